Source: an optimization exercise on an open RTL-to-GDS flow (aim: small area). Production flows keep margins and buffers that such runs may drop. Where RTL was checked, it was by simulation tests only, not by an equivalence proof against the original. Runs are listed by start time; runs that overlapped did not see each other's results, and the first one shown may already differ from the original design. Not every run is shown, and edits may drop behaviour that the tests do not exercise. Function not checked in runs 1 to 7: the RTL went through the layout flow alone.

[design/flow/constraint.sdc]
create_clock -name core_clock -period 40.0 [get_ports {clk}]
set_input_delay 8.0000 -clock core_clock [delete_from_list [all_inputs] [get_ports {clk}]]
set_output_delay 8.0000 -clock core_clock [all_outputs]
set_load 0.01 [all_outputs]
[design/flow/config.mk]
export PLATFORM = sky130hd
export DESIGN_NAME = blsync
export DESIGN_NICKNAME = blsync
export VERILOG_FILES = /design/flow/design.v
export SDC_FILE = /design/flow/constraint.sdc
export NUM_CORES = 4
export LEC_CHECK = 0
export CAP_MARGIN = 20
export CORE_MARGIN = 2
export CORE_UTILIZATION = 40
export SLEW_MARGIN = 20
[design/flow/run.sh]
#!/bin/bash
# synth_recipe.tcl (not shown) runs the flow's synth.tcl, then flattens the netlist and writes it again
# the make line also repeats each setting of config.mk as NAME=value (left out here)
make -C /OpenROAD-flow-scripts/flow DESIGN_CONFIG=/design/flow/config.mk WORK_HOME=/design/flow/orfs CLKGATE_MAP_FILE= SYNTH_SCRIPT=/design/flow/synth_recipe.tcl finish
[design/flow/design.v]
module blsync (
    input  wire        clk,
    input  wire        rst,             
    input  wire        host_req,
    input  wire        host_we,
    input  wire [16:0] host_addr,
    input  wire [31:0] host_wdata,
    output reg  [31:0] host_rdata,
    output wire        host_err,
    input  wire        cancel_in,
    output wire        irq_done,
    output reg         line_open,
    output reg         line_cfg_get,
    output reg         line_cfg_set,
    output reg         line_close,
    output reg  [63:0] line_cfg_wdata,
    input  wire        line_ok,
    input  wire [63:0] line_cfg_rdata,
    output reg         tx_valid,
    output reg  [7:0]  tx_data,
    input  wire        tx_ready,
    input  wire        tx_error,
    input  wire        tx_closed,
    output reg         rx_pop,
    input  wire [1:0]  rx_kind,         
    input  wire [7:0]  rx_data
);
    localparam [4:0] S_IDLE     = 5'h00;
    localparam [4:0] S_OPEN     = 5'h01;
    localparam [4:0] S_GETCFG   = 5'h02;
    localparam [4:0] S_SETCFG   = 5'h03;
    localparam [4:0] S_PULSE    = 5'h04;
    localparam [4:0] S_SETTLE   = 5'h05;
    localparam [4:0] S_HSHAKE   = 5'h06;
    localparam [4:0] S_PROBE    = 5'h07;
    localparam [4:0] S_ACK_O    = 5'h08;
    localparam [4:0] S_ACK_K    = 5'h09;
    localparam [4:0] S_DRAIN    = 5'h0A;
    localparam [4:0] S_FAILCHK  = 5'h0B;
    localparam [4:0] S_BACKOFF  = 5'h0C;
    localparam [4:0] S_INFO_TX  = 5'h0D;
    localparam [4:0] S_INFO_ACK = 5'h0E;
    localparam [4:0] S_INFO_LEN = 5'h0F;
    localparam [4:0] S_INFO_PAY = 5'h10;
    localparam [4:0] S_RESTORE  = 5'h11;
    localparam [4:0] S_DONE     = 5'h12;
    localparam [1:0] R_NONE      = 2'd0;
    localparam [1:0] R_SUCCESS   = 2'd1;
    localparam [1:0] R_CANCELLED = 2'd2;
    localparam [1:0] R_FAULT     = 2'd3;
    localparam [3:0] C_USAGE       = 4'd1;
    localparam [3:0] C_LINE_OPEN   = 4'd2;
    localparam [3:0] C_CFG_GET     = 4'd3;
    localparam [3:0] C_CFG_SET     = 4'd4;
    localparam [3:0] C_TX_IO       = 4'd5;
    localparam [3:0] C_TX_CLOSED   = 4'd6;
    localparam [3:0] C_RX_IO       = 4'd7;
    localparam [3:0] C_RX_CLOSED   = 4'd8;
    localparam [3:0] C_INFO_NAK    = 4'd9;
    localparam [3:0] C_ALLOC       = 4'd10;
    localparam [3:0] C_CFG_RESTORE = 4'd11;
    localparam [1:0] RX_EMPTY  = 2'd0;
    localparam [1:0] RX_BYTE   = 2'd1;
    localparam [1:0] RX_ERROR  = 2'd2;
    localparam [1:0] RX_CLOSED = 2'd3;
    localparam [31:0] BAUD_DEFAULT  = 32'd115200;
    localparam [16:0] SETTLE_TICKS  = 17'd656;      
    localparam [16:0] BACKOFF_TICKS = 17'd98304;    
    localparam [16:0] PROBE_TICKS   = 17'd0;        
    localparam        PAYLOAD_CAP   = 64;
    localparam [31:0] TRAILER_LEN   = 32'd3;
    reg  [4:0]  state;
    reg  [31:0] baud;
    reg  [31:0] session_baud;
    reg  [31:0] pulses;
    reg  [31:0] idx;
    reg  [31:0] attempts;
    reg         cancel_flag;
    reg         synced;
    reg  [1:0]  result;
    reg  [3:0]  fault_cause;
    reg  [31:0] fault_info;
    reg         restore_fail;
    reg  [15:0] ackb;
    reg  [7:0]  lenb;
    reg  [15:0] info_len;
    reg  [15:0] pay_count;
    reg         line_held;
    reg  [63:0] cfg_saved;
    reg         cfg_saved_valid;
    reg  [16:0] timer;
    reg  [7:0]  payload [0:PAYLOAD_CAP-1];
    wire busy = (state != S_IDLE) && (state != S_DONE);
    wire done = (state == S_DONE);
    assign irq_done = done;
    wire aligned   = (host_addr[1:0] == 2'b00);
    assign host_err = host_req && !aligned;
    wire host_wr   = !rst && host_req && host_we && aligned;
    wire ctrl_wr   = host_wr && (host_addr == 17'h00000);
    wire baud_wr   = host_wr && (host_addr == 17'h00004);
    wire start_cmd = ctrl_wr && host_wdata[0];
    wire cancel_cmd = ctrl_wr && host_wdata[1];
    wire start_ok  = start_cmd && !busy;
    wire [31:0] status = {4'd0, fault_cause, 6'd0, result, 3'd0,
                          restore_fail, cancel_flag, synced, done, busy,
                          3'd0, state};
    reg [15:0] pidx;
    reg [7:0]  pbyte;
    reg [31:0] win_word;
    integer    b;
    always @* begin
        win_word = 32'd0;
        for (b = 0; b < 4; b = b + 1) begin
            pidx  = {host_addr[15:2], b[1:0]};
            pbyte = (pidx < pay_count) ? payload[pidx[5:0]] : 8'h00;
            win_word[8*b +: 8] = pbyte;
        end
    end
    always @* begin
        if (host_addr[16]) begin
            host_rdata = win_word;
        end else begin
            case (host_addr[15:0])
                16'h0004: host_rdata = baud;
                16'h0008: host_rdata = status;
                16'h000C: host_rdata = attempts;
                16'h0010: host_rdata = pulses;
                16'h0014: host_rdata = {16'd0, info_len};
                16'h0018: host_rdata = fault_info;
                16'h001C: host_rdata = {16'd0, pay_count};
                default:  host_rdata = 32'd0;
            endcase
        end
    end
    function [7:0] hs_byte;
        input [3:0] i;
        begin
            case (i)
                4'd0:  hs_byte = 8'h50;
                4'd1:  hs_byte = 8'h00;
                4'd2:  hs_byte = 8'h08;
                4'd3:  hs_byte = 8'h00;
                4'd4:  hs_byte = 8'h38;
                4'd5:  hs_byte = 8'hF0;
                4'd6:  hs_byte = 8'h00;
                4'd7:  hs_byte = 8'h20;
                4'd8:  hs_byte = 8'h00;
                4'd9:  hs_byte = 8'h00;
                4'd10: hs_byte = 8'h00;
                4'd11: hs_byte = 8'h18;
                default: hs_byte = 8'h00;
            endcase
        end
    endfunction
    function [7:0] info_byte;
        input [1:0] i;
        begin
            info_byte = (i == 2'd0) ? 8'h10 : 8'h00;
        end
    endfunction
    wire [63:0] raw_cfg = {cfg_saved[63:42], 1'b1, 1'b1, 1'b1, 1'b0, 1'b0,
                           1'b0, 2'b00, 2'b11, session_baud};
    reg        fault;
    reg [3:0]  f_cause;
    reg [15:0] f_data;
    wire tx_fail  = tx_error || tx_closed;
    wire [3:0] tx_cause = tx_error ? C_TX_IO : C_TX_CLOSED;
    wire rx_fail  = (rx_kind == RX_ERROR) || (rx_kind == RX_CLOSED);
    wire [3:0] rx_cause = (rx_kind == RX_ERROR) ? C_RX_IO : C_RX_CLOSED;
    always @* begin
        line_open      = 1'b0;
        line_cfg_get   = 1'b0;
        line_cfg_set   = 1'b0;
        line_close     = 1'b0;
        line_cfg_wdata = 64'd0;
        tx_valid       = 1'b0;
        tx_data        = 8'h00;
        rx_pop         = 1'b0;
        fault          = 1'b0;
        f_cause        = 4'd0;
        f_data         = 16'd0;
        if (!rst) begin
            case (state)
                S_OPEN: begin
                    line_open = 1'b1;
                    if (!line_ok) begin
                        fault = 1'b1; f_cause = C_LINE_OPEN;
                    end
                end
                S_GETCFG: begin
                    line_cfg_get = 1'b1;
                    if (!line_ok) begin
                        fault = 1'b1; f_cause = C_CFG_GET;
                    end
                end
                S_SETCFG: begin
                    line_cfg_set   = 1'b1;
                    line_cfg_wdata = raw_cfg;
                    if (!line_ok) begin
                        fault = 1'b1; f_cause = C_CFG_SET;
                    end
                end
                S_PULSE: begin
                    if (idx != pulses) begin
                        tx_valid = 1'b1;
                        tx_data  = 8'h55;
                        if (tx_fail) begin
                            fault = 1'b1; f_cause = tx_cause; f_data = idx[15:0];
                        end
                    end
                end
                S_HSHAKE: begin
                    if (idx != 32'd12) begin
                        tx_valid = 1'b1;
                        tx_data  = hs_byte(idx[3:0]);
                        if (tx_fail) begin
                            fault = 1'b1; f_cause = tx_cause; f_data = idx[15:0];
                        end
                    end
                end
                S_INFO_TX: begin
                    if (idx != 32'd4) begin
                        tx_valid = 1'b1;
                        tx_data  = info_byte(idx[1:0]);
                        if (tx_fail) begin
                            fault = 1'b1; f_cause = tx_cause; f_data = idx[15:0];
                        end
                    end
                end
                S_ACK_O: begin
                    rx_pop = 1'b1;
                    if (rx_fail) begin
                        fault = 1'b1; f_cause = rx_cause; f_data = 16'd0;
                    end
                end
                S_ACK_K: begin
                    rx_pop = 1'b1;
                    if (rx_fail) begin
                        fault = 1'b1; f_cause = rx_cause; f_data = 16'd1;
                    end
                end
                S_DRAIN: begin
                    if (idx != TRAILER_LEN) begin
                        rx_pop = 1'b1;
                        if (rx_fail) begin
                            fault = 1'b1; f_cause = rx_cause; f_data = idx[15:0];
                        end
                    end
                end
                S_INFO_ACK: begin
                    if (idx != 32'd2) begin
                        rx_pop = 1'b1;
                        if (rx_fail) begin
                            fault = 1'b1; f_cause = rx_cause; f_data = idx[15:0];
                        end
                    end else if (ackb != 16'h4B4F) begin
                        fault = 1'b1; f_cause = C_INFO_NAK; f_data = ackb;
                    end
                end
                S_INFO_LEN: begin
                    if (idx != 32'd2) begin
                        rx_pop = 1'b1;
                        if (rx_fail) begin
                            fault = 1'b1; f_cause = rx_cause; f_data = idx[15:0];
                        end
                    end else if (info_len > PAYLOAD_CAP) begin
                        fault = 1'b1; f_cause = C_ALLOC; f_data = info_len;
                    end
                end
                S_INFO_PAY: begin
                    if (idx != {16'd0, info_len}) begin
                        rx_pop = 1'b1;
                        if (rx_fail) begin
                            fault = 1'b1; f_cause = rx_cause; f_data = idx[15:0];
                        end
                    end
                end
                S_RESTORE: begin
                    line_cfg_set   = 1'b1;
                    line_cfg_wdata = cfg_saved;
                    line_close     = 1'b1;
                end
                default: ;
            endcase
            if (fault && !cfg_saved_valid && line_held)
                line_close = 1'b1;
        end
    end
    always @(posedge clk) begin
        if (rst) begin
            state           <= S_IDLE;
            baud            <= BAUD_DEFAULT;
            session_baud    <= 32'd0;
            pulses          <= 32'd0;
            idx             <= 32'd0;
            attempts        <= 32'd0;
            cancel_flag     <= 1'b0;
            synced          <= 1'b0;
            result          <= R_NONE;
            fault_cause     <= 4'd0;
            fault_info      <= 32'd0;
            restore_fail    <= 1'b0;
            ackb            <= 16'd0;
            lenb            <= 8'd0;
            info_len        <= 16'd0;
            pay_count       <= 16'd0;
            line_held       <= 1'b0;
            cfg_saved_valid <= 1'b0;
            timer           <= 17'd0;
        end else begin
            if (timer != 17'd0)
                timer <= timer - 17'd1;
            if (baud_wr)
                baud <= host_wdata;
            if (start_ok) begin
                session_baud    <= baud;
                cancel_flag     <= 1'b0;
                attempts        <= 32'd0;
                pulses          <= 32'd0;
                idx             <= 32'd0;
                synced          <= 1'b0;
                result          <= R_NONE;
                fault_cause     <= 4'd0;
                fault_info      <= 32'd0;
                restore_fail    <= 1'b0;
                ackb            <= 16'd0;
                lenb            <= 8'd0;
                info_len        <= 16'd0;
                pay_count       <= 16'd0;
                line_held       <= 1'b0;
                cfg_saved_valid <= 1'b0;
                if (baud == 32'd0) begin
                    result      <= R_FAULT;
                    fault_cause <= C_USAGE;
                    fault_info  <= {11'd0, state, 16'd0};
                    state       <= S_DONE;
                end else begin
                    cancel_flag <= cancel_cmd;
                    state       <= S_OPEN;
                end
            end else begin
                if (busy && (cancel_cmd || cancel_in))
                    cancel_flag <= 1'b1;
                if (fault) begin
                    result      <= R_FAULT;
                    fault_cause <= f_cause;
                    fault_info  <= {11'd0, state, f_data};
                    if (cfg_saved_valid) begin
                        state <= S_RESTORE;
                    end else begin
                        line_held <= 1'b0;
                        state     <= S_DONE;
                    end
                end else begin
                    case (state)
                        S_OPEN: begin
                            line_held <= 1'b1;
                            state     <= S_GETCFG;
                        end
                        S_GETCFG: begin
                            cfg_saved       <= line_cfg_rdata;
                            cfg_saved_valid <= 1'b1;
                            state           <= S_SETCFG;
                        end
                        S_SETCFG: begin
                            attempts <= attempts + 32'd1;
                            pulses   <= session_baud / 32'd2000;
                            idx      <= 32'd0;
                            state    <= S_PULSE;
                        end
                        S_PULSE: begin
                            if (idx == pulses) begin
                                timer <= SETTLE_TICKS;
                                state <= S_SETTLE;
                            end else if (tx_ready) begin
                                idx <= idx + 32'd1;
                            end
                        end
                        S_SETTLE: begin
                            if (timer == 17'd0) begin
                                idx   <= 32'd0;
                                state <= S_HSHAKE;
                            end
                        end
                        S_HSHAKE: begin
                            if (idx == 32'd12) begin
                                timer <= PROBE_TICKS;
                                state <= S_PROBE;
                            end else if (tx_ready) begin
                                idx <= idx + 32'd1;
                            end
                        end
                        S_PROBE: begin
                            if (timer == 17'd0) begin
                                if (rx_kind == RX_BYTE)
                                    state <= S_ACK_O;
                                else
                                    state <= S_FAILCHK;
                            end
                        end
                        S_ACK_O: begin
                            if (rx_kind == RX_BYTE) begin
                                if (rx_data == 8'h4F)
                                    state <= S_ACK_K;
                                else
                                    state <= S_FAILCHK;
                            end
                        end
                        S_ACK_K: begin
                            if (rx_kind == RX_BYTE) begin
                                if (rx_data == 8'h4B) begin
                                    idx   <= 32'd0;
                                    state <= S_DRAIN;
                                end else begin
                                    state <= S_FAILCHK;
                                end
                            end
                        end
                        S_DRAIN: begin
                            if (idx == TRAILER_LEN) begin
                                synced <= 1'b1;
                                idx    <= 32'd0;
                                state  <= S_INFO_TX;
                            end else if (rx_kind == RX_BYTE) begin
                                idx <= idx + 32'd1;
                            end
                        end
                        S_FAILCHK: begin
                            if (cancel_flag || cancel_cmd || cancel_in) begin
                                result <= R_CANCELLED;
                                state  <= S_RESTORE;
                            end else begin
                                timer <= BACKOFF_TICKS;
                                state <= S_BACKOFF;
                            end
                        end
                        S_BACKOFF: begin
                            if (timer == 17'd0) begin
                                attempts <= attempts + 32'd1;
                                pulses   <= session_baud / 32'd2000;
                                idx      <= 32'd0;
                                state    <= S_PULSE;
                            end
                        end
                        S_INFO_TX: begin
                            if (idx == 32'd4) begin
                                idx   <= 32'd0;
                                state <= S_INFO_ACK;
                            end else if (tx_ready) begin
                                idx <= idx + 32'd1;
                            end
                        end
                        S_INFO_ACK: begin
                            if (idx == 32'd2) begin
                                idx   <= 32'd0;
                                state <= S_INFO_LEN;
                            end else if (rx_kind == RX_BYTE) begin
                                if (idx[0])
                                    ackb[15:8] <= rx_data;
                                else
                                    ackb[7:0]  <= rx_data;
                                idx <= idx + 32'd1;
                            end
                        end
                        S_INFO_LEN: begin
                            if (idx == 32'd2) begin
                                if (info_len == 16'd0) begin
                                    result <= R_SUCCESS;
                                    state  <= S_RESTORE;
                                end else begin
                                    idx   <= 32'd0;
                                    state <= S_INFO_PAY;
                                end
                            end else if (rx_kind == RX_BYTE) begin
                                if (idx[0])
                                    info_len <= {rx_data, lenb};
                                else
                                    lenb     <= rx_data;
                                idx <= idx + 32'd1;
                            end
                        end
                        S_INFO_PAY: begin
                            if (idx == {16'd0, info_len}) begin
                                result <= R_SUCCESS;
                                state  <= S_RESTORE;
                            end else if (rx_kind == RX_BYTE) begin
                                payload[idx[5:0]] <= rx_data;
                                pay_count         <= idx[15:0] + 16'd1;
                                idx               <= idx + 32'd1;
                            end
                        end
                        S_RESTORE: begin
                            cfg_saved_valid <= 1'b0;
                            if (!line_ok) begin
                                restore_fail <= 1'b1;
                                if (result != R_FAULT) begin
                                    result      <= R_FAULT;
                                    fault_cause <= C_CFG_RESTORE;
                                    fault_info  <= {11'd0, S_RESTORE, 16'd0};
                                end
                            end
                            line_held <= 1'b0;
                            state     <= S_DONE;
                        end
                        default: ;
                    endcase
                end
            end
        end
    end
endmodule
==> results of run 1 <==
## cells in the final DEF, fill, tap and decap left out, types with 27 or more instances in the layout
master,n
sky130_fd_sc_hd__o21ai_0,125
sky130_fd_sc_hd__and3_1,72
sky130_fd_sc_hd__and2_1,32
sky130_fd_sc_hd__a21oi_1,252
sky130_fd_sc_hd__nor4_1,42
sky130_fd_sc_hd__or3_1,37
sky130_fd_sc_hd__xnor2_1,89
sky130_fd_sc_hd__nand2_1,324
sky130_fd_sc_hd__nor2_1,377
sky130_fd_sc_hd__nand3_1,90
sky130_fd_sc_hd__clkdlybuf4s50_1,229
sky130_fd_sc_hd__mux2i_1,53
sky130_fd_sc_hd__dfxtp_1,265
sky130_fd_sc_hd__o211ai_1,31
sky130_fd_sc_hd__nor2b_1,50
sky130_fd_sc_hd__buf_4,64
sky130_fd_sc_hd__a211oi_1,51
sky130_fd_sc_hd__a22o_1,51
sky130_fd_sc_hd__nor3_1,74
sky130_fd_sc_hd__inv_1,67
sky130_fd_sc_hd__xor2_1,45
sky130_fd_sc_hd__edfxtp_1,576
sky130_fd_sc_hd__a22oi_1,58
sky130_fd_sc_hd__nand2b_1,32
sky130_fd_sc_hd__nand4_1,37
sky130_fd_sc_hd__o22ai_1,27
sky130_fd_sc_hd__clkbuf_16,92
sky130_fd_sc_hd__mux4_2,160
## metrics by stage
stage / instance area, µm² / worst slack [ns] / std cells
6_report: 49800 / 19.57 / 5437
5_1_grt: 49800 / 19.37 / 5437
3_3_place_gp: 46800 / 19.53 / 5268
4_1_cts: 49700 / 19.46 / 5435
3_5_place_dp: 46800 / 19.47 / 5268
2_1_floorplan: 43200 / 21.42 / 3822
## final timing paths
kind                          from             to  slack (ns)  depth (start not counted)
hold reg to reg            lenb[1]    info_len[1]        0.45                          2
setup / recovery      host_addr[5]  host_rdata[3]       19.57                         11
setup reg to reg  session_baud[27]      pulses[0]       22.26                         49
hold / removal             lenb[1]    info_len[1]        0.45                          2
## flip-flops by register name (all words and copies together), names as in the netlist, 2 cells and up, named ones only
name	flops
lenb	8
pulses	22
result	2
ackb	16
fault_cause	4
info_len	16
idx	32
session_baud	32
payload	512
attempts	32
cfg_saved	64
pay_count	16
state	5
baud	32
timer	17
fault_info	21
## per-layer routing
layer,part of all wire,vias up,GRT usage
met4,0.026,2,0.0704
met5,0.00011,-,0
met1,0.43,16900,0.359
met3,0.096,223,0.0529
met2,0.45,1566,0.378
li1,-,15000,-
## layout make-up
class,instances,area share
clock inverters,45,0.00938
well taps,1403,0.0353
flip-flops and latches,841,0.454
inverters,68,0.00513
multi-input cells,2652,0.389
repair buffers,306,0.0578
clock buffers,122,0.0497
## worst max-delay path: cells and delay by family
| kind | cells | cell delay [ns] |
|---|---|---|
| AO/OA/AOI/OAI | 2 | 0.90 |
| buffers and inverters | 4 | 1.29 |
| AND/OR/NAND/NOR | 5 | 2.21 |
## logic make-up after synthesis
| family | synth area share |
|---|---|
| buf+inv | 0.0310 |
| other cells | 0.0000868 |
| fa+ha+maj | 0.00727 |
| xor+xnor | 0.0307 |
| compound gates | 0.161 |
| flops | 0.523 |
| simple gates | 0.146 |
| mux | 0.100 |
==> metrics.md, run 1 <==
| Metric | Value |
|---|---|
| Number of hold buffers added after CTS | `0` |
| Top cells by area in the synthesized netlist | `sky130_fd_sc_hd__edfxtp_1, sky130_fd_sc_hd__dfxtp_1, sky130_fd_sc_hd__mux4_2` |
| Count of standard-cell rows | `120` |
| Flip-flop cell with the highest count after synthesis | `sky130_fd_sc_hd__edfxtp_1` |
| Final #Nets | `4,113` |
| Crit path max-delay cell type | `sky130_fd_sc_hd__nor2_1` |
| Unrepaired setup endpoints after global routing | `no` |
| Fmax achieved | `48.9 MHz` |
| X dimension of the die | `333 µm` |
| Fin Clk Skew | `0.0332 ns` |
| Fraction of final layout cells with drive strength greater than 1 | `0.124` |
| Cell with the most instances after synthesis | `sky130_fd_sc_hd__edfxtp_1` |
| Via count | `33,700` |
| Source-to-sink clock delay at the later pin of the worst-skew pair | `0.68 ns` |
| Total of max-cap violations | `0` |
| Via count of the first global-routing pass | `31,300` |
| Effective utilization at floorplan | `0.403` |
| Number of buffers inserted to repair setup after CTS | `0` |
| Floorplan die height | `333 µm` |
| Peak per-stage delay on the critical path | `0.84 ns` |
| Cell type contributing the most total cell area after synthesis | `sky130_fd_sc_hd__edfxtp_1` |
| Area used by multi-input combinational logic | `19,300 µm²` |
| Placed wire-length estimate | `98,300 µm` |
| Clock slew seen by the registers of the worst setup and hold paths | `0.06 ns` |
| Post-synthesis net count | `3,975` |
| CTS tree | `built` |
| Maximum number of pins on one net before global-route repair | `96` |
| Synthesis Warnings | `1` |
| Share of the core filled with cells in the final layout | `0.465` |
| Number of buffers inserted during clock tree synthesis | `91` |
| Count of distinct cell types in the synthesized netlist | `140` |
| Crit Path Class | `input pin to primary output` |
| Worst EP arrival | `12.43 ns` |
| Fillers | `9,796` |
| Hold Path Class | `flip-flop to flip-flop` |
| Type of destination of the critical path | `primary output` |
| Area share of the largest cell type after synthesis | `0.401` |
| Placeable core area | `107,000 µm²` |
| Critical path required time | `32.00 ns` |
| Result of the run | `complete, no violations` |
| Post-synthesis sequential area ratio | `0.523` |
| Final wirelength | `141,000 µm` |
| Number of sinks driven by the clock tree | `841` |
| List of most frequent post-synthesis cells | `sky130_fd_sc_hd__edfxtp_1, sky130_fd_sc_hd__nor2_1, sky130_fd_sc_hd__nand2_1, sky130_fd_sc_hd__dfxtp_1, sky130_fd_sc_hd__a21oi_1` |
| Synth Instances | `3,822` |
| Biggest fanout along the worst timing path | `34` |
| Final TNS setup | `0 ns` |
| Number of enable-type register cells in the synthesized netlist | `576` |
| Startpoint type of the worst setup path | `input pin` |
| Port Buffers | `242` |
| Final Slew Violations | `0` |
| Post-cts resize count | `0` |
| Fraction of the cycle the final worst path needs | `0.511` |
| Post-synthesis instance area | `43,200 µm²` |
| Overall Global Routing Usage | `0.249` |
| Root Buffer Master | `sky130_fd_sc_hd__clkbuf_16` |
| Number of antenna violations at the first check in global routing | `1` |
| Area Growth Syn to Fin | `15.3%` |
| Top-level I/O count | `244` |
| Share of flip-flops with an asynchronous set or reset after synthesis | `0` |
| Full die area | `111,000 µm²` |
| Area taken by flip-flops and latches | `22,600 µm²` |
| Vias per std cell | `6.19` |
| Weighted congestion reported at the end of routability-driven placement | `1.01` |
| Antenna diode count | `0` |
| Hold slack final | `0.455 ns` |
| Wire length of the first global-routing pass | `209,000 µm` |
| Wirelength per Cell | `25.9 µm` |
| Minimum clock period after layout | `20.43 ns` |
| Flop and latch count out of synthesis | `841` |
| 1st-iter DRT viols | `4,261` |
| First-pass DRT Iterations | `8` |
| Post-detailed-route DRC marker count | `0` |
| Max-slew headroom at the worst pin | `0.214` |
| Sequence of cells on the critical path | `buf_2 -> buf_4 -> nor4_1 -> nand4_1 -> inv_1 -> nand2_1 -> nor2_1 -> a22oi_1 -> and3_1 -> o21ai_0 -> clkdlybuf4s50_1` |
| Final-report setup violation count | `0` |
| Buffer depth of the longest clock path | `3` |
| Tightest Pin Transition | `1.17 ns` |
| Total congestion overflow | `0` |
| Maximum level of the CTS H-tree | `3` |
| Antenna violation net count after detailed routing | `0` |
| Average instance area after synthesis | `11.3 µm²` |
| Final hold violations | `0` |
Power of run 1 is not shown: the default activity estimate is doubtful for this run.
==> run 2: changes to the inputs <==
==> design/flow/design.v (replaced) <==
module blsync (
    input  wire        clk,
    input  wire        rst,             
    input  wire        host_req,
    input  wire        host_we,
    input  wire [16:0] host_addr,
    input  wire [31:0] host_wdata,
    output reg  [31:0] host_rdata,
    output wire        host_err,
    input  wire        cancel_in,
    output wire        irq_done,
    output reg         line_open,
    output reg         line_cfg_get,
    output reg         line_cfg_set,
    output reg         line_close,
    output reg  [63:0] line_cfg_wdata,
    input  wire        line_ok,
    input  wire [63:0] line_cfg_rdata,
    output reg         tx_valid,
    output reg  [7:0]  tx_data,
    input  wire        tx_ready,
    input  wire        tx_error,
    input  wire        tx_closed,
    output reg         rx_pop,
    input  wire [1:0]  rx_kind,         
    input  wire [7:0]  rx_data
);
    localparam [4:0] S_IDLE     = 5'h00;
    localparam [4:0] S_OPEN     = 5'h01;
    localparam [4:0] S_GETCFG   = 5'h02;
    localparam [4:0] S_SETCFG   = 5'h03;
    localparam [4:0] S_PULSE    = 5'h04;
    localparam [4:0] S_SETTLE   = 5'h05;
    localparam [4:0] S_HSHAKE   = 5'h06;
    localparam [4:0] S_PROBE    = 5'h07;
    localparam [4:0] S_ACK_O    = 5'h08;
    localparam [4:0] S_ACK_K    = 5'h09;
    localparam [4:0] S_DRAIN    = 5'h0A;
    localparam [4:0] S_FAILCHK  = 5'h0B;
    localparam [4:0] S_BACKOFF  = 5'h0C;
    localparam [4:0] S_INFO_TX  = 5'h0D;
    localparam [4:0] S_INFO_ACK = 5'h0E;
    localparam [4:0] S_INFO_LEN = 5'h0F;
    localparam [4:0] S_INFO_PAY = 5'h10;
    localparam [4:0] S_RESTORE  = 5'h11;
    localparam [4:0] S_DONE     = 5'h12;
    localparam [1:0] R_NONE      = 2'd0;
    localparam [1:0] R_SUCCESS   = 2'd1;
    localparam [1:0] R_CANCELLED = 2'd2;
    localparam [1:0] R_FAULT     = 2'd3;
    localparam [3:0] C_USAGE       = 4'd1;
    localparam [3:0] C_LINE_OPEN   = 4'd2;
    localparam [3:0] C_CFG_GET     = 4'd3;
    localparam [3:0] C_CFG_SET     = 4'd4;
    localparam [3:0] C_TX_IO       = 4'd5;
    localparam [3:0] C_TX_CLOSED   = 4'd6;
    localparam [3:0] C_RX_IO       = 4'd7;
    localparam [3:0] C_RX_CLOSED   = 4'd8;
    localparam [3:0] C_INFO_NAK    = 4'd9;
    localparam [3:0] C_ALLOC       = 4'd10;
    localparam [3:0] C_CFG_RESTORE = 4'd11;
    localparam [31:0] BAUD_DEFAULT = 32'd115200;
    reg  [4:0]  state;
    reg  [31:0] baud;
    reg  [31:0] sbp;           
    reg         pv;            
    reg  [21:0] idx;
    reg  [31:0] attempts;
    reg         cancel_flag;
    reg         synced;
    reg  [1:0]  result;
    reg  [3:0]  fault_cause;
    reg  [20:0] fault_info;    
    reg         restore_fail;
    reg  [15:0] info_len;
    reg         lv;            
    reg         paid;          
    reg  [63:0] cfg_saved;
    reg  [7:0]  payload [0:63];
    wire busy = (state != S_IDLE) && (state != S_DONE);
    wire done = (state == S_DONE);
    assign irq_done = done;
    wire aligned    = (host_addr[1:0] == 2'b00);
    assign host_err = host_req && !aligned;
    wire host_wr    = host_req && host_we && aligned;
    wire ctrl_wr    = host_wr && (host_addr == 17'h00000);
    wire baud_wr    = host_wr && (host_addr == 17'h00004);
    wire start_cmd  = ctrl_wr && host_wdata[0];
    wire cancel_cmd = ctrl_wr && host_wdata[1];
    wire start_ok   = start_cmd && !busy;
    wire [6:0] pay_count = paid ? idx[6:0] : 7'd0;
    wire [31:0] status = {4'd0, fault_cause, 6'd0, result, 3'd0,
                          restore_fail, cancel_flag, synced, done, busy,
                          3'd0, state};
    reg [5:0]  pidx;
    reg [31:0] win_word;
    integer    b;
    always @* begin
        win_word = 32'd0;
        for (b = 0; b < 4; b = b + 1) begin
            pidx = {host_addr[5:2], b[1:0]};
            if (host_addr[15:6] == 10'd0 && {1'b0, pidx} < pay_count)
                win_word[8*b +: 8] = payload[pidx];
        end
    end
    always @* begin
        host_rdata = 32'd0;
        if (host_addr[16]) begin
            host_rdata = win_word;
        end else if (host_addr[15:5] == 11'd0) begin
            case (host_addr[4:2])
                3'd1: host_rdata = baud;
                3'd2: host_rdata = status;
                3'd3: host_rdata = attempts;
                3'd4: if (pv) host_rdata = sbp;
                3'd5: if (lv) host_rdata = {16'd0, info_len};
                3'd6: if (result == R_FAULT) host_rdata = {11'd0, fault_info};
                3'd7: host_rdata = {25'd0, pay_count};
                default: host_rdata = 32'd0;
            endcase
        end
    end
    reg [6:0]  dv_r;
    reg [5:0]  dv_d;
    reg [5:0]  dv_q;
    reg [7:0]  dv_t;
    integer    k;
    always @* begin
        if (!busy) begin
            dv_r = {3'd0, baud[31:28]};
            dv_d = baud[27:22];
        end else begin
            dv_r = fault_info[6:0];
            case (state[1:0])
                2'd1:    dv_d = sbp[21:16];
                2'd2:    dv_d = sbp[15:10];
                default: dv_d = sbp[9:4];
            endcase
        end
        for (k = 5; k >= 0; k = k - 1) begin
            dv_t = {dv_r, dv_d[k]};
            if (dv_t >= 8'd125) begin
                dv_q[k] = 1'b1;
                dv_t    = dv_t - 8'd125;
            end else begin
                dv_q[k] = 1'b0;
            end
            dv_r = dv_t[6:0];
        end
    end
    reg [7:0] hs_byte;
    always @* begin
        case (idx[3:0])
            4'd0:  hs_byte = 8'h50;
            4'd2:  hs_byte = 8'h08;
            4'd4:  hs_byte = 8'h38;
            4'd5:  hs_byte = 8'hF0;
            4'd7:  hs_byte = 8'h20;
            4'd11: hs_byte = 8'h18;
            default: hs_byte = 8'h00;
        endcase
    end
    wire pulse_end  = (idx == sbp[21:0]);
    wire hs_end     = idx[3] & idx[2];               
    wire itx_end    = idx[2];                        
    wire drain_end  = idx[1] & idx[0];               
    wire two_end    = idx[1];                        
    wire pay_end    = (idx[6:0] == info_len[6:0]);   
    wire settle_end = idx[9] & idx[7] & idx[4];      
    wire backoff_end = idx[16] & idx[15];            
    wire [63:0] raw_cfg = {cfg_saved[63:42], 10'b11_1000_0011, sbp};
    reg        fault;
    reg [3:0]  f_cause;
    reg [15:0] f_data;
    reg        tx_act;
    reg        rx_act;
    wire       tx_fail  = tx_error || tx_closed;
    wire [3:0] tx_cause = tx_error ? C_TX_IO : C_TX_CLOSED;
    wire       rx_fail  = rx_kind[1];
    wire [3:0] rx_cause = rx_kind[0] ? C_RX_CLOSED : C_RX_IO;
    wire       rx_byte  = (rx_kind == 2'd1);
    always @* begin
        line_open      = (state == S_OPEN);
        line_cfg_get   = (state == S_GETCFG);
        line_cfg_set   = (state == S_SETCFG) || (state == S_RESTORE);
        line_close     = (state == S_RESTORE) || ((state == S_GETCFG) && !line_ok);
        line_cfg_wdata = (state == S_RESTORE) ? cfg_saved : raw_cfg;
        tx_act = 1'b0;
        rx_act = 1'b0;
        case (state)
            S_PULSE:    tx_act = !pulse_end;
            S_HSHAKE:   tx_act = !hs_end;
            S_INFO_TX:  tx_act = !itx_end;
            S_ACK_O,
            S_ACK_K:    rx_act = 1'b1;
            S_DRAIN:    rx_act = !drain_end;
            S_INFO_ACK,
            S_INFO_LEN: rx_act = !two_end;
            S_INFO_PAY: rx_act = !pay_end;
            default: ;
        endcase
        tx_valid = tx_act;
        rx_pop   = rx_act;
        case (state)
            S_PULSE:  tx_data = 8'h55;
            S_HSHAKE: tx_data = hs_byte;
            default:  tx_data = (idx[1:0] == 2'd0) ? 8'h10 : 8'h00;
        endcase
        fault   = 1'b0;
        f_cause = 4'd0;
        f_data  = 16'd0;
        if (tx_act && tx_fail) begin
            fault = 1'b1; f_cause = tx_cause; f_data = idx[15:0];
        end
        if (rx_act && rx_fail) begin
            fault = 1'b1; f_cause = rx_cause;
            f_data = (state == S_ACK_O || state == S_ACK_K) ? {15'd0, state[0]} : idx[15:0];
        end
        case (state)
            S_OPEN:   if (!line_ok) begin fault = 1'b1; f_cause = C_LINE_OPEN; end
            S_GETCFG: if (!line_ok) begin fault = 1'b1; f_cause = C_CFG_GET; end
            S_SETCFG: if (!line_ok) begin fault = 1'b1; f_cause = C_CFG_SET; end
            S_INFO_ACK:
                if (two_end && fault_info[15:0] != 16'h4B4F) begin
                    fault = 1'b1; f_cause = C_INFO_NAK; f_data = fault_info[15:0];
                end
            S_INFO_LEN:
                if (two_end && info_len > 16'd64) begin
                    fault = 1'b1; f_cause = C_ALLOC; f_data = info_len;
                end
            default: ;
        endcase
    end
    always @(posedge clk) begin
        if (!idx[6])
            payload[idx[5:0]] <= rx_data;
    end
    always @(posedge clk) begin
        if (rst) begin
            state        <= S_IDLE;
            baud         <= BAUD_DEFAULT;
            pv           <= 1'b0;
            attempts     <= 32'd0;
            cancel_flag  <= 1'b0;
            synced       <= 1'b0;
            result       <= R_NONE;
            fault_cause  <= 4'd0;
            restore_fail <= 1'b0;
            lv           <= 1'b0;
            paid         <= 1'b0;
        end else begin
            if (baud_wr)
                baud <= host_wdata;
            if (start_ok) begin
                sbp          <= baud;
                idx          <= {idx[15:0], dv_q};
                fault_info[6:0] <= dv_r;
                pv           <= 1'b0;
                cancel_flag  <= 1'b0;
                attempts     <= 32'd0;
                synced       <= 1'b0;
                result       <= R_NONE;
                fault_cause  <= 4'd0;
                restore_fail <= 1'b0;
                lv           <= 1'b0;
                paid         <= 1'b0;
                if (baud == 32'd0) begin
                    result      <= R_FAULT;
                    fault_cause <= C_USAGE;
                    fault_info  <= {state, 16'd0};
                    state       <= S_DONE;
                end else begin
                    cancel_flag <= cancel_cmd;
                    state       <= S_OPEN;
                end
            end else begin
                if (busy && (cancel_cmd || cancel_in))
                    cancel_flag <= 1'b1;
                if (fault) begin
                    result      <= R_FAULT;
                    fault_cause <= f_cause;
                    fault_info  <= {state, f_data};
                    if (state == S_OPEN || state == S_GETCFG)
                        state <= S_DONE;
                    else
                        state <= S_RESTORE;
                end else begin
                    case (state)
                        S_OPEN: begin
                            idx             <= {idx[15:0], dv_q};
                            fault_info[6:0] <= dv_r;
                            state           <= S_GETCFG;
                        end
                        S_GETCFG: begin
                            idx             <= {idx[15:0], dv_q};
                            fault_info[6:0] <= dv_r;
                            cfg_saved       <= line_cfg_rdata;
                            state           <= S_SETCFG;
                        end
                        S_SETCFG: begin
                            sbp      <= {8'd0, idx[17:0], dv_q};
                            pv       <= 1'b1;
                            attempts <= attempts + 32'd1;
                            idx      <= 22'd0;
                            state    <= S_PULSE;
                        end
                        S_PULSE: begin
                            if (pulse_end) begin
                                idx   <= 22'd0;
                                state <= S_SETTLE;
                            end else if (tx_ready) begin
                                idx <= idx + 22'd1;
                            end
                        end
                        S_SETTLE: begin
                            if (settle_end) begin
                                idx   <= 22'd0;
                                state <= S_HSHAKE;
                            end else begin
                                idx <= idx + 22'd1;
                            end
                        end
                        S_HSHAKE: begin
                            if (hs_end)
                                state <= S_PROBE;
                            else if (tx_ready)
                                idx <= idx + 22'd1;
                        end
                        S_PROBE: begin
                            if (rx_byte)
                                state <= S_ACK_O;
                            else
                                state <= S_FAILCHK;
                        end
                        S_ACK_O: begin
                            if (rx_byte) begin
                                if (rx_data == 8'h4F)
                                    state <= S_ACK_K;
                                else
                                    state <= S_FAILCHK;
                            end
                        end
                        S_ACK_K: begin
                            if (rx_byte) begin
                                if (rx_data == 8'h4B) begin
                                    idx   <= 22'd0;
                                    state <= S_DRAIN;
                                end else begin
                                    state <= S_FAILCHK;
                                end
                            end
                        end
                        S_DRAIN: begin
                            if (drain_end) begin
                                synced <= 1'b1;
                                idx    <= 22'd0;
                                state  <= S_INFO_TX;
                            end else if (rx_byte) begin
                                idx <= idx + 22'd1;
                            end
                        end
                        S_FAILCHK: begin
                            if (cancel_flag || cancel_cmd || cancel_in) begin
                                result <= R_CANCELLED;
                                state  <= S_RESTORE;
                            end else begin
                                idx   <= 22'd0;
                                state <= S_BACKOFF;
                            end
                        end
                        S_BACKOFF: begin
                            if (backoff_end) begin
                                attempts <= attempts + 32'd1;
                                idx      <= 22'd0;
                                state    <= S_PULSE;
                            end else begin
                                idx <= idx + 22'd1;
                            end
                        end
                        S_INFO_TX: begin
                            if (itx_end) begin
                                idx   <= 22'd0;
                                state <= S_INFO_ACK;
                            end else if (tx_ready) begin
                                idx <= idx + 22'd1;
                            end
                        end
                        S_INFO_ACK: begin
                            if (two_end) begin
                                idx   <= 22'd0;
                                state <= S_INFO_LEN;
                            end else if (rx_byte) begin
                                if (idx[0])
                                    fault_info[15:8] <= rx_data;
                                else
                                    fault_info[7:0]  <= rx_data;
                                idx <= idx + 22'd1;
                            end
                        end
                        S_INFO_LEN: begin
                            if (two_end) begin
                                if (info_len == 16'd0) begin
                                    result <= R_SUCCESS;
                                    state  <= S_RESTORE;
                                end else begin
                                    idx   <= 22'd0;
                                    paid  <= 1'b1;
                                    state <= S_INFO_PAY;
                                end
                            end else if (rx_byte) begin
                                if (idx[0]) begin
                                    info_len <= {rx_data, fault_info[7:0]};
                                    lv       <= 1'b1;
                                end else begin
                                    fault_info[7:0] <= rx_data;
                                end
                                idx <= idx + 22'd1;
                            end
                        end
                        S_INFO_PAY: begin
                            if (pay_end) begin
                                result <= R_SUCCESS;
                                state  <= S_RESTORE;
                            end else if (rx_byte) begin
                                idx <= idx + 22'd1;
                            end
                        end
                        S_RESTORE: begin
                            if (!line_ok) begin
                                restore_fail <= 1'b1;
                                if (result != R_FAULT) begin
                                    result      <= R_FAULT;
                                    fault_cause <= C_CFG_RESTORE;
                                    fault_info  <= {S_RESTORE, 16'd0};
                                end
                            end
                            state <= S_DONE;
                        end
                        default: ;
                    endcase
                end
            end
        end
    end
endmodule
--- a/design/flow/config.mk
+++ b/design/flow/config.mk
@@ -5,6 +5,7 @@
 export SDC_FILE = /design/flow/constraint.sdc
 export NUM_CORES = 4
 export LEC_CHECK = 0
+export ABC_AREA = 1
 export CAP_MARGIN = 20
 export CORE_MARGIN = 2
 export CORE_UTILIZATION = 40
==> run 2 against run 1 <==
  * Still clean on timing, DRC and antenna
  * Final cell count fell by 15%
  * Register-to-register slack improved by 8.8 ns
  * Critical path depth fell by 2
  * First-iteration DRC count fell by 23%
  * Clock skew rose by 0.00071 ns
  * Utilization rose by 1.2 points
  * Critical endpoint is now host_rdata[1]
  * Highest routed layer unchanged
==> metrics.md, run 2 <==
| Metric | Value |
|---|---|
| Overall Global Routing Usage | `0.272` |
| Area Growth Syn to Fin | `17.9%` |
| Final wirelength | `124,000 µm` |
| Number of buffers inserted to repair setup after CTS | `0` |
| Number of hold buffers added after CTS | `0` |
| List of most frequent post-synthesis cells | `sky130_fd_sc_hd__edfxtp_1, sky130_fd_sc_hd__nand2_1, sky130_fd_sc_hd__inv_1, sky130_fd_sc_hd__nor2_1, sky130_fd_sc_hd__o22ai_1` |
| Cell with the most instances after synthesis | `sky130_fd_sc_hd__edfxtp_1` |
| Flip-flop cell with the highest count after synthesis | `sky130_fd_sc_hd__edfxtp_1` |
| Fillers | `7,825` |
| Wirelength per Cell | `26.7 µm` |
| Simple-gate share of the synthesized area | `0.148` |
| Synth Instances | `3,225` |
| Final TNS setup | `0 ns` |
| Fin Clk Skew | `0.0339 ns` |
| Crit path max-delay cell type | `sky130_fd_sc_hd__o41ai_1` |
| Post-synthesis net count | `3,379` |
| Post-detailed-route DRC marker count | `0` |
| Source-to-sink clock delay at the later pin of the worst-skew pair | `0.65 ns` |
| Tightest Pin Transition | `1.15 ns` |
| Via count | `27,300` |
| Count of standard-cell rows | `107` |
| Area taken by flip-flops and latches | `21,700 µm²` |
| First-pass DRT Iterations | `8` |
| Number of sinks driven by the clock tree | `748` |
| Share of flip-flops with an asynchronous set or reset after synthesis | `0` |
| Reg-to-reg setup timing slack | `31.11 ns` |
| Critical path required time | `32.00 ns` |
| Placeable core area | `85,300 µm²` |
| Origin of the worst setup path | `host_addr[3]` |
| Final-report setup violation count | `0` |
| Post-cts resize count | `0` |
| Cell type contributing the most total cell area after synthesis | `sky130_fd_sc_hd__edfxtp_1` |
| Flop and latch count out of synthesis | `748` |
| Weighted congestion reported at the end of routability-driven placement | `1.04` |
| Most common cell after layout, fill and taps aside | `sky130_fd_sc_hd__edfxtp_1` |
| Main combinational cell family by area after synthesis | `compound AO/OA/AOI/OAI gates` |
| Top cells by area in the synthesized netlist | `sky130_fd_sc_hd__edfxtp_1, sky130_fd_sc_hd__nand2_1, sky130_fd_sc_hd__dfxtp_1` |
| Crit Path Class | `input pin to primary output` |
| Average instance area after synthesis | `10.7 µm²` |
| Multiplexer area fraction after synthesis | `0` |
| Total of max-cap violations | `0` |
| Cell family with the largest share of critical-path delay | `buffers and inverters` |
| Parity-gate share of the synthesized area counting xor and xnor cells | `0.00686` |
| Peak per-stage delay on the critical path | `1.04 ns` |
| Post-synthesis sequential area ratio | `0.628` |
| Type of destination of the critical path | `primary output` |
| 1st-iter DRT viols | `3,274` |
| Full die area | `88,600 µm²` |
| Root Buffer Master | `sky130_fd_sc_hd__clkbuf_16` |
| CTS tree | `built` |
| Synthesized-area fraction occupied by ao, oa, aoi and oai cells | `0.150` |
| Final #Nets | `3,586` |
| Worst EP arrival | `12.46 ns` |
| Buffer depth of the longest clock path | `3` |
| Most used cells in the layout excluding fill and tap cells | `sky130_fd_sc_hd__edfxtp_1, sky130_fd_sc_hd__nand2_1, sky130_fd_sc_hd__inv_1` |
| Max-slew headroom at the worst pin | `0.223` |
| Clock slew seen by the registers of the worst setup and hold paths | `0.06 ns` |
| Count of distinct cell types in the synthesized netlist | `64` |
| Sequence of cells on the critical path | `clkdlybuf4s50_1 -> nor2_2 -> inv_4 -> nor2_1 -> clkinv_1 -> o21ai_0 -> o41ai_1 -> o21ai_0 -> clkdlybuf4s50_1` |
| Floorplan die height | `298 µm` |
| Reg2reg start | `state[0]` |
| Adder-cell share of the synthesized area | `0.00798` |
| Startpoint type of the worst setup path | `input pin` |
| Critical hold path startpoint | `fault_info[7]` |
| Number of antenna violations at the first check in global routing | `3` |
| Total congestion overflow | `0` |
| Top-level I/O count | `244` |
| Number of buffers inserted during clock tree synthesis | `79` |
| Final Slew Violations | `0` |
| Crit path buf inv count | `4` |
| Port Buffers | `242` |
| Vias per std cell | `5.88` |
| Biggest fanout along the worst timing path | `64` |
| Synthesis Warnings | `1` |
| Final hold violations | `0` |
| Fraction of the cycle the final worst path needs | `0.512` |
| Number of enable-type register cells in the synthesized netlist | `667` |
| Unrepaired setup endpoints after global routing | `no` |
| Fmax achieved | `48.9 MHz` |
| Hold Path Class | `flip-flop to flip-flop` |
| Post-synthesis instance area | `34,500 µm²` |
| Number of flip-flops under the largest register name | `512` |
| X dimension of the die | `298 µm` |
| Wire length of the first global-routing pass | `178,000 µm` |
| Effective utilization at floorplan | `0.404` |
| Via count of the first global-routing pass | `25,900` |
| Area share of the largest cell type after synthesis | `0.581` |
| Maximum level of the CTS H-tree | `3` |
| Placed wire-length estimate | `87,000 µm` |
| Area used by multi-input combinational logic | `10,900 µm²` |
| Result of the run | `complete, no violations` |
| Minimum clock period after layout | `20.46 ns` |
| Fraction of final layout cells with drive strength greater than 1 | `0.0806` |
| Antenna violation net count after detailed routing | `0` |
| Maximum number of pins on one net before global-route repair | `73` |
## run 2: changes by cell type after synthesis, moves of 80 or more
cell                       change
sky130_fd_sc_hd__inv_1       +250
sky130_fd_sc_hd__o22ai_1     +198
sky130_fd_sc_hd__dfxtp_1     -184
sky130_fd_sc_hd__mux4_2      -160
sky130_fd_sc_hd__nand2_1     +154
sky130_fd_sc_hd__a21oi_1     -128
sky130_fd_sc_hd__nor2_1      -107
sky130_fd_sc_hd__edfxtp_1     +91
sky130_fd_sc_hd__xnor2_1      -80
## run 2: metal layers
layer / up-vias / track usage / share of wire
li1: 12200 / - / -
met1: 13400 / 0.375 / 0.41
met2: 1464 / 0.430 / 0.45
met3: 250 / 0.0507 / 0.095
met4: 4 / 0.0974 / 0.040
met5: - / 0 / 0.00021
## run 2: final cells by class
type	instances	area share
diodes	1	0.0000615
clock buffers	100	0.0539
clock inverters	46	0.0122
inverters	340	0.0315
multi-input cells	1973	0.267
flip-flops and latches	748	0.533
well taps	1144	0.0352
repair buffers	290	0.0674
## run 2: metrics by stage
| step | instance area [µm²] | instances | worst slack (ns) | hold slack [ns] | utilization |
|---|---|---|---|---|---|
| 4_1_cts | 40700 | 4641 | 19.68 | 0.457 | 0.477 |
| 2_1_floorplan | 34500 | 3225 | 22.22 | 0.426 | - |
| 6_report | 40700 | 4642 | 19.54 | 0.457 | 0.477 |
| 3_5_place_dp | 38000 | 4495 | 19.69 | 0.452 | 0.445 |
| 5_1_grt | 40700 | 4641 | 19.47 | 0.460 | 0.477 |
| 3_3_place_gp | 38000 | 4494 | 19.73 | 0.446 | 0.445 |
## run 2: cell families (layout without fill, tap and decap cells)
logic type / count (synthesis) / in the layout
simple gates: 1115 / 1115
flops: 748 / 748
fa+ha+maj: 22 / 22
buf+inv: 504 / 776
compound gates: 808 / 808
xor+xnor: 27 / 27
other cells: 1 / 2
## run 2: final timing paths
path                                       to  cells after the start
worst max register to register  fault_info[6]                     54
worst min register to register    info_len[7]                      0
worst max-delay path            host_rdata[1]                      9
worst min-delay path              info_len[7]                      0
Power of run 2 is not shown: the default activity estimate is doubtful for this run.
==> run 3: changes to the inputs <==
--- a/design/flow/design.v
+++ b/design/flow/design.v
@@ -70,7 +70,7 @@
     reg         synced;
     reg  [1:0]  result;
     reg  [3:0]  fault_cause;
-    reg  [20:0] fault_info;    
+    reg  [4:0]  fstate;        
     reg         restore_fail;
     reg  [15:0] info_len;
     reg         lv;            
@@ -89,18 +89,34 @@
     wire cancel_cmd = ctrl_wr && host_wdata[1];
     wire start_ok   = start_cmd && !busy;
     wire [6:0] pay_count = paid ? idx[6:0] : 7'd0;
+    reg [15:0] fdata;
+    always @* begin
+        case (fault_cause)
+            C_TX_IO, C_TX_CLOSED: fdata = idx[15:0];
+            C_RX_IO, C_RX_CLOSED:
+                fdata = (fstate == S_ACK_O || fstate == S_ACK_K) ? {15'd0, fstate[0]} : idx[15:0];
+            C_INFO_NAK, C_ALLOC: fdata = info_len;
+            default: fdata = 16'd0;
+        endcase
+    end
     wire [31:0] status = {4'd0, fault_cause, 6'd0, result, 3'd0,
                           restore_fail, cancel_flag, synced, done, busy,
                           3'd0, state};
     reg [5:0]  pidx;
     reg [31:0] win_word;
-    integer    b;
+    reg [3:0]  lane_ok;
+    integer    b, w;
     always @* begin
         win_word = 32'd0;
+        for (w = 0; w < 16; w = w + 1)
+            if (host_addr[5:2] == w[3:0])
+                for (b = 0; b < 4; b = b + 1)
+                    win_word[8*b +: 8] = win_word[8*b +: 8] | payload[4*w + b];
         for (b = 0; b < 4; b = b + 1) begin
             pidx = {host_addr[5:2], b[1:0]};
-            if (host_addr[15:6] == 10'd0 && {1'b0, pidx} < pay_count)
-                win_word[8*b +: 8] = payload[pidx];
+            lane_ok[b] = (host_addr[15:6] == 10'd0) && ({1'b0, pidx} < pay_count);
+            if (!lane_ok[b])
+                win_word[8*b +: 8] = 8'h00;
         end
     end
     always @* begin
@@ -114,7 +130,7 @@
                 3'd3: host_rdata = attempts;
                 3'd4: if (pv) host_rdata = sbp;
                 3'd5: if (lv) host_rdata = {16'd0, info_len};
-                3'd6: if (result == R_FAULT) host_rdata = {11'd0, fault_info};
+                3'd6: if (result == R_FAULT) host_rdata = {11'd0, fstate, fdata};
                 3'd7: host_rdata = {25'd0, pay_count};
                 default: host_rdata = 32'd0;
             endcase
@@ -130,7 +146,7 @@
             dv_r = {3'd0, baud[31:28]};
             dv_d = baud[27:22];
         end else begin
-            dv_r = fault_info[6:0];
+            dv_r = info_len[6:0];
             case (state[1:0])
                 2'd1:    dv_d = sbp[21:16];
                 2'd2:    dv_d = sbp[15:10];
@@ -171,7 +187,6 @@
     wire [63:0] raw_cfg = {cfg_saved[63:42], 10'b11_1000_0011, sbp};
     reg        fault;
     reg [3:0]  f_cause;
-    reg [15:0] f_data;
     reg        tx_act;
     reg        rx_act;
     wire       tx_fail  = tx_error || tx_closed;
@@ -208,25 +223,23 @@
         endcase
         fault   = 1'b0;
         f_cause = 4'd0;
-        f_data  = 16'd0;
         if (tx_act && tx_fail) begin
-            fault = 1'b1; f_cause = tx_cause; f_data = idx[15:0];
+            fault = 1'b1; f_cause = tx_cause;
         end
         if (rx_act && rx_fail) begin
             fault = 1'b1; f_cause = rx_cause;
-            f_data = (state == S_ACK_O || state == S_ACK_K) ? {15'd0, state[0]} : idx[15:0];
         end
         case (state)
             S_OPEN:   if (!line_ok) begin fault = 1'b1; f_cause = C_LINE_OPEN; end
             S_GETCFG: if (!line_ok) begin fault = 1'b1; f_cause = C_CFG_GET; end
             S_SETCFG: if (!line_ok) begin fault = 1'b1; f_cause = C_CFG_SET; end
             S_INFO_ACK:
-                if (two_end && fault_info[15:0] != 16'h4B4F) begin
-                    fault = 1'b1; f_cause = C_INFO_NAK; f_data = fault_info[15:0];
+                if (two_end && info_len != 16'h4B4F) begin
+                    fault = 1'b1; f_cause = C_INFO_NAK;
                 end
             S_INFO_LEN:
                 if (two_end && info_len > 16'd64) begin
-                    fault = 1'b1; f_cause = C_ALLOC; f_data = info_len;
+                    fault = 1'b1; f_cause = C_ALLOC;
                 end
             default: ;
         endcase
@@ -254,7 +267,7 @@
             if (start_ok) begin
                 sbp          <= baud;
                 idx          <= {idx[15:0], dv_q};
-                fault_info[6:0] <= dv_r;
+                info_len[6:0] <= dv_r;
                 pv           <= 1'b0;
                 cancel_flag  <= 1'b0;
                 attempts     <= 32'd0;
@@ -267,7 +280,7 @@
                 if (baud == 32'd0) begin
                     result      <= R_FAULT;
                     fault_cause <= C_USAGE;
-                    fault_info  <= {state, 16'd0};
+                    fstate      <= state;
                     state       <= S_DONE;
                 end else begin
                     cancel_flag <= cancel_cmd;
@@ -279,7 +292,7 @@
                 if (fault) begin
                     result      <= R_FAULT;
                     fault_cause <= f_cause;
-                    fault_info  <= {state, f_data};
+                    fstate      <= state;
                     if (state == S_OPEN || state == S_GETCFG)
                         state <= S_DONE;
                     else
@@ -288,12 +301,12 @@
                     case (state)
                         S_OPEN: begin
                             idx             <= {idx[15:0], dv_q};
-                            fault_info[6:0] <= dv_r;
+                            info_len[6:0] <= dv_r;
                             state           <= S_GETCFG;
                         end
                         S_GETCFG: begin
                             idx             <= {idx[15:0], dv_q};
-                            fault_info[6:0] <= dv_r;
+                            info_len[6:0] <= dv_r;
                             cfg_saved       <= line_cfg_rdata;
                             state           <= S_SETCFG;
                         end
@@ -391,9 +404,9 @@
                                 state <= S_INFO_LEN;
                             end else if (rx_byte) begin
                                 if (idx[0])
-                                    fault_info[15:8] <= rx_data;
+                                    info_len[15:8] <= rx_data;
                                 else
-                                    fault_info[7:0]  <= rx_data;
+                                    info_len[7:0]  <= rx_data;
                                 idx <= idx + 22'd1;
                             end
                         end
@@ -409,10 +422,10 @@
                                 end
                             end else if (rx_byte) begin
                                 if (idx[0]) begin
-                                    info_len <= {rx_data, fault_info[7:0]};
-                                    lv       <= 1'b1;
+                                    info_len[15:8] <= rx_data;
+                                    lv             <= 1'b1;
                                 end else begin
-                                    fault_info[7:0] <= rx_data;
+                                    info_len[7:0]  <= rx_data;
                                 end
                                 idx <= idx + 22'd1;
                             end
@@ -431,7 +444,7 @@
                                 if (result != R_FAULT) begin
                                     result      <= R_FAULT;
                                     fault_cause <= C_CFG_RESTORE;
-                                    fault_info  <= {S_RESTORE, 16'd0};
+                                    fstate      <= S_RESTORE;
                                 end
                             end
                             state <= S_DONE;
==> design/flow/flow/run.sh (new file) <==
#!/bin/bash
# Own layout flow: the standard ORFS flow with three changes.
#  1. Synthesis is the standard flow's (synth_recipe.tcl, unchanged) except that Yosys's
#     abc call gets an area-oriented ABC script (flow/abc.script); the
#     registers come from the same dfflibmap step, so they are unchanged.
#  2. Port buffers are sky130_fd_sc_hd__buf_1 (BUFFER_PORTS_ARGS).
#  3. CTS options from flow/cts_args.txt.
# Each tool's output goes to a log file in this folder (make.log) and to
# ORFS's own per-step logs under orfs/logs.
set -euo pipefail
HERE=$(pwd)
ABC_SCRIPT=$(tr -d '\n' < "$HERE/flow/abc.script")
{
  printf 'proc abc {args} {\n'
  printf '  set i [lsearch -exact $args -script]\n'
  printf '  if {$i >= 0} { set args [lreplace $args $i [expr {$i + 1}] -script {%s}] }\n' "$ABC_SCRIPT"
  printf '  yosys abc {*}$args\n'
  printf '}\n'
  cat "$HERE/synth_recipe.tcl"
} > "$HERE/own_synth.tcl"
CTS_ARGS_VAL=$(tr -d '\n' < "$HERE/flow/cts_args.txt")
sed -e "s#SYNTH_SCRIPT=[^ ]*#SYNTH_SCRIPT=$HERE/own_synth.tcl \"BUFFER_PORTS_ARGS=-buffer_cell sky130_fd_sc_hd__buf_1\" \"CTS_ARGS=$CTS_ARGS_VAL\"#" \
    "$HERE/standard.sh" > "$HERE/own_standard.sh"
bash "$HERE/own_standard.sh" finish > "$HERE/make.log" 2>&1
==> design/flow/flow/abc.script (new file) <==
+&get,-n;&st;&dch,-f;&nf,-R,1000;&put
==> design/flow/flow/cts_args.txt (new file) <==
-sink_clustering_enable -repair_clock_nets -dont_use_dummy_load -buf_list sky130_fd_sc_hd__clkbuf_16 -sink_clustering_size 20 -sink_clustering_max_diameter 60
==> design/flow/standard.sh (new file) <==
#!/bin/bash
# synth_recipe.tcl (not shown) runs the flow's synth.tcl, then flattens the netlist and writes it again
# the make line also repeats each setting of config.mk as NAME=value (left out here)
make -C /OpenROAD-flow-scripts/flow DESIGN_CONFIG=/design/flow/config.mk WORK_HOME=/design/flow/orfs CLKGATE_MAP_FILE= SYNTH_SCRIPT=/design/flow/synth_recipe.tcl "${@:-finish}"
removed: design/flow/run.sh
==> run 3 against run 2 <==
  * Still clean
  * Non-clock buffer count increased by 19
  * Maximum frequency rose by 3.4%
  * Sequential share of layout area up 6.0 points
  * Area after synthesis decreased by 8.5%
  * Utilization shrank 2.2 points
  * Clock-buffer cell count is 42 lower
  * Critical path depth is 3 higher
  * Hold slack better by 0.058 ns
  * Routed wire length decreased by 10%
  * Largest cell class unchanged
==> metrics.md, run 3 <==
| Metric | Value |
|---|---|
| 1st-iter DRT viols | `3,438` |
| Cell with the most instances after synthesis | `sky130_fd_sc_hd__edfxtp_1` |
| Fraction of the cycle the final worst path needs | `0.494` |
| Count of distinct cell types in the synthesized netlist | `57` |
| Wire length of the first global-routing pass | `160,000 µm` |
| Buffer depth of the longest clock path | `3` |
| Count of standard-cell rows | `103` |
| Placeable core area | `78,600 µm²` |
| Via count of the first global-routing pass | `23,200` |
| Share of flip-flops with an asynchronous set or reset after synthesis | `0` |
| Maximum number of pins on one net before global-route repair | `68` |
| Number of cells traversed by the worst register-to-register path | `41` |
| Number of antenna violations at the first check in global routing | `6` |
| Fmax achieved | `50.6 MHz` |
| Overall Global Routing Usage | `0.267` |
| Parity-gate share of the synthesized area counting xor and xnor cells | `0.0261` |
| First-pass DRT Iterations | `9` |
| Via count | `24,200` |
| Number of buffers inserted during clock tree synthesis | `58` |
| Number of sinks driven by the clock tree | `732` |
| Type of destination of the critical path | `primary output` |
| Fraction of final layout cells with drive strength greater than 1 | `0.0580` |
| Total of max-cap violations | `0` |
| Weighted congestion reported at the end of routability-driven placement | `0.956` |
| Simple-gate share of the synthesized area | `0.136` |
| Final wirelength | `111,000 µm` |
| Average instance area after synthesis | `12.8 µm²` |
| Area used by multi-input combinational logic | `10,200 µm²` |
| Area share of the largest cell type after synthesis | `0.619` |
| Post-detailed-route DRC marker count | `0` |
| Main combinational cell family by area after synthesis | `compound AO/OA/AOI/OAI gates` |
| Synthesized-area fraction occupied by ao, oa, aoi and oai cells | `0.145` |
| Source-to-sink clock delay at the later pin of the worst-skew pair | `0.67 ns` |
| Top cells by area in the synthesized netlist | `sky130_fd_sc_hd__edfxtp_1, sky130_fd_sc_hd__dfxtp_1, sky130_fd_sc_hd__nor2_1` |
| Startpoint type of the worst setup path | `input pin` |
| Floorplan die height | `285 µm` |
| Result of the run | `complete, no violations` |
| Critical path required time | `32.00 ns` |
| CTS tree | `built` |
| Crit Path Class | `input pin to primary output` |
| Post-Place Cells | `3,800` |
| Hold Path Class | `flip-flop to flip-flop` |
| Final-report setup violation count | `0` |
| Maximum level of the CTS H-tree | `2` |
| Final hold violations | `0` |
| Area taken by flip-flops and latches | `21,200 µm²` |
| Post-synthesis net count | `2,619` |
| Clock slew seen by the registers of the worst setup and hold paths | `0.05 ns` |
| Fin Clk Skew | `0.0913 ns` |
| Post-synthesis sequential area ratio | `0.671` |
| Number of instances on the worst hold path | `2` |
| Area Growth Syn to Fin | `13.2%` |
| X dimension of the die | `285 µm` |
| Adder-cell share of the synthesized area | `0.00872` |
| Biggest fanout along the worst timing path | `21` |
| Flop and latch count out of synthesis | `732` |
| Placed wire-length estimate | `76,700 µm` |
| Cell type contributing the most total cell area after synthesis | `sky130_fd_sc_hd__edfxtp_1` |
| Worst EP arrival | `11.78 ns` |
| Synth Instances | `2,465` |
| Top-level I/O count | `244` |
| Minimum clock period after layout | `19.78 ns` |
| Unrepaired setup endpoints after global routing | `no` |
| Flip-flop cell with the highest count after synthesis | `sky130_fd_sc_hd__edfxtp_1` |
| Final Slew Violations | `0` |
| Most common cell after layout, fill and taps aside | `sky130_fd_sc_hd__edfxtp_1` |
| Total congestion overflow | `0` |
| List of most frequent post-synthesis cells | `sky130_fd_sc_hd__edfxtp_1, sky130_fd_sc_hd__nor2_1, sky130_fd_sc_hd__nand2_1, sky130_fd_sc_hd__a21oi_1` |
| Vias per std cell | `6.27` |
| Max-slew headroom at the worst pin | `0.185` |
| Post-cts resize count | `0` |
| Synthesis Warnings | `1` |
| Post-synthesis instance area | `31,600 µm²` |
| Post-route non-filler standard cell count | `3,862` |
| Port Buffers | `242` |
| Number of flip-flops under the largest register name | `512` |
| Final #Nets | `2,964` |
| Antenna violation net count after detailed routing | `0` |
| Tightest Pin Transition | `1.22 ns` |
| Number of hold buffers added after CTS | `0` |
| Effective utilization at floorplan | `0.402` |
| Number of enable-type register cells in the synthesized netlist | `651` |
| Most used cells in the layout excluding fill and tap cells | `sky130_fd_sc_hd__edfxtp_1, sky130_fd_sc_hd__nor2_1, sky130_fd_sc_hd__nand2_1` |
| Final TNS setup | `0 ns` |
| Root Buffer Master | `sky130_fd_sc_hd__clkbuf_16` |
| Fillers | `7,168` |
| Wirelength per Cell | `28.8 µm` |
| Multiplexer area fraction after synthesis | `0.00492` |
| Number of buffers inserted to repair setup after CTS | `0` |
| Full die area | `81,200 µm²` |
run 3: changes by cell type in the layout (fill, tap and decap cells not counted), sizes merged, moves of 33 or more:
cell / change
inv: -332
xnor2: +53
a222oi: +62
buf: +244
a22oi: +42
clkbuf: -33
a221o: +73
clkdlybuf4s50: -234
nand3: -43
a221oi: +39
nand2: -280
o22ai: -194
nor2: +72
o21ai: -131
run 3: final timing paths:
path	slack [ns]	from	to
max	20.22	host_addr[4]	host_rdata[7]
min	0.52	baud[19]	baud[19]
max reg2reg	28.76	state[3]	info_len[4]
min reg2reg	0.52	baud[19]	baud[19]
run 3: critical path, cell delays in order:
cell and delay (ns):
sky130_fd_sc_hd__buf_1 0.71, sky130_fd_sc_hd__nor3_2 0.34, sky130_fd_sc_hd__buf_4 0.34, sky130_fd_sc_hd__a221o_1 0.38, sky130_fd_sc_hd__a221o_1 0.27, sky130_fd_sc_hd__a221o_1 0.29
sky130_fd_sc_hd__a221o_1 0.29, sky130_fd_sc_hd__a221o_1 0.27, sky130_fd_sc_hd__a221o_1 0.26, sky130_fd_sc_hd__a221oi_1 0.31, sky130_fd_sc_hd__o22ai_1 0.12, sky130_fd_sc_hd__buf_1 0.18
run 3: cells by family after synthesis:
family / after synthesis
other cells: 1
compound gates: 613
fa+ha+maj: 22
flops: 732
xor+xnor: 94
buf+inv: 50
simple gates: 938
mux: 15
run 3: stage by stage:
step	utilization	setup WS, ns	area [µm²]	hold slack (ns)
2_1_floorplan	-	20.20	31600	0.429
3_3_place_gp	0.435	20.39	34200	0.499
3_5_place_dp	0.436	20.29	34300	0.506
4_1_cts	0.454	20.25	35700	0.519
5_1_grt	0.454	19.95	35700	0.563
6_report	0.454	20.22	35700	0.516
run 3: final cells by class:
| class | instances | share of cell area |
|---|---|---|
| clock buffers | 58 | 0.0406 |
| inverters | 26 | 0.00273 |
| diodes | 4 | 0.000280 |
| well taps | 1050 | 0.0368 |
| flip-flops and latches | 732 | 0.593 |
| multi-input cells | 1683 | 0.287 |
| repair buffers | 309 | 0.0404 |
run 3: layer usage:
metal | track usage | vias up | wire length (µm)
met4 | 0.0721 | 8 | 2860
li1 | - | 10500 | -
met1 | 0.378 | 12000 | 46000
met2 | 0.419 | 1506 | 50400
met3 | 0.0523 | 187 | 12000
met5 | 0 | - | 44
Power of run 3 is not shown: the default activity estimate is doubtful for this run.
==> run 4: changes to the inputs <==
==> design/flow/flow/cts_args.txt (replaced) <==
-sink_clustering_enable -repair_clock_nets -dont_use_dummy_load -buf_list sky130_fd_sc_hd__clkbuf_16 -sink_clustering_size 30 -sink_clustering_max_diameter 80
==> run 4 against run 3 <==
  * Final area shrank 1.3%
  * Critical endpoint unchanged
  * Synthesized cell count is the same
  * Utilization decreased by 0.61 points
  * Sequential cell count is the same
  * Routed wire length is 0.63% lower
==> metrics.md, run 4 <==
| Metric | Value |
|---|---|
| Result of the run | `complete, no violations` |
| Most frequent CP cell | `sky130_fd_sc_hd__a221o_1` |
| Final wirelength | `111,000 µm` |
| X dimension of the die | `285 µm` |
| Sequence of cells on the critical path | `buf_1 -> nor3_2 -> buf_4 -> a221o_1 -> a221o_1 -> a221o_1 -> a221o_1 -> a221o_1 -> a221o_1 -> a221oi_1 -> o22ai_1 -> buf_1` |
| Number of flip-flops under the largest register name | `512` |
| Total of max-cap violations | `0` |
| Reg2reg start | `state[3]` |
| Average instance area after synthesis | `12.8 µm²` |
| 1st-iter DRT viols | `3,582` |
| Most used cells in the layout excluding fill and tap cells | `sky130_fd_sc_hd__edfxtp_1, sky130_fd_sc_hd__nor2_1, sky130_fd_sc_hd__nand2_1` |
| Most common cell after layout, fill and taps aside | `sky130_fd_sc_hd__edfxtp_1` |
| Clock slew seen by the registers of the worst setup and hold paths | `0.10 ns` |
| Startpoint type of the worst setup path | `input pin` |
| Total congestion overflow | `0` |
| Final hold violations | `0` |
| Reg-to-reg setup timing slack | `28.74 ns` |
| Crit Path Class | `input pin to primary output` |
| Cell with the most instances after synthesis | `sky130_fd_sc_hd__edfxtp_1` |
| Post-detailed-route DRC marker count | `0` |
| Synthesis Warnings | `1` |
| Cell type contributing the most total cell area after synthesis | `sky130_fd_sc_hd__edfxtp_1` |
| Fraction of the cycle the final worst path needs | `0.495` |
| Post-synthesis sequential area ratio | `0.671` |
| Root Buffer Master | `sky130_fd_sc_hd__clkbuf_16` |
| Critical path required time | `32.00 ns` |
| Hold Path Class | `flip-flop to flip-flop` |
| List of most frequent post-synthesis cells | `sky130_fd_sc_hd__edfxtp_1, sky130_fd_sc_hd__nor2_1, sky130_fd_sc_hd__nand2_1, sky130_fd_sc_hd__a21oi_1` |
| Origin of the worst setup path | `host_addr[4]` |
| Buffer depth of the longest clock path | `3` |
| Hold slack final | `0.527 ns` |
| Final TNS setup | `0 ns` |
| Final #Nets | `2,946` |
| Biggest fanout along the worst timing path | `21` |
| Post-Place Cells | `3,800` |
| Critical hold path startpoint | `baud[19]` |
| Number of enable-type register cells in the synthesized netlist | `651` |
| Fmax achieved | `50.5 MHz` |
| Worst EP arrival | `11.80 ns` |
| Final-report setup violation count | `0` |
| Wirelength per Cell | `28.8 µm` |
| Final Slew Violations | `0` |
| Fraction of final layout cells with drive strength greater than 1 | `0.0520` |
| Source-to-sink clock delay at the later pin of the worst-skew pair | `0.58 ns` |
| Placeable core area | `78,600 µm²` |
| Overall Global Routing Usage | `0.265` |
| Count of standard-cell rows | `103` |
| Flip-flop cell with the highest count after synthesis | `sky130_fd_sc_hd__edfxtp_1` |
| Type of destination of the critical path | `primary output` |
| Number of antenna violations at the first check in global routing | `5` |
| Port Buffers | `242` |
| Wire length of the first global-routing pass | `160,000 µm` |
| CTS tree | `built` |
| Area Growth Syn to Fin | `11.7%` |
| Post-synthesis net count | `2,619` |
| Number of sinks driven by the clock tree | `732` |
| Synth Instances | `2,465` |
| First-pass DRT Iterations | `8` |
| Tightest Pin Transition | `1.25 ns` |
| Peak per-stage delay on the critical path | `0.73 ns` |
| Top-level I/O count | `244` |
| Max-slew headroom at the worst pin | `0.163` |
| Flop and latch count out of synthesis | `732` |
| Floorplan die height | `285 µm` |
| Effective utilization at floorplan | `0.402` |
| Via count of the first global-routing pass | `23,000` |
| Post-route non-filler standard cell count | `3,841` |
| Weighted congestion reported at the end of routability-driven placement | `0.956` |
| Count of distinct cell types in the synthesized netlist | `57` |
| Number of buffers inserted to repair setup after CTS | `0` |
| Antenna violation net count after detailed routing | `0` |
| Post-cts resize count | `0` |
| Fin Clk Skew | `0.0664 ns` |
| Full die area | `81,200 µm²` |
| Maximum level of the CTS H-tree | `2` |
| Share of flip-flops with an asynchronous set or reset after synthesis | `0` |
| Vias per std cell | `6.25` |
| Number of buffers inserted during clock tree synthesis | `39` |
| Unrepaired setup endpoints after global routing | `no` |
| Number of hold buffers added after CTS | `0` |
| Area share of the largest cell type after synthesis | `0.619` |
| Minimum clock period after layout | `19.80 ns` |
| Top cells by area in the synthesized netlist | `sky130_fd_sc_hd__edfxtp_1, sky130_fd_sc_hd__dfxtp_1, sky130_fd_sc_hd__nor2_1` |
| Via count | `24,000` |
| Post-synthesis instance area | `31,600 µm²` |
| Placed wire-length estimate | `76,700 µm` |
| Fillers | `7,209` |
| Crit path max-delay cell type | `sky130_fd_sc_hd__buf_1` |
| Maximum number of pins on one net before global-route repair | `68` |
run 4: path summary, 6_finish.rpt:
kind         cells after the start            end
min reg2reg                      2       baud[19]
min                              2       baud[19]
max reg2reg                     41    info_len[4]
max                             12  host_rdata[7]
run 4: cell type report:
cell class | instances | area (µm²) | share of cell area
clock buffer | 39 | 976 | 0.0277
sequential | 732 | 21200 | 0.601
inverter | 26 | 97.6 | 0.00277
timing repair buffer | 310 | 1450 | 0.0411
tap | 1050 | 1310 | 0.0373
antenna | 1 | 2.50 | 0.0000710
multi-input combinational | 1683 | 10200 | 0.290
run 4: metrics by stage:
| step | utilization | cell area (µm²) | setup WS, ns |
|---|---|---|---|
| final | 0.448 | 35200 | 20.20 |
| after floorplan | - | 31600 | 20.20 |
| after detailed placement | 0.436 | 34300 | 20.29 |
| after global placement | 0.435 | 34200 | 20.39 |
| after global routing | 0.448 | 35200 | 19.95 |
| after CTS | 0.448 | 35200 | 20.25 |
run 4: critical path: cells and delay by family:
family / cells / cell delay, ns
buffers and inverters: 3 / 1.25
AO/OA/AOI/OAI: 8 / 2.16
AND/OR/NAND/NOR: 1 / 0.36
run 4: cell families (layout without fill, tap and decap cells):
| logic type | Yosys count | after routing | synth area share |
|---|---|---|---|
| xor+xnor | 94 | 94 | 0.0261 |
| simple gates | 938 | 938 | 0.136 |
| buf+inv | 50 | 375 | 0.00880 |
| fa+ha+maj | 22 | 22 | 0.00872 |
| other cells | 1 | 2 | 0.000119 |
| mux | 15 | 15 | 0.00492 |
| compound gates | 613 | 613 | 0.145 |
| flops | 732 | 732 | 0.671 |
run 4: layer usage:
layer | track usage | part of all wire
met5 | 0 | 0.00027
met4 | 0.0774 | 0.031
met3 | 0.0482 | 0.11
met2 | 0.416 | 0.45
met1 | 0.377 | 0.41
Power of run 4 is not shown: the default activity estimate is doubtful for this run.
==> run 5: changes to the inputs <==
==> design/flow/design.v (replaced) <==
module blsync (
    input  wire        clk,
    input  wire        rst,             
    input  wire        host_req,
    input  wire        host_we,
    input  wire [16:0] host_addr,
    input  wire [31:0] host_wdata,
    output reg  [31:0] host_rdata,
    output wire        host_err,
    input  wire        cancel_in,
    output wire        irq_done,
    output reg         line_open,
    output reg         line_cfg_get,
    output reg         line_cfg_set,
    output reg         line_close,
    output reg  [63:0] line_cfg_wdata,
    input  wire        line_ok,
    input  wire [63:0] line_cfg_rdata,
    output reg         tx_valid,
    output reg  [7:0]  tx_data,
    input  wire        tx_ready,
    input  wire        tx_error,
    input  wire        tx_closed,
    output reg         rx_pop,
    input  wire [1:0]  rx_kind,         
    input  wire [7:0]  rx_data
);
    localparam [4:0] S_IDLE     = 5'h00;
    localparam [4:0] S_OPEN     = 5'h01;
    localparam [4:0] S_GETCFG   = 5'h02;
    localparam [4:0] S_SETCFG   = 5'h03;
    localparam [4:0] S_PULSE    = 5'h04;
    localparam [4:0] S_SETTLE   = 5'h05;
    localparam [4:0] S_HSHAKE   = 5'h06;
    localparam [4:0] S_PROBE    = 5'h07;
    localparam [4:0] S_ACK_O    = 5'h08;
    localparam [4:0] S_ACK_K    = 5'h09;
    localparam [4:0] S_DRAIN    = 5'h0A;
    localparam [4:0] S_FAILCHK  = 5'h0B;
    localparam [4:0] S_BACKOFF  = 5'h0C;
    localparam [4:0] S_INFO_TX  = 5'h0D;
    localparam [4:0] S_INFO_ACK = 5'h0E;
    localparam [4:0] S_INFO_LEN = 5'h0F;
    localparam [4:0] S_INFO_PAY = 5'h10;
    localparam [4:0] S_RESTORE  = 5'h11;
    localparam [4:0] S_DONE     = 5'h12;
    localparam [1:0] R_NONE      = 2'd0;
    localparam [1:0] R_SUCCESS   = 2'd1;
    localparam [1:0] R_CANCELLED = 2'd2;
    localparam [1:0] R_FAULT     = 2'd3;
    localparam [3:0] C_USAGE       = 4'd1;
    localparam [3:0] C_LINE_OPEN   = 4'd2;
    localparam [3:0] C_CFG_GET     = 4'd3;
    localparam [3:0] C_CFG_SET     = 4'd4;
    localparam [3:0] C_TX_IO       = 4'd5;
    localparam [3:0] C_TX_CLOSED   = 4'd6;
    localparam [3:0] C_RX_IO       = 4'd7;
    localparam [3:0] C_RX_CLOSED   = 4'd8;
    localparam [3:0] C_INFO_NAK    = 4'd9;
    localparam [3:0] C_ALLOC       = 4'd10;
    localparam [3:0] C_CFG_RESTORE = 4'd11;
    localparam [31:0] BAUD_DEFAULT = 32'd115200;
    reg  [4:0]  state;
    reg  [31:0] baud;
    reg  [31:0] cfg_lo;        
    reg  [31:0] pul;           
    reg         pv;            
    reg  [31:0] cfg_hi;        
    reg  [21:0] idx;
    reg  [31:0] attempts;
    reg         cancel_flag;
    reg         synced;
    reg  [1:0]  result;
    reg  [3:0]  fault_cause;
    reg  [4:0]  fstate;        
    reg         restore_fail;
    reg  [15:0] info_len;
    reg         lv;            
    reg         paid;          
    reg  [7:0]  payload [0:63];
    wire busy = (state != S_IDLE) && (state != S_DONE);
    wire done = (state == S_DONE);
    assign irq_done = done;
    wire aligned    = (host_addr[1:0] == 2'b00);
    assign host_err = host_req && !aligned;
    wire host_wr    = host_req && host_we && aligned;
    wire ctrl_wr    = host_wr && (host_addr == 17'h00000);
    wire baud_wr    = host_wr && (host_addr == 17'h00004);
    wire start_cmd  = ctrl_wr && host_wdata[0];
    wire cancel_cmd = ctrl_wr && host_wdata[1];
    wire start_ok   = start_cmd && !busy;
    wire [6:0] pay_count = paid ? idx[6:0] : 7'd0;
    reg [15:0] fdata;
    always @* begin
        case (fault_cause)
            C_TX_IO, C_TX_CLOSED: fdata = idx[15:0];
            C_RX_IO, C_RX_CLOSED:
                fdata = (fstate == S_ACK_O || fstate == S_ACK_K) ? {15'd0, fstate[0]} : idx[15:0];
            C_INFO_NAK, C_ALLOC: fdata = info_len;
            default: fdata = 16'd0;
        endcase
    end
    wire [31:0] status = {4'd0, fault_cause, 6'd0, result, 3'd0,
                          restore_fail, cancel_flag, synced, done, busy,
                          3'd0, state};
    reg [5:0]  pidx;
    reg [31:0] win_word;
    integer    b, w;
    always @* begin
        win_word = 32'd0;
        for (w = 0; w < 16; w = w + 1)
            if (host_addr[5:2] == w[3:0])
                for (b = 0; b < 4; b = b + 1)
                    win_word[8*b +: 8] = win_word[8*b +: 8] | payload[4*w + b];
        for (b = 0; b < 4; b = b + 1) begin
            pidx = {host_addr[5:2], b[1:0]};
            if (!((host_addr[15:6] == 10'd0) && ({1'b0, pidx} < pay_count)))
                win_word[8*b +: 8] = 8'h00;
        end
    end
    always @* begin
        host_rdata = 32'd0;
        if (host_addr[16]) begin
            host_rdata = win_word;
        end else if (host_addr[15:5] == 11'd0) begin
            case (host_addr[4:2])
                3'd1: host_rdata = baud;
                3'd2: host_rdata = status;
                3'd3: host_rdata = attempts;
                3'd4: if (pv) host_rdata = {10'd0, pul[21:0]};
                3'd5: if (lv) host_rdata = {16'd0, info_len};
                3'd6: if (result == R_FAULT) host_rdata = {11'd0, fstate, fdata};
                3'd7: host_rdata = {25'd0, pay_count};
                default: host_rdata = 32'd0;
            endcase
        end
    end
    reg [6:0]  dv_r;
    reg [5:0]  dv_d;
    reg [5:0]  dv_q;
    reg [7:0]  dv_t;
    integer    k;
    always @* begin
        if (!busy) begin
            dv_r = {3'd0, baud[31:28]};
            dv_d = baud[27:22];
        end else begin
            dv_r = info_len[6:0];
            case (state[1:0])
                2'd1:    dv_d = cfg_lo[21:16];
                2'd2:    dv_d = cfg_lo[15:10];
                default: dv_d = cfg_lo[9:4];
            endcase
        end
        for (k = 5; k >= 0; k = k - 1) begin
            dv_t = {dv_r, dv_d[k]};
            if (dv_t >= 8'd125) begin
                dv_q[k] = 1'b1;
                dv_t    = dv_t - 8'd125;
            end else begin
                dv_q[k] = 1'b0;
            end
            dv_r = dv_t[6:0];
        end
    end
    reg [7:0] hs_byte;
    always @* begin
        case (idx[3:0])
            4'd0:  hs_byte = 8'h50;
            4'd2:  hs_byte = 8'h08;
            4'd4:  hs_byte = 8'h38;
            4'd5:  hs_byte = 8'hF0;
            4'd7:  hs_byte = 8'h20;
            4'd11: hs_byte = 8'h18;
            default: hs_byte = 8'h00;
        endcase
    end
    wire pulse_end   = (idx == pul[21:0]);
    wire hs_end      = idx[3] & idx[2];               
    wire itx_end     = idx[2];                        
    wire drain_end   = idx[1] & idx[0];               
    wire two_end     = idx[1];                        
    wire pay_end     = (idx[6:0] == info_len[6:0]);   
    wire settle_end  = idx[9] & idx[7] & idx[4];      
    wire backoff_end = idx[16] & idx[15];             
    reg        fault;
    reg [3:0]  f_cause;
    reg        tx_act;
    reg        rx_act;
    reg [4:0]  nstate;
    reg        idx_inc, idx_clr, idx_div;
    reg        begin_att;
    reg        len_wr;
    reg        res_ok, res_cancel;
    reg        set_synced, set_paid;
    wire       tx_fail    = tx_error || tx_closed;
    wire [3:0] tx_cause   = tx_error ? C_TX_IO : C_TX_CLOSED;
    wire       rx_fail    = rx_kind[1];
    wire [3:0] rx_cause   = rx_kind[0] ? C_RX_CLOSED : C_RX_IO;
    wire       rx_byte    = (rx_kind == 2'd1);
    wire       cancel_now = cancel_flag || cancel_cmd || cancel_in;
    always @* begin
        line_open      = (state == S_OPEN);
        line_cfg_get   = (state == S_GETCFG);
        line_cfg_set   = (state == S_SETCFG) || (state == S_RESTORE);
        line_close     = (state == S_RESTORE) || ((state == S_GETCFG) && !line_ok);
        line_cfg_wdata = {cfg_hi[31:10],
                          (state == S_RESTORE) ? cfg_hi[9:0] : 10'b11_1000_0011,
                          cfg_lo};
        tx_act = 1'b0;
        rx_act = 1'b0;
        case (state)
            S_PULSE:    tx_act = !pulse_end;
            S_HSHAKE:   tx_act = !hs_end;
            S_INFO_TX:  tx_act = !itx_end;
            S_ACK_O,
            S_ACK_K:    rx_act = 1'b1;
            S_DRAIN:    rx_act = !drain_end;
            S_INFO_ACK,
            S_INFO_LEN: rx_act = !two_end;
            S_INFO_PAY: rx_act = !pay_end;
            default: ;
        endcase
        tx_valid = tx_act;
        rx_pop   = rx_act;
        case (state)
            S_PULSE:  tx_data = 8'h55;
            S_HSHAKE: tx_data = hs_byte;
            default:  tx_data = (idx[1:0] == 2'd0) ? 8'h10 : 8'h00;
        endcase
        fault   = 1'b0;
        f_cause = 4'd0;
        if (tx_act && tx_fail) begin
            fault = 1'b1; f_cause = tx_cause;
        end
        if (rx_act && rx_fail) begin
            fault = 1'b1; f_cause = rx_cause;
        end
        case (state)
            S_OPEN:   if (!line_ok) begin fault = 1'b1; f_cause = C_LINE_OPEN; end
            S_GETCFG: if (!line_ok) begin fault = 1'b1; f_cause = C_CFG_GET; end
            S_SETCFG: if (!line_ok) begin fault = 1'b1; f_cause = C_CFG_SET; end
            S_INFO_ACK:
                if (two_end && info_len != 16'h4B4F) begin
                    fault = 1'b1; f_cause = C_INFO_NAK;
                end
            S_INFO_LEN:
                if (two_end && info_len > 16'd64) begin
                    fault = 1'b1; f_cause = C_ALLOC;
                end
            default: ;
        endcase
        nstate     = state;
        idx_inc    = 1'b0;
        idx_clr    = 1'b0;
        idx_div    = 1'b0;
        begin_att  = 1'b0;
        len_wr     = 1'b0;
        res_ok     = 1'b0;
        res_cancel = 1'b0;
        set_synced = 1'b0;
        set_paid   = 1'b0;
        if (fault) begin
            nstate = (state == S_OPEN || state == S_GETCFG) ? S_DONE : S_RESTORE;
        end else begin
            case (state)
                S_OPEN: begin
                    idx_div = 1'b1;
                    nstate  = S_GETCFG;
                end
                S_GETCFG: begin
                    idx_div = 1'b1;
                    nstate  = S_SETCFG;
                end
                S_SETCFG: begin
                    begin_att = 1'b1;
                    idx_clr   = 1'b1;
                    nstate    = S_PULSE;
                end
                S_PULSE:
                    if (pulse_end) begin
                        idx_clr = 1'b1;
                        nstate  = S_SETTLE;
                    end else begin
                        idx_inc = tx_ready;
                    end
                S_SETTLE:
                    if (settle_end) begin
                        idx_clr = 1'b1;
                        nstate  = S_HSHAKE;
                    end else begin
                        idx_inc = 1'b1;
                    end
                S_HSHAKE:
                    if (hs_end)
                        nstate = S_PROBE;
                    else
                        idx_inc = tx_ready;
                S_PROBE:
                    nstate = rx_byte ? S_ACK_O : S_FAILCHK;
                S_ACK_O:
                    if (rx_byte)
                        nstate = (rx_data == 8'h4F) ? S_ACK_K : S_FAILCHK;
                S_ACK_K:
                    if (rx_byte) begin
                        if (rx_data == 8'h4B) begin
                            idx_clr = 1'b1;
                            nstate  = S_DRAIN;
                        end else begin
                            nstate  = S_FAILCHK;
                        end
                    end
                S_DRAIN:
                    if (drain_end) begin
                        set_synced = 1'b1;
                        idx_clr    = 1'b1;
                        nstate     = S_INFO_TX;
                    end else begin
                        idx_inc = rx_byte;
                    end
                S_FAILCHK:
                    if (cancel_now) begin
                        res_cancel = 1'b1;
                        nstate     = S_RESTORE;
                    end else begin
                        idx_clr = 1'b1;
                        nstate  = S_BACKOFF;
                    end
                S_BACKOFF:
                    if (backoff_end) begin
                        begin_att = 1'b1;
                        idx_clr   = 1'b1;
                        nstate    = S_PULSE;
                    end else begin
                        idx_inc = 1'b1;
                    end
                S_INFO_TX:
                    if (itx_end) begin
                        idx_clr = 1'b1;
                        nstate  = S_INFO_ACK;
                    end else begin
                        idx_inc = tx_ready;
                    end
                S_INFO_ACK:
                    if (two_end) begin
                        idx_clr = 1'b1;
                        nstate  = S_INFO_LEN;
                    end else begin
                        len_wr  = rx_byte;
                        idx_inc = rx_byte;
                    end
                S_INFO_LEN:
                    if (two_end) begin
                        if (info_len == 16'd0) begin
                            res_ok = 1'b1;
                            nstate = S_RESTORE;
                        end else begin
                            idx_clr  = 1'b1;
                            set_paid = 1'b1;
                            nstate   = S_INFO_PAY;
                        end
                    end else begin
                        len_wr  = rx_byte;
                        idx_inc = rx_byte;
                    end
                S_INFO_PAY:
                    if (pay_end) begin
                        res_ok = 1'b1;
                        nstate = S_RESTORE;
                    end else begin
                        idx_inc = rx_byte;
                    end
                S_RESTORE:
                    nstate = S_DONE;
                default: ;
            endcase
        end
    end
    always @(posedge clk) begin
        if (!idx[6])
            payload[idx[5:0]] <= rx_data;
    end
    always @(posedge clk) begin
        if (start_ok || idx_div)
            idx <= {idx[15:0], dv_q};
        else if (idx_clr)
            idx <= 22'd0;
        else if (idx_inc)
            idx <= idx + 22'd1;
        if (start_ok || idx_div)
            info_len[6:0] <= dv_r;
        else if (len_wr) begin
            if (idx[0])
                info_len[15:8] <= rx_data;
            else
                info_len[7:0]  <= rx_data;
        end
        if (start_ok)
            cfg_lo <= baud;
        else if (state == S_SETCFG)
            cfg_lo <= pul;
        if (state == S_GETCFG) begin
            cfg_hi <= line_cfg_rdata[63:32];
            pul    <= line_cfg_rdata[31:0];
        end else if (begin_att && state == S_SETCFG) begin
            pul[21:0] <= {idx[15:0], dv_q};
        end
    end
    always @(posedge clk) begin
        if (rst) begin
            state        <= S_IDLE;
            baud         <= BAUD_DEFAULT;
            pv           <= 1'b0;
            attempts     <= 32'd0;
            cancel_flag  <= 1'b0;
            synced       <= 1'b0;
            result       <= R_NONE;
            fault_cause  <= 4'd0;
            restore_fail <= 1'b0;
            lv           <= 1'b0;
            paid         <= 1'b0;
        end else begin
            if (baud_wr)
                baud <= host_wdata;
            if (start_ok) begin
                pv           <= 1'b0;
                cancel_flag  <= cancel_cmd && (baud != 32'd0);
                attempts     <= 32'd0;
                synced       <= 1'b0;
                result       <= R_NONE;
                fault_cause  <= 4'd0;
                restore_fail <= 1'b0;
                lv           <= 1'b0;
                paid         <= 1'b0;
                if (baud == 32'd0) begin
                    result      <= R_FAULT;
                    fault_cause <= C_USAGE;
                    fstate      <= state;
                    state       <= S_DONE;
                end else begin
                    state       <= S_OPEN;
                end
            end else begin
                if (busy && (cancel_cmd || cancel_in))
                    cancel_flag <= 1'b1;
                state <= nstate;
                if (fault) begin
                    result      <= R_FAULT;
                    fault_cause <= f_cause;
                    fstate      <= state;
                end
                if (begin_att) begin
                    attempts <= attempts + 32'd1;
                    pv       <= 1'b1;
                end
                if (set_synced)
                    synced <= 1'b1;
                if (set_paid)
                    paid <= 1'b1;
                if (len_wr && idx[0] && state == S_INFO_LEN)
                    lv <= 1'b1;
                if (res_ok)
                    result <= R_SUCCESS;
                if (res_cancel)
                    result <= R_CANCELLED;
                if (state == S_RESTORE && !line_ok) begin
                    restore_fail <= 1'b1;
                    if (result != R_FAULT) begin
                        result      <= R_FAULT;
                        fault_cause <= C_CFG_RESTORE;
                        fstate      <= S_RESTORE;
                    end
                end
            end
        end
    end
endmodule
--- a/design/flow/flow/run.sh
+++ b/design/flow/flow/run.sh
@@ -1,8 +1,10 @@
 #!/bin/bash
 # Own layout flow: the standard ORFS flow with three changes.
 #  1. Synthesis is the standard flow's (synth_recipe.tcl, unchanged) except that Yosys's
-#     abc call gets an area-oriented ABC script (flow/abc.script); the
-#     registers come from the same dfflibmap step, so they are unchanged.
+#     abc call gets an area-oriented ABC script (flow/abc.script) and the
+#     full-adder extraction is skipped (flow/synth_pre.tcl), so adders are
+#     mapped by ABC too; the registers come from the same dfflibmap step,
+#     so they are unchanged.
 #  2. Port buffers are sky130_fd_sc_hd__buf_1 (BUFFER_PORTS_ARGS).
 #  3. CTS options from flow/cts_args.txt.
 # Each tool's output goes to a log file in this folder (make.log) and to
@@ -11,6 +13,7 @@
 HERE=$(pwd)
 ABC_SCRIPT=$(tr -d '\n' < "$HERE/flow/abc.script")
 {
+  cat "$HERE/flow/synth_pre.tcl"
   printf 'proc abc {args} {\n'
   printf '  set i [lsearch -exact $args -script]\n'
   printf '  if {$i >= 0} { set args [lreplace $args $i [expr {$i + 1}] -script {%s}] }\n' "$ABC_SCRIPT"
==> design/flow/flow/synth_pre.tcl (new file) <==
proc extract_fa {args} {}
--- a/design/flow/config.mk
+++ b/design/flow/config.mk
@@ -6,7 +6,7 @@
 export NUM_CORES = 4
 export LEC_CHECK = 0
 export ABC_AREA = 1
-export CAP_MARGIN = 20
+export CAP_MARGIN = 0
 export CORE_MARGIN = 2
 export CORE_UTILIZATION = 40
-export SLEW_MARGIN = 20
+export SLEW_MARGIN = 0
==> run 5 against run 4 <==
  * Still clean on timing, DRC and antenna
  * Die area fell by 3.4%
  * Routed wire length fell by 6.0%
  * Hold slack got worse by 0.038 ns
  * Largest cell class unchanged
  * Highest routed layer unchanged
==> metrics.md, run 5 <==
| Metric | Value |
|---|---|
| Result of the run | `complete, no violations` |
| Unrepaired setup endpoints after global routing | `no` |
| Number of flip-flops under the largest register name | `512` |
| Cell type contributing the most total cell area after synthesis | `sky130_fd_sc_hd__edfxtp_1` |
| First-pass DRT Iterations | `9` |
| Post-synthesis instance area | `30,500 µm²` |
| Final Slew Violations | `0` |
| Post-synthesis sequential area ratio | `0.694` |
| Minimum clock period after layout | `19.59 ns` |
| Maximum level of the CTS H-tree | `2` |
| Main combinational cell family by area after synthesis | `compound AO/OA/AOI/OAI gates` |
| Root Buffer Master | `sky130_fd_sc_hd__clkbuf_16` |
| Effective utilization at floorplan | `0.403` |
| Placeable core area | `75,700 µm²` |
| 1st-iter DRT viols | `3,234` |
| Final TNS setup | `0 ns` |
| Number of instances on the worst hold path | `2` |
| Post-synthesis net count | `2,470` |
| Top cells by area in the synthesized netlist | `sky130_fd_sc_hd__edfxtp_1, sky130_fd_sc_hd__dfxtp_1, sky130_fd_sc_hd__nor2_1` |
| Reg-to-reg setup timing slack | `28.51 ns` |
| Floorplan die height | `280 µm` |
| Final wirelength | `104,000 µm` |
| Sink of the worst hold path | `synced` |
| X dimension of the die | `280 µm` |
| Via count of the first global-routing pass | `21,400` |
| Source-to-sink clock delay at the later pin of the worst-skew pair | `0.62 ns` |
| Most frequent CP cell | `sky130_fd_sc_hd__a221o_1` |
| Via count | `22,600` |
| List of most frequent post-synthesis cells | `sky130_fd_sc_hd__edfxtp_1, sky130_fd_sc_hd__nor2_1, sky130_fd_sc_hd__nand2_1, sky130_fd_sc_hd__a22oi_1, sky130_fd_sc_hd__a21oi_1` |
| Type of destination of the critical path | `primary output` |
| Simple-gate share of the synthesized area | `0.133` |
| Number of antenna violations at the first check in global routing | `4` |
| Number of cells traversed by the worst register-to-register path | `43` |
| Port Buffers | `242` |
| Area share of the largest cell type after synthesis | `0.641` |
| Fmax achieved | `51.0 MHz` |
| Crit path max-delay cell type | `sky130_fd_sc_hd__a221oi_1` |
| Tightest Pin Transition | `1.35 ns` |
| Clock slew seen by the registers of the worst setup and hold paths | `0.07 ns` |
| FF-to-FF End | `info_len[4]` |
| Worst EP arrival | `11.59 ns` |
| Multiplexer area fraction after synthesis | `0.00131` |
| Wire length of the first global-routing pass | `148,000 µm` |
| Max-slew headroom at the worst pin | `0.0988` |
| Fraction of the cycle the final worst path needs | `0.490` |
| Sequence of cells on the critical path | `buf_1 -> or2_0 -> nor3_2 -> buf_4 -> a22oi_1 -> nand2_1 -> a221o_1 -> a221o_1 -> a221o_1 -> a221o_1 -> a221o_1 -> a221oi_1 -> o22ai_1 -> buf_1` |
| Area Growth Syn to Fin | `11.4%` |
| Total of max-cap violations | `0` |
| Top-level I/O count | `244` |
| Number of buffers inserted during clock tree synthesis | `38` |
| Startpoint type of the worst setup path | `input pin` |
| Final hold violations | `0` |
| Biggest fanout along the worst timing path | `32` |
| Most common cell after layout, fill and taps aside | `sky130_fd_sc_hd__edfxtp_1` |
| Number of sinks driven by the clock tree | `732` |
| Placed wire-length estimate | `72,300 µm` |
| Flip-flop cell with the highest count after synthesis | `sky130_fd_sc_hd__edfxtp_1` |
| Critical hold path startpoint | `synced` |
| Fin Clk Skew | `0.0736 ns` |
| Synthesized-area fraction occupied by ao, oa, aoi and oai cells | `0.140` |
| Fraction of final layout cells with drive strength greater than 1 | `0.0501` |
| Synth Instances | `2,338` |
| Number of hold buffers added after CTS | `0` |
| Overall Global Routing Usage | `0.258` |
| Average instance area after synthesis | `13.0 µm²` |
| Crit Path Class | `input pin to primary output` |
| Cell with the most instances after synthesis | `sky130_fd_sc_hd__edfxtp_1` |
| Final #Nets | `2,788` |
| Buffer depth of the longest clock path | `3` |
| Critical path required time | `32.00 ns` |
| CTS tree | `built` |
| Count of standard-cell rows | `101` |
| Maximum number of pins on one net before global-route repair | `70` |
| Most used cells in the layout excluding fill and tap cells | `sky130_fd_sc_hd__edfxtp_1, sky130_fd_sc_hd__nor2_1, sky130_fd_sc_hd__nand2_1` |
| Flop and latch count out of synthesis | `732` |
| Final-report setup violation count | `0` |
| Number of buffers inserted to repair setup after CTS | `0` |
| Weighted congestion reported at the end of routability-driven placement | `0.950` |
| Adder-cell share of the synthesized area | `0.000328` |
| Peak per-stage delay on the critical path | `0.42 ns` |
| Total congestion overflow | `0` |
| Vias per std cell | `6.22` |
| Hold Path Class | `flip-flop to flip-flop` |
| Synthesis Warnings | `1` |
| Count of distinct cell types in the synthesized netlist | `57` |
| Share of flip-flops with an asynchronous set or reset after synthesis | `0` |
| Parity-gate share of the synthesized area counting xor and xnor cells | `0.0230` |
| Full die area | `78,400 µm²` |
| Post-cts resize count | `0` |
| Number of enable-type register cells in the synthesized netlist | `651` |
| Post-detailed-route DRC marker count | `0` |
| Antenna violation net count after detailed routing | `0` |
| Wirelength per Cell | `28.6 µm` |
| Reg2reg start | `state[0]` |
## run 5: changes by cell type after synthesis, sizes merged, moves of 7 or more
cell	change
mux2i	-7
o21ai	+16
nand3	-7
nor2	-27
a221oi	-14
a22o	-18
ha	-22
a21oi	-24
nand2	+14
xor2	+13
a221o	-8
nand4	-13
a22oi	+23
xnor2	-27
## run 5: logic make-up (layout without fill, tap and decap cells)
family,after synthesis,after routing
and+or+nand+nor,895,895
DFF,732,732
AOI/OAI and AO/OA,581,581
xor gates and xnor gates,80,80
buffers and inverters,44,360
muxes,4,4
adders and majority gates,1,1
other,1,3
## run 5: layout make-up
type	instances	area [µm²]
Fill cell	6916	41700
Antenna cell	2	5.00
Sequential cell	732	21200
Inverter	20	75.1
Tap cell	978	1220
Timing Repair Buffer	302	1370
Clock buffer	38	951
Multi-Input combinational cell	1562	9160
## run 5: worst max path at each step
stage	endpoint	cells past startpoint	slack, ns	startpoint
floorplan	host_rdata[22]	11	20.77	host_addr[3]
global placement	host_rdata[23]	13	20.57	host_addr[5]
detailed placement	host_rdata[23]	14	20.52	host_addr[3]
CTS	host_rdata[23]	14	20.51	host_addr[2]
global route	host_rdata[22]	14	20.17	host_addr[2]
finish	host_rdata[23]	14	20.41	host_addr[2]
## run 5: layer usage
metal  up-vias  track usage  wire length [µm]
li1       9853            -                 -
met1     11200        0.359             42600
met2      1323        0.409             47400
met3       186       0.0436              9680
met4         8       0.0946              4210
met5         -            0                49
## run 5: critical path, delay by kind of cell
kind | cells | cell delay (ns)
buffers and inverters | 3 | 0.85
AND/OR/NAND/NOR | 3 | 0.52
AO/OA/AOI/OAI | 8 | 2.20
## run 5: through the flow
step / hold slack, ns / setup slack, ns / utilization / area, µm² / std cells
detailed placement: 0.456 / 20.52 / 0.436 / 33000 / 3594
global route: 0.519 / 20.17 / 0.448 / 33900 / 3632
floorplan: 0.432 / 20.77 / - / 30500 / 2338
CTS: 0.488 / 20.51 / 0.448 / 33900 / 3632
finish: 0.489 / 20.41 / 0.449 / 34000 / 3634
global placement: 0.459 / 20.57 / 0.436 / 33000 / 3594
Power of run 5 is not shown: the default activity estimate is doubtful for this run.
==> run 6: changes to the inputs <==
--- a/design/flow/config.mk
+++ b/design/flow/config.mk
@@ -6,7 +6,7 @@
 export NUM_CORES = 4
 export LEC_CHECK = 0
 export ABC_AREA = 1
-export CAP_MARGIN = 0
+export CAP_MARGIN = 20
 export CORE_MARGIN = 2
 export CORE_UTILIZATION = 40
-export SLEW_MARGIN = 0
+export SLEW_MARGIN = 20
==> run 6 against run 5 <==
  * Non-clock buffer count increased by 3
  * Via count decreased by 0.15%
  * Clock-buffer cell count stayed put
  * Largest cell class unchanged
==> metrics.md, run 6 <==
| Metric | Value |
|---|---|
| Minimum clock period after layout | `19.62 ns` |
| Fraction of final layout cells with drive strength greater than 1 | `0.0519` |
| Final hold violations | `0` |
| Reg-to-reg setup timing slack | `28.60 ns` |
| Hold Path Class | `flip-flop to flip-flop` |
| Cell with the most instances after synthesis | `sky130_fd_sc_hd__edfxtp_1` |
| Critical path required time | `32.00 ns` |
| Placed wire-length estimate | `72,300 µm` |
| Clock slew seen by the registers of the worst setup and hold paths | `0.05 ns` |
| FF-to-FF End | `info_len[4]` |
| Total congestion overflow | `0` |
| Result of the run | `complete, no violations` |
| Cell family with the largest share of critical-path delay | `compound AO/OA/AOI/OAI gates` |
| Maximum level of the CTS H-tree | `2` |
| Sink of the worst hold path | `synced` |
| Final wirelength | `104,000 µm` |
| Number of sinks driven by the clock tree | `732` |
| Crit Path Class | `input pin to primary output` |
| Area taken by flip-flops and latches | `21,200 µm²` |
| Overall Global Routing Usage | `0.259` |
| Top cells by area in the synthesized netlist | `sky130_fd_sc_hd__edfxtp_1, sky130_fd_sc_hd__dfxtp_1, sky130_fd_sc_hd__nor2_1` |
| Biggest fanout along the worst timing path | `32` |
| CTS tree | `built` |
| Most used cells in the layout excluding fill and tap cells | `sky130_fd_sc_hd__edfxtp_1, sky130_fd_sc_hd__nor2_1, sky130_fd_sc_hd__nand2_1` |
| First-pass DRT Iterations | `8` |
| Via count | `22,600` |
| Number of instances on the worst hold path | `2` |
| Area Growth Syn to Fin | `11.5%` |
| Final #Nets | `2,791` |
| Tightest Pin Transition | `1.14 ns` |
| Fillers | `6,963` |
| Most frequent CP cell | `sky130_fd_sc_hd__a221o_1` |
| Via count of the first global-routing pass | `21,400` |
| List of most frequent post-synthesis cells | `sky130_fd_sc_hd__edfxtp_1, sky130_fd_sc_hd__nor2_1, sky130_fd_sc_hd__nand2_1, sky130_fd_sc_hd__a22oi_1, sky130_fd_sc_hd__a21oi_1` |
| Full die area | `78,400 µm²` |
| Wire length of the first global-routing pass | `149,000 µm` |
| Buffer depth of the longest clock path | `3` |
| Number of enable-type register cells in the synthesized netlist | `651` |
| Root Buffer Master | `sky130_fd_sc_hd__clkbuf_16` |
| Max-slew headroom at the worst pin | `0.243` |
| Number of hold buffers added after CTS | `0` |
| Maximum number of pins on one net before global-route repair | `70` |
| Wirelength per Cell | `28.6 µm` |
| Peak per-stage delay on the critical path | `0.41 ns` |
| Crit path max-delay cell type | `sky130_fd_sc_hd__a221oi_1` |
| Placeable core area | `75,700 µm²` |
| Flop and latch count out of synthesis | `732` |
| Post-synthesis sequential area ratio | `0.694` |
| Final Slew Violations | `0` |
| Fraction of the cycle the final worst path needs | `0.491` |
| Number of buffers inserted to repair setup after CTS | `0` |
| Antenna violation net count after detailed routing | `0` |
| Fin Clk Skew | `0.0939 ns` |
| Critical hold path startpoint | `synced` |
| Source-to-sink clock delay at the later pin of the worst-skew pair | `0.64 ns` |
| Synthesis Warnings | `1` |
| X dimension of the die | `280 µm` |
| Count of distinct cell types in the synthesized netlist | `57` |
| Total of max-cap violations | `0` |
| 1st-iter DRT viols | `3,413` |
| Effective utilization at floorplan | `0.403` |
| Number of buffers inserted during clock tree synthesis | `38` |
| Final TNS setup | `0 ns` |
| Number of cells traversed by the worst register-to-register path | `43` |
| Floorplan die height | `280 µm` |
| Unrepaired setup endpoints after global routing | `no` |
| Synth Instances | `2,338` |
| Number of antenna violations at the first check in global routing | `4` |
| Startpoint type of the worst setup path | `input pin` |
| Sequence of cells on the critical path | `buf_1 -> or2_0 -> nor3_2 -> buf_4 -> a22oi_1 -> nand2_1 -> a221o_1 -> a221o_1 -> a221o_1 -> a221o_1 -> a221o_1 -> a221oi_1 -> o22ai_1 -> buf_1` |
| Post-synthesis net count | `2,470` |
| Final-report setup violation count | `0` |
| Reg2reg start | `state[0]` |
| Share of flip-flops with an asynchronous set or reset after synthesis | `0` |
| Vias per std cell | `6.21` |
| Number of flip-flops under the largest register name | `512` |
| Cell type contributing the most total cell area after synthesis | `sky130_fd_sc_hd__edfxtp_1` |
| Worst EP arrival | `11.62 ns` |
| Crit path buf inv count | `3` |
| Post-synthesis instance area | `30,500 µm²` |
| Top-level I/O count | `244` |
| Port Buffers | `242` |
| Area used by multi-input combinational logic | `9170 µm²` |
| Post-cts resize count | `0` |
| Type of destination of the critical path | `primary output` |
| Area share of the largest cell type after synthesis | `0.641` |
| Post-detailed-route DRC marker count | `0` |
| Average instance area after synthesis | `13.0 µm²` |
| Count of standard-cell rows | `101` |
| Flip-flop cell with the highest count after synthesis | `sky130_fd_sc_hd__edfxtp_1` |
| Most common cell after layout, fill and taps aside | `sky130_fd_sc_hd__edfxtp_1` |
| Fmax achieved | `51.0 MHz` |
| Weighted congestion reported at the end of routability-driven placement | `0.950` |
[run 6: cell counts after synthesis]
Identical to the previous run, type by type.
[run 6: worst max path at each step]
stage                 start              to  slack, ns  cells after the start
2_1_floorplan  host_addr[3]  host_rdata[22]      20.77                     11
3_3_place_gp   host_addr[5]  host_rdata[23]      20.57                     13
3_5_place_dp   host_addr[2]  host_rdata[23]      20.49                     14
4_1_cts        host_addr[2]  host_rdata[23]      20.48                     14
5_1_grt        host_addr[2]  host_rdata[22]      20.14                     14
6_report       host_addr[2]  host_rdata[23]      20.38                     14
[run 6: per-stage QoR]
step | util | setup WS (ns) | area, µm² | instances | hold slack [ns]
after floorplan | - | 20.77 | 30500 | 2338 | 0.432
after global placement | 0.436 | 20.57 | 33000 | 3594 | 0.459
after detailed placement | 0.436 | 20.49 | 33000 | 3595 | 0.465
after CTS | 0.449 | 20.48 | 34000 | 3633 | 0.483
after global routing | 0.449 | 20.14 | 34000 | 3636 | 0.517
final | 0.449 | 20.38 | 34000 | 3636 | 0.488
[run 6: worst reg2reg max path, delay by kind of cell, from the launching register on]
family,cells,cell delay [ns]
AND/OR/NAND/NOR,24,4.82
XOR/XNOR,3,0.73
flip-flops,1,0.66
buffers and inverters,6,1.50
AO/OA/AOI/OAI,9,3.00
multiplexers,1,0.46
[run 6: metal layers]
layer / part of all wire / GRT usage / routed length [µm] / up-vias
met2: 0.46 / 0.415 / 48000 / 1244
li1: - / - / - / 9866
met1: 0.41 / 0.361 / 42700 / 11300
met5: 0.00034 / 0 / 35 / -
met3: 0.095 / 0.0427 / 9860 / 155
met4: 0.034 / 0.0842 / 3510 / 6
[run 6: cell type report]
cell class / count / share of cell area
sequential: 732 / 0.623
multi-input combinational: 1562 / 0.270
timing repair buffer: 305 / 0.0410
tap: 978 / 0.0360
clock buffer: 38 / 0.0280
inverter: 20 / 0.00221
antenna: 1 / 0.0000736
[run 6: cell families after synthesis]
logic type               share of synthesized area
multiplexers                               0.00131
buffers and inverters                      0.00837
adder cells (fa/ha/maj)                   0.000328
flip-flops                                   0.694
AND/OR/NAND/NOR                              0.133
XOR/XNOR                                    0.0230
AO/OA/AOI/OAI                                0.140
other                                     0.000123
Power of run 6 is not shown: the default activity estimate is doubtful for this run.
==> run 7: changes to the inputs <==
--- a/design/flow/design.v
+++ b/design/flow/design.v
@@ -61,7 +61,8 @@
     localparam [3:0] C_CFG_RESTORE = 4'd11;
     localparam [31:0] BAUD_DEFAULT = 32'd115200;
     reg  [4:0]  state;
-    reg  [31:0] baud;
+    reg  [31:0] baud_r;
+    reg         bset;          
     reg  [31:0] cfg_lo;        
     reg  [31:0] pul;           
     reg         pv;            
@@ -78,6 +79,7 @@
     reg         lv;            
     reg         paid;          
     reg  [7:0]  payload [0:63];
+    wire [31:0] baud = bset ? baud_r : BAUD_DEFAULT;
     wire busy = (state != S_IDLE) && (state != S_DONE);
     wire done = (state == S_DONE);
     assign irq_done = done;
@@ -381,6 +383,8 @@
             payload[idx[5:0]] <= rx_data;
     end
     always @(posedge clk) begin
+        if (baud_wr)
+            baud_r <= host_wdata;
         if (start_ok || idx_div)
             idx <= {idx[15:0], dv_q};
         else if (idx_clr)
@@ -409,7 +413,7 @@
     always @(posedge clk) begin
         if (rst) begin
             state        <= S_IDLE;
-            baud         <= BAUD_DEFAULT;
+            bset         <= 1'b0;
             pv           <= 1'b0;
             attempts     <= 32'd0;
             cancel_flag  <= 1'b0;
@@ -421,7 +425,7 @@
             paid         <= 1'b0;
         end else begin
             if (baud_wr)
-                baud <= host_wdata;
+                bset <= 1'b1;
             if (start_ok) begin
                 pv           <= 1'b0;
                 cancel_flag  <= cancel_cmd && (baud != 32'd0);
@@ -468,7 +472,7 @@
                     if (result != R_FAULT) begin
                         result      <= R_FAULT;
                         fault_cause <= C_CFG_RESTORE;
-                        fstate      <= S_RESTORE;
+                        fstate      <= state;
                     end
                 end
             end
==> design/flow/flow/abc.script (replaced) <==
+strash;ifraig;dc2;strash;&get,-n;&dch,-f;&nf,-R,1000;&put;&get,-n;&st;&dch,-f;&nf,-R,1000;&put
--- a/design/flow/config.mk
+++ b/design/flow/config.mk
@@ -6,7 +6,8 @@
 export NUM_CORES = 4
 export LEC_CHECK = 0
 export ABC_AREA = 1
-export CAP_MARGIN = 20
+export CAP_MARGIN = 0
 export CORE_MARGIN = 2
-export CORE_UTILIZATION = 40
-export SLEW_MARGIN = 20
+export CORE_UTILIZATION = 60
+export PLACE_DENSITY = 0.72
+export SLEW_MARGIN = 0
==> run 7 against run 6 <==
  * Still clean
  * Area after synthesis fell by 2.9%
  * Hold slack barely moved
  * Critical path depth fell by 7
  * Clock-buffer cell count fell by 1
  * Maximum frequency rose by 0.33%
  * Final area fell by 4.3%
  * Sequential cell count rose by 1
  * Via count fell by 3.4%
  * Die area fell by 35%
  * Critical path type unchanged
==> metrics.md, run 7 <==
| Metric | Value |
|---|---|
| Via count | `21,800` |
| Placed wire-length estimate | `64,900 µm` |
| 1st-iter DRT viols | `4,460` |
| Synthesis Warnings | `1` |
| Full die area | `51,100 µm²` |
| Number of enable-type register cells in the synthesized netlist | `683` |
| Effective utilization at floorplan | `0.606` |
| Antenna violation net count after detailed routing | `0` |
| Worst EP arrival | `11.56 ns` |
| Buffer depth of the longest clock path | `3` |
| Total congestion overflow | `0` |
| Vias per std cell | `7.12` |
| Hold Path Class | `flip-flop to flip-flop` |
| Post-detailed-route DRC marker count | `0` |
| Fillers | `3,563` |
| CTS tree | `built` |
| Routing usage on met1 | `0.542` |
| Number of flip-flops under the largest register name | `512` |
| Post-synthesis instance area | `29,600 µm²` |
| Final TNS setup | `0 ns` |
| Area Growth Syn to Fin | `9.92%` |
| Result of the run | `complete, no violations` |
| Post-placement cell area | `31,600 µm²` |
| Unrepaired setup endpoints after global routing | `no` |
| List of most frequent post-synthesis cells | `sky130_fd_sc_hd__edfxtp_1, sky130_fd_sc_hd__nor2_1, sky130_fd_sc_hd__nand2_1, sky130_fd_sc_hd__a21oi_1, sky130_fd_sc_hd__a222oi_1` |
| Post-cts resize count | `0` |
| Root Buffer Master | `sky130_fd_sc_hd__clkbuf_16` |
| Average instance area after synthesis | `14.1 µm²` |
| Share of flip-flops with an asynchronous set or reset after synthesis | `0` |
| Crit Path Class | `input pin to primary output` |
| Maximum level of the CTS H-tree | `2` |
| Critical path required time | `32.00 ns` |
| Flip-flop cell with the highest count after synthesis | `sky130_fd_sc_hd__edfxtp_1` |
| Fraction of final layout cells with drive strength greater than 1 | `0.0463` |
| X dimension of the die | `226 µm` |
| First-pass DRT Iterations | `9` |
| Total of max-cap violations | `0` |
| Minimum clock period after layout | `19.56 ns` |
| Final hold violations | `0` |
| Clock slew seen by the registers of the worst setup and hold paths | `0.05 ns` |
| Synth Instances | `2,092` |
| Most common cell after layout, fill and taps aside | `sky130_fd_sc_hd__edfxtp_1` |
| Wirelength per Cell | `31.7 µm` |
| Max-slew headroom at the worst pin | `0.0924` |
| Count of distinct cell types in the synthesized netlist | `57` |
| Wire length of the first global-routing pass | `137,000 µm` |
| Layout Cell Area excl Fill | `32,500 µm²` |
| Top cells by area in the synthesized netlist | `sky130_fd_sc_hd__edfxtp_1, sky130_fd_sc_hd__dfxtp_1, sky130_fd_sc_hd__a222oi_1` |
| Post-synthesis sequential area ratio | `0.727` |
| Overall Global Routing Usage | `0.377` |
| Number of sinks driven by the clock tree | `733` |
| Fraction of the cycle the final worst path needs | `0.489` |
| Number of buffers inserted during clock tree synthesis | `37` |
| Met2 usage | `0.567` |
| Global-route track usage on met3 | `0.0863` |
| Source-to-sink clock delay at the later pin of the worst-skew pair | `0.61 ns` |
| Floorplan die height | `226 µm` |
| Biggest fanout along the worst timing path | `19` |
| Placeable core area | `48,800 µm²` |
| Count of standard-cell rows | `81` |
| Most used cells in the layout excluding fill and tap cells | `sky130_fd_sc_hd__edfxtp_1, sky130_fd_sc_hd__nor2_1, sky130_fd_sc_hd__buf_1` |
| Area share of the largest cell type after synthesis | `0.693` |
| Final-report setup violation count | `0` |
| Fmax achieved | `51.1 MHz` |
| Share of the core filled with cells in the final layout | `0.666` |
| Number of buffers inserted to repair setup after CTS | `0` |
| Maximum number of pins on one net before global-route repair | `70` |
| Final Slew Violations | `0` |
| Port Buffers | `242` |
| Startpoint type of the worst setup path | `input pin` |
| Final wirelength | `97,200 µm` |
| Top-level I/O count | `244` |
| Number of hold buffers added after CTS | `0` |
| Final #Nets | `2,531` |
| Most utilized layer in the global route result | `met2` |
| Fin Clk Skew | `0.0538 ns` |
| Cell with the most instances after synthesis | `sky130_fd_sc_hd__edfxtp_1` |
| Post-synthesis net count | `2,224` |
| Type of destination of the critical path | `primary output` |
| Number of antenna violations at the first check in global routing | `3` |
| Weighted congestion reported at the end of routability-driven placement | `0.986` |
| Tightest Pin Transition | `1.36 ns` |
| Cell type contributing the most total cell area after synthesis | `sky130_fd_sc_hd__edfxtp_1` |
| Flop and latch count out of synthesis | `733` |
| Via count of the first global-routing pass | `20,200` |
## run 7: cell types whose count changed after synthesis, sizes merged, moves of 19 or more
| cell | change |
|---|---|
| a21oi | +25 |
| a221o | -60 |
| a222oi | +36 |
| dfxtp | -31 |
| edfxtp | +32 |
| nand2 | -81 |
| nor2 | -93 |
| o22ai | +19 |
| xor2 | -27 |
## run 7: routing by layer
metal | up-vias | wire, µm | share of wire
met2 | 1867 | 43400 | 0.45
met4 | 2 | 3750 | 0.039
met1 | 10600 | 36000 | 0.37
met5 | - | 12 | 0.00012
li1 | 9055 | - | -
met3 | 227 | 14000 | 0.14
## run 7: logic make-up after synthesis
| group | share of synthesized area |
|---|---|
| AOI/OAI and AO/OA | 0.134 |
| DFF | 0.727 |
| buffers and inverters | 0.00799 |
| xor gates and xnor gates | 0.0183 |
| and+or+nand+nor | 0.107 |
| other | 0.000127 |
| muxes | 0.00609 |
## run 7: per-stage QoR
step	setup slack, ns	std cells	hold WS, ns
finish	20.44	3062	0.488
global placement	20.64	3024	0.453
detailed placement	20.54	3024	0.472
CTS	20.52	3061	0.484
floorplan	20.40	2092	0.432
global route	20.29	3061	0.499
## run 7: final timing paths
kind                              startpoint        endpoint  slack [ns]  depth (start not counted)
worst max-delay path            host_addr[5]  host_rdata[17]       20.44                          7
worst min-delay path             attempts[6]     attempts[6]        0.49                          1
worst max register to register      state[3]     info_len[5]       28.90                         37
worst min register to register   attempts[6]     attempts[6]        0.49                          1
## run 7: worst max-delay path, cell delays in order
cell	delay (ns)
sky130_fd_sc_hd__buf_1	0.68
sky130_fd_sc_hd__o22ai_1	0.27
sky130_fd_sc_hd__o41ai_2	0.98
sky130_fd_sc_hd__clkinv_1	0.30
sky130_fd_sc_hd__a21oi_1	0.82
sky130_fd_sc_hd__o22ai_1	0.29
sky130_fd_sc_hd__buf_1	0.21
## run 7: cell type report
class                           count  area (µm²)  share of cell area
Antenna cell                        1        2.50           0.0000769
Inverter                           15        56.3             0.00173
Clock buffer                       37         926              0.0285
Multi-Input combinational cell   1320        7920               0.243
Sequential cell                   733       21500               0.661
Tap cell                          664         831              0.0255
Timing Repair Buffer              292        1290              0.0398
Power of run 7 is not shown: the default activity estimate is doubtful for this run.
==> run 8: changes to the inputs <==
--- a/design/flow/design.v
+++ b/design/flow/design.v
@@ -64,7 +64,7 @@
     reg  [31:0] baud_r;
     reg         bset;          
     reg  [31:0] cfg_lo;        
-    reg  [31:0] pul;           
+    reg  [21:0] pul;           
     reg         pv;            
     reg  [31:0] cfg_hi;        
     reg  [21:0] idx;
@@ -105,37 +105,36 @@
     wire [31:0] status = {4'd0, fault_cause, 6'd0, result, 3'd0,
                           restore_fail, cancel_flag, synced, done, busy,
                           3'd0, state};
+    reg [15:0] wsel;
+    reg [3:0]  lane_en;
     reg [5:0]  pidx;
     reg [31:0] win_word;
     integer    b, w;
     always @* begin
-        win_word = 32'd0;
         for (w = 0; w < 16; w = w + 1)
-            if (host_addr[5:2] == w[3:0])
-                for (b = 0; b < 4; b = b + 1)
-                    win_word[8*b +: 8] = win_word[8*b +: 8] | payload[4*w + b];
+            wsel[w] = (host_addr[5:2] == w[3:0]);
         for (b = 0; b < 4; b = b + 1) begin
             pidx = {host_addr[5:2], b[1:0]};
-            if (!((host_addr[15:6] == 10'd0) && ({1'b0, pidx} < pay_count)))
-                win_word[8*b +: 8] = 8'h00;
+            lane_en[b] = host_addr[16] && (host_addr[15:6] == 10'd0) && ({1'b0, pidx} < pay_count);
         end
+        win_word = 32'd0;
+        for (w = 0; w < 16; w = w + 1)
+            for (b = 0; b < 4; b = b + 1)
+                win_word[8*b +: 8] = win_word[8*b +: 8] | ({8{wsel[w]}} & payload[4*w + b]);
+        for (b = 0; b < 4; b = b + 1)
+            win_word[8*b +: 8] = win_word[8*b +: 8] & {8{lane_en[b]}};
     end
+    wire       reg_page = !host_addr[16] && (host_addr[15:5] == 11'd0);
+    wire [7:0] rsel = {8{reg_page}} & (8'd1 << host_addr[4:2]);
     always @* begin
-        host_rdata = 32'd0;
-        if (host_addr[16]) begin
-            host_rdata = win_word;
-        end else if (host_addr[15:5] == 11'd0) begin
-            case (host_addr[4:2])
-                3'd1: host_rdata = baud;
-                3'd2: host_rdata = status;
-                3'd3: host_rdata = attempts;
-                3'd4: if (pv) host_rdata = {10'd0, pul[21:0]};
-                3'd5: if (lv) host_rdata = {16'd0, info_len};
-                3'd6: if (result == R_FAULT) host_rdata = {11'd0, fstate, fdata};
-                3'd7: host_rdata = {25'd0, pay_count};
-                default: host_rdata = 32'd0;
-            endcase
-        end
+        host_rdata = win_word
+                   | ({32{rsel[1]}} & baud)
+                   | ({32{rsel[2]}} & status)
+                   | ({32{rsel[3]}} & attempts)
+                   | ({32{rsel[4] & pv}} & {10'd0, pul})
+                   | ({32{rsel[5] & lv}} & {16'd0, info_len})
+                   | ({32{rsel[6] & (result == R_FAULT)}} & {11'd0, fstate, fdata})
+                   | ({32{rsel[7]}} & {25'd0, pay_count});
     end
     reg [6:0]  dv_r;
     reg [5:0]  dv_d;
@@ -177,7 +176,7 @@
             default: hs_byte = 8'h00;
         endcase
     end
-    wire pulse_end   = (idx == pul[21:0]);
+    wire pulse_end   = (idx == pul);
     wire hs_end      = idx[3] & idx[2];               
     wire itx_end     = idx[2];                        
     wire drain_end   = idx[1] & idx[0];               
@@ -385,12 +384,16 @@
     always @(posedge clk) begin
         if (baud_wr)
             baud_r <= host_wdata;
-        if (start_ok || idx_div)
+        if (state == S_GETCFG)
+            idx <= {line_cfg_rdata[31:26], idx[9:0], dv_q};
+        else if (start_ok || idx_div)
             idx <= {idx[15:0], dv_q};
         else if (idx_clr)
             idx <= 22'd0;
         else if (idx_inc)
             idx <= idx + 22'd1;
+        if (state == S_GETCFG)
+            info_len[15:12] <= line_cfg_rdata[25:22];
         if (start_ok || idx_div)
             info_len[6:0] <= dv_r;
         else if (len_wr) begin
@@ -402,12 +405,12 @@
         if (start_ok)
             cfg_lo <= baud;
         else if (state == S_SETCFG)
-            cfg_lo <= pul;
+            cfg_lo <= {idx[21:16], info_len[15:12], pul};
         if (state == S_GETCFG) begin
             cfg_hi <= line_cfg_rdata[63:32];
-            pul    <= line_cfg_rdata[31:0];
+            pul    <= line_cfg_rdata[21:0];
         end else if (begin_att && state == S_SETCFG) begin
-            pul[21:0] <= {idx[15:0], dv_q};
+            pul    <= {idx[15:0], dv_q};
         end
     end
     always @(posedge clk) begin
==> design/flow/flow/abc.script (replaced) <==
+strash;ifraig;dc2;strash;&get,-n;&deepsyn,-T,60;&put;dc2;&get,-n;&dch,-f;&nf,-R,1000;&put
--- a/design/flow/config.mk
+++ b/design/flow/config.mk
@@ -7,7 +7,7 @@
 export LEC_CHECK = 0
 export ABC_AREA = 1
 export CAP_MARGIN = 0
-export CORE_MARGIN = 2
+export CORE_MARGIN = 5
 export CORE_UTILIZATION = 60
 export PLACE_DENSITY = 0.72
 export SLEW_MARGIN = 0
==> run 8 against run 7 <==
  * Still clean on timing, DRC and antenna
  * Final area shrank 2.4%
  * Clock-buffer cell count shrank 2
  * Clock skew increased by 0.044 ns
  * Utilization down 0.10 points
  * Register-to-register slack lost 1.2 ns
  * Sequential cell count down 10
  * Critical path type unchanged
==> metrics.md, run 8 <==
| Metric | Value |
|---|---|
| Result of the run | `complete, no violations` |
| Source-to-sink clock delay at the later pin of the worst-skew pair | `0.62 ns` |
| Number of enable-type register cells in the synthesized netlist | `669` |
| Wirelength per Cell | `34.7 µm` |
| Fraction of final layout cells with drive strength greater than 1 | `0.0467` |
| Area share of the largest cell type after synthesis | `0.694` |
| Final wirelength | `102,000 µm` |
| Hold slack final | `0.473 ns` |
| Tightest Pin Transition | `1.32 ns` |
| Final #Nets | `2,448` |
| Post-synthesis instance area | `28,900 µm²` |
| Number of sinks driven by the clock tree | `723` |
| Most used cells in the layout excluding fill and tap cells | `sky130_fd_sc_hd__edfxtp_1, sky130_fd_sc_hd__buf_1, sky130_fd_sc_hd__nand2_1` |
| Buffer depth of the longest clock path | `3` |
| Final TNS setup | `0 ns` |
| Most common cell after layout, fill and taps aside | `sky130_fd_sc_hd__edfxtp_1` |
| Placed wire-length estimate | `70,400 µm` |
| Crit Path Class | `input pin to primary output` |
| Count of distinct cell types in the synthesized netlist | `58` |
| Wire length of the first global-routing pass | `144,000 µm` |
| Cell type contributing the most total cell area after synthesis | `sky130_fd_sc_hd__edfxtp_1` |
| Flop and latch count out of synthesis | `723` |
| Maximum level of the CTS H-tree | `2` |
| Startpoint type of the worst setup path | `input pin` |
| Via count of the first global-routing pass | `20,100` |
| Number of flip-flops under the largest register name | `512` |
| Post-synthesis net count | `2,146` |
| Final-report setup violation count | `0` |
| Post-detailed-route DRC marker count | `0` |
| X dimension of the die | `230 µm` |
| Fin Clk Skew | `0.0977 ns` |
| Clock slew seen by the registers of the worst setup and hold paths | `0.08 ns` |
| Top-level I/O count | `244` |
| First-pass DRT Iterations | `10` |
| Max-slew headroom at the worst pin | `0.115` |
| Total of max-cap violations | `0` |
| Placeable core area | `47,700 µm²` |
| Type of destination of the critical path | `primary output` |
| Synth Instances | `2,014` |
| Minimum clock period after layout | `19.69 ns` |
| Worst slack, placed | `20.50 ns` |
| Count of standard-cell rows | `80` |
| Overall Global Routing Usage | `0.375` |
| Share of flip-flops with an asynchronous set or reset after synthesis | `0` |
| Fillers | `3,384` |
| Antenna violation net count after detailed routing | `0` |
| Hold Path Class | `flip-flop to flip-flop` |
| Number of buffers inserted during clock tree synthesis | `35` |
| Weighted congestion reported at the end of routability-driven placement | `1.02` |
| Average instance area after synthesis | `14.4 µm²` |
| Port Buffers | `242` |
| Fraction of the cycle the final worst path needs | `0.492` |
| Synthesis Warnings | `1` |
| Critical path required time | `32.00 ns` |
| Post-synthesis sequential area ratio | `0.731` |
| List of most frequent post-synthesis cells | `sky130_fd_sc_hd__edfxtp_1, sky130_fd_sc_hd__nor2_1, sky130_fd_sc_hd__nand2_1, sky130_fd_sc_hd__a222oi_1, sky130_fd_sc_hd__o21ai_0` |
| Maximum number of pins on one net before global-route repair | `69` |
| Biggest fanout along the worst timing path | `27` |
| Number of buffers inserted to repair setup after CTS | `0` |
| Least setup slack across all paths after layout | `20.31 ns` |
| Full die area | `52,700 µm²` |
| Floorplan die height | `230 µm` |
| Reg-to-reg setup timing slack | `27.70 ns` |
| Root Buffer Master | `sky130_fd_sc_hd__clkbuf_16` |
| Final Slew Violations | `0` |
| 1st-iter DRT viols | `4,364` |
| Final hold violations | `0` |
| Total congestion overflow | `0` |
| CTS tree | `built` |
| Flip-flop cell with the highest count after synthesis | `sky130_fd_sc_hd__edfxtp_1` |
| Post-cts resize count | `0` |
| Unrepaired setup endpoints after global routing | `no` |
| Area Growth Syn to Fin | `9.68%` |
| Number of hold buffers added after CTS | `0` |
| Top cells by area in the synthesized netlist | `sky130_fd_sc_hd__edfxtp_1, sky130_fd_sc_hd__a222oi_1, sky130_fd_sc_hd__dfxtp_1` |
| Number of antenna violations at the first check in global routing | `2` |
| Cell with the most instances after synthesis | `sky130_fd_sc_hd__edfxtp_1` |
| Effective utilization at floorplan | `0.606` |
| Antenna diode count | `0` |
| Vias per std cell | `7.31` |
| Worst EP arrival | `11.69 ns` |
| Fmax achieved | `50.8 MHz` |
| Via count | `21,400` |
[run 8: final cells by class]
| cell class | count | area [µm²] | area share |
|---|---|---|---|
| flip-flops and latches | 723 | 21200 | 0.667 |
| multi-input cells | 1224 | 7500 | 0.236 |
| repair buffers | 289 | 1270 | 0.0400 |
| clock buffers | 35 | 876 | 0.0276 |
| well taps | 615 | 769 | 0.0242 |
| inverters | 43 | 161 | 0.00508 |
[run 8: worst paths after layout]
check / from / to / cells past startpoint
max: host_addr[3] / host_rdata[9] / 10
min: pv / pv / 2
max reg2reg: state[1] / info_len[6] / 40
min reg2reg: pv / pv / 2
[run 8: logic make-up after synthesis]
family	after synthesis	synth area share
other	1	0.000130
AND/OR/NAND/NOR	637	0.100
multiplexers	8	0.00307
flip-flops	723	0.731
buffers and inverters	67	0.0118
AO/OA/AOI/OAI	540	0.142
XOR/XNOR	38	0.0115
[run 8: per-layer routing]
metal,part of all wire,vias to the layer above,GRT usage
li1,-,8822,-
met1,0.36,10500,0.523
met2,0.45,1821,0.585
met3,0.14,309,0.0834
met4,0.052,4,0.149
met5,0.00027,-,0
[run 8: worst max-delay path, stage by stage]
cell	delay, ns
sky130_fd_sc_hd__buf_1	0.36
sky130_fd_sc_hd__nand2b_1	0.24
sky130_fd_sc_hd__nor3_2	0.73
sky130_fd_sc_hd__buf_4	0.54
sky130_fd_sc_hd__and2_0	0.89
sky130_fd_sc_hd__a22oi_1	0.21
sky130_fd_sc_hd__nand2_1	0.15
sky130_fd_sc_hd__a221oi_1	0.05
sky130_fd_sc_hd__o21ai_0	0.28
sky130_fd_sc_hd__buf_1	0.21
[run 8: metrics by stage]
stage           util  std cells  instance area, µm²
2_1_floorplan      -       2014               28900
3_3_place_gp   0.647       2894               30900
3_5_place_dp   0.647       2894               30900
4_1_cts        0.665       2929               31800
5_1_grt        0.665       2929               31800
6_report       0.665       2929               31800
Power of run 8 is not shown: the default activity estimate is doubtful for this run.
==> run 9: changes to the inputs <==
--- a/design/flow/design.v
+++ b/design/flow/design.v
@@ -97,7 +97,7 @@
         case (fault_cause)
             C_TX_IO, C_TX_CLOSED: fdata = idx[15:0];
             C_RX_IO, C_RX_CLOSED:
-                fdata = (fstate == S_ACK_O || fstate == S_ACK_K) ? {15'd0, fstate[0]} : idx[15:0];
+                fdata = idx[15:0];    
             C_INFO_NAK, C_ALLOC: fdata = info_len;
             default: fdata = 16'd0;
         endcase
@@ -297,11 +297,15 @@
                         nstate = S_PROBE;
                     else
                         idx_inc = tx_ready;
-                S_PROBE:
-                    nstate = rx_byte ? S_ACK_O : S_FAILCHK;
+                S_PROBE: begin
+                    idx_clr = 1'b1;
+                    nstate  = rx_byte ? S_ACK_O : S_FAILCHK;
+                end
                 S_ACK_O:
-                    if (rx_byte)
-                        nstate = (rx_data == 8'h4F) ? S_ACK_K : S_FAILCHK;
+                    if (rx_byte) begin
+                        idx_inc = 1'b1;
+                        nstate  = (rx_data == 8'h4F) ? S_ACK_K : S_FAILCHK;
+                    end
                 S_ACK_K:
                     if (rx_byte) begin
                         if (rx_data == 8'h4B) begin
--- a/design/flow/config.mk
+++ b/design/flow/config.mk
@@ -6,8 +6,8 @@
 export NUM_CORES = 4
 export LEC_CHECK = 0
 export ABC_AREA = 1
-export CAP_MARGIN = 0
+export CAP_MARGIN = 20
 export CORE_MARGIN = 5
 export CORE_UTILIZATION = 60
 export PLACE_DENSITY = 0.72
-export SLEW_MARGIN = 0
+export SLEW_MARGIN = 20
==> run 9 against run 8 <==
  * Still clean on timing, DRC and antenna
  * Hold slack got worse by 0.0020 ns
  * Global-route usage decreased by 0.51 points
  * Setup slack improved by 0.29 ns
  * Area after synthesis decreased by 0.34%
  * Via count rose by 0.13%
  * Final cell count down 0.24%
  * Utilization is 0.19 points higher
  * Clock skew decreased by 0.026 ns
  * First-iteration DRC count increased by 7.0%
  * Routed wire length is 2.2% lower
  * Critical path depth grew 2
  * Sequential cell count unchanged
  * Critical path type unchanged
  * Largest cell class unchanged
==> metrics.md, run 9 <==
| Metric | Value |
|---|---|
| Sequence of cells on the critical path | `buf_1 -> clkinv_1 -> nand2_1 -> nor2_2 -> buf_4 -> a222oi_1 -> nand2_1 -> a221oi_1 -> nand3_1 -> a221oi_1 -> o2111ai_1 -> buf_1` |
| Post-synthesis sequential area ratio | `0.734` |
| Final wirelength | `99,400 µm` |
| Total of max-cap violations | `0` |
| Flip-flop cell with the highest count after synthesis | `sky130_fd_sc_hd__edfxtp_1` |
| Flop and latch count out of synthesis | `723` |
| Post-synthesis instance area | `28,900 µm²` |
| Crit path buf inv count | `4` |
| Crit Path Class | `input pin to primary output` |
| Post-cts resize count | `0` |
| X dimension of the die | `229 µm` |
| Via count | `21,400` |
| Top-level I/O count | `244` |
| Clock slew seen by the registers of the worst setup and hold paths | `0.07 ns` |
| Wire length of the first global-routing pass | `142,000 µm` |
| Area Growth Syn to Fin | `10.1%` |
| Fin Clk Skew | `0.0718 ns` |
| 1st-iter DRT viols | `4,668` |
| Weighted congestion reported at the end of routability-driven placement | `0.998` |
| Placeable core area | `47,600 µm²` |
| Wirelength per Cell | `34.0 µm` |
| Number of antenna violations at the first check in global routing | `1` |
| Effective utilization at floorplan | `0.606` |
| Total congestion overflow | `0` |
| Cell type contributing the most total cell area after synthesis | `sky130_fd_sc_hd__edfxtp_1` |
| Source-to-sink clock delay at the later pin of the worst-skew pair | `0.60 ns` |
| Number of sinks driven by the clock tree | `723` |
| Final-report setup violation count | `0` |
| Final TNS setup | `0 ns` |
| Global-route track usage on met3 | `0.0851` |
| Antenna violation net count after detailed routing | `0` |
| Most used cells in the layout excluding fill and tap cells | `sky130_fd_sc_hd__edfxtp_1, sky130_fd_sc_hd__buf_1, sky130_fd_sc_hd__nand2_1` |
| Startpoint type of the worst setup path | `input pin` |
| Tightest Pin Transition | `1.17 ns` |
| Unrepaired setup endpoints after global routing | `no` |
| Final hold violations | `0` |
| Top cells by area in the synthesized netlist | `sky130_fd_sc_hd__edfxtp_1, sky130_fd_sc_hd__a222oi_1, sky130_fd_sc_hd__dfxtp_1` |
| Cell with the most instances after synthesis | `sky130_fd_sc_hd__edfxtp_1` |
| Maximum number of pins on one net before global-route repair | `68` |
| Average instance area after synthesis | `14.5 µm²` |
| Full die area | `52,600 µm²` |
| Most utilized layer in the global route result | `met2` |
| Crit path max-delay cell type | `sky130_fd_sc_hd__a221oi_1` |
| Via count of the first global-routing pass | `20,500` |
| Most common cell after layout, fill and taps aside | `sky130_fd_sc_hd__edfxtp_1` |
| Fraction of the cycle the final worst path needs | `0.485` |
| Result of the run | `complete, no violations` |
| Count of distinct cell types in the synthesized netlist | `59` |
| Met2 usage | `0.582` |
| Number of buffers inserted during clock tree synthesis | `34` |
| Synth Instances | `1,989` |
| Peak per-stage delay on the critical path | `0.68 ns` |
| Floorplan die height | `229 µm` |
| Placed wire-length estimate | `67,800 µm` |
| Count of standard-cell rows | `80` |
| Cell family with the largest share of critical-path delay | `compound AO/OA/AOI/OAI gates` |
| Buffer depth of the longest clock path | `3` |
| Fraction of final layout cells with drive strength greater than 1 | `0.0551` |
| Worst EP arrival | `11.40 ns` |
| Share of flip-flops with an asynchronous set or reset after synthesis | `0` |
| Synthesis Warnings | `1` |
| Fmax achieved | `51.5 MHz` |
| Type of destination of the critical path | `primary output` |
| Vias per std cell | `7.34` |
| Post-synthesis net count | `2,121` |
| Final Slew Violations | `0` |
| Reg2reg start | `state[1]` |
| Max-slew headroom at the worst pin | `0.220` |
| Critical hold path startpoint | `pv` |
| First-pass DRT Iterations | `9` |
| Post-detailed-route DRC marker count | `0` |
| Hold Path Class | `flip-flop to flip-flop` |
| List of most frequent post-synthesis cells | `sky130_fd_sc_hd__edfxtp_1, sky130_fd_sc_hd__nand2_1, sky130_fd_sc_hd__nor2_1, sky130_fd_sc_hd__a222oi_1, sky130_fd_sc_hd__o21ai_0` |
| Maximum level of the CTS H-tree | `2` |
| Root Buffer Master | `sky130_fd_sc_hd__clkbuf_16` |
| CTS tree | `built` |
| Routing usage on met1 | `0.502` |
| Area share of the largest cell type after synthesis | `0.696` |
| Origin of the worst setup path | `host_addr[4]` |
| Number of hold buffers added after CTS | `0` |
| Critical path required time | `32.00 ns` |
| Biggest fanout along the worst timing path | `21` |
| Number of enable-type register cells in the synthesized netlist | `669` |
| Minimum clock period after layout | `19.40 ns` |
| Number of flip-flops under the largest register name | `512` |
| Port Buffers | `242` |
| Final #Nets | `2,438` |
| Overall Global Routing Usage | `0.370` |
| Number of buffers inserted to repair setup after CTS | `0` |
-- run 9: changes by cell type in the layout (fill, tap and decap cells not counted), sizes merged, moves of 8 or more --
cell,before,now
nor3,42,34
a21oi,67,58
nand2b,18,9
a222oi,132,142
a22oi,58,45
buf,281,297
-- run 9: worst paths after layout --
check | cells after the start | slack, ns | endpoint
hold / removal | 2 | 0.47 | pv
setup / recovery | 12 | 20.60 | host_rdata[1]
hold reg to reg | 2 | 0.47 | pv
setup reg to reg | 45 | 28.74 | info_len[6]
-- run 9: per-layer routing --
layer | part of all wire | vias up
met3 | 0.14 | 297
li1 | - | 8775
met2 | 0.45 | 1916
met5 | 0 | -
met4 | 0.057 | 0
met1 | 0.35 | 10500
-- run 9: area by class of cell --
type	instances	area, µm²
diodes	3	7.51
clock buffers	34	851
fillers	3479	15900
inverters	45	169
multi-input cells	1197	7420
flip-flops and latches	723	21200
well taps	615	769
repair buffers	305	1390
-- run 9: cell families (layout without fill, tap and decap cells) --
| kind of cell | Yosys count | in the layout | synth area share |
|---|---|---|---|
| DFF | 723 | 723 | 0.734 |
| buffers and inverters | 69 | 384 | 0.0121 |
| AOI/OAI and AO/OA | 537 | 537 | 0.144 |
| xor gates and xnor gates | 37 | 37 | 0.0112 |
| muxes | 5 | 5 | 0.00191 |
| and+or+nand+nor | 617 | 617 | 0.0970 |
| other | 1 | 4 | 0.000130 |
-- run 9: through the flow --
stage          cells  instance area (µm²)  hold WS [ns]  setup slack, ns  utilization
2_1_floorplan   1989                28900         0.432            20.31            -
3_3_place_gp    2883                30900         0.453            20.85        0.648
3_5_place_dp    2884                30900         0.463            20.81        0.649
4_1_cts         2918                31800         0.480            20.79        0.666
5_1_grt         2919                31800         0.521            20.42        0.667
6_report        2922                31800         0.472            20.60        0.667
-- run 9: worst register-to-register path: cells and delay by family (launching register included) --
family	cells	cell delay (ns)
AOI/OAI and AO/OA	16	4.58
xor gates and xnor gates	4	0.86
buffers and inverters	4	0.57
DFF	1	0.31
and+or+nand+nor	21	4.71
Power of run 9 is not shown: the default activity estimate is doubtful for this run.
==> run 10: changes to the inputs <==
--- a/design/flow/design.v
+++ b/design/flow/design.v
@@ -201,10 +201,10 @@
     wire       rx_byte    = (rx_kind == 2'd1);
     wire       cancel_now = cancel_flag || cancel_cmd || cancel_in;
     always @* begin
-        line_open      = (state == S_OPEN);
-        line_cfg_get   = (state == S_GETCFG);
-        line_cfg_set   = (state == S_SETCFG) || (state == S_RESTORE);
-        line_close     = (state == S_RESTORE) || ((state == S_GETCFG) && !line_ok);
+        line_open      = !rst && (state == S_OPEN);
+        line_cfg_get   = !rst && (state == S_GETCFG);
+        line_cfg_set   = !rst && ((state == S_SETCFG) || (state == S_RESTORE));
+        line_close     = !rst && ((state == S_RESTORE) || ((state == S_GETCFG) && !line_ok));
         line_cfg_wdata = {cfg_hi[31:10],
                           (state == S_RESTORE) ? cfg_hi[9:0] : 10'b11_1000_0011,
                           cfg_lo};
@@ -222,8 +222,8 @@
             S_INFO_PAY: rx_act = !pay_end;
             default: ;
         endcase
-        tx_valid = tx_act;
-        rx_pop   = rx_act;
+        tx_valid = !rst && tx_act;
+        rx_pop   = !rst && rx_act;
         case (state)
             S_PULSE:  tx_data = 8'h55;
             S_HSHAKE: tx_data = hs_byte;
==> design/flow/flow/abc.script (replaced) <==
+strash;ifraig;dc2;strash;&get,-n;&deepsyn,-T,60;&put;dc2;&get,-n;&dch,-f;&nf,-R,1000;&put;&get,-n;&st;&dch,-f;&nf,-R,1000;&put
==> run 10 against run 9 <==
  * Area after synthesis increased by 0.45%
  * Sequential share of layout area down 0.25 points
  * Clock-buffer cell count is 1 higher
  * Sequential cell count unchanged
  * Via count decreased by 0.91%
  * Non-clock buffer count fell by 8
  * Final cell count grew 0.44%
  * Synthesized cell count up 1.1%
  * Critical path depth decreased by 1
  * Maximum frequency shrank 0.88%
  * Setup slack lost 0.17 ns
  * Hold slack better by 0.00084 ns
==> metrics.md, run 10 <==
| Metric | Value |
|---|---|
| Area Growth Syn to Fin | `10.1%` |
| Number of enable-type register cells in the synthesized netlist | `669` |
| Vias per std cell | `7.24` |
| Reg2reg start | `state[2]` |
| Post-synthesis net count | `2,143` |
| Weighted congestion reported at the end of routability-driven placement | `1.01` |
| Flop and latch count out of synthesis | `723` |
| Fin Clk Skew | `0.0823 ns` |
| Cell type contributing the most total cell area after synthesis | `sky130_fd_sc_hd__edfxtp_1` |
| Wirelength per Cell | `33.2 µm` |
| Via count | `21,200` |
| Reg-to-reg setup timing slack | `27.40 ns` |
| Hold Path Class | `flip-flop to flip-flop` |
| Crit path max-delay cell type | `sky130_fd_sc_hd__a31oi_1` |
| Buffer depth of the longest clock path | `3` |
| Antenna violation net count after detailed routing | `0` |
| Peak per-stage delay on the critical path | `0.68 ns` |
| Cell with the most instances after synthesis | `sky130_fd_sc_hd__edfxtp_1` |
| Wire length of the first global-routing pass | `138,000 µm` |
| Sink of the worst hold path | `pv` |
| X dimension of the die | `230 µm` |
| Fraction of final layout cells with drive strength greater than 1 | `0.0548` |
| Post-synthesis sequential area ratio | `0.731` |
| Effective utilization at floorplan | `0.607` |
| Top cells by area in the synthesized netlist | `sky130_fd_sc_hd__edfxtp_1, sky130_fd_sc_hd__a222oi_1, sky130_fd_sc_hd__dfxtp_1` |
| Cell family with the largest share of critical-path delay | `compound AO/OA/AOI/OAI gates` |
| Number of flip-flops under the largest register name | `512` |
| Via count of the first global-routing pass | `20,300` |
| Overall Global Routing Usage | `0.357` |
| Port Buffers | `242` |
| Max-slew headroom at the worst pin | `0.156` |
| Count of distinct cell types in the synthesized netlist | `52` |
| Fmax achieved | `51.1 MHz` |
| Result of the run | `complete, no violations` |
| Minimum clock period after layout | `19.58 ns` |
| Post-synthesis instance area | `29,000 µm²` |
| FF-to-FF End | `info_len[6]` |
| Critical path required time | `32.00 ns` |
| Average instance area after synthesis | `14.4 µm²` |
| Number of buffers inserted during clock tree synthesis | `35` |
| Maximum level of the CTS H-tree | `2` |
| Placeable core area | `47,700 µm²` |
| Clock slew seen by the registers of the worst setup and hold paths | `0.08 ns` |
| Startpoint type of the worst setup path | `input pin` |
| Origin of the worst setup path | `host_addr[12]` |
| Area taken by flip-flops and latches | `21,200 µm²` |
| Count of standard-cell rows | `80` |
| Biggest fanout along the worst timing path | `9` |
| Area share of the largest cell type after synthesis | `0.693` |
| Area used by multi-input combinational logic | `7650 µm²` |
| Worst EP arrival | `11.58 ns` |
| Crit Path Class | `input pin to primary output` |
| 1st-iter DRT viols | `3,944` |
| Flip-flop cell with the highest count after synthesis | `sky130_fd_sc_hd__edfxtp_1` |
| Post-cts resize count | `0` |
| Share of flip-flops with an asynchronous set or reset after synthesis | `0` |
| First-pass DRT Iterations | `10` |
| Number of cells traversed by the worst register-to-register path | `45` |
| Post-detailed-route DRC marker count | `0` |
| Final TNS setup | `0 ns` |
| Number of antenna violations at the first check in global routing | `2` |
| Most common cell after layout, fill and taps aside | `sky130_fd_sc_hd__edfxtp_1` |
| Final Slew Violations | `0` |
| Type of destination of the critical path | `primary output` |
| Top-level I/O count | `244` |
| Total of max-cap violations | `0` |
| Final wirelength | `97,400 µm` |
| Tightest Pin Transition | `1.26 ns` |
| Number of instances on the worst hold path | `2` |
| List of most frequent post-synthesis cells | `sky130_fd_sc_hd__edfxtp_1, sky130_fd_sc_hd__nor2_1, sky130_fd_sc_hd__nand2_1, sky130_fd_sc_hd__a222oi_1, sky130_fd_sc_hd__o21ai_0` |
| Final hold violations | `0` |
| Fillers | `3,456` |
| Source-to-sink clock delay at the later pin of the worst-skew pair | `0.61 ns` |
| Sequence of cells on the critical path | `buf_1 -> nor4_1 -> nand3_1 -> a2111oi_0 -> a21boi_0 -> a21boi_0 -> buf_4 -> o21bai_1 -> a31oi_1 -> a211o_1 -> buf_1` |
| Floorplan die height | `230 µm` |
| Full die area | `52,800 µm²` |
| Critical hold path startpoint | `pv` |
| Crit path buf inv count | `3` |
| Number of sinks driven by the clock tree | `723` |
| Most used cells in the layout excluding fill and tap cells | `sky130_fd_sc_hd__edfxtp_1, sky130_fd_sc_hd__buf_1, sky130_fd_sc_hd__nand2_1` |
| Total congestion overflow | `0` |
| Final-report setup violation count | `0` |
| Maximum number of pins on one net before global-route repair | `77` |
| Number of buffers inserted to repair setup after CTS | `0` |
| Unrepaired setup endpoints after global routing | `no` |
| Synth Instances | `2,011` |
| Final #Nets | `2,453` |
| Fraction of the cycle the final worst path needs | `0.489` |
| Number of hold buffers added after CTS | `0` |
| Synthesis Warnings | `1` |
| CTS tree | `built` |
| Root Buffer Master | `sky130_fd_sc_hd__clkbuf_16` |
| Placed wire-length estimate | `64,900 µm` |
run 10: cell count changes after synthesis, moves of 11 or more:
| cell | previous run | this run |
|---|---|---|
| sky130_fd_sc_hd__clkinv_1 | 45 | 25 |
| sky130_fd_sc_hd__a221oi_1 | 55 | 43 |
| sky130_fd_sc_hd__and3_1 | 18 | 29 |
| sky130_fd_sc_hd__o22ai_1 | 27 | 9 |
| sky130_fd_sc_hd__a22o_1 | 22 | 34 |
| sky130_fd_sc_hd__nor3_1 | 34 | 49 |
| sky130_fd_sc_hd__nand3_1 | 62 | 46 |
| sky130_fd_sc_hd__nand4_1 | 13 | 26 |
| sky130_fd_sc_hd__nand2b_1 | 9 | 22 |
run 10: how the worst max path moves through the flow:
| stage | endpoint | slack (ns) | cells after the start |
|---|---|---|---|
| finish | host_rdata[17] | 20.42 | 11 |
| global route | host_rdata[22] | 20.26 | 11 |
| CTS | host_rdata[22] | 20.62 | 11 |
| detailed placement | host_rdata[15] | 20.63 | 12 |
| global placement | host_rdata[23] | 20.64 | 11 |
| floorplan | host_rdata[21] | 20.38 | 8 |
run 10: cell families (layout without fill, tap and decap cells):
logic type               count (synthesis)  count (layout)  share of synthesized area
flip-flops                             723             723                      0.731
AND/OR/NAND/NOR                        661             661                      0.105
AO/OA/AOI/OAI                          527             527                      0.140
buffers and inverters                   49             357                    0.00946
XOR/XNOR                                45              45                     0.0136
multiplexers                             4               4                    0.00155
adder cells (fa/ha/maj)                  1               1                   0.000345
other                                    1               2                   0.000129
run 10: stage by stage:
step | utilization | cells | hold WS (ns) | setup WS (ns) | area (µm²)
floorplan | - | 2011 | 0.432 | 20.38 | 29000
global placement | 0.649 | 2897 | 0.455 | 20.64 | 31000
detailed placement | 0.649 | 2897 | 0.453 | 20.63 | 31000
CTS | 0.667 | 2932 | 0.471 | 20.62 | 31900
global route | 0.668 | 2934 | 0.506 | 20.26 | 31900
finish | 0.668 | 2935 | 0.472 | 20.42 | 31900
run 10: tightest hold or removal path, stage by stage (launching register included):
cell and delay (ns):
sky130_fd_sc_hd__dfxtp_1 0.32, sky130_fd_sc_hd__nor2_1 0.04, sky130_fd_sc_hd__nor2_1 0.07
run 10: metal layers:
metal / track usage / share of wire / vias to the layer above
met1: 0.475 / 0.35 / 10400
met5: 0 / 0.00011 / -
met3: 0.0713 / 0.13 / 277
met4: 0.171 / 0.053 / 2
met2: 0.573 / 0.47 / 1785
li1: - / - / 8830
run 10: final cells by class:
type / instances / share of cell area
flip-flops and latches: 723 / 0.664
multi-input cells: 1239 / 0.240
repair buffers: 297 / 0.0420
clock buffers: 35 / 0.0275
well taps: 615 / 0.0241
inverters: 25 / 0.00294
diodes: 1 / 0.0000785
Power of run 10 is not shown: the default activity estimate is doubtful for this run.
==> run 11: changes to the inputs <==
--- a/design/flow/flow/run.sh
+++ b/design/flow/flow/run.sh
@@ -1,5 +1,5 @@
 #!/bin/bash
-# Own layout flow: the standard ORFS flow with three changes.
+# Own layout flow: the standard ORFS flow with these changes.
 #  1. Synthesis is the standard flow's (synth_recipe.tcl, unchanged) except that Yosys's
 #     abc call gets an area-oriented ABC script (flow/abc.script) and the
 #     full-adder extraction is skipped (flow/synth_pre.tcl), so adders are
@@ -7,6 +7,8 @@
 #     so they are unchanged.
 #  2. Port buffers are sky130_fd_sc_hd__buf_1 (BUFFER_PORTS_ARGS).
 #  3. CTS options from flow/cts_args.txt.
+#  4. Extra ORFS make variables, one per line, from flow/make_vars.txt
+#     (e.g. RECOVER_POWER, which downsizes cells off the critical paths).
 # Each tool's output goes to a log file in this folder (make.log) and to
 # ORFS's own per-step logs under orfs/logs.
 set -euo pipefail
@@ -22,6 +24,12 @@
   cat "$HERE/synth_recipe.tcl"
 } > "$HERE/own_synth.tcl"
 CTS_ARGS_VAL=$(tr -d '\n' < "$HERE/flow/cts_args.txt")
-sed -e "s#SYNTH_SCRIPT=[^ ]*#SYNTH_SCRIPT=$HERE/own_synth.tcl \"BUFFER_PORTS_ARGS=-buffer_cell sky130_fd_sc_hd__buf_1\" \"CTS_ARGS=$CTS_ARGS_VAL\"#" \
+EXTRA=""
+if [[ -f "$HERE/flow/make_vars.txt" ]]; then
+  while read -r line; do
+    [[ -n "$line" ]] && EXTRA="$EXTRA \"$line\""
+  done < "$HERE/flow/make_vars.txt"
+fi
+sed -e "s#SYNTH_SCRIPT=[^ ]*#SYNTH_SCRIPT=$HERE/own_synth.tcl \"BUFFER_PORTS_ARGS=-buffer_cell sky130_fd_sc_hd__buf_1\" \"CTS_ARGS=$CTS_ARGS_VAL\"$EXTRA#" \
     "$HERE/standard.sh" > "$HERE/own_standard.sh"
 bash "$HERE/own_standard.sh" finish > "$HERE/make.log" 2>&1
==> design/flow/flow/make_vars.txt (new file) <==
RECOVER_POWER=100
==> run 11 against run 10 <==
  * The layout now fails its checks (max-capacitance violations, max-slew violations)
  * Final cell count is the same
  * Setup slack lost 1.3 ns
  * Utilization shrank 0.32 points
  * Routed wire length grew 0.17%
  * Clock-buffer cell count is the same
  * Critical path type unchanged
  * Critical endpoint is now host_rdata[9]
==> metrics.md, run 11 <==
| Metric | Value |
|---|---|
| Fillers | `3,485` |
| Multiplexer area fraction after synthesis | `0.00155` |
| Total of max-cap violations | `16` |
| FF-to-FF End | `info_len[6]` |
| Simple-gate share of the synthesized area | `0.105` |
| Peak per-stage delay on the critical path | `1.59 ns` |
| Cell type contributing the most total cell area after synthesis | `sky130_fd_sc_hd__edfxtp_1` |
| Placeable core area | `47,700 µm²` |
| Result of the run | `failed layout checks` |
| Met2 usage | `0.573` |
| Wirelength per Cell | `33.2 µm` |
| Average instance area after synthesis | `14.4 µm²` |
| Fmax achieved | `47.9 MHz` |
| Top-level I/O count | `244` |
| Synthesized-area fraction occupied by ao, oa, aoi and oai cells | `0.140` |
| Synth Instances | `2,011` |
| Fin Clk Skew | `0.0837 ns` |
| Reg-to-reg setup timing slack | `26.92 ns` |
| Count of distinct cell types in the synthesized netlist | `52` |
| Worst setup path endpoint | `host_rdata[9]` |
| Critical path required time | `32.00 ns` |
| Fraction of the cycle the final worst path needs | `0.522` |
| 1st-iter DRT viols | `4,226` |
| Maximum level of the CTS H-tree | `2` |
| Final TNS setup | `0 ns` |
| CTS tree | `built` |
| Max-slew headroom at the worst pin | `-1.57` |
| Synthesis Warnings | `1` |
| Main combinational cell family by area after synthesis | `compound AO/OA/AOI/OAI gates` |
| Number of sinks driven by the clock tree | `723` |
| Cell family with the largest share of critical-path delay | `buffers and inverters` |
| Fraction of final layout cells with drive strength greater than 1 | `0.0375` |
| Sequence of cells on the critical path | `clkbuf_1 -> nand2_1 -> nor3_1 -> clkbuf_1 -> nand3_1 -> nor2_1 -> nand4_1 -> nand2_1 -> a221oi_1 -> o21ai_0 -> buf_1` |
| Area Growth Syn to Fin | `9.54%` |
| Overall Global Routing Usage | `0.357` |
| Weighted congestion reported at the end of routability-driven placement | `1.01` |
| Number of buffers inserted to repair setup after CTS | `0` |
| Crit Path Class | `input pin to primary output` |
| Number of antenna violations at the first check in global routing | `2` |
| Most used cells in the layout excluding fill and tap cells | `sky130_fd_sc_hd__edfxtp_1, sky130_fd_sc_hd__buf_1, sky130_fd_sc_hd__nand2_1` |
| Post-detailed-route DRC marker count | `0` |
| Routing usage on met1 | `0.475` |
| Maximum number of pins on one net before global-route repair | `77` |
| First-pass DRT Iterations | `10` |
| Number of hold buffers added after CTS | `0` |
| Post-synthesis net count | `2,143` |
| Most common cell after layout, fill and taps aside | `sky130_fd_sc_hd__edfxtp_1` |
| Area used by multi-input combinational logic | `7600 µm²` |
| Worst EP arrival | `12.88 ns` |
| Number of cells traversed by the worst register-to-register path | `45` |
| Most utilized layer in the global route result | `met2` |
| Count of standard-cell rows | `80` |
| Biggest fanout along the worst timing path | `33` |
| Cell with the most instances after synthesis | `sky130_fd_sc_hd__edfxtp_1` |
| Placed wire-length estimate | `64,900 µm` |
| Crit path max-delay cell type | `sky130_fd_sc_hd__clkbuf_1` |
| Startpoint type of the worst setup path | `input pin` |
| Buffer depth of the longest clock path | `3` |
| Flip-flop cell with the highest count after synthesis | `sky130_fd_sc_hd__edfxtp_1` |
| Reg2reg start | `state[0]` |
| List of most frequent post-synthesis cells | `sky130_fd_sc_hd__edfxtp_1, sky130_fd_sc_hd__nor2_1, sky130_fd_sc_hd__nand2_1, sky130_fd_sc_hd__a222oi_1, sky130_fd_sc_hd__o21ai_0` |
| Unrepaired setup endpoints after global routing | `no` |
| Tightest Pin Transition | `3.85 ns` |
| WP depth | `11` |
| Crit path buf inv count | `3` |
| Antenna violation net count after detailed routing | `0` |
| Top cells by area in the synthesized netlist | `sky130_fd_sc_hd__edfxtp_1, sky130_fd_sc_hd__a222oi_1, sky130_fd_sc_hd__dfxtp_1` |
| Share of flip-flops with an asynchronous set or reset after synthesis | `0` |
| Area share of the largest cell type after synthesis | `0.693` |
| Vias per std cell | `7.24` |
| Origin of the worst setup path | `host_addr[3]` |
| Area taken by flip-flops and latches | `21,200 µm²` |
| Via count | `21,200` |
| X dimension of the die | `230 µm` |
| Number of enable-type register cells in the synthesized netlist | `669` |
| Floorplan die height | `230 µm` |
| Adder-cell share of the synthesized area | `0.000345` |
| Post-synthesis sequential area ratio | `0.731` |
| Type of destination of the critical path | `primary output` |
| Layout Check Failures | `max-capacitance violations, max-slew violations` |
| Effective utilization at floorplan | `0.607` |
| Clock slew seen by the registers of the worst setup and hold paths | `0.08 ns` |
| Final-report setup violation count | `0` |
| Final wirelength | `97,500 µm` |
| Total congestion overflow | `0` |
| Final Slew Violations | `762` |
| Parity-gate share of the synthesized area counting xor and xnor cells | `0.0136` |
| Number of buffers inserted during clock tree synthesis | `35` |
| Source-to-sink clock delay at the later pin of the worst-skew pair | `0.61 ns` |
| Root Buffer Master | `sky130_fd_sc_hd__clkbuf_16` |
| Global-route track usage on met3 | `0.0713` |
| Via count of the first global-routing pass | `20,300` |
| Minimum clock period after layout | `20.88 ns` |
| Final hold violations | `0` |
| Wire length of the first global-routing pass | `138,000 µm` |
| Number of flip-flops under the largest register name | `512` |
| Flop and latch count out of synthesis | `723` |
| Hold Path Class | `flip-flop to flip-flop` |
| Final #Nets | `2,453` |
| Post-synthesis instance area | `29,000 µm²` |
| Port Buffers | `242` |
| Full die area | `52,800 µm²` |
| Post-cts resize count | `0` |
## run 11: cell counts after synthesis
No cell type changed its count.
## run 11: final cells by class
cell class                      instances  share of cell area
Tap cell                              615              0.0242
Antenna cell                            1           0.0000788
Multi-Input combinational cell       1239               0.240
Timing Repair Buffer                  297              0.0386
Clock buffer                           35              0.0276
Sequential cell                       723               0.667
Inverter                               25             0.00296
## run 11: worst reg2reg max path: cells and delay by family, from the launching register on
family / cells / cell delay (ns)
flops: 1 / 0.52
simple gates: 26 / 5.80
fa+ha+maj: 1 / 0.31
buf+inv: 2 / 1.03
xor+xnor: 2 / 0.39
compound gates: 14 / 4.74
## run 11: cell families (layout without fill, tap and decap cells)
group,count (synthesis),after routing
XOR/XNOR,45,45
buffers and inverters,49,357
flip-flops,723,723
AO/OA/AOI/OAI,527,527
AND/OR/NAND/NOR,661,661
other,1,2
multiplexers,4,4
adder cells (fa/ha/maj),1,1
## run 11: worst min-delay path by stage
stage / from / end / slack, ns / cells after the start
final: pv / pv / 0.47 / 2
after global routing: pv / pv / 0.51 / 2
after CTS: pv / pv / 0.47 / 2
after detailed placement: pv / pv / 0.45 / 2
after global placement: lv / lv / 0.46 / 2
after floorplan: pv / pv / 0.43 / 2
## run 11: layer usage
layer  share of wire  up-vias
met3            0.12      298
met4           0.059        2
met1            0.35    10300
met2            0.47     1776
li1                -     8822
met5         0.00011        -
## run 11: stage by stage
stage               area [µm²]  cells  hold WS [ns]  setup WS [ns]   util
floorplan                29000   2011         0.432          20.38      -
global placement         31000   2897         0.455          20.64  0.649
global route             31700   2934         0.506          19.00  0.665
finish                   31700   2935         0.470          19.12  0.665
CTS                      31900   2932         0.471          20.62  0.667
detailed placement       31000   2897         0.453          20.63  0.649
Power of run 11 is not shown: the default activity estimate is doubtful for this run.
==> run 12: changes to the inputs <==
--- a/design/flow/design.v
+++ b/design/flow/design.v
@@ -102,7 +102,8 @@
             default: fdata = 16'd0;
         endcase
     end
-    wire [31:0] status = {4'd0, fault_cause, 6'd0, result, 3'd0,
+    wire [3:0]  cause_vis = (result == R_FAULT) ? fault_cause : 4'd0;
+    wire [31:0] status = {4'd0, cause_vis, 6'd0, result, 3'd0,
                           restore_fail, cancel_flag, synced, done, busy,
                           3'd0, state};
     reg [15:0] wsel;
@@ -389,15 +390,13 @@
         if (baud_wr)
             baud_r <= host_wdata;
         if (state == S_GETCFG)
-            idx <= {line_cfg_rdata[31:26], idx[9:0], dv_q};
-        else if (start_ok || idx_div)
-            idx <= {idx[15:0], dv_q};
+            idx <= line_cfg_rdata[21:0];
         else if (idx_clr)
             idx <= 22'd0;
-        else if (idx_inc)
-            idx <= idx + 22'd1;
+        else
+            idx <= idx + {21'd0, idx_inc};    
         if (state == S_GETCFG)
-            info_len[15:12] <= line_cfg_rdata[25:22];
+            info_len[15:7] <= line_cfg_rdata[30:22];
         if (start_ok || idx_div)
             info_len[6:0] <= dv_r;
         else if (len_wr) begin
@@ -409,13 +408,11 @@
         if (start_ok)
             cfg_lo <= baud;
         else if (state == S_SETCFG)
-            cfg_lo <= {idx[21:16], info_len[15:12], pul};
-        if (state == S_GETCFG) begin
+            cfg_lo <= {fault_cause[0], info_len[15:7], idx};
+        if (state == S_GETCFG)
             cfg_hi <= line_cfg_rdata[63:32];
-            pul    <= line_cfg_rdata[21:0];
-        end else if (begin_att && state == S_SETCFG) begin
-            pul    <= {idx[15:0], dv_q};
-        end
+        if (start_ok || idx_div || state == S_SETCFG)
+            pul <= {pul[15:0], dv_q};
     end
     always @(posedge clk) begin
         if (rst) begin
@@ -435,11 +432,10 @@
                 bset <= 1'b1;
             if (start_ok) begin
                 pv           <= 1'b0;
-                cancel_flag  <= cancel_cmd && (baud != 32'd0);
                 attempts     <= 32'd0;
-                synced       <= 1'b0;
+                cancel_flag  <= cancel_cmd && (baud != 32'd0);
+                    synced       <= 1'b0;
                 result       <= R_NONE;
-                fault_cause  <= 4'd0;
                 restore_fail <= 1'b0;
                 lv           <= 1'b0;
                 paid         <= 1'b0;
@@ -459,6 +455,8 @@
                     result      <= R_FAULT;
                     fault_cause <= f_cause;
                     fstate      <= state;
+                end else if (state == S_GETCFG) begin
+                    fault_cause[0] <= line_cfg_rdata[31];
                 end
                 if (begin_att) begin
                     attempts <= attempts + 32'd1;
==> design/flow/flow/run.sh (replaced) <==
#!/bin/bash
# Own layout flow: the standard ORFS flow with three changes.
#  1. Synthesis is the standard flow's (synth_recipe.tcl, unchanged) except that Yosys's
#     abc call gets an area-oriented ABC script (flow/abc.script) and the
#     full-adder extraction is skipped (flow/synth_pre.tcl), so adders are
#     mapped by ABC too; the registers come from the same dfflibmap step,
#     so they are unchanged.
#  2. Port buffers are sky130_fd_sc_hd__buf_1 (BUFFER_PORTS_ARGS).
#  3. CTS options from flow/cts_args.txt.
# Each tool's output goes to a log file in this folder (make.log) and to
# ORFS's own per-step logs under orfs/logs.
set -euo pipefail
HERE=$(pwd)
ABC_SCRIPT=$(tr -d '\n' < "$HERE/flow/abc.script")
{
  cat "$HERE/flow/synth_pre.tcl"
  printf 'proc abc {args} {\n'
  printf '  set i [lsearch -exact $args -script]\n'
  printf '  if {$i >= 0} { set args [lreplace $args $i [expr {$i + 1}] -script {%s}] }\n' "$ABC_SCRIPT"
  printf '  yosys abc {*}$args\n'
  printf '}\n'
  cat "$HERE/synth_recipe.tcl"
} > "$HERE/own_synth.tcl"
CTS_ARGS_VAL=$(tr -d '\n' < "$HERE/flow/cts_args.txt")
sed -e "s#SYNTH_SCRIPT=[^ ]*#SYNTH_SCRIPT=$HERE/own_synth.tcl \"BUFFER_PORTS_ARGS=-buffer_cell sky130_fd_sc_hd__buf_1\" \"CTS_ARGS=$CTS_ARGS_VAL\"#" \
    "$HERE/standard.sh" > "$HERE/own_standard.sh"
bash "$HERE/own_standard.sh" finish > "$HERE/make.log" 2>&1
removed: design/flow/flow/make_vars.txt
==> run 12 against run 11 <==
  * Now clean on timing, DRC and antenna
  * Area after synthesis shrank 1.4%
  * Die area decreased by 1.3%
  * Clock skew shrank 0.0062 ns
  * Global-route usage grew 0.72 points
  * Sequential share of layout area down 0.18 points
  * Utilization fell by 0.26 points
  * Synthesized cell count fell by 0.90%
  * Final area decreased by 1.0%
  * First-iteration DRC count is 1.3% higher
  * Hold slack worse by 0.0030 ns
  * Non-clock buffer count is 5 lower
==> metrics.md, run 12 <==
| Metric | Value |
|---|---|
| Result of the run | `complete, no violations` |
| Most common cell after layout, fill and taps aside | `sky130_fd_sc_hd__edfxtp_1` |
| Post-detailed-route DRC marker count | `0` |
| Antenna violation net count after detailed routing | `0` |
| Fmax achieved | `51.6 MHz` |
| Full die area | `52,100 µm²` |
| Clock slew seen by the registers of the worst setup and hold paths | `0.09 ns` |
| Number of enable-type register cells in the synthesized netlist | `642` |
| Fin Clk Skew | `0.0775 ns` |
| Crit path max-delay cell type | `sky130_fd_sc_hd__nor2_1` |
| Post-synthesis net count | `2,125` |
| Least setup slack across all paths after layout | `20.60 ns` |
| Wire length of the first global-routing pass | `139,000 µm` |
| Placeable core area | `47,400 µm²` |
| Effective utilization at floorplan | `0.602` |
| Maximum level of the CTS H-tree | `2` |
| Placed wire-length estimate | `66,000 µm` |
| Number of cells traversed by the worst register-to-register path | `43` |
| Peak per-stage delay on the critical path | `0.72 ns` |
| Maximum number of pins on one net before global-route repair | `68` |
| Total of max-cap violations | `0` |
| Final #Nets | `2,430` |
| FF-to-FF End | `info_len[5]` |
| List of most frequent post-synthesis cells | `sky130_fd_sc_hd__edfxtp_1, sky130_fd_sc_hd__nor2_1, sky130_fd_sc_hd__nand2_1, sky130_fd_sc_hd__a222oi_1, sky130_fd_sc_hd__a21oi_1` |
| Average instance area after synthesis | `14.3 µm²` |
| Top-level I/O count | `244` |
| Antenna diode count | `0` |
| Synth Instances | `1,993` |
| Area taken by flip-flops and latches | `20,900 µm²` |
| Fraction of the cycle the final worst path needs | `0.485` |
| CTS tree | `built` |
| Final wirelength | `98,400 µm` |
| Worst EP arrival | `11.40 ns` |
| Hold Path Class | `flip-flop to flip-flop` |
| Minimum clock period after layout | `19.40 ns` |
| Wirelength per Cell | `33.8 µm` |
| Share of flip-flops with an asynchronous set or reset after synthesis | `0` |
| Fillers | `3,487` |
| Vias per std cell | `7.25` |
| Unrepaired setup endpoints after global routing | `no` |
| 1st-iter DRT viols | `4,279` |
| Number of sinks driven by the clock tree | `723` |
| Area Growth Syn to Fin | `9.95%` |
| Area used by multi-input combinational logic | `7420 µm²` |
| Total congestion overflow | `0` |
| Number of buffers inserted during clock tree synthesis | `35` |
| Final hold violations | `0` |
| Weighted congestion reported at the end of routability-driven placement | `1.02` |
| Floorplan die height | `228 µm` |
| Via count | `21,100` |
| Worst slack, placed | `20.72 ns` |
| First-pass DRT Iterations | `9` |
| Critical path required time | `32.00 ns` |
| Post-synthesis instance area | `28,600 µm²` |
| Buffer depth of the longest clock path | `3` |
| Final TNS setup | `0 ns` |
| Cell type contributing the most total cell area after synthesis | `sky130_fd_sc_hd__edfxtp_1` |
| Reg-to-reg setup timing slack | `29.60 ns` |
| Count of distinct cell types in the synthesized netlist | `56` |
| Flip-flop cell with the highest count after synthesis | `sky130_fd_sc_hd__edfxtp_1` |
| Most used cells in the layout excluding fill and tap cells | `sky130_fd_sc_hd__edfxtp_1, sky130_fd_sc_hd__buf_1, sky130_fd_sc_hd__nand2_1` |
| Number of buffers inserted to repair setup after CTS | `0` |
| Root Buffer Master | `sky130_fd_sc_hd__clkbuf_16` |
| Origin of the worst setup path | `host_addr[6]` |
| Post-cts resize count | `0` |
| Final-report setup violation count | `0` |
| Startpoint type of the worst setup path | `input pin` |
| Type of destination of the critical path | `primary output` |
| Tightest Pin Transition | `1.17 ns` |
| Final Slew Violations | `0` |
| Max-slew headroom at the worst pin | `0.220` |
| Layout Cell Area excl Fill | `31,400 µm²` |
| Fraction of final layout cells with drive strength greater than 1 | `0.0497` |
| Count of standard-cell rows | `80` |
| Share of the core filled with cells in the final layout | `0.662` |
| Flop and latch count out of synthesis | `723` |
| Overall Global Routing Usage | `0.364` |
| Most frequent CP cell | `sky130_fd_sc_hd__buf_1` |
| Post-placement cell area | `30,500 µm²` |
| Reg2reg start | `state[0]` |
| Biggest fanout along the worst timing path | `12` |
| X dimension of the die | `228 µm` |
| Post-synthesis sequential area ratio | `0.731` |
| Source-to-sink clock delay at the later pin of the worst-skew pair | `0.60 ns` |
| Synthesis Warnings | `1` |
| Number of antenna violations at the first check in global routing | `2` |
| Crit Path Class | `input pin to primary output` |
| Cell with the most instances after synthesis | `sky130_fd_sc_hd__edfxtp_1` |
| Top cells by area in the synthesized netlist | `sky130_fd_sc_hd__edfxtp_1, sky130_fd_sc_hd__dfxtp_1, sky130_fd_sc_hd__a222oi_1` |
| Number of flip-flops under the largest register name | `512` |
| Port Buffers | `242` |
| Via count of the first global-routing pass | `19,600` |
| Area share of the largest cell type after synthesis | `0.675` |
| Number of hold buffers added after CTS | `0` |
| Sequence of cells on the critical path | `buf_1 -> nor4_1 -> nand3_1 -> nor2_1 -> and4_1 -> clkinv_1 -> a2111oi_2 -> buf_4 -> a31o_1 -> a22oi_1 -> o2111ai_1 -> buf_1` |
| Worst setup path endpoint | `host_rdata[0]` |
run 12: changes by cell type in the layout (fill, tap and decap cells not counted), moves of 9 or more:
cell	change
sky130_fd_sc_hd__a22o_1	-9
sky130_fd_sc_hd__edfxtp_1	-27
sky130_fd_sc_hd__or3_1	+12
sky130_fd_sc_hd__clkinv_1	+18
sky130_fd_sc_hd__a21oi_1	+20
sky130_fd_sc_hd__buf_4	+22
sky130_fd_sc_hd__dfxtp_1	+27
sky130_fd_sc_hd__o21ai_0	-10
sky130_fd_sc_hd__xnor2_1	-15
sky130_fd_sc_hd__clkbuf_1	-36
sky130_fd_sc_hd__nand2_1	-12
sky130_fd_sc_hd__nor3_1	-13
run 12: final cells by class:
class	instances	area share
Clock buffer	35	0.0279
Inverter	44	0.00526
Multi-Input combinational cell	1202	0.236
Sequential cell	723	0.665
Tap cell	615	0.0245
Timing Repair Buffer	292	0.0412
run 12: logic make-up after synthesis:
group           share of synthesized area
flops                               0.731
simple gates                       0.0993
compound gates                      0.146
buf+inv                            0.0121
xor+xnor                          0.00797
mux                               0.00306
fa+ha+maj                        0.000350
other cells                      0.000131
run 12: per-layer routing:
metal | global-route usage | share of wire
met5 | 0 | 0.00013
met4 | 0.131 | 0.047
met3 | 0.0852 | 0.14
met2 | 0.567 | 0.45
met1 | 0.512 | 0.36
run 12: worst min path at each step:
| stage | start | end | slack (ns) | depth (start not counted) |
|---|---|---|---|---|
| after global placement | attempts[31] | attempts[31] | 0.44 | 1 |
| after floorplan | attempts[31] | attempts[31] | 0.43 | 1 |
| after global routing | pv | pv | 0.49 | 2 |
| after detailed placement | attempts[31] | attempts[31] | 0.45 | 1 |
| final | attempts[31] | attempts[31] | 0.47 | 1 |
| after CTS | attempts[31] | attempts[31] | 0.46 | 1 |
run 12: per-stage QoR:
step	hold WS [ns]	cells
global placement	0.435	2876
CTS	0.461	2911
finish	0.467	2911
global route	0.494	2911
floorplan	0.425	1993
detailed placement	0.446	2876
run 12: worst max-delay path, delay by kind of cell:
family	cells	cell delay (ns)
AND/OR/NAND/NOR	4	1.71
AO/OA/AOI/OAI	4	0.94
buffers and inverters	4	0.72
Power of run 12 is not shown: the default activity estimate is doubtful for this run.
==> run 13: changes to the inputs <==
--- a/design/flow/config.mk
+++ b/design/flow/config.mk
@@ -8,6 +8,6 @@
 export ABC_AREA = 1
 export CAP_MARGIN = 20
 export CORE_MARGIN = 5
-export CORE_UTILIZATION = 60
-export PLACE_DENSITY = 0.72
+export CORE_UTILIZATION = 55
+export PLACE_DENSITY = 0.68
 export SLEW_MARGIN = 20
==> run 13 against run 12 <==
  * Highest routed layer unchanged
  * Critical path depth did not move
  * Final cell count increased by 2.4%
  * Non-clock buffer count is 3 higher
  * Sequential cell count is the same
  * Via count fell by 0.40%
  * Clock skew down 0.0034 ns
  * Clock-buffer cell count is the same
  * Setup slack got worse by 0.056 ns
  * Die area grew 8.7%
  * Routed wire length shrank 0.30%
==> metrics.md, run 13 <==
| Metric | Value |
|---|---|
| Result of the run | `complete, no violations` |
| Number of enable-type register cells in the synthesized netlist | `642` |
| Post-detailed-route DRC marker count | `0` |
| Vias per std cell | `7.06` |
| Post-cts resize count | `0` |
| Fmax achieved | `51.4 MHz` |
| Total congestion overflow | `0` |
| Placed wire-length estimate | `64,900 µm` |
| Cell type contributing the most total cell area after synthesis | `sky130_fd_sc_hd__edfxtp_1` |
| First-pass DRT Iterations | `9` |
| Fillers | `3,978` |
| Biggest fanout along the worst timing path | `33` |
| Simple-gate share of the synthesized area | `0.0993` |
| Synthesis Warnings | `1` |
| Overall Global Routing Usage | `0.334` |
| Weighted congestion reported at the end of routability-driven placement | `1.01` |
| Hold Path Class | `flip-flop to flip-flop` |
| Floorplan die height | `238 µm` |
| Count of distinct cell types in the synthesized netlist | `56` |
| Fin Clk Skew | `0.0741 ns` |
| Number of buffers inserted to repair setup after CTS | `0` |
| Number of hold buffers added after CTS | `0` |
| Via count of the first global-routing pass | `19,700` |
| Fraction of final layout cells with drive strength greater than 1 | `0.0522` |
| Final hold violations | `0` |
| Final wirelength | `98,100 µm` |
| Number of sinks driven by the clock tree | `723` |
| Root Buffer Master | `sky130_fd_sc_hd__clkbuf_16` |
| Source-to-sink clock delay at the later pin of the worst-skew pair | `0.60 ns` |
| Cell with the most instances after synthesis | `sky130_fd_sc_hd__edfxtp_1` |
| Final-report setup violation count | `0` |
| Effective utilization at floorplan | `0.556` |
| Number of antenna violations at the first check in global routing | `2` |
| Most used cells in the layout excluding fill and tap cells | `sky130_fd_sc_hd__edfxtp_1, sky130_fd_sc_hd__buf_1, sky130_fd_sc_hd__nand2_1` |
| Top cells by area in the synthesized netlist | `sky130_fd_sc_hd__edfxtp_1, sky130_fd_sc_hd__dfxtp_1, sky130_fd_sc_hd__a222oi_1` |
| Via count | `21,000` |
| Top-level I/O count | `244` |
| Sink of the worst hold path | `attempts[31]` |
| Wirelength per Cell | `32.9 µm` |
| List of most frequent post-synthesis cells | `sky130_fd_sc_hd__edfxtp_1, sky130_fd_sc_hd__nor2_1, sky130_fd_sc_hd__nand2_1, sky130_fd_sc_hd__a222oi_1, sky130_fd_sc_hd__a21oi_1` |
| Maximum level of the CTS H-tree | `2` |
| Synth Instances | `1,993` |
| FF-to-FF End | `info_len[5]` |
| Least setup slack across all paths after layout | `20.55 ns` |
| Final #Nets | `2,433` |
| Port Buffers | `242` |
| Clock slew seen by the registers of the worst setup and hold paths | `0.08 ns` |
| Post-synthesis net count | `2,125` |
| Max-slew headroom at the worst pin | `0.206` |
| Count of standard-cell rows | `83` |
| Tightest Pin Transition | `1.19 ns` |
| Number of instances on the worst hold path | `1` |
| Total of max-cap violations | `0` |
| Final Slew Violations | `0` |
| Post-synthesis instance area | `28,600 µm²` |
| CTS tree | `built` |
| Parity-gate share of the synthesized area counting xor and xnor cells | `0.00797` |
| Area Growth Syn to Fin | `10.4%` |
| Fraction of the cycle the final worst path needs | `0.486` |
| Wire length of the first global-routing pass | `138,000 µm` |
| Origin of the worst setup path | `host_addr[5]` |
| Placeable core area | `51,400 µm²` |
| Multiplexer area fraction after synthesis | `0.00306` |
| X dimension of the die | `238 µm` |
| Adder-cell share of the synthesized area | `0.000350` |
| Reg2reg start | `state[0]` |
| Synthesized-area fraction occupied by ao, oa, aoi and oai cells | `0.146` |
| Critical path required time | `32.00 ns` |
| Number of cells traversed by the worst register-to-register path | `43` |
| Crit Path Class | `input pin to primary output` |
| Worst slack, placed | `20.68 ns` |
| Unrepaired setup endpoints after global routing | `no` |
| Buffer depth of the longest clock path | `3` |
| Full die area | `56,600 µm²` |
| Maximum number of pins on one net before global-route repair | `68` |
| 1st-iter DRT viols | `4,056` |
| Number of buffers inserted during clock tree synthesis | `35` |
| Flop and latch count out of synthesis | `723` |
| Main combinational cell family by area after synthesis | `compound AO/OA/AOI/OAI gates` |
| Post-synthesis sequential area ratio | `0.731` |
| Number of flip-flops under the largest register name | `512` |
| Average instance area after synthesis | `14.3 µm²` |
| Worst EP arrival | `11.45 ns` |
| Final TNS setup | `0 ns` |
| Flip-flop cell with the highest count after synthesis | `sky130_fd_sc_hd__edfxtp_1` |
| Critical hold path startpoint | `attempts[31]` |
| Reg-to-reg setup timing slack | `29.49 ns` |
| Minimum clock period after layout | `19.45 ns` |
| Area share of the largest cell type after synthesis | `0.675` |
| Type of destination of the critical path | `primary output` |
| Startpoint type of the worst setup path | `input pin` |
| Antenna violation net count after detailed routing | `0` |
| Share of flip-flops with an asynchronous set or reset after synthesis | `0` |
| Most common cell after layout, fill and taps aside | `sky130_fd_sc_hd__edfxtp_1` |
==> run 13: cell types whose count changed in the layout (fill, tap and decap cells not counted) <==
| cell | delta |
|---|---|
| sky130_fd_sc_hd__buf_6 | +2 |
| sky130_fd_sc_hd__diode_2 | +1 |
| sky130_fd_sc_hd__o21ai_2 | +1 |
| sky130_fd_sc_hd__o21ai_4 | -1 |
| sky130_fd_sc_hd__nor2_1 | -3 |
| sky130_fd_sc_hd__buf_4 | +1 |
| sky130_fd_sc_hd__nor2_2 | +3 |
==> run 13: worst max-delay path, cell delays in order <==
cell and delay [ns]:
sky130_fd_sc_hd__buf_1 0.47, sky130_fd_sc_hd__clkinv_1 0.25, sky130_fd_sc_hd__nand2_1 0.20, sky130_fd_sc_hd__nor2_4 0.06, sky130_fd_sc_hd__buf_4 0.28, sky130_fd_sc_hd__and4_1 0.38
sky130_fd_sc_hd__clkinv_1 0.10, sky130_fd_sc_hd__o21ai_1 0.07, sky130_fd_sc_hd__buf_4 0.21, sky130_fd_sc_hd__a221oi_1 0.78, sky130_fd_sc_hd__o21ai_0 0.37, sky130_fd_sc_hd__buf_1 0.21
==> run 13: logic make-up after synthesis <==
family,Yosys count
adders and majority gates,1
DFF,723
and+or+nand+nor,620
other,1
buffers and inverters,68
AOI/OAI and AO/OA,546
xor gates and xnor gates,26
muxes,8
==> run 13: cell type report <==
cell class                      count  area (µm²)  share of cell area
Antenna cell                        1        2.50           0.0000794
Clock buffer                       35         876              0.0278
Inverter                           44         165             0.00524
Multi-Input combinational cell   1202        7420               0.235
Sequential cell                   723       20900               0.663
Tap cell                          680         851              0.0270
Timing Repair Buffer              295        1320              0.0420
==> run 13: through the flow <==
stage | hold WS [ns] | area [µm²] | util | std cells
floorplan | 0.425 | 28600 | - | 1993
global placement | 0.441 | 30600 | 0.596 | 2942
detailed placement | 0.447 | 30600 | 0.596 | 2943
CTS | 0.461 | 31500 | 0.613 | 2978
global route | 0.476 | 31500 | 0.613 | 2979
finish | 0.465 | 31500 | 0.613 | 2980
==> run 13: how the worst max path moves through the flow <==
stage / cells after the start / to
final: 12 / host_rdata[9]
after global routing: 12 / host_rdata[13]
after CTS: 9 / host_rdata[7]
after detailed placement: 9 / host_rdata[7]
after global placement: 12 / host_rdata[2]
after floorplan: 7 / host_rdata[2]
==> run 13: per-layer routing <==
layer	global-route usage	vias to the layer above	part of all wire
met5	0	-	0.00021
met4	0.135	4	0.045
met3	0.0855	233	0.14
met2	0.511	1751	0.45
met1	0.465	10300	0.37
li1	-	8746	-
Power of run 13 is not shown: the default activity estimate is doubtful for this run.
==> run 14: changes to the inputs <==
==> design/flow/flow/cts_args.txt (replaced) <==
-sink_clustering_enable -repair_clock_nets -dont_use_dummy_load -buf_list sky130_fd_sc_hd__clkbuf_16 -sink_clustering_size 33 -sink_clustering_max_diameter 80
--- a/design/flow/config.mk
+++ b/design/flow/config.mk
@@ -8,6 +8,6 @@
 export ABC_AREA = 1
 export CAP_MARGIN = 20
 export CORE_MARGIN = 5
-export CORE_UTILIZATION = 55
-export PLACE_DENSITY = 0.68
+export CORE_UTILIZATION = 60
+export PLACE_DENSITY = 0.72
 export SLEW_MARGIN = 20
==> run 14 against run 13 <==
  * Sequential share of layout area rose by 0.29 points
  * Non-clock buffer count fell by 3
  * Critical path type unchanged
  * Die area fell by 8.0%
  * Still clean
==> metrics.md, run 14 <==
| Metric | Value |
|---|---|
| Result of the run | `complete, no violations` |
| Reg-to-reg setup timing slack | `29.55 ns` |
| Area Growth Syn to Fin | `9.86%` |
| Via count | `21,100` |
| Type of destination of the critical path | `primary output` |
| Unrepaired setup endpoints after global routing | `no` |
| Floorplan die height | `228 µm` |
| Vias per std cell | `7.25` |
| Most used cells in the layout excluding fill and tap cells | `sky130_fd_sc_hd__edfxtp_1, sky130_fd_sc_hd__buf_1, sky130_fd_sc_hd__nand2_1` |
| Fraction of final layout cells with drive strength greater than 1 | `0.0492` |
| Post-cts resize count | `0` |
| Total congestion overflow | `0` |
| Startpoint type of the worst setup path | `input pin` |
| Effective utilization at floorplan | `0.602` |
| Fmax achieved | `51.6 MHz` |
| Number of flip-flops under the largest register name | `512` |
| Number of instances on the worst hold path | `2` |
| Wire length of the first global-routing pass | `139,000 µm` |
| Synthesis Warnings | `1` |
| Root Buffer Master | `sky130_fd_sc_hd__clkbuf_16` |
| Fin Clk Skew | `0.0762 ns` |
| Share of flip-flops with an asynchronous set or reset after synthesis | `0` |
| Hold slack final | `0.470 ns` |
| Tightest Pin Transition | `1.13 ns` |
| Number of sinks driven by the clock tree | `723` |
| Number of hold buffers added after CTS | `0` |
| WP depth | `12` |
| Crit Path Class | `input pin to primary output` |
| Post-detailed-route DRC marker count | `0` |
| Full die area | `52,100 µm²` |
| Area share of the largest cell type after synthesis | `0.675` |
| Number of cells traversed by the worst register-to-register path | `43` |
| Max-slew headroom at the worst pin | `0.243` |
| Origin of the worst setup path | `host_addr[12]` |
| Sequence of cells on the critical path | `buf_1 -> nor4_1 -> nand3_1 -> nor2_1 -> and4_1 -> clkinv_1 -> a2111oi_2 -> buf_4 -> a31o_1 -> a22oi_1 -> o2111ai_1 -> buf_1` |
| Fillers | `3,487` |
| Maximum number of pins on one net before global-route repair | `68` |
| Final hold violations | `0` |
| Hold Path Class | `flip-flop to flip-flop` |
| Number of buffers inserted to repair setup after CTS | `0` |
| Flip-flop cell with the highest count after synthesis | `sky130_fd_sc_hd__edfxtp_1` |
| Most common cell after layout, fill and taps aside | `sky130_fd_sc_hd__edfxtp_1` |
| Count of standard-cell rows | `80` |
| X dimension of the die | `228 µm` |
| Port Buffers | `242` |
| Crit path max-delay cell type | `sky130_fd_sc_hd__nor2_1` |
| Final TNS setup | `0 ns` |
| Post-synthesis sequential area ratio | `0.731` |
| Count of distinct cell types in the synthesized netlist | `56` |
| List of most frequent post-synthesis cells | `sky130_fd_sc_hd__edfxtp_1, sky130_fd_sc_hd__nor2_1, sky130_fd_sc_hd__nand2_1, sky130_fd_sc_hd__a222oi_1, sky130_fd_sc_hd__a21oi_1` |
| Top cells by area in the synthesized netlist | `sky130_fd_sc_hd__edfxtp_1, sky130_fd_sc_hd__dfxtp_1, sky130_fd_sc_hd__a222oi_1` |
| Antenna violation net count after detailed routing | `0` |
| Number of antenna violations at the first check in global routing | `2` |
| Most frequent CP cell | `sky130_fd_sc_hd__buf_1` |
| Wirelength per Cell | `33.8 µm` |
| Fraction of the cycle the final worst path needs | `0.485` |
| Source-to-sink clock delay at the later pin of the worst-skew pair | `0.60 ns` |
| Cell with the most instances after synthesis | `sky130_fd_sc_hd__edfxtp_1` |
| Antenna diode count | `0` |
| Number of buffers inserted during clock tree synthesis | `34` |
| Number of enable-type register cells in the synthesized netlist | `642` |
| Overall Global Routing Usage | `0.365` |
| Post-synthesis net count | `2,125` |
| Cell type contributing the most total cell area after synthesis | `sky130_fd_sc_hd__edfxtp_1` |
| Critical path required time | `32.00 ns` |
| Buffer depth of the longest clock path | `3` |
| Crit path buf inv count | `4` |
| Placed wire-length estimate | `66,000 µm` |
| Maximum level of the CTS H-tree | `2` |
| Peak per-stage delay on the critical path | `0.73 ns` |
| Layout Cell Area excl Fill | `31,400 µm²` |
| Minimum clock period after layout | `19.39 ns` |
| Post-placement cell area | `30,500 µm²` |
| Post-synthesis instance area | `28,600 µm²` |
| Placeable core area | `47,400 µm²` |
| Average instance area after synthesis | `14.3 µm²` |
| Biggest fanout along the worst timing path | `12` |
| Final Slew Violations | `0` |
| Flop and latch count out of synthesis | `723` |
| Worst EP arrival | `11.39 ns` |
| FF-to-FF End | `info_len[5]` |
| Total of max-cap violations | `0` |
| Synth Instances | `1,993` |
| Area taken by flip-flops and latches | `20,900 µm²` |
| Final-report setup violation count | `0` |
| CTS tree | `built` |
| Weighted congestion reported at the end of routability-driven placement | `1.02` |
| Top-level I/O count | `244` |
| First-pass DRT Iterations | `10` |
| Via count of the first global-routing pass | `19,600` |
| Clock slew seen by the registers of the worst setup and hold paths | `0.07 ns` |
| Final wirelength | `98,400 µm` |
| Cell family with the largest share of critical-path delay | `simple AND/OR/NAND/NOR gates` |
| Worst setup path endpoint | `host_rdata[0]` |
| Area used by multi-input combinational logic | `7420 µm²` |
| Final #Nets | `2,429` |
| 1st-iter DRT viols | `4,152` |
| Reg2reg start | `state[1]` |
run 14: cell counts after synthesis:
Identical to the previous run, type by type.
run 14: layout make-up:
cell class | count | area share
Timing Repair Buffer | 292 | 0.0412
Inverter | 44 | 0.00526
Tap cell | 615 | 0.0245
Clock buffer | 34 | 0.0271
Multi-Input combinational cell | 1202 | 0.236
Sequential cell | 723 | 0.666
run 14: kinds of logic after synthesis:
family,Yosys count,share of synthesized area
XOR/XNOR,26,0.00797
adder cells (fa/ha/maj),1,0.000350
multiplexers,8,0.00306
AO/OA/AOI/OAI,546,0.146
flip-flops,723,0.731
buffers and inverters,68,0.0121
AND/OR/NAND/NOR,620,0.0993
other,1,0.000131
run 14: how the worst min path moves through the flow:
stage	slack, ns	to	start
6_report	0.47	pv	pv
5_1_grt	0.49	pv	pv
4_1_cts	0.46	attempts[31]	attempts[31]
3_5_place_dp	0.45	attempts[31]	attempts[31]
3_3_place_gp	0.44	attempts[31]	attempts[31]
2_1_floorplan	0.43	attempts[31]	attempts[31]
run 14: tightest hold or removal path, cell delays in order (launching register included):
cell and delay, ns:
sky130_fd_sc_hd__dfxtp_1 0.32, sky130_fd_sc_hd__nor2_1 0.04, sky130_fd_sc_hd__nor2_1 0.07
run 14: per-layer routing:
| layer | share of wire | GRT usage |
|---|---|---|
| met5 | 0.00013 | 0 |
| met4 | 0.047 | 0.130 |
| met3 | 0.14 | 0.0897 |
| met2 | 0.45 | 0.570 |
| met1 | 0.36 | 0.510 |
run 14: stage by stage:
stage	std cells	utilization	setup WS [ns]
after CTS	2910	0.662	20.71
after detailed placement	2876	0.644	20.72
after global placement	2876	0.644	20.75
after global routing	2910	0.662	20.41
final	2910	0.662	20.61
after floorplan	1993	-	20.27
Power of run 14 is not shown: the default activity estimate is doubtful for this run.

[separate check: timing with driven ports]
The flow's constraints put no driver on any port. The routed layouts listed below were extracted and timed again, unchanged, in two steps. Step 1 (the two cells are an assumption about what drives the block):
set clk [get_ports {clk}]
set_driving_cell -lib_cell sky130_fd_sc_hd__clkbuf_16 $clk
set_driving_cell -lib_cell sky130_fd_sc_hd__buf_2 [delete_from_list [all_inputs] $clk]
Step 2 also shifts input and output timing later by t, the mid clock arrival at the registers, as if the neighbouring blocks saw the same clock. a / b / c = no drivers / after step 1 / after step 2; a / b = the first two.
run | shift t [ns] | slack for setup (ns) | worst slew at a driven data input, ns
run 1 | 0.740 | 19.568 / 19.546 / 19.546 | 0.09
run 2 | 0.691 | 19.539 / 19.339 / 19.339 | 0.20
run 3 | 0.683 | 20.221 / 20.099 / 20.099 | 0.12
run 4 | 0.638 | 20.200 / 20.092 / 20.092 | 0.14
run 5 | 0.643 | 20.410 / 20.319 / 20.319 | 0.12
run 6 | 0.649 | 20.378 / 20.277 / 20.277 | 0.13
run 7 | 0.652 | 20.443 / 20.389 / 20.389 | 0.12
run 8 | 0.628 | 20.310 / 20.283 / 20.283 | 0.07
run 9 | 0.629 | 20.595 / 20.547 / 20.547 | 0.09
run 10 | 0.629 | 20.423 / 20.389 / 20.389 | 0.12
run 11 | 0.631 | 19.118 / 19.093 / 19.093 | 0.12
run 12 | 0.627 | 20.604 / 20.565 / 20.565 | 0.07
run 13 | 0.625 | 20.548 / 20.504 / 20.504 | 0.06
run 14 | 0.632 | 20.608 / 20.587 / 20.587 | 0.08
For run 2, which loses most, drivers alone change the setup slack by -0.200 ns; drivers and shift together by -0.200 ns.
